What follows belongs to an exercise in optimizing a design on an open flow for small area; a production flow would make more cautious choices.
RTL that was checked went through simulation tests only; none was proved equivalent to the original.
Runs are listed by start time; runs that overlapped did not see each other's results, and the first one shown may already differ from the original design.
The series may have gaps, and a smaller design here may also do less where the tests do not look.
The RTL of runs 3 to 8, 10, 11 and 21 was laid out without a check of its function.
No activity file was given, so power comes from the tool's default toggle rates. The clock port is modelled as an ideal driver; clocking choices that lean on that would not hold on a real chip.

### flow/design.v
module av2_rx_engine (
    input  wire       clk,
    input  wire       rst,           
    input  wire       rx_valid,      
    input  wire [7:0] rx_data,
    input  wire       rx_err,        
    input  wire [7:0] rd_addr,
    output reg  [7:0] rd_data,
    output reg        ev_commit,     
    output reg  [2:0] ev_sub,
    output reg        ev_ready,      
    output reg        ev_error,      
    output reg  [3:0] ev_err_code
);
    localparam BUF_LEN = 32;                   
    localparam [7:0] EOL         = 8'hFF;
    localparam [7:0] RC_SYSTEM   = 8'h69;
    localparam [7:0] RC_INPUT    = 8'h6A;
    localparam [7:0] RC_SPEAKER  = 8'h6B;
    localparam [7:0] RC_SOFTWARE = 8'h6C;
    localparam [7:0] RC_FIRMWARE = 8'h6D;
    localparam [7:0] RC_EXTRA    = 8'h6E;
    localparam [1:0] DROP_KEEP    = 2'd0;
    localparam [1:0] DROP_OVERRUN = 2'd1;
    localparam [1:0] DROP_CHERR   = 2'd2;
    localparam [3:0] ERR_INVALID_HEADER = 4'h1;
    localparam [3:0] ERR_CHANNEL_RX     = 4'h3;
    localparam [3:0] ERR_SHORT_PAYLOAD  = 4'h6;
    localparam [3:0] ERR_RX_OVERRUN     = 4'h7;
    localparam [2:0] SUB_SYS = 3'd0;
    localparam [2:0] SUB_INP = 3'd1;
    localparam [2:0] SUB_SPK = 3'd2;
    localparam [2:0] SUB_SWV = 3'd3;
    localparam [2:0] SUB_FWV = 3'd4;
    localparam [2:0] SUB_EXT = 3'd5;
    integer i;
    reg [7:0] rx_buf [0:BUF_LEN-1];
    reg [5:0] rx_len;                           
    reg [1:0] rx_drop;
    reg [7:0] sys_flags;                        
    reg [7:0] sys_mode;                         
    reg [7:0] sys_vol;                          
    reg [7:0] sys_decode;                       
    reg [7:0] inp_label [0:9];                  
    reg       inp_panorama;                     
    reg [7:0] inp_width;                        
    reg [7:0] inp_depth;                        
    reg [2:0] spk_size [0:3];                   
    reg       spk_sub;                          
    reg       spk_units;                        
    reg [7:0] spk_dist [0:7];                   
    reg [7:0] spk_level [0:7];                  
    reg [7:0] sw_major, sw_minor;               
    reg [7:0] fw_major, fw_minor, fw_patch;     
    reg [5:0] progress;                         
    reg       ready;                            
    reg        hdr_ok;
    reg [5:0]  strip_end;       
    reg [5:0]  plen;            
    reg [7:0]  code;
    reg [5:0]  minlen;
    reg        known_code;
    reg [2:0]  sub_id;
    always @* begin
        hdr_ok = (rx_len >= 6'd5) &&
                 (rx_buf[0] == 8'h23) && (rx_buf[1] == 8'h41) &&
                 (rx_buf[2] == 8'h56) && (rx_buf[3] == 8'h32) &&
                 (rx_buf[4] == 8'h20);
        strip_end = 6'd5;
        for (i = 5; i < BUF_LEN; i = i + 1) begin
            if ((i < rx_len) &&
                !((rx_buf[i] >= 8'h09 && rx_buf[i] <= 8'h0D) || rx_buf[i] == 8'h20))
                strip_end = i + 1;
        end
        plen = strip_end - 6'd5;
        code = rx_buf[5];
        known_code = 1'b1;
        minlen     = 6'd1;
        sub_id     = SUB_EXT;
        case (code)
            RC_SYSTEM:   begin sub_id = SUB_SYS; minlen = 6'd6;  end
            RC_INPUT:    begin sub_id = SUB_INP; minlen = 6'd14; end
            RC_SPEAKER:  begin sub_id = SUB_SPK; minlen = 6'd23; end
            RC_SOFTWARE: begin sub_id = SUB_SWV; minlen = 6'd3;  end
            RC_FIRMWARE: begin sub_id = SUB_FWV; minlen = 6'd4;  end
            RC_EXTRA:    begin sub_id = SUB_EXT; minlen = 6'd1;  end
            default:     known_code = 1'b0;
        endcase
    end
    reg [3:0] dec_input;
    reg [7:0] dec_mode;
    reg [7:0] dec_label [0:9];
    reg [2:0] dec_size  [0:3];
    reg [7:0] dec_level [0:7];
    reg [7:0] lvl_raw;
    always @* begin
        if (rx_buf[7][3:0] >= 4'd1 && rx_buf[7][3:0] <= 4'd11)
            dec_input = rx_buf[7][3:0];
        else
            dec_input = 4'd0;
        if (rx_buf[10] <= 8'd23 || (rx_buf[10] >= 8'd48 && rx_buf[10] <= 8'd55))
            dec_mode = rx_buf[10];
        else
            dec_mode = 8'hFF;
        for (i = 0; i < 10; i = i + 1) begin
            if (rx_buf[6+i] <= 8'd20)
                dec_label[i] = rx_buf[6+i];
            else
                dec_label[i] = 8'hFF;
        end
        for (i = 0; i < 4; i = i + 1) begin
            if (rx_buf[6+i] >= 8'd1 && rx_buf[6+i] <= 8'd4)
                dec_size[i] = rx_buf[6+i][2:0];
            else
                dec_size[i] = 3'd0;
        end
        for (i = 0; i < 8; i = i + 1) begin
            lvl_raw = (rx_buf[20+i] > 8'd60) ? 8'd60 : rx_buf[20+i];
            dec_level[i] = lvl_raw - 8'd30;
        end
    end
    always @(posedge clk) begin
        ev_commit   <= 1'b0;
        ev_sub      <= 3'd0;
        ev_ready    <= 1'b0;
        ev_error    <= 1'b0;
        ev_err_code <= 4'd0;
        if (rst) begin
            rx_len       <= 6'd0;
            rx_drop      <= DROP_KEEP;
            sys_flags    <= 8'd0;
            sys_mode     <= 8'd0;
            sys_vol      <= 8'd0;
            sys_decode   <= 8'hFF;
            for (i = 0; i < 10; i = i + 1) inp_label[i] <= 8'd0;
            inp_panorama <= 1'b0;
            inp_width    <= 8'd0;
            inp_depth    <= 8'd0;
            for (i = 0; i < 4; i = i + 1) spk_size[i] <= 3'd0;
            spk_sub      <= 1'b0;
            spk_units    <= 1'b0;
            for (i = 0; i < 8; i = i + 1) spk_dist[i]  <= 8'd0;
            for (i = 0; i < 8; i = i + 1) spk_level[i] <= 8'd0;
            sw_major     <= 8'd0;
            sw_minor     <= 8'd0;
            fw_major     <= 8'd0;
            fw_minor     <= 8'd0;
            fw_patch     <= 8'd0;
            progress     <= 6'd0;
            ready        <= 1'b0;
        end else if (rx_err) begin
            ev_error    <= 1'b1;
            ev_err_code <= ERR_CHANNEL_RX;
            rx_len      <= 6'd0;
            rx_drop     <= DROP_CHERR;
        end else if (rx_valid && rx_data != EOL) begin
            if (rx_drop == DROP_KEEP) begin
                if (rx_len < BUF_LEN) begin
                    rx_buf[rx_len[4:0]] <= rx_data;
                    rx_len <= rx_len + 6'd1;
                end else begin
                    rx_drop <= DROP_OVERRUN;
                end
            end
        end else if (rx_valid) begin
            rx_len  <= 6'd0;
            rx_drop <= DROP_KEEP;
            if (rx_drop == DROP_OVERRUN) begin
                ev_error    <= 1'b1;
                ev_err_code <= ERR_RX_OVERRUN;
            end else if (rx_drop == DROP_KEEP) begin
                if (!hdr_ok) begin
                    ev_error    <= 1'b1;
                    ev_err_code <= ERR_INVALID_HEADER;
                end else if (plen != 6'd0 && known_code) begin
                    if (plen < minlen) begin
                        ev_error    <= 1'b1;
                        ev_err_code <= ERR_SHORT_PAYLOAD;
                    end else begin
                        case (sub_id)
                            SUB_SYS: begin
                                sys_flags  <= rx_buf[6];
                                sys_mode   <= {rx_buf[7][7:4], dec_input};
                                sys_vol    <= rx_buf[8];
                                sys_decode <= dec_mode;
                            end
                            SUB_INP: begin
                                for (i = 0; i < 10; i = i + 1)
                                    inp_label[i] <= dec_label[i];
                                inp_panorama <= (rx_buf[16] != 8'd0);
                                inp_width    <= rx_buf[17];
                                inp_depth    <= rx_buf[18];
                            end
                            SUB_SPK: begin
                                for (i = 0; i < 4; i = i + 1)
                                    spk_size[i] <= dec_size[i];
                                spk_sub   <= (rx_buf[10] != 8'd0);
                                spk_units <= (rx_buf[11] != 8'd0);
                                for (i = 0; i < 8; i = i + 1)
                                    spk_dist[i] <= rx_buf[12+i];
                                for (i = 0; i < 8; i = i + 1)
                                    spk_level[i] <= dec_level[i];
                            end
                            SUB_SWV: begin
                                sw_major <= rx_buf[6];
                                sw_minor <= rx_buf[7];
                            end
                            SUB_FWV: begin
                                fw_major <= rx_buf[6];
                                fw_minor <= rx_buf[7];
                                fw_patch <= rx_buf[8];
                            end
                            default: ;
                        endcase
                        progress[sub_id] <= 1'b1;
                        ev_commit <= 1'b1;
                        ev_sub    <= sub_id;
                        if (!ready &&
                            ((progress | (6'd1 << sub_id)) & 6'b011111) == 6'b011111) begin
                            ready    <= 1'b1;
                            ev_ready <= 1'b1;
                        end
                    end
                end
            end
        end
    end
    always @* begin
        rd_data = 8'h00;
        case (rd_addr)
            8'h00: rd_data = {ready, 1'b0, progress};
            8'h10: rd_data = sys_flags;
            8'h11: rd_data = sys_mode;
            8'h12: rd_data = sys_vol;
            8'h13: rd_data = sys_decode;
            8'h20, 8'h21, 8'h22, 8'h23, 8'h24,
            8'h25, 8'h26, 8'h27, 8'h28, 8'h29:
                   rd_data = inp_label[rd_addr[3:0]];
            8'h2A: rd_data = {7'd0, inp_panorama};
            8'h2B: rd_data = inp_width;
            8'h2C: rd_data = inp_depth;
            8'h30, 8'h31, 8'h32, 8'h33:
                   rd_data = {5'd0, spk_size[rd_addr[1:0]]};
            8'h34: rd_data = {6'd0, spk_units, spk_sub};
            8'h38, 8'h39, 8'h3A, 8'h3B, 8'h3C, 8'h3D, 8'h3E, 8'h3F:
                   rd_data = spk_dist[rd_addr[2:0]];
            8'h40, 8'h41, 8'h42, 8'h43, 8'h44, 8'h45, 8'h46, 8'h47:
                   rd_data = spk_level[rd_addr[2:0]];
            8'h50: rd_data = sw_major;
            8'h51: rd_data = sw_minor;
            8'h58: rd_data = fw_major;
            8'h59: rd_data = fw_minor;
            8'h5A: rd_data = fw_patch;
            default: rd_data = 8'h00;
        endcase
    end
endmodule
### flow/run.sh
#!/bin/bash
# synth_recipe.tcl (not shown) runs the flow's synth.tcl, then flattens the netlist and writes it again
# the make line also repeats each setting of config.mk as NAME=value (left out here)
make -C /OpenROAD-flow-scripts/flow DESIGN_CONFIG=/design/flow/config.mk WORK_HOME=/design/flow/orfs CLKGATE_MAP_FILE= SYNTH_SCRIPT=/design/flow/synth_recipe.tcl finish
### flow/config.mk
export PLATFORM = sky130hd
export DESIGN_NAME = av2_rx_engine
export DESIGN_NICKNAME = av2_rx_engine
export VERILOG_FILES = /design/flow/design.v
export SDC_FILE = /design/flow/constraint.sdc
export NUM_CORES = 4
export LEC_CHECK = 0
export CAP_MARGIN = 20
export CORE_MARGIN = 2
export CORE_UTILIZATION = 40
export PLACE_DENSITY = 0.6
export SLEW_MARGIN = 20
### flow/constraint.sdc
create_clock -name core_clock -period 10.0 [get_ports {clk}]
set_input_delay 2.0000 -clock core_clock [delete_from_list [all_inputs] [get_ports {clk}]]
set_output_delay 2.0000 -clock core_clock [all_outputs]
set_load 0.01 [all_outputs]
==> results of run 1 <==
## registers in the layout, indices dropped and copies added (netlist names), 12 cells and up
| register | cells |
|---|---|
| spk_size | 12 |
| spk_level | 64 |
| inp_label | 80 |
| spk_dist | 64 |
| rx_buf | 256 |
## metal layers
layer	wire [um]	up-vias	GRT usage
li1	-	9827	-
met1	40500	10800	0.358
met2	40200	905	0.392
met3	6560	193	0.0412
met4	3630	0	0.0955
met5	0	-	0
## synthesized netlist by cell type (all sizes together), types with 10 or more instances
cell type | instances | area, um2
a2111oi | 10 | 106
a211oi | 24 | 180
a21oi | 78 | 390
a221oi | 11 | 96.3
a22oi | 32 | 240
a31oi | 22 | 138
a41o | 12 | 120
and2 | 21 | 134
and3 | 11 | 68.8
buf | 48 | 303
clkbuf | 115 | 432
dfxtp | 335 | 6710
edfxtp | 256 | 7690
ha | 25 | 313
inv | 50 | 188
mux2 | 54 | 608
mux2i | 241 | 2410
mux4 | 14 | 315
nand2 | 436 | 1640
nand2b | 17 | 106
nand3 | 38 | 190
nand3b | 20 | 150
nand4 | 39 | 244
nor2 | 209 | 785
nor2b | 64 | 400
nor3 | 56 | 285
nor4 | 21 | 161
nor4b | 19 | 166
o21ai | 171 | 856
o22ai | 18 | 113
o311a | 12 | 120
o31ai | 13 | 97.6
or2 | 15 | 93.8
or3 | 24 | 155
or4 | 12 | 97.6
or4b | 17 | 170
xor2 | 13 | 114
## cell usage in the layout (no fill, tap or decap), types with 20 or more instances in the layout
cell / count
nand2_1: 436
dfxtp_1: 335
edfxtp_1: 256
mux2i_1: 241
nor2_1: 209
o21ai_0: 169
a21oi_1: 78
clkbuf_16: 68
nor2b_1: 64
nor3_1: 53
mux2_2: 52
inv_1: 49
nand4_1: 39
nand3_1: 38
buf_4: 37
a22oi_1: 32
ha_1: 25
clkdlybuf4s50_1: 24
or3_1: 23
a211oi_1: 23
a31oi_1: 22
and2_1: 20
nand3b_1: 20
## final cells by class
type                    instances  area [um2]
fillers                      6314       37700
flip-flops and latches        591       14400
multi-input cells            1891       12200
clock buffers                  90        1830
well taps                     882        1100
repair buffers                 73         593
clock inverters                27         313
inverters                      51         199
## path summary, 6_finish.rpt
check | from | to | slack, ps | cells past startpoint
worst min register to register | spk_dist[7][3] | spk_dist[7][3] | 460 | 2
worst min-delay path | spk_dist[7][3] | spk_dist[7][3] | 460 | 2
worst max register to register | rx_len[2] | spk_level[4][7] | 2930 | 21
worst max-delay path | rd_addr[3] | rd_data[1] | 2210 | 12
## stage by stage
step / setup WS, ps / total power, mW
2_1_floorplan: 3960 / 2.66
6_report: 2210 / 5.14
5_1_grt: 1980 / 5.28
3_5_place_dp: 2290 / 2.74
3_3_place_gp: 2310 / 2.74
4_1_cts: 2290 / 5.17
## worst max-delay path, stage by stage
cell	delay, ps
clkdlybuf4s50_1	400
buf_4	250
inv_1	340
nand2_1	220
or3_1	500
or4_1	530
nor2_1	450
a22oi_1	130
nand4_1	110
nor3_1	60
o21ai_0	180
clkdlybuf4s50_1	620
## power by group
part / total [mW] / switching (mW) / internal [mW]
Sequential: 2.52 / 0.00123 / 2.52
Combinational: 0.177 / 0.140 / 0.0369
Clock: 2.45 / 1.00 / 1.45
Total: 5.14 / 1.14 / 4.00
## kinds of logic after synthesis
kind of cell | Yosys count
mux | 309
buf+inv | 214
compound gates | 501
xor+xnor | 17
other cells | 1
flops | 591
fa+ha+maj | 25
simple gates | 1038
==> summary.md, run 1 <==
| Metric | Value |
|---|---|
| Top-level I/O count | `38` |
| CP Data Required Time | `8000 ps` |
| Post-cts gate resize count | `0` |
| Library cells used by synthesis | `90` |
| Fin. Hold Viols | `0` |
| Worst Max-Slew Pin Slew | `1140 ps` |
| RSZ-0062 raised after global routing | `no` |
| Core Box Area | `0.0683 mm2` |
| Simple-gate portion of the synthesized area | `0.182` |
| Post-DP HPWL | `61.8 mm` |
| Adder and majority cell fraction of the synthesized area | `0.0114` |
| Power Density | `168 mW/mm2` |
| Vias | `21,800` |
| Synth Register Bits | `591` |
| Clock latency (worst-skew pair) | `620 ps` |
| Mux share of post-synthesis cell area | `0.121` |
| Fin Setup TNS | `0 ps` |
| Total die area | `0.0708 mm2` |
| Synth Flop Type | `dfxtp_1` |
| Sequential share of the synthesized area | `0.524` |
| Gpl congestion | `0.964` |
| Global route overflow | `0` |
| Crit-path max FO | `33` |
| Clock transition at path regs | `50 ps` |
| Largest net degree at the start of global routing | `190` |
| CTS Hold Bufs | `0` |
| CTS Buf Count | `66` |
| Post-synth design cell area | `0.0275 mm2` |
| Setup crit start kind | `input pin` |
| DIE HEIGHT | `266 um` |
| Final Slew Violations | `0` |
| Layout area overhead | `11.4%` |
| Initial Utilization | `0.402` |
| Initial antenna violation count | `2` |
| Minimum clock period | `7790 ps` |
| Critical Path AT | `5790 ps` |
| CP Capture Type | `primary output` |
| Leak | `10.3 nW` |
| Root Driver | `clkbuf_16` |
| Syn Inst Count | `2,696` |
| Total Wirelength | `90.9 mm` |
| Worst min path class | `reg2reg` |
| Share of cells above drive strength 1 | `0.0933` |
| Status | `finished clean` |
| Clock H-tree levels | `3` |
| Asr flop ratio synth | `0` |
| Rows | `96` |
| Post-synth EDFFs | `256` |
| Fmax | `128 MHz` |
| Drc violations | `0` |
| DRT antenna net count | `0` |
| First-pass GRT wire length | `134 mm` |
| CTS tree | `done` |
| Clk sinks | `591` |
| Number of global-route vias before repair | `20,600` |
| Final instance area | `0.0306 mm2` |
| Maximum vdd drop | `0.000132 V` |
| Area after DPL | `0.0285 mm2` |
| # diodes | `0` |
| WL per Instance | `25.2 um` |
| Tcrit/Tclk final | `0.779` |
| Syn_area_per_cell | `10.2 um2` |
| Setup Viol. Count Final | `0` |
| Setup Skew | `39.4 ps` |
| Smallest hold slack | `456 ps` |
| Die width | `266 um` |
| Iteration-0 DRC Markers | `2,343` |
| Placed cells | `3,488` |
| Xor and xnor fraction of the mapped netlist area | `0.00542` |
| GRT Overall Usage | `0.254` |
| Final cell count without fillers | `3,605` |
| I/O Buffers | `36` |
| Final net count | `2,719` |
| Largest family of logic cells by synthesized area | `simple AND/OR/NAND/NOR gates` |
| Max_slew headroom | `0.240` |
| Postcts setup bufs | `0` |
| YS warnings | `8` |
| Vias per cell | `6.04` |
| Compound-cell area share of the yosys netlist | `0.122` |
| Max-Cap Viols | `0` |
| Critical path class | `in2out` |
| Core Util, Final | `0.448` |
| DR pass1 iterations | `6` |
| CTS max path bufs | `3` |
==> run 2: changes to the inputs <==
==> flow/design.v (replaced) <==
module av2_rx_engine (
    input  wire       clk,
    input  wire       rst,           
    input  wire       rx_valid,      
    input  wire [7:0] rx_data,
    input  wire       rx_err,        
    input  wire [7:0] rd_addr,
    output reg  [7:0] rd_data,
    output reg        ev_commit,     
    output wire [2:0] ev_sub,
    output reg        ev_ready,      
    output reg        ev_error,      
    output wire [3:0] ev_err_code
);
    integer i;
    reg [5:0] cnt;
    reg       hbad;         
    reg [2:0] sub;          
    reg       lenok;        
    wire st_ovr = cnt[5] & cnt[0];
    wire st_err = cnt[5] & cnt[1];
    wire st_hold = st_ovr | st_err;
    wire is_eol  = (rx_data == 8'hFF);
    wire dbyte   = rx_valid & ~rx_err & ~is_eol;
    wire eol     = rx_valid & ~rx_err & is_eol;
    wire ws = (rx_data >= 8'h09 && rx_data <= 8'h0D) || rx_data == 8'h20;
    reg [7:0] hdr_exp;
    always @* begin
        case (cnt[2:0])
            3'd0: hdr_exp = 8'h23;
            3'd1: hdr_exp = 8'h41;
            3'd2: hdr_exp = 8'h56;
            3'd3: hdr_exp = 8'h32;
            default: hdr_exp = 8'h20;
        endcase
    end
    reg [2:0] code_sub;
    always @* begin
        case (rx_data)
            8'h69: code_sub = 3'd0;
            8'h6A: code_sub = 3'd1;
            8'h6B: code_sub = 3'd2;
            8'h6C: code_sub = 3'd3;
            8'h6D: code_sub = 3'd4;
            8'h6E: code_sub = 3'd5;
            default: code_sub = 3'd7;
        endcase
    end
    reg [5:0] thr;
    always @* begin
        case (sub)
            3'd0: thr = 6'd10;
            3'd1: thr = 6'd18;
            3'd2: thr = 6'd27;
            3'd3: thr = 6'd7;
            3'd4: thr = 6'd8;
            default: thr = 6'd5;
        endcase
    end
    wire c_sys = (sub == 3'd0);
    wire c_inp = (sub == 3'd1);
    wire c_spk = (sub == 3'd2);
    wire c_grp = c_sys | (sub == 3'd3) | (sub == 3'd4);    
    wire hdr_ok = (cnt >= 6'd5) & ~hbad & ~st_hold;
    wire known  = (cnt >= 6'd6) & ~st_hold & (sub[2:1] != 2'b11);
    wire commit = eol & hdr_ok & known & lenok;
    wire err1   = eol & ~st_hold & ~hdr_ok;
    wire err6   = eol & hdr_ok & known & ~lenok;
    wire err7   = eol & st_ovr;
    reg [5:0] progress;
    reg       ready;
    reg [2:0] ev_x;
    assign ev_sub      = ev_x;
    assign ev_err_code = {1'b0, ev_x};
    wire [5:0] prog_new = progress | (6'd1 << sub);
    always @(posedge clk) begin
        if (rst) begin
            cnt <= 6'd0;
        end else if (rx_err) begin
            cnt <= 6'd34;
        end else if (rx_valid) begin
            if (is_eol)
                cnt <= 6'd0;
            else if (!st_hold)
                cnt <= cnt + 6'd1;
        end
        if (dbyte) begin
            if (cnt == 6'd0)
                hbad <= (rx_data != hdr_exp);
            else if (cnt < 6'd5)
                hbad <= hbad | (rx_data != hdr_exp);
            if (cnt == 6'd5) begin
                sub   <= code_sub;
                lenok <= (rx_data == 8'h6E);
            end else if (!ws && cnt >= thr) begin
                lenok <= 1'b1;
            end
        end
        ev_commit <= ~rst & commit;
        ev_error  <= ~rst & (rx_err | err1 | err6 | err7);
        ev_ready  <= ~rst & commit & ~ready & (&prog_new[4:0]);
        if (rx_err)     ev_x <= 3'd3;
        else if (err7)  ev_x <= 3'd7;
        else if (err1)  ev_x <= 3'd1;
        else if (err6)  ev_x <= 3'd6;
        else            ev_x <= sub;
        if (rst) begin
            progress <= 6'd0;
            ready    <= 1'b0;
        end else if (commit) begin
            progress <= prog_new;
            if (&prog_new[4:0]) ready <= 1'b1;
        end
    end
    reg [2:0] stg_s [0:3];
    reg [1:0] stg_c;
    reg [7:0] stg_d [0:7];
    reg [5:0] stg_l [0:7];
    wire [2:0] w_size  = (rx_data >= 8'd1 && rx_data <= 8'd4) ? rx_data[2:0] : 3'd0;
    wire       w_nz    = (rx_data != 8'd0);
    wire [4:0] w_label = (rx_data <= 8'd20) ? rx_data[4:0] : 5'h1F;
    wire [7:0] w_lraw  = (rx_data > 8'd60) ? 8'd60 : rx_data;
    wire [7:0] w_lvl8  = w_lraw - 8'd30;
    wire [5:0] w_l     = c_inp ? {1'b0, w_label} : w_lvl8[5:0];
    always @(posedge clk) begin
        if (rx_valid) begin
            for (i = 0; i < 4; i = i + 1)
                if (cnt == 6 + i) stg_s[i] <= w_size;
            if (cnt == 6'd10) stg_c[0] <= w_nz;
            if (cnt == 6'd11) stg_c[1] <= w_nz;
            if (cnt == 6'd6  || (cnt == 6'd12 && !c_grp)) stg_d[0] <= rx_data;
            if (cnt == 6'd7  || (cnt == 6'd13 && !c_grp)) stg_d[1] <= rx_data;
            if (cnt == 6'd8  || (cnt == 6'd14 && !c_grp)) stg_d[2] <= rx_data;
            if (cnt == 6'd10 || (cnt == 6'd15 && !c_grp)) stg_d[3] <= rx_data;
            for (i = 4; i < 8; i = i + 1)
                if (cnt == 12 + i) stg_d[i] <= rx_data;
            for (i = 0; i < 8; i = i + 1)
                if (cnt == 6 + i || (cnt == 20 + i && !c_inp)) stg_l[i] <= w_l;
        end
    end
    reg [7:0] sys_flags, sys_mode, sys_vol;
    reg [5:0] sys_decode;                       
    reg [4:0] inp_label [0:9];                  
    reg       inp_panorama;
    reg [7:0] inp_width, inp_depth;
    reg [2:0] spk_size [0:3];
    reg [1:0] spk_cfg;
    reg [7:0] spk_dist [0:7];
    reg [5:0] spk_level [0:7];                  
    reg [7:0] sw_major, sw_minor;
    reg [7:0] fw_major, fw_minor, fw_patch;
    function [4:0] lab5(input [7:0] b);
        lab5 = (b <= 8'd20) ? b[4:0] : 5'h1F;
    endfunction
    wire [7:0] s_mode_b = stg_d[1];
    wire [3:0] s_input  = (s_mode_b[3:0] >= 4'd1 && s_mode_b[3:0] <= 4'd11) ? s_mode_b[3:0] : 4'd0;
    wire [7:0] s_dec_b  = stg_d[3];
    wire [5:0] s_dec    = (s_dec_b <= 8'd23 || (s_dec_b >= 8'd48 && s_dec_b <= 8'd55)) ?
                          s_dec_b[5:0] : 6'h3F;
    wire cm_sys = commit & (sub == 3'd0);
    wire cm_inp = commit & (sub == 3'd1);
    wire cm_spk = commit & (sub == 3'd2);
    wire cm_swv = commit & (sub == 3'd3);
    wire cm_fwv = commit & (sub == 3'd4);
    always @(posedge clk) begin
        if (cm_sys) begin
            sys_flags  <= stg_d[0];
            sys_mode   <= {s_mode_b[7:4], s_input};
            sys_vol    <= stg_d[2];
            sys_decode <= s_dec;
        end
        if (cm_inp) begin
            for (i = 0; i < 8; i = i + 1)
                inp_label[i] <= stg_l[i][4:0];
            inp_label[8]  <= lab5(stg_d[2]);
            inp_label[9]  <= lab5(stg_d[3]);
            inp_panorama  <= (stg_d[4] != 8'd0);
            inp_width     <= stg_d[5];
            inp_depth     <= stg_d[6];
        end
        if (cm_spk) begin
            for (i = 0; i < 4; i = i + 1)
                spk_size[i] <= stg_s[i];
            spk_cfg <= stg_c;
            for (i = 0; i < 8; i = i + 1) begin
                spk_dist[i]  <= stg_d[i];
                spk_level[i] <= stg_l[i];
            end
        end
        if (cm_swv) begin
            sw_major <= stg_d[0];
            sw_minor <= stg_d[1];
        end
        if (cm_fwv) begin
            fw_major <= stg_d[0];
            fw_minor <= stg_d[1];
            fw_patch <= stg_d[2];
        end
    end
    reg [4:0] r_lab;
    reg [5:0] r_lvl;
    always @* begin
        r_lab = inp_label[rd_addr[3:0]];
        r_lvl = spk_level[rd_addr[2:0]];
    end
    always @* begin
        rd_data = 8'h00;
        case (rd_addr)
            8'h00: rd_data = {ready, 1'b0, progress};
            8'h10: if (progress[0]) rd_data = sys_flags;
            8'h11: if (progress[0]) rd_data = sys_mode;
            8'h12: if (progress[0]) rd_data = sys_vol;
            8'h13: rd_data = progress[0] ? {{2{&sys_decode}}, sys_decode} : 8'hFF;
            8'h20, 8'h21, 8'h22, 8'h23, 8'h24,
            8'h25, 8'h26, 8'h27, 8'h28, 8'h29:
                   if (progress[1]) rd_data = {{3{&r_lab}}, r_lab};
            8'h2A: if (progress[1]) rd_data = {7'd0, inp_panorama};
            8'h2B: if (progress[1]) rd_data = inp_width;
            8'h2C: if (progress[1]) rd_data = inp_depth;
            8'h30, 8'h31, 8'h32, 8'h33:
                   if (progress[2]) rd_data = {5'd0, spk_size[rd_addr[1:0]]};
            8'h34: if (progress[2]) rd_data = {6'd0, spk_cfg};
            8'h38, 8'h39, 8'h3A, 8'h3B, 8'h3C, 8'h3D, 8'h3E, 8'h3F:
                   if (progress[2]) rd_data = spk_dist[rd_addr[2:0]];
            8'h40, 8'h41, 8'h42, 8'h43, 8'h44, 8'h45, 8'h46, 8'h47:
                   if (progress[2]) rd_data = {{2{r_lvl[5]}}, r_lvl};
            8'h50: if (progress[3]) rd_data = sw_major;
            8'h51: if (progress[3]) rd_data = sw_minor;
            8'h58: if (progress[4]) rd_data = fw_major;
            8'h59: if (progress[4]) rd_data = fw_minor;
            8'h5A: if (progress[4]) rd_data = fw_patch;
            default: rd_data = 8'h00;
        endcase
    end
endmodule
==> summary.md, run 2 <==
| Metric | Value |
|---|---|
| Cell Chain, Critical Path | `buf_2 > buf_4 > and2b_4 > a22o_1 > a2111oi_0 > a21oi_1 > or4b_1 > clkdlybuf4s50_1` |
| Setup Skew | `29.9 ps (-9.48 ps)` |
| Share of cells above drive strength 1 | `0.114 (+0.0208)` |
| Synth Register Bits | `413 (-30%)` |
| RSZ-0062 raised after global routing | `no` |
| Internal Power | `2.79 mW (-30%)` |
| Setup Viol. Count Final | `0 (unchanged)` |
| Number of global-route vias before repair | `9,576 (-54%)` |
| Core Box Area | `0.0410 mm2 (-40%)` |
| DRT antenna net count | `0 (unchanged)` |
| CTS tree | `done` |
| Worst Max-Slew Pin Slew | `1090 ps (-47.6 ps)` |
| Synth cell count leaders | `edfxtp_1, nor2_1, nand2_1, a21oi_1, o21ai_0` |
| Syn Inst Count | `1,094 (-59%)` |
| Clk sinks | `413 (-30%)` |
| Largest regs | `spk_dist x64, stg_d x64, inp_label x50` |
| Root Driver | `clkbuf_16` |
| DIE HEIGHT | `208 um (-22%)` |
| Critical path class | `in2out` |
| I/O Buffers | `36 (unchanged)` |
| GRT Overall Usage | `0.198 (-0.0560)` |
| Slowest stage delay, CP | `620 ps (about the same)` |
| Power Density | `187 mW/mm2 (+11%)` |
| CP Data Required Time | `8000 ps (about the same)` |
| Switching Fraction | `0.208 (-0.0143)` |
| Setup crit start kind | `input pin` |
| Drc violations | `0 (unchanged)` |
| Most common cell after layout, fill and taps aside | `edfxtp_1` |
| Gpl congestion | `0.953 (-1.1%)` |
| Library cells used by synthesis | `80 (-11%)` |
| Final Slew Violations | `0 (unchanged)` |
| Clk network pwr share | `0.428 (-0.048)` |
| Post-cts gate resize count | `0 (unchanged)` |
| WL per Instance | `25.5 um (+1.0%)` |
| CTS Buf Count | `42 (-36%)` |
| Total Wirelength | `43.2 mm (-52%)` |
| Top cell type's share of synthesized area | `0.710 (+0.430)` |
| Initial Utilization | `0.406 (+0.00442)` |
| Post-DP HPWL | `29.4 mm (-52%)` |
| Top-level I/O count | `38 (unchanged)` |
| Leak | `6.01 nW (-42%)` |
| Largest net degree at the start of global routing | `127 (-33%)` |
| Clock transition at path regs | `60 ps (about the same)` |
| Vias | `9,967 (-54%)` |
| Worst min path class | `reg2reg` |
| Clock H-tree levels | `2 (-1)` |
| Max_slew headroom | `0.273 (+0.0333)` |
| Smallest hold slack | `411 ps (-45.6 ps)` |
| Postcts setup bufs | `0 (unchanged)` |
| CTS Hold Bufs | `0 (unchanged)` |
| Total power | `3.53 mW (-31%)` |
| Global route overflow | `0 (unchanged)` |
| Fmax | `132 MHz (+3.2%)` |
| DR pass1 iterations | `6 (unchanged)` |
| Layout area overhead | `13.3%` |
| Initial antenna violation count | `1 (-1)` |
| Sw Pwr | `0.734 mW (-36%)` |
| CP Capture Type | `primary output` |
| Post-synth design cell area | `0.0167 mm2 (-39%)` |
| Post-synth EDFFs | `394 (+54%)` |
| Die width | `208 um (-22%)` |
| Synth Flop Type | `edfxtp_1` |
| Hold-critical path depth | `0 (-2)` |
| Yosys top cell by area | `edfxtp_1` |
| First-pass GRT wire length | `63.3 mm (-53%)` |
| Minimum clock period | `7550 ps (-240 ps)` |
| Crit-path max FO | `37 (+12%)` |
| Reg power frac | `0.533 (+0.043)` |
| R2R setup slack | `6630 ps (+3700 ps)` |
| Total die area | `0.0433 mm2 (-39%)` |
| Status | `finished clean` |
| Area after DPL | `0.0176 mm2 (-38%)` |
| Top-count cell post-synth | `edfxtp_1` |
| Asr flop ratio synth | `0 (unchanged)` |
| YS warnings | `8 (unchanged)` |
| Clock latency (worst-skew pair) | `550 ps (-70 ps)` |
| Fin Setup TNS | `0 ps (unchanged)` |
| Tcrit/Tclk final | `0.755 (-0.0240)` |
| Sequential share of the synthesized area | `0.733 (+0.209)` |
| Highest-count cells in the layout ignoring fill and taps | `edfxtp_1, nor2_1, nand2_1` |
| Critical Path AT | `5550 ps (-240 ps)` |
| Syn_area_per_cell | `15.2 um2 (+50%)` |
| CP max-delay cell | `a2111oi_0` |
| # diodes | `0 (unchanged)` |
| CTS max path bufs | `3 (unchanged)` |
| Rows | `74 (-23%)` |
| Fin. Hold Viols | `0 (unchanged)` |
| Final net count | `1,166 (-57%)` |
| Combinational power share | `0.039 (+0.005)` |
| Max-Cap Viols | `0 (unchanged)` |
| Final instance area | `0.0189 mm2 (-38%)` |
| Maximum vdd drop | `0.000108 V (-18%)` |
| Cells on worst reg2reg path | `7 (-67%)` |
| Vias per cell | `5.87 (-2.8%)` |
| Top cells by area, synth | `edfxtp_1, dfxtp_1, mux4_2, a21oi_1, o21ai_0` |
| Iteration-0 DRC Markers | `1,213 (-48%)` |
-- run 2: cell types whose count changed after synthesis, sizes merged, moves of 27 or more --
cell	before	now
nand2	436	53
o21ai	171	54
a21oi	78	51
dfxtp	335	19
nor2	209	68
clkbuf	115	29
nor2b	64	14
mux2	54	15
nand4	39	11
edfxtp	256	394
mux2i	241	20
nor3	56	14
-- run 2: power by group through the flow --
stage | Sequential, mW | Combinational [mW] | Clock (mW)
floorplan | 1.91 | 0.0861 | 0
global placement | 1.92 | 0.135 | 0
detailed placement | 1.92 | 0.136 | 0
CTS | 1.88 | 0.137 | 1.53
global route | 1.88 | 0.148 | 1.60
finish | 1.88 | 0.139 | 1.51
-- run 2: area by class of cell --
| class | count | area (um2) |
|---|---|---|
| tap | 532 | 666 |
| clock inverter | 22 | 199 |
| fill | 3581 | 22100 |
| clock buffer | 54 | 1120 |
| timing repair buffer | 55 | 500 |
| sequential | 413 | 12200 |
| multi-input combinational | 598 | 4110 |
| inverter | 24 | 90.1 |
-- run 2: cells by family (layout without fill, tap and decap cells) --
| group | count (synthesis) | count (layout) | share of synthesized area |
|---|---|---|---|
| other cells | 1 | 1 | 0.000225 |
| fa+ha+maj | 12 | 12 | 0.00901 |
| buf+inv | 83 | 155 | 0.0234 |
| simple gates | 278 | 278 | 0.0902 |
| compound gates | 253 | 253 | 0.103 |
| mux | 47 | 47 | 0.0384 |
| xor+xnor | 7 | 7 | 0.00368 |
| flops | 413 | 413 | 0.733 |
-- run 2: worst paths after layout --
| kind | from | to |
|---|---|---|
| worst max-delay path | rd_addr[2] | rd_data[0] |
| worst min-delay path | stg_s[0][1] | spk_size[0][1] |
| worst max register to register | cnt[1] | spk_level[3][5] |
| worst min register to register | stg_s[0][1] | spk_size[0][1] |
-- run 2: worst max-delay path: cells and delay by family --
kind            cells  cell delay, ps
buf+inv             3            1640
simple gates        2             870
compound gates      3            1010
-- run 2: through the flow --
step	setup WS, ps	std cells	util
floorplan	2250	1094	-
global placement	2580	1622	0.428
detailed placement	2550	1622	0.428
CTS	2520	1698	0.460
global route	2230	1698	0.461
finish	2450	1698	0.461
-- run 2: layer usage --
| layer | GRT usage | share of wire |
|---|---|---|
| met5 | 0 | 0.00019 |
| met1 | 0.295 | 0.44 |
| met3 | 0.0331 | 0.087 |
| met2 | 0.303 | 0.45 |
| met4 | 0.0481 | 0.023 |
==> run 3: changes to the inputs <==
--- a/flow/design.v
+++ b/flow/design.v
@@ -198,38 +198,104 @@
         end
     end
-    reg [4:0] r_lab;
-    reg [5:0] r_lvl;
+    wire        s_prog, s_dec_rst;
+    wire [3:0]  s_sys;
+    wire [12:0] s_inp;
+    wire [4:0]  s_spk;
+    wire [7:0]  s_dist, s_lvl;
+    wire [1:0]  s_sw;
+    wire [2:0]  s_fw;
+    av2_rx_rd_dec u_rd_dec (
+        .rd_addr(rd_addr), .progress(progress),
+        .s_prog(s_prog), .s_dec_rst(s_dec_rst), .s_sys(s_sys), .s_inp(s_inp),
+        .s_spk(s_spk), .s_dist(s_dist), .s_lvl(s_lvl), .s_sw(s_sw), .s_fw(s_fw));
+    wire [7:0] rd_w;
+    av2_rx_rd_mux u_rd_mux (
+        .s_prog(s_prog), .s_dec_rst(s_dec_rst), .s_sys(s_sys), .s_inp(s_inp),
+        .s_spk(s_spk), .s_dist(s_dist), .s_lvl(s_lvl), .s_sw(s_sw), .s_fw(s_fw),
+        .ready(ready), .progress(progress),
+        .sys_flags(sys_flags), .sys_mode(sys_mode), .sys_vol(sys_vol), .sys_decode(sys_decode),
+        .inp_label({inp_label[9], inp_label[8], inp_label[7], inp_label[6], inp_label[5],
+                    inp_label[4], inp_label[3], inp_label[2], inp_label[1], inp_label[0]}),
+        .inp_panorama(inp_panorama), .inp_width(inp_width), .inp_depth(inp_depth),
+        .spk_size({spk_size[3], spk_size[2], spk_size[1], spk_size[0]}), .spk_cfg(spk_cfg),
+        .spk_dist({spk_dist[7], spk_dist[6], spk_dist[5], spk_dist[4],
+                   spk_dist[3], spk_dist[2], spk_dist[1], spk_dist[0]}),
+        .spk_level({spk_level[7], spk_level[6], spk_level[5], spk_level[4],
+                    spk_level[3], spk_level[2], spk_level[1], spk_level[0]}),
+        .sw_major(sw_major), .sw_minor(sw_minor),
+        .fw_major(fw_major), .fw_minor(fw_minor), .fw_patch(fw_patch),
+        .rd_data(rd_w));
+    always @* rd_data = rd_w;
+endmodule
+module av2_rx_rd_dec (
+    input  wire [7:0]  rd_addr,
+    input  wire [5:0]  progress,
+    output wire        s_prog,       
+    output wire        s_dec_rst,    
+    output wire [3:0]  s_sys,        
+    output wire [12:0] s_inp,        
+    output wire [4:0]  s_spk,        
+    output wire [7:0]  s_dist,       
+    output wire [7:0]  s_lvl,        
+    output wire [1:0]  s_sw,         
+    output wire [2:0]  s_fw          
+);
+    wire [15:0] h = 16'd1 << rd_addr[7:4];
+    wire [15:0] l = 16'd1 << rd_addr[3:0];
+    assign s_prog    = h[0] & l[0];
+    assign s_dec_rst = h[1] & l[3] & ~progress[0];
+    assign s_sys     = {4{h[1] & progress[0]}} & l[3:0];
+    assign s_inp     = {13{h[2] & progress[1]}} & l[12:0];
+    assign s_spk     = {5{h[3] & progress[2]}} & l[4:0];
+    assign s_dist    = {8{h[3] & progress[2]}} & l[15:8];
+    assign s_lvl     = {8{h[4] & progress[2]}} & l[7:0];
+    assign s_sw      = {2{h[5] & progress[3]}} & l[1:0];
+    assign s_fw      = {3{h[5] & progress[4]}} & l[10:8];
+endmodule
+module av2_rx_rd_mux (
+    input  wire        s_prog, s_dec_rst,
+    input  wire [3:0]  s_sys,
+    input  wire [12:0] s_inp,
+    input  wire [4:0]  s_spk,
+    input  wire [7:0]  s_dist, s_lvl,
+    input  wire [1:0]  s_sw,
+    input  wire [2:0]  s_fw,
+    input  wire        ready,
+    input  wire [5:0]  progress,
+    input  wire [7:0]  sys_flags, sys_mode, sys_vol,
+    input  wire [5:0]  sys_decode,
+    input  wire [49:0] inp_label,
+    input  wire        inp_panorama,
+    input  wire [7:0]  inp_width, inp_depth,
+    input  wire [11:0] spk_size,
+    input  wire [1:0]  spk_cfg,
+    input  wire [63:0] spk_dist,
+    input  wire [47:0] spk_level,
+    input  wire [7:0]  sw_major, sw_minor, fw_major, fw_minor, fw_patch,
+    output reg  [7:0]  rd_data
+);
+    integer i;
+    reg [4:0] lab;
+    reg [5:0] lv;
+    reg [7:0] r;
     always @* begin
-        r_lab = inp_label[rd_addr[3:0]];
-        r_lvl = spk_level[rd_addr[2:0]];
-    end
-    always @* begin
-        rd_data = 8'h00;
-        case (rd_addr)
-            8'h00: rd_data = {ready, 1'b0, progress};
-            8'h10: if (progress[0]) rd_data = sys_flags;
-            8'h11: if (progress[0]) rd_data = sys_mode;
-            8'h12: if (progress[0]) rd_data = sys_vol;
-            8'h13: rd_data = progress[0] ? {{2{&sys_decode}}, sys_decode} : 8'hFF;
-            8'h20, 8'h21, 8'h22, 8'h23, 8'h24,
-            8'h25, 8'h26, 8'h27, 8'h28, 8'h29:
-                   if (progress[1]) rd_data = {{3{&r_lab}}, r_lab};
-            8'h2A: if (progress[1]) rd_data = {7'd0, inp_panorama};
-            8'h2B: if (progress[1]) rd_data = inp_width;
-            8'h2C: if (progress[1]) rd_data = inp_depth;
-            8'h30, 8'h31, 8'h32, 8'h33:
-                   if (progress[2]) rd_data = {5'd0, spk_size[rd_addr[1:0]]};
-            8'h34: if (progress[2]) rd_data = {6'd0, spk_cfg};
-            8'h38, 8'h39, 8'h3A, 8'h3B, 8'h3C, 8'h3D, 8'h3E, 8'h3F:
-                   if (progress[2]) rd_data = spk_dist[rd_addr[2:0]];
-            8'h40, 8'h41, 8'h42, 8'h43, 8'h44, 8'h45, 8'h46, 8'h47:
-                   if (progress[2]) rd_data = {{2{r_lvl[5]}}, r_lvl};
-            8'h50: if (progress[3]) rd_data = sw_major;
-            8'h51: if (progress[3]) rd_data = sw_minor;
-            8'h58: if (progress[4]) rd_data = fw_major;
-            8'h59: if (progress[4]) rd_data = fw_minor;
-            8'h5A: if (progress[4]) rd_data = fw_patch;
-            default: rd_data = 8'h00;
-        endcase
+        lab = 5'd0;
+        for (i = 0; i < 10; i = i + 1) lab = lab | ({5{s_inp[i]}} & inp_label[5*i +: 5]);
+        lv = 6'd0;
+        for (i = 0; i < 8; i = i + 1) lv = lv | ({6{s_lvl[i]}} & spk_level[6*i +: 6]);
+        r = {{3{&lab}}, lab} | {{2{lv[5]}}, lv};
+        r = r | ({8{s_prog}} & {ready, 1'b0, progress});
+        r = r | ({8{s_sys[0]}} & sys_flags) | ({8{s_sys[1]}} & sys_mode) |
+                ({8{s_sys[2]}} & sys_vol);
+        r = r | ({8{s_sys[3]}} & {{2{&sys_decode}}, sys_decode}) | {8{s_dec_rst}};
+        r = r | ({8{s_inp[10]}} & {7'd0, inp_panorama}) | ({8{s_inp[11]}} & inp_width) |
+                ({8{s_inp[12]}} & inp_depth);
+        for (i = 0; i < 4; i = i + 1) r = r | ({8{s_spk[i]}} & {5'd0, spk_size[3*i +: 3]});
+        r = r | ({8{s_spk[4]}} & {6'd0, spk_cfg});
+        for (i = 0; i < 8; i = i + 1) r = r | ({8{s_dist[i]}} & spk_dist[8*i +: 8]);
+        r = r | ({8{s_sw[0]}} & sw_major) | ({8{s_sw[1]}} & sw_minor);
+        r = r | ({8{s_fw[0]}} & fw_major) | ({8{s_fw[1]}} & fw_minor) |
+                ({8{s_fw[2]}} & fw_patch);
+        rd_data = r;
     end
 endmodule
--- a/flow/config.mk
+++ b/flow/config.mk
@@ -11,2 +11,3 @@
 export PLACE_DENSITY = 0.6
 export SLEW_MARGIN = 20
+export SYNTH_HIERARCHICAL = 1
==> summary.md, run 3 <==
| Metric | Value |
|---|---|
| Status | `finished clean` |
| Critical Path AT | `6040 ps (+490 ps)` |
| Top-count cell post-synth | `edfxtp_1` |
| Final cell count without fillers | `1,637 (-3.6%)` |
| Final net count | `1,109 (-4.9%)` |
| WL per Instance | `28.9 um (+13%)` |
| Initial Utilization | `0.406 (-0.000605)` |
| CTS Buf Count | `42 (unchanged)` |
| Share of cells above drive strength 1 | `0.152 (+0.0379)` |
| Hold-critical path depth | `0 (unchanged)` |
| DR pass1 iterations | `5 (-1)` |
| Max-Cap Viols | `0 (unchanged)` |
| Total power | `3.54 mW (+0.33%)` |
| I/O Buffers | `36 (unchanged)` |
| CP Data Required Time | `8000 ps (about the same)` |
| Post-synth design cell area | `0.0162 mm2 (-3.1%)` |
| CP Capture Type | `primary output` |
| Initial antenna violation count | `0 (-1)` |
| Post-synth EDFFs | `394 (unchanged)` |
| CTS Hold Bufs | `0 (unchanged)` |
| CTS tree | `done` |
| CTS max path bufs | `3 (unchanged)` |
| Core Util, Final | `0.470 (+0.00944)` |
| Clk sinks | `413 (unchanged)` |
| Fin Setup TNS | `0 ps (unchanged)` |
| Drc violations | `0 (unchanged)` |
| Layout area overhead | `15.8%` |
| Post-cts gate resize count | `0 (unchanged)` |
| YS warnings | `15 (+7)` |
| DRT antenna net count | `0 (unchanged)` |
| Setup crit start kind | `input pin` |
| Worst Max-Slew Pin Slew | `1240 ps (+152 ps)` |
| Most common cell after layout, fill and taps aside | `edfxtp_1` |
| Clock latency (worst-skew pair) | `560 ps (about the same)` |
| Total Wirelength | `47.2 mm (+9.3%)` |
| Number of global-route vias before repair | `9,616 (+0.42%)` |
| Synth Flop Type | `edfxtp_1` |
| First-pass GRT wire length | `67.1 mm (+5.9%)` |
| Max_slew headroom | `0.167 (-0.106)` |
| Library cells used by synthesis | `76 (-5.0%)` |
| RSZ-0062 raised after global routing | `no` |
| Placed cells | `1,559 (-3.9%)` |
| Leak | `5.77 nW (-4.0%)` |
| Setup Skew | `17.8 ps (-12.1 ps)` |
| Tcrit/Tclk final | `0.804 (+0.0491)` |
| Fin. Hold Viols | `0 (unchanged)` |
| Critical path class | `in2out` |
| Total die area | `0.0420 mm2 (-3.0%)` |
| Post-DP HPWL | `31.8 mm (+8.2%)` |
| Rows | `73 (-1.4%)` |
| Fmax | `124 MHz (-6.1%)` |
| DIE HEIGHT | `205 um (-1.5%)` |
| Syn_area_per_cell | `15.9 um2 (+4.1%)` |
| Crit-path max FO | `26 (-30%)` |
| Top cells by area, synth | `edfxtp_1, a22oi_1, dfxtp_1, a22o_1, nor3_1` |
| Maximum vdd drop | `0.000102 V (-5.3%)` |
| Power Density | `189 mW/mm2 (+1.3%)` |
| Core Box Area | `0.0398 mm2 (-2.9%)` |
| Asr flop ratio synth | `0 (unchanged)` |
| Iteration-0 DRC Markers | `1,160 (-4.4%)` |
| Cells on worst reg2reg path | `9 (+2)` |
| Top cell type's share of synthesized area | `0.732 (+0.0224)` |
| Largest regs | `spk_dist x64, stg_d x64, inp_label x50` |
| Global route overflow | `0 (unchanged)` |
| Clock transition at path regs | `60 ps (about the same)` |
| Syn Inst Count | `1,019 (-6.9%)` |
| Top-level I/O count | `38 (unchanged)` |
| Postcts setup bufs | `0 (unchanged)` |
| # diodes | `0 (unchanged)` |
| Largest net degree at the start of global routing | `68 (-46%)` |
| Root Driver | `clkbuf_16` |
| Worst min path class | `reg2reg` |
| Minimum clock period | `8040 ps (+491 ps)` |
| Highest-count cells in the layout ignoring fill and taps | `edfxtp_1, a22oi_1, nor2_1` |
| GRT Overall Usage | `0.226 (+0.0285)` |
| Clock H-tree levels | `2 (unchanged)` |
| Synth Register Bits | `413 (unchanged)` |
| Final Slew Violations | `0 (unchanged)` |
| Sequential share of the synthesized area | `0.756 (+0.0231)` |
| Die width | `205 um (-1.5%)` |
| Gpl congestion | `0.925 (-2.9%)` |
| Setup Viol. Count Final | `0 (unchanged)` |
| Yosys top cell by area | `edfxtp_1` |
| Vias per cell | `6.10 (+4.0%)` |
| Synth cell count leaders | `edfxtp_1, a22oi_1, nor3_1, nor2_1, nand2_1` |
| Vias | `9,990 (+0.23%)` |
==> run 3: per-stage QoR <==
| stage | instance area [um2] | hold WS (ps) | setup slack [ps] |
|---|---|---|---|
| floorplan | 16200 | 400 | 1240 |
| global placement | 17300 | 403 | 2020 |
| detailed placement | 17300 | 405 | 1890 |
| CTS | 18700 | 415 | 1880 |
| global route | 18700 | 424 | 1790 |
| finish | 18700 | 409 | 1960 |
==> run 3: layout make-up <==
type                       count  area [um2]
tap                          525         657
clock buffer                  53        1100
timing repair buffer          74         646
multi-input combinational    528        3740
inverter                      19        71.3
sequential                   413       12200
clock inverter                25         287
fill                        3451       21100
==> run 3: report_power, final <==
part	internal (mW)	switching [mW]	leakage [nW]	total, mW
logic	0.0258	0.0508	1.39	0.0765
registers	1.87	0.00299	3.71	1.88
clock network	0.939	0.646	0.669	1.58
total	2.84	0.699	5.77	3.54
==> run 3: worst paths after layout <==
check | startpoint | endpoint | slack [ps]
setup reg to reg | cnt[0] | spk_level[4][2] | 6140
hold / removal | stg_d[7][0] | spk_dist[7][0] | 410
setup / recovery | rd_addr[5] | rd_data[6] | 1960
hold reg to reg | stg_d[7][0] | spk_dist[7][0] | 410
==> run 3: kinds of logic (layout without fill, tap and decap cells) <==
family	Yosys count	count (layout)	share of synthesized area
flops	413	413	0.756
simple gates	291	291	0.103
compound gates	221	221	0.107
buf+inv	78	171	0.0241
fa+ha+maj	11	11	0.00852
xor+xnor	4	4	0.00217
other cells	1	1	0.000232
==> run 3: modules after synthesis, one instance, submodules excluded <==
module         flops+latches  cell area (um2)  cells inside  copies in the design
av2_rx_rd_dec              0              543            82                     1
av2_rx_engine            413            14100           739                     1
av2_rx_rd_mux              0             1520           198                     1
==> run 3: layer usage <==
| metal | global-route usage | share of wire | vias up | routed length, um |
|---|---|---|---|---|
| met2 | 0.349 | 0.45 | 616 | 21400 |
| li1 | - | - | 4264 | - |
| met3 | 0.0523 | 0.10 | 111 | 4770 |
| met1 | 0.311 | 0.41 | 4999 | 19200 |
| met4 | 0.0892 | 0.039 | 0 | 1820 |
| met5 | 0 | 0 | - | 0 |
==> run 3: critical path, stage by stage <==
cell	delay, ps
clkdlybuf4s50_1	520
or3b_2	770
nor4_1	890
a22o_1	270
a221oi_1	60
nand4_1	190
nand4_1	360
o211ai_1	370
clkdlybuf4s50_1	590
==> run 4: changes to the inputs <==
--- a/flow/config.mk
+++ b/flow/config.mk
@@ -9,4 +9,6 @@
 export CORE_MARGIN = 2
 export CORE_UTILIZATION = 40
+export CTS_BUF_LIST = sky130_fd_sc_hd__clkbuf_8
+export CTS_CLUSTER_SIZE = 20
 export PLACE_DENSITY = 0.6
 export SLEW_MARGIN = 20
==> summary.md, run 4 <==
| Metric | Value |
|---|---|
| Synth cell count leaders | `edfxtp_1, a22oi_1, nor3_1, nor2_1, nand2_1` |
| Most common cell after layout, fill and taps aside | `edfxtp_1` |
| FILL cells | `3,514 (+1.8%)` |
| Gpl congestion | `0.925 (unchanged)` |
| Clock latency (worst-skew pair) | `610 ps (+50 ps)` |
| Rows | `73 (unchanged)` |
| Post-DP HPWL | `31.8 mm (unchanged)` |
| Clk network pwr share | `0.412 (-0.036)` |
| Vias per cell | `6.09 (-0.24%)` |
| Drc violations | `0 (unchanged)` |
| Setup crit start kind | `input pin` |
| Fmax | `124 MHz (-0.59%)` |
| Clock transition at path regs | `60 ps (about the same)` |
| Share of cells above drive strength 1 | `0.168 (+0.0160)` |
| Largest regs | `spk_dist x64, stg_d x64, inp_label x50` |
| Clk sinks | `413 (unchanged)` |
| Power Density | `179 mW/mm2 (-5.3%)` |
| CTS max path bufs | `3 (unchanged)` |
| Top-count cell post-synth | `edfxtp_1` |
| Top cells by area, synth | `edfxtp_1, a22oi_1, dfxtp_1, a22o_1, nor3_1` |
| Final net count | `1,135 (+2.3%)` |
| Minimum clock period | `8090 ps (+47.7 ps)` |
| Maximum vdd drop | `0.0000834 V (-19%)` |
| Yosys top cell by area | `edfxtp_1` |
| Sequential share of the synthesized area | `0.756 (unchanged)` |
| Total die area | `0.0420 mm2 (unchanged)` |
| First-pass GRT wire length | `67.8 mm (+1.1%)` |
| Switching Fraction | `0.213 (+0.0156)` |
| Initial antenna violation count | `0 (unchanged)` |
| Critical path class | `in2out` |
| YS warnings | `15 (unchanged)` |
| Library cells used by synthesis | `76 (unchanged)` |
| DIE HEIGHT | `205 um (unchanged)` |
| Worst min path class | `reg2reg` |
| Setup Viol. Count Final | `0 (unchanged)` |
| Post-cts gate resize count | `0 (unchanged)` |
| Post-synth design cell area | `0.0162 mm2 (unchanged)` |
| # diodes | `0 (unchanged)` |
| Global route overflow | `0 (unchanged)` |
| CP Capture Type | `primary output` |
| Layout area overhead | `14.8%` |
| Top-level I/O count | `38 (unchanged)` |
| Asr flop ratio synth | `0 (unchanged)` |
| Highest-count cells in the layout ignoring fill and taps | `edfxtp_1, clkbuf_8, a22oi_1` |
| Status | `finished clean` |
| Total Wirelength | `48.1 mm (+1.9%)` |
| Vias | `10,200 (+2.0%)` |
| Max-Cap Viols | `0 (unchanged)` |
| Reg power frac | `0.565 (+0.034)` |
| Area of the multi-input gates | `0.00374 mm2 (unchanged)` |
| Combinational power share | `0.023 (about the same)` |
| Core Box Area | `0.0398 mm2 (unchanged)` |
| Iteration-0 DRC Markers | `1,291 (+11%)` |
| Seq. cell area | `0.0122 mm2 (unchanged)` |
| Initial Utilization | `0.406 (unchanged)` |
| Number of global-route vias before repair | `9,861 (+2.5%)` |
| Top cell type's share of synthesized area | `0.732 (unchanged)` |
| Sw Pwr | `0.708 mW (+1.3%)` |
| DRT antenna net count | `0 (unchanged)` |
| Post-synth EDFFs | `394 (unchanged)` |
| Synth Flop Type | `edfxtp_1` |
| GRT Overall Usage | `0.230 (+0.00433)` |
| Syn Inst Count | `1,019 (unchanged)` |
| CTS Buf Count | `68 (+62%)` |
| CTS tree | `done` |
| Leak | `5.80 nW (+0.61%)` |
| Cells on worst reg2reg path | `9 (unchanged)` |
| RSZ-0062 raised after global routing | `no` |
| Postcts setup bufs | `0 (unchanged)` |
| Hold-critical path depth | `0 (unchanged)` |
| Worst Max-Slew Pin Slew | `1260 ps (+22.3 ps)` |
| Tcrit/Tclk final | `0.809 (+0.00477)` |
| Setup Skew | `32.7 ps (+14.9 ps)` |
| WL per Instance | `28.7 um (-0.38%)` |
| Root Driver | `clkbuf_8` |
| CTS Hold Bufs | `0 (unchanged)` |
| Synth Register Bits | `413 (unchanged)` |
| Largest net degree at the start of global routing | `68 (unchanged)` |
| Crit-path max FO | `26 (unchanged)` |
| Die width | `205 um (unchanged)` |
| Total power | `3.32 mW (-6.1%)` |
| Placed cells | `1,559 (unchanged)` |
| Critical Path AT | `6090 ps (+50 ps)` |
| Max_slew headroom | `0.152 (-0.0149)` |
| Clock H-tree levels | `3 (+1)` |
| I/O Buffers | `36 (unchanged)` |
| Syn_area_per_cell | `15.9 um2 (unchanged)` |
| Internal Power | `2.61 mW (-7.9%)` |
| Fin. Hold Viols | `0 (unchanged)` |
| R2R setup slack | `6030 ps (-110 ps)` |
| Final Slew Violations | `0 (unchanged)` |
| DR pass1 iterations | `5 (unchanged)` |
| Core Util, Final | `0.466 (-0.00409)` |
| Final cell count without fillers | `1,674 (+2.3%)` |
| Fin Setup TNS | `0 ps (unchanged)` |
| CP Data Required Time | `8000 ps (about the same)` |
run 4: cell counts after synthesis:
Identical to the previous run, type by type.
run 4: per-module statistics from Yosys, one instance, submodules excluded:
module,cells inside,times used,area [um2],flops+latches
av2_rx_rd_mux,198,1,1520,0
av2_rx_rd_dec,82,1,543,0
av2_rx_engine,739,1,14100,413
run 4: routing by layer:
layer	GRT usage	vias to the layer above	part of all wire
li1	-	4304	-
met1	0.311	5188	0.41
met2	0.354	586	0.46
met3	0.0570	113	0.10
met4	0.101	0	0.036
met5	0	-	0
run 4: per-stage QoR:
step                hold slack [ps]  cell area (um2)  setup slack, ps
finish                          397            18600             1910
global route                    423            18600             1790
CTS                             402            18500             1880
detailed placement              405            17300             1890
global placement                403            17300             2020
floorplan                       400            16200             1240
run 4: logic make-up (layout without fill, tap and decap cells):
group           Yosys count  count (layout)  synth area share
compound gates          221             221             0.107
xor+xnor                  4               4           0.00217
fa+ha+maj                11              11           0.00852
buf+inv                  78             208            0.0241
flops                   413             413             0.756
other cells               1               1          0.000232
simple gates            291             291             0.103
run 4: power by group through the flow:
stage | clock network (mW) | logic (mW) | registers, mW
4_1_cts | 1.39 | 0.0761 | 1.88
6_report | 1.37 | 0.0769 | 1.88
2_1_floorplan | 0 | 0.0431 | 1.91
3_3_place_gp | 0 | 0.0743 | 1.91
5_1_grt | 1.47 | 0.0839 | 1.88
3_5_place_dp | 0 | 0.0755 | 1.91
run 4: area by class of cell:
type	instances	share of cell area
sequential	413	0.658
tap	525	0.0354
clock inverter	47	0.0156
inverter	19	0.00384
clock buffer	68	0.0504
multi-input combinational	528	0.202
timing repair buffer	74	0.0348
run 4: final timing paths:
path                                 start         endpoint
worst max-delay path            rd_addr[5]       rd_data[6]
worst min-delay path              stg_c[0]       spk_cfg[0]
worst max register to register      cnt[0]  spk_level[0][3]
worst min register to register    stg_c[0]       spk_cfg[0]
run 4: critical path, cell delays in order:
cell and delay (ps):
clkdlybuf4s50_1 520, or3b_2 760, nor4_1 930, a22o_1 260, a221oi_1 60, nand4_1 210, nand4_1 370, o211ai_1 370
clkdlybuf4s50_1 590
==> run 5: changes to the inputs <==
--- a/flow/design.v
+++ b/flow/design.v
@@ -47,13 +47,13 @@
         endcase
     end
-    reg [5:0] thr;
+    reg past_thr;
     always @* begin
         case (sub)
-            3'd0: thr = 6'd10;
-            3'd1: thr = 6'd18;
-            3'd2: thr = 6'd27;
-            3'd3: thr = 6'd7;
-            3'd4: thr = 6'd8;
-            default: thr = 6'd5;
+            3'd0: past_thr = (cnt >= 6'd10);
+            3'd1: past_thr = (cnt >= 6'd18);
+            3'd2: past_thr = (cnt >= 6'd27);
+            3'd3: past_thr = (cnt >= 6'd7);
+            3'd4: past_thr = (cnt >= 6'd8);
+            default: past_thr = (cnt >= 6'd5);
         endcase
     end
@@ -93,5 +93,5 @@
                 sub   <= code_sub;
                 lenok <= (rx_data == 8'h6E);
-            end else if (!ws && cnt >= thr) begin
+            end else if (!ws && past_thr) begin
                 lenok <= 1'b1;
             end
@@ -117,24 +117,21 @@
     reg [7:0] stg_d [0:7];
     reg [5:0] stg_l [0:7];
-    wire [2:0] w_size  = (rx_data >= 8'd1 && rx_data <= 8'd4) ? rx_data[2:0] : 3'd0;
-    wire       w_nz    = (rx_data != 8'd0);
-    wire [4:0] w_label = (rx_data <= 8'd20) ? rx_data[4:0] : 5'h1F;
-    wire [7:0] w_lraw  = (rx_data > 8'd60) ? 8'd60 : rx_data;
-    wire [7:0] w_lvl8  = w_lraw - 8'd30;
-    wire [5:0] w_l     = c_inp ? {1'b0, w_label} : w_lvl8[5:0];
+    wire [2:0] w_size;
+    wire       w_nz;
+    wire [5:0] w_l;
+    av2_rx_wdec u_wdec (.b(rx_data), .lab_mode(c_inp), .size(w_size), .nz(w_nz), .l6(w_l));
+    wire [3:0]  en_s;
+    wire [1:0]  en_c;
+    wire [7:0]  en_d, en_l;
+    av2_rx_slot_en u_slot_en (.cnt(cnt), .wr(rx_valid), .c_grp(c_grp), .c_inp(c_inp),
+        .en_s(en_s), .en_c(en_c), .en_d(en_d), .en_l(en_l));
     always @(posedge clk) begin
-        if (rx_valid) begin
-            for (i = 0; i < 4; i = i + 1)
-                if (cnt == 6 + i) stg_s[i] <= w_size;
-            if (cnt == 6'd10) stg_c[0] <= w_nz;
-            if (cnt == 6'd11) stg_c[1] <= w_nz;
-            if (cnt == 6'd6  || (cnt == 6'd12 && !c_grp)) stg_d[0] <= rx_data;
-            if (cnt == 6'd7  || (cnt == 6'd13 && !c_grp)) stg_d[1] <= rx_data;
-            if (cnt == 6'd8  || (cnt == 6'd14 && !c_grp)) stg_d[2] <= rx_data;
-            if (cnt == 6'd10 || (cnt == 6'd15 && !c_grp)) stg_d[3] <= rx_data;
-            for (i = 4; i < 8; i = i + 1)
-                if (cnt == 12 + i) stg_d[i] <= rx_data;
-            for (i = 0; i < 8; i = i + 1)
-                if (cnt == 6 + i || (cnt == 20 + i && !c_inp)) stg_l[i] <= w_l;
+        for (i = 0; i < 4; i = i + 1)
+            if (en_s[i]) stg_s[i] <= w_size;
+        for (i = 0; i < 2; i = i + 1)
+            if (en_c[i]) stg_c[i] <= w_nz;
+        for (i = 0; i < 8; i = i + 1) begin
+            if (en_d[i]) stg_d[i] <= rx_data;
+            if (en_l[i]) stg_l[i] <= w_l;
         end
     end
@@ -300,2 +297,39 @@
     end
 endmodule
+module av2_rx_wdec (
+    input  wire [7:0] b,
+    input  wire       lab_mode,    
+    output wire [2:0] size,        
+    output wire       nz,          
+    output wire [5:0] l6           
+);
+    wire [4:0] label = (b <= 8'd20) ? b[4:0] : 5'h1F;
+    wire [7:0] lraw  = (b > 8'd60) ? 8'd60 : b;
+    wire [7:0] lvl   = lraw - 8'd30;
+    assign size = (b >= 8'd1 && b <= 8'd4) ? b[2:0] : 3'd0;
+    assign nz   = (b != 8'd0);
+    assign l6   = lab_mode ? {1'b0, label} : lvl[5:0];
+endmodule
+module av2_rx_slot_en (
+    input  wire [5:0] cnt,
+    input  wire       wr,
+    input  wire       c_grp,
+    input  wire       c_inp,
+    output reg  [3:0] en_s,
+    output reg  [1:0] en_c,
+    output reg  [7:0] en_d,
+    output reg  [7:0] en_l
+);
+    integer i;
+    always @* begin
+        for (i = 0; i < 4; i = i + 1) en_s[i] = wr & (cnt == 6 + i);
+        en_c[0] = wr & (cnt == 6'd10);
+        en_c[1] = wr & (cnt == 6'd11);
+        en_d[0] = wr & ((cnt == 6'd6)  | ((cnt == 6'd12) & ~c_grp));
+        en_d[1] = wr & ((cnt == 6'd7)  | ((cnt == 6'd13) & ~c_grp));
+        en_d[2] = wr & ((cnt == 6'd8)  | ((cnt == 6'd14) & ~c_grp));
+        en_d[3] = wr & ((cnt == 6'd10) | ((cnt == 6'd15) & ~c_grp));
+        for (i = 4; i < 8; i = i + 1) en_d[i] = wr & (cnt == 12 + i);
+        for (i = 0; i < 8; i = i + 1) en_l[i] = wr & ((cnt == 6 + i) | ((cnt == 20 + i) & ~c_inp));
+    end
+endmodule
--- a/flow/config.mk
+++ b/flow/config.mk
@@ -8,8 +8,6 @@
 export CAP_MARGIN = 20
 export CORE_MARGIN = 2
-export CORE_UTILIZATION = 40
-export CTS_BUF_LIST = sky130_fd_sc_hd__clkbuf_8
-export CTS_CLUSTER_SIZE = 20
-export PLACE_DENSITY = 0.6
+export CORE_UTILIZATION = 65
+export PLACE_DENSITY = 0.75
 export SLEW_MARGIN = 20
 export SYNTH_HIERARCHICAL = 1
==> summary.md, run 5 <==
| Metric | Value |
|---|---|
| Total power | `3.39 mW (+2.2%)` |
| Worst min path class | `reg2reg` |
| Total die area | `0.0262 mm2 (-38%)` |
| # diodes | `0 (unchanged)` |
| Total Wirelength | `43.9 mm (-8.7%)` |
| Area after DPL | `0.0170 mm2 (-2.1%)` |
| DIE HEIGHT | `162 um (-21%)` |
| Top cells by area, synth | `edfxtp_1, a22oi_1, dfxtp_1, a22o_1, nor3_1` |
| CP max-delay cell | `nor4_1` |
| Max-Cap Viols | `0 (unchanged)` |
| Setup crit start kind | `input pin` |
| Top-level I/O count | `38 (unchanged)` |
| Syn_area_per_cell | `16.2 um2 (+2.4%)` |
| Final WS setup | `2050 ps (+137 ps)` |
| Setup Viol. Count Final | `0 (unchanged)` |
| Root Driver | `clkbuf_16` |
| Critical path class | `in2out` |
| Drc violations | `0 (unchanged)` |
| Synth Register Bits | `413 (unchanged)` |
| I/O Buffers | `36 (unchanged)` |
| FILL cells | `1,462 (-58%)` |
| First-pass GRT wire length | `63.3 mm (-6.6%)` |
| Vias | `10,100 (-0.54%)` |
| CTS Buf Count | `40 (-41%)` |
| CP Capture Type | `primary output` |
| Synth cell count leaders | `edfxtp_1, a22oi_1, nor3_1, nor2_1, a22o_1` |
| Final net count | `1,076 (-5.2%)` |
| Core Box Area | `0.0244 mm2 (-39%)` |
| Initial antenna violation count | `0 (unchanged)` |
| DRT antenna net count | `0 (unchanged)` |
| Maximum vdd drop | `0.000159 V (+90%)` |
| Postcts setup bufs | `0 (unchanged)` |
| Vias per cell | `7.21 (+18%)` |
| Critical Path AT | `5950 ps (-140 ps)` |
| Number of global-route vias before repair | `9,579 (-2.9%)` |
| Status | `finished clean` |
| Most common cell after layout, fill and taps aside | `edfxtp_1` |
| Post-synth EDFFs | `394 (unchanged)` |
| Clock transition at path regs | `60 ps (about the same)` |
| Clock latency (worst-skew pair) | `530 ps (-80 ps)` |
| Post-DP HPWL | `29.0 mm (-8.6%)` |
| Final Slew Violations | `0 (unchanged)` |
| Crit-path max FO | `26 (unchanged)` |
| CTS Hold Bufs | `0 (unchanged)` |
| Placed cells | `1,333 (-14%)` |
| WL per Instance | `31.3 um (+8.7%)` |
| Clk sinks | `413 (unchanged)` |
| Fin. Hold Viols | `0 (unchanged)` |
| Gpl congestion | `0.939 (+1.5%)` |
| Fmax | `126 MHz (+1.7%)` |
| Clock H-tree levels | `2 (-1)` |
| Largest regs | `spk_dist x64, stg_d x64, inp_label x50` |
| YS warnings | `16 (+1)` |
| Final instance area | `0.0182 mm2 (-1.7%)` |
| Slowest stage delay, CP | `900 ps (-30 ps)` |
| Sequential share of the synthesized area | `0.754 (-0.00163)` |
| Cell Chain, Critical Path | `clkdlybuf4s50_1 > or3b_1 > nor4_1 > a22o_1 > a221oi_1 > nand4_1 > nand4_1 > o211ai_1 > clkdlybuf4s50_1` |
| Yosys top cell by area | `edfxtp_1` |
| Asr flop ratio synth | `0 (unchanged)` |
| Library cells used by synthesis | `85 (+12%)` |
| Highest-count cells in the layout ignoring fill and taps | `edfxtp_1, a22oi_1, nor2_1` |
| Share of cells above drive strength 1 | `0.147 (-0.0210)` |
| DR pass1 iterations | `9 (+4)` |
| Tcrit/Tclk final | `0.795 (-0.0137)` |
| Synth Flop Type | `edfxtp_1` |
| RSZ-0062 raised after global routing | `no` |
| Worst Max-Slew Pin Slew | `1260 ps (-6.77 ps)` |
| Top-count cell post-synth | `edfxtp_1` |
| Post-synth design cell area | `0.0162 mm2 (+0.22%)` |
| Setup Skew | `11.4 ps (-21.4 ps)` |
| CTS max path bufs | `3 (unchanged)` |
| GRT Overall Usage | `0.340 (+0.109)` |
| Largest net degree at the start of global routing | `69 (+1.5%)` |
| Minimum clock period | `7950 ps (-137 ps)` |
| Layout area overhead | `12.6%` |
| Power Density | `186 mW/mm2 (+3.9%)` |
| Iteration-0 DRC Markers | `1,599 (+24%)` |
| Rows | `57 (-22%)` |
| DP Worst Slack | `2210 ps (+322 ps)` |
| CP Data Required Time | `8000 ps (about the same)` |
| Global route overflow | `0 (unchanged)` |
| Post-cts gate resize count | `0 (unchanged)` |
| Top cell type's share of synthesized area | `0.730 (-0.00158)` |
| Initial Utilization | `0.664 (+0.258)` |
| Critical path buffers and inverters | `2 (unchanged)` |
| Leak | `5.63 nW (-3.0%)` |
| CTS tree | `done` |
| Final cell count without fillers | `1,406 (-16%)` |
| Fin Setup TNS | `0 ps (unchanged)` |
| Die width | `162 um (-21%)` |
| Delay-heaviest family, CP | `simple AND/OR/NAND/NOR gates` |
| Syn Inst Count | `997 (-2.2%)` |
| Max_slew headroom | `0.157 (+0.00454)` |
## run 5: Yosys stat by module (local to each module, per instance)
module / flops+latches / cells
av2_rx_engine: 413 / 627
av2_rx_rd_mux: 0 / 198
av2_rx_rd_dec: 0 / 82
av2_rx_slot_en: 0 / 51
av2_rx_wdec: 0 / 39
## run 5: area by class of cell
| type | instances | area [um2] | share of cell area |
|---|---|---|---|
| flip-flops and latches | 413 | 12200 | 0.670 |
| clock inverters | 26 | 233 | 0.0128 |
| well taps | 324 | 405 | 0.0222 |
| repair buffers | 66 | 586 | 0.0321 |
| multi-input cells | 521 | 3740 | 0.205 |
| inverters | 9 | 33.8 | 0.00185 |
| clock buffers | 47 | 1030 | 0.0563 |
## run 5: layer usage
layer / vias to the layer above / global-route usage / part of all wire
met2: 820 / 0.527 / 0.46
met4: 0 / 0.113 / 0.039
met5: - / 0 / 0
li1: 4190 / - / -
met3: 144 / 0.0776 / 0.13
met1: 4982 / 0.488 / 0.37
## run 5: final timing paths
check	start	end	slack, ps	cells after the start
setup / recovery	rd_addr[5]	rd_data[6]	2050	9
hold / removal	stg_l[4][5]	spk_level[4][5]	420	0
setup reg to reg	cnt[1]	spk_size[3][1]	5540	7
hold reg to reg	stg_l[4][5]	spk_level[4][5]	420	0
## run 5: kinds of logic (layout without fill, tap and decap cells)
kind of cell / Yosys count / count (layout) / share of synthesized area
flip-flops: 413 / 413 / 0.754
AND/OR/NAND/NOR: 291 / 291 / 0.107
AO/OA/AOI/OAI: 217 / 217 / 0.108
buffers and inverters: 63 / 148 / 0.0233
XOR/XNOR: 7 / 7 / 0.00379
adder cells (fa/ha/maj): 5 / 5 / 0.00386
other: 1 / 1 / 0.000232
## run 5: stage by stage
step / util / hold WS, ps
6_report: 0.748 / 416
5_1_grt: 0.748 / 419
4_1_cts: 0.747 / 417
3_5_place_dp: 0.695 / 405
3_3_place_gp: 0.695 / 401
2_1_floorplan: - / 400
## run 5: report_power, final
group          total (mW)  switching [mW]  leakage [nW]  internal, mW
registers            1.88         0.00430          3.68          1.87
logic              0.0733          0.0479          1.34        0.0254
clock network        1.44           0.623         0.605         0.820
==> run 6: changes to the inputs <==
--- a/flow/config.mk
+++ b/flow/config.mk
@@ -9,4 +9,6 @@
 export CORE_MARGIN = 2
 export CORE_UTILIZATION = 65
+export CTS_CLUSTER_DIAMETER = 150
+export CTS_CLUSTER_SIZE = 30
 export PLACE_DENSITY = 0.75
 export SLEW_MARGIN = 20
==> summary.md, run 6 <==
| Metric | Value |
|---|---|
| Asr flop ratio synth | `0 (unchanged)` |
| Largest net degree at the start of global routing | `69 (unchanged)` |
| Fin Setup TNS | `0 ps (unchanged)` |
| Synth Register Bits | `413 (unchanged)` |
| Clock H-tree levels | `1 (-1)` |
| Largest family of logic cells by synthesized area | `compound AO/OA/AOI/OAI gates` |
| DR pass1 iterations | `7 (-2)` |
| Internal Power | `2.22 mW (-18%)` |
| Final WS setup | `2040 ps (-1.96 ps)` |
| Xor and xnor fraction of the mapped netlist area | `0.00379 (unchanged)` |
| CTS Hold Bufs | `0 (unchanged)` |
| Iteration-0 DRC Markers | `1,590 (-0.56%)` |
| Global route overflow | `0 (unchanged)` |
| Mux share of post-synthesis cell area | `0 (unchanged)` |
| Layout area overhead | `7.60%` |
| Combinational power share | `0.026 (+0.004)` |
| Final instance area | `0.0174 mm2 (-4.4%)` |
| Leak | `5.23 nW (-7.0%)` |
| Sequential share of the synthesized area | `0.754 (unchanged)` |
| Area after DPL | `0.0170 mm2 (unchanged)` |
| Root Driver | `clkbuf_16` |
| Drc violations | `0 (unchanged)` |
| Post-cts gate resize count | `0 (unchanged)` |
| Fin. Hold Viols | `0 (unchanged)` |
| Yosys top cell by area | `edfxtp_1` |
| Initial antenna violation count | `0 (unchanged)` |
| Slowest stage delay, CP | `920 ps (+20 ps)` |
| Area of the multi-input gates | `0.00373 mm2 (-0.30%)` |
| Core Box Area | `0.0244 mm2 (unchanged)` |
| Minimum clock period | `7960 ps (+1.96 ps)` |
| Syn Inst Count | `997 (unchanged)` |
| Number of global-route vias before repair | `9,185 (-4.1%)` |
| Share of cells above drive strength 1 | `0.117 (-0.0299)` |
| Simple-gate portion of the synthesized area | `0.107 (unchanged)` |
| WL per Instance | `31.4 um (+0.59%)` |
| Worst min path class | `reg2reg` |
| Fmax | `126 MHz (about the same)` |
| Post-DP HPWL | `29.0 mm (unchanged)` |
| Synth Flop Type | `edfxtp_1` |
| CTS tree | `done` |
| Gpl congestion | `0.939 (unchanged)` |
| Max-Cap Viols | `0 (unchanged)` |
| Clk sinks | `413 (unchanged)` |
| Setup Skew | `20.2 ps (+8.86 ps)` |
| Top-level I/O count | `38 (unchanged)` |
| Synth cell count leaders | `edfxtp_1, a22oi_1, nor3_1, nor2_1, a22o_1` |
| Postcts setup bufs | `0 (unchanged)` |
| Power Density | `158 mW/mm2 (-15%)` |
| Sw Pwr | `0.534 mW (-21%)` |
| Top-count cell post-synth | `edfxtp_1` |
| Compound-cell area share of the yosys netlist | `0.108 (unchanged)` |
| Crit-path max FO | `26 (unchanged)` |
| Total die area | `0.0262 mm2 (unchanged)` |
| Critical Path AT | `5960 ps (about the same)` |
| Reg power frac | `0.681 (+0.128)` |
| Die width | `162 um (unchanged)` |
| YS warnings | `16 (unchanged)` |
| Clk network pwr share | `0.292 (-0.133)` |
| Hold Path Origin | `stg_l[4][5]` |
| Critical path buffers and inverters | `2 (unchanged)` |
| Largest regs | `spk_dist x64, stg_d x64, inp_label x50` |
| Status | `finished clean` |
| Worst r2r src | `cnt[1]` |
| Vias per cell | `7.25 (+0.54%)` |
| RSZ-0062 raised after global routing | `no` |
| Tcrit/Tclk final | `0.796 (about the same)` |
| Max_slew headroom | `0.126 (-0.0312)` |
| # diodes | `0 (unchanged)` |
| Final cell count without fillers | `1,358 (-3.4%)` |
| CTS Buf Count | `17 (-57%)` |
| CP max-delay cell | `nor4_1` |
| Library cells used by synthesis | `85 (unchanged)` |
| Worst Max-Slew Pin Slew | `1300 ps (+46.5 ps)` |
| Adder and majority cell fraction of the synthesized area | `0.00386 (unchanged)` |
| Post-synth EDFFs | `394 (unchanged)` |
| I/O Buffers | `36 (unchanged)` |
| DP Worst Slack | `2210 ps (unchanged)` |
| Placed cells | `1,333 (unchanged)` |
| DRT antenna net count | `0 (unchanged)` |
| FILL cells | `1,551 (+6.1%)` |
| Delay-heaviest family, CP | `simple AND/OR/NAND/NOR gates` |
| Total Wirelength | `42.7 mm (-2.8%)` |
| Clock transition at path regs | `110 ps (+50 ps)` |
| Maximum vdd drop | `0.000136 V (-14%)` |
| Most common cell after layout, fill and taps aside | `edfxtp_1` |
| Top cells by area, synth | `edfxtp_1, a22oi_1, dfxtp_1, a22o_1, nor3_1` |
| Vias | `9,843 (-2.9%)` |
| GRT Overall Usage | `0.329 (-0.0109)` |
| Syn_area_per_cell | `16.2 um2 (unchanged)` |
| Rows | `57 (unchanged)` |
| DIE HEIGHT | `162 um (unchanged)` |
| Setup Viol. Count Final | `0 (unchanged)` |
| CTS max path bufs | `3 (unchanged)` |
| Initial Utilization | `0.664 (unchanged)` |
| Post-synth design cell area | `0.0162 mm2 (unchanged)` |
| CP Data Required Time | `8000 ps (about the same)` |
| CP Capture Type | `primary output` |
| Setup crit start | `rd_addr[5]` |
| Top cell type's share of synthesized area | `0.730 (unchanged)` |
| Seq. cell area | `0.0122 mm2 (unchanged)` |
| Cell Chain, Critical Path | `clkdlybuf4s50_1 > or3b_1 > nor4_1 > a22o_1 > a221oi_1 > nand4_1 > nand4_1 > o211ai_1 > clkdlybuf4s50_1` |
| Final net count | `1,053 (-2.1%)` |
| Highest-count cells in the layout ignoring fill and taps | `edfxtp_1, a22oi_1, nor2_1` |
| Critical path class | `in2out` |
| Final Slew Violations | `0 (unchanged)` |
| Clock latency (worst-skew pair) | `530 ps (about the same)` |
| First-pass GRT wire length | `61.3 mm (-3.2%)` |
| Switching Fraction | `0.194 (-0.00506)` |
| Setup crit start kind | `input pin` |
[run 6: cell count changes in the layout (fill, tap and decap cells not counted)]
cell | previous run | this run
clkbuf_16 | 40 | 17
clkinv_8 | 1 | 0
bufinv_16 | 3 | 0
clkinv_1 | 11 | 1
nor3_1 | 35 | 36
clkinvlp_4 | 4 | 0
nor3_4 | 4 | 3
inv_6 | 1 | 2
inv_16 | 1 | 0
clkinv_2 | 6 | 0
clkbuf_1 | 7 | 6
[run 6: path summary, 6_finish.rpt]
path / to / slack, ps / cells after the start
worst max-delay path: rd_data[6] / 2040 / 9
worst min-delay path: spk_level[4][5] / 420 / 0
worst max register to register: spk_dist[0][1] / 5550 / 7
worst min register to register: spk_level[4][5] / 420 / 0
[run 6: power groups by stage]
stage               clock (mW)  combinational, mW  sequential [mW]
global route             0.853             0.0780             1.88
CTS                      0.803             0.0716             1.87
floorplan                    0             0.0414             1.91
detailed placement           0             0.0713             1.91
global placement             0             0.0702             1.91
finish                   0.804             0.0728             1.87
[run 6: routing by layer]
| metal | part of all wire | vias up | GRT usage |
|---|---|---|---|
| met3 | 0.12 | 122 | 0.0669 |
| met1 | 0.38 | 4858 | 0.476 |
| met5 | 0 | - | 0 |
| met2 | 0.46 | 756 | 0.514 |
| met4 | 0.038 | 0 | 0.104 |
| li1 | - | 4107 | - |
[run 6: metrics by stage]
stage | total power, mW | hold slack (ps) | util
after floorplan | 1.95 | 400 | -
after global placement | 1.98 | 401 | 0.695
after detailed placement | 1.99 | 405 | 0.695
after CTS | 2.75 | 426 | 0.714
after global routing | 2.81 | 432 | 0.715
final | 2.75 | 423 | 0.715
[run 6: layout make-up]
| type | count | share of cell area |
|---|---|---|
| flip-flops and latches | 413 | 0.701 |
| multi-input cells | 521 | 0.214 |
| repair buffers | 66 | 0.0336 |
| clock buffers | 23 | 0.0257 |
| well taps | 324 | 0.0233 |
| inverters | 9 | 0.00194 |
| clock inverters | 2 | 0.00101 |
[run 6: kinds of logic after synthesis]
| family | Yosys count |
|---|---|
| DFF | 413 |
| other | 1 |
| and+or+nand+nor | 291 |
| buffers and inverters | 63 |
| adders and majority gates | 5 |
| AOI/OAI and AO/OA | 217 |
| xor gates and xnor gates | 7 |
[run 6: per-module statistics from Yosys, one instance, submodules excluded]
| module | flip-flops and latches | times used | cells | cell area, um2 |
|---|---|---|---|---|
| av2_rx_engine | 413 | 1 | 627 | 13600 |
| av2_rx_rd_dec | 0 | 1 | 82 | 543 |
| av2_rx_rd_mux | 0 | 1 | 198 | 1520 |
| av2_rx_slot_en | 0 | 1 | 51 | 305 |
| av2_rx_wdec | 0 | 1 | 39 | 246 |
==> run 7: changes to the inputs <==
--- a/flow/config.mk
+++ b/flow/config.mk
@@ -9,6 +9,6 @@
 export CORE_MARGIN = 2
 export CORE_UTILIZATION = 65
-export CTS_CLUSTER_DIAMETER = 150
-export CTS_CLUSTER_SIZE = 30
+export CTS_CLUSTER_DIAMETER = 120
+export CTS_CLUSTER_SIZE = 24
 export PLACE_DENSITY = 0.75
 export SLEW_MARGIN = 20
==> summary.md, run 7 <==
| Metric | Value |
|---|---|
| Status | `finished clean` |
| # diodes | `0 (unchanged)` |
| Drc violations | `0 (unchanged)` |
| DP Worst Slack | `2210 ps (unchanged)` |
| FILL cells | `1,544 (-0.45%)` |
| Internal Power | `2.29 mW (+3.3%)` |
| Yosys top cell by area | `edfxtp_1` |
| Clock H-tree levels | `1 (unchanged)` |
| Iteration-0 DRC Markers | `1,684 (+5.9%)` |
| CTS max path bufs | `3 (unchanged)` |
| Synth Register Bits | `413 (unchanged)` |
| Synth cell count leaders | `edfxtp_1, a22oi_1, nor3_1, nor2_1, a22o_1` |
| Clk network pwr share | `0.318 (+0.026)` |
| Sequential share of the synthesized area | `0.754 (unchanged)` |
| Post-cts gate resize count | `0 (unchanged)` |
| CTS Buf Count | `21 (+4)` |
| DR pass1 iterations | `6 (-1)` |
| Clock latency (worst-skew pair) | `540 ps (about the same)` |
| Library cells used by synthesis | `85 (unchanged)` |
| Synth Flop Type | `edfxtp_1` |
| Cell Chain, Critical Path | `clkdlybuf4s50_1 > or3b_1 > nor4_1 > a22o_1 > a221oi_2 > nand4_1 > nand4_1 > o211ai_1 > clkdlybuf4s50_1` |
| Combinational power share | `0.025 (about the same)` |
| Total die area | `0.0262 mm2 (unchanged)` |
| GRT Overall Usage | `0.334 (+0.00464)` |
| Max_slew headroom | `0.124 (-0.00196)` |
| Largest net degree at the start of global routing | `69 (unchanged)` |
| Area of the multi-input gates | `0.00373 mm2 (+0.17%)` |
| Initial antenna violation count | `0 (unchanged)` |
| Share of cells above drive strength 1 | `0.120 (+0.00317)` |
| Critical path buffers and inverters | `2 (unchanged)` |
| Core Box Area | `0.0244 mm2 (unchanged)` |
| DRT antenna net count | `0 (unchanged)` |
| Reg power frac | `0.657 (-0.024)` |
| Placed cells | `1,333 (unchanged)` |
| Total Wirelength | `43.3 mm (+1.4%)` |
| Sw Pwr | `0.562 mW (+5.2%)` |
| Max-Cap Viols | `0 (unchanged)` |
| I/O Buffers | `36 (unchanged)` |
| CTS tree | `done` |
| CP max-delay cell | `nor4_1` |
| Gpl congestion | `0.939 (unchanged)` |
| Most common cell after layout, fill and taps aside | `edfxtp_1` |
| CP Data Required Time | `8000 ps (about the same)` |
| Crit-path max FO | `26 (unchanged)` |
| Critical Path AT | `6030 ps (+70 ps)` |
| WL per Instance | `31.7 um (+0.91%)` |
| Setup Skew | `31.5 ps (+11.2 ps)` |
| Leak | `5.30 nW (+1.3%)` |
| Layout area overhead | `8.37%` |
| DIE HEIGHT | `162 um (unchanged)` |
| Seq. cell area | `0.0122 mm2 (unchanged)` |
| Worst min path class | `reg2reg` |
| Fin Setup TNS | `0 ps (unchanged)` |
| RSZ-0062 raised after global routing | `no` |
| Top cell type's share of synthesized area | `0.730 (unchanged)` |
| Post-synth EDFFs | `394 (unchanged)` |
| Top-level I/O count | `38 (unchanged)` |
| Highest-count cells in the layout ignoring fill and taps | `edfxtp_1, a22oi_1, nor2_1` |
| YS warnings | `16 (unchanged)` |
| Rows | `57 (unchanged)` |
| Final WS setup | `1970 ps (-72.5 ps)` |
| Die width | `162 um (unchanged)` |
| Top cells by area, synth | `edfxtp_1, a22oi_1, dfxtp_1, a22o_1, nor3_1` |
| Syn Inst Count | `997 (unchanged)` |
| Switching Fraction | `0.197 (+0.00290)` |
| Top-count cell post-synth | `edfxtp_1` |
| Delay-heaviest family, CP | `simple AND/OR/NAND/NOR gates` |
| CTS Hold Bufs | `0 (unchanged)` |
| Maximum vdd drop | `0.000110 V (-19%)` |
| Final cell count without fillers | `1,364 (+0.44%)` |
| Clk sinks | `413 (unchanged)` |
| Number of global-route vias before repair | `9,337 (+1.7%)` |
| Worst Max-Slew Pin Slew | `1310 ps (+2.92 ps)` |
| Vias | `9,894 (+0.52%)` |
| Critical path class | `in2out` |
| Setup crit start kind | `input pin` |
| Asr flop ratio synth | `0 (unchanged)` |
| Global route overflow | `0 (unchanged)` |
| Post-synth design cell area | `0.0162 mm2 (unchanged)` |
| Power Density | `163 mW/mm2 (+2.9%)` |
| Post-DP HPWL | `29.0 mm (unchanged)` |
| Setup Viol. Count Final | `0 (unchanged)` |
| Fmax | `125 MHz (-0.90%)` |
| CP Capture Type | `primary output` |
| Postcts setup bufs | `0 (unchanged)` |
| Final net count | `1,057 (+0.38%)` |
| First-pass GRT wire length | `62.1 mm (+1.3%)` |
| Initial Utilization | `0.664 (unchanged)` |
| Minimum clock period | `8030 ps (+72.5 ps)` |
| Clock transition at path regs | `80 ps (-30 ps)` |
| Tcrit/Tclk final | `0.803 (+0.00725)` |
| Final Slew Violations | `0 (unchanged)` |
| Syn_area_per_cell | `16.2 um2 (unchanged)` |
| Vias per cell | `7.25 (about the same)` |
| Fin. Hold Viols | `0 (unchanged)` |
| Root Driver | `clkbuf_16` |
| Largest regs | `spk_dist x64, stg_d x64, inp_label x50` |
| Slowest stage delay, CP | `1010 ps (+90 ps)` |
## run 7: cell type report
type / instances / area share
Timing Repair Buffer: 66 / 0.0334
Clock inverter: 2 / 0.00164
Multi-Input combinational cell: 521 / 0.213
Tap cell: 324 / 0.0231
Clock buffer: 29 / 0.0316
Inverter: 9 / 0.00192
Sequential cell: 413 / 0.696
## run 7: final timing paths
kind,startpoint,to,slack [ps],depth (start not counted)
setup / recovery,rd_addr[5],rd_data[6],1970,9
hold / removal,stg_l[5][5],spk_level[5][5],420,0
setup reg to reg,cnt[1],spk_dist[3][1],5570,7
hold reg to reg,stg_l[5][5],spk_level[5][5],420,0
## run 7: cell families (layout without fill, tap and decap cells)
family,Yosys count,count (layout),synth area share
AO/OA/AOI/OAI,217,217,0.108
XOR/XNOR,7,7,0.00379
adder cells (fa/ha/maj),5,5,0.00386
buffers and inverters,63,106,0.0233
flip-flops,413,413,0.754
other,1,1,0.000232
AND/OR/NAND/NOR,291,291,0.107
## run 7: stage by stage
| step | instance area, um2 | hold WS [ps] | utilization | total power [mW] |
|---|---|---|---|---|
| 2_1_floorplan | 16200 | 400 | - | 1.95 |
| 3_5_place_dp | 17000 | 405 | 0.695 | 1.99 |
| 6_report | 17600 | 423 | 0.720 | 2.85 |
| 4_1_cts | 17500 | 425 | 0.719 | 2.85 |
| 3_3_place_gp | 16900 | 401 | 0.695 | 1.98 |
| 5_1_grt | 17600 | 429 | 0.720 | 2.92 |
## run 7: power by group through the flow
| stage | logic [mW] | clock network, mW | registers (mW) |
|---|---|---|---|
| final | 0.0726 | 0.906 | 1.87 |
| after floorplan | 0.0414 | 0 | 1.91 |
| after global routing | 0.0781 | 0.963 | 1.87 |
| after CTS | 0.0716 | 0.905 | 1.87 |
| after global placement | 0.0702 | 0 | 1.91 |
| after detailed placement | 0.0713 | 0 | 1.91 |
## run 7: per-layer routing
metal | global-route usage | vias up | wire [um]
met5 | 0 | - | 0
met4 | 0.120 | 0 | 1550
met3 | 0.0781 | 102 | 5750
met2 | 0.513 | 765 | 19900
met1 | 0.477 | 4900 | 16000
li1 | - | 4127 | -
## run 7: per-module statistics from Yosys, one instance, submodules excluded
module          cells inside  flip-flops and latches  copies in the design
av2_rx_engine            627                     413                     1
av2_rx_rd_dec             82                       0                     1
av2_rx_rd_mux            198                       0                     1
av2_rx_slot_en            51                       0                     1
av2_rx_wdec               39                       0                     1
==> run 8: changes to the inputs <==
--- a/flow/config.mk
+++ b/flow/config.mk
@@ -8,8 +8,8 @@
 export CAP_MARGIN = 20
 export CORE_MARGIN = 2
-export CORE_UTILIZATION = 65
-export CTS_CLUSTER_DIAMETER = 120
-export CTS_CLUSTER_SIZE = 24
-export PLACE_DENSITY = 0.75
+export CORE_UTILIZATION = 75
+export CTS_CLUSTER_DIAMETER = 100
+export CTS_CLUSTER_SIZE = 30
+export PLACE_DENSITY = 0.85
 export SLEW_MARGIN = 20
 export SYNTH_HIERARCHICAL = 1
==> summary.md, run 8 <==
| Metric | Value |
|---|---|
| Largest regs | `spk_dist x64, stg_d x64, inp_label x50` |
| Initial Utilization | `0.768 (+0.104)` |
| Max_slew headroom | `0.0917 (-0.0321)` |
| Setup Skew | `25.9 ps (-5.55 ps)` |
| Final instance area | `0.0174 mm2 (-0.83%)` |
| WL per Instance | `34.6 um (+9.0%)` |
| Total power | `2.75 mW (-3.5%)` |
| Status | `finished clean` |
| Fmax | `124 MHz (-0.82%)` |
| GRT Overall Usage | `0.414 (+0.0803)` |
| Post-synth design cell area | `0.0162 mm2 (unchanged)` |
| Critical path class | `in2out` |
| Most common cell after layout, fill and taps aside | `edfxtp_1` |
| Tcrit/Tclk final | `0.809 (+0.00662)` |
| Maximum vdd drop | `0.000138 V (+25%)` |
| Final net count | `1,056 (-0.095%)` |
| Library cells used by synthesis | `85 (unchanged)` |
| Fin. Hold Viols | `0 (unchanged)` |
| Die width | `151 um (-6.7%)` |
| Sequential share of the synthesized area | `0.754 (unchanged)` |
| Delay-heaviest family, CP | `simple AND/OR/NAND/NOR gates` |
| Initial antenna violation count | `2 (+2)` |
| Slowest stage delay, CP | `940 ps (-70 ps)` |
| Drc violations | `0 (unchanged)` |
| RSZ-0062 raised after global routing | `no` |
| YS warnings | `16 (unchanged)` |
| Synth Flop Type | `edfxtp_1` |
| Clk sinks | `413 (unchanged)` |
| Smallest hold slack | `420 ps (-3.14 ps)` |
| DP Worst Slack | `2120 ps (-95.0 ps)` |
| Top cells by area, synth | `edfxtp_1, a22oi_1, dfxtp_1, a22o_1, nor3_1` |
| Minimum clock period | `8090 ps (+66.2 ps)` |
| Syn_area_per_cell | `16.2 um2 (unchanged)` |
| Vias | `10,400 (+4.8%)` |
| CP Data Required Time | `8000 ps (about the same)` |
| Asr flop ratio synth | `0 (unchanged)` |
| Clock H-tree levels | `1 (unchanged)` |
| I/O Buffers | `36 (unchanged)` |
| CTS Buf Count | `17 (-19%)` |
| Top cell type's share of synthesized area | `0.730 (unchanged)` |
| Cell Chain, Critical Path | `clkdlybuf4s50_1 > or3b_1 > nor4_1 > a22o_1 > a221oi_1 > nand4_1 > nand4_1 > o21ai_0 > clkdlybuf4s50_1` |
| Rows | `53 (-7.0%)` |
| Critical Path AT | `6090 ps (+60 ps)` |
| Share of cells above drive strength 1 | `0.119 (-0.00108)` |
| DIE HEIGHT | `151 um (-6.7%)` |
| Critical path buffers and inverters | `2 (unchanged)` |
| Top-count cell post-synth | `edfxtp_1` |
| Final WS setup | `1910 ps (-66.2 ps)` |
| Root Driver | `clkbuf_16` |
| Area after DPL | `0.0169 mm2 (-0.38%)` |
| Total Wirelength | `45.5 mm (+5.2%)` |
| Post-DP HPWL | `30.2 mm (+4.0%)` |
| Post-cts gate resize count | `0 (unchanged)` |
| Clock latency (worst-skew pair) | `540 ps (about the same)` |
| Synth cell count leaders | `edfxtp_1, a22oi_1, nor3_1, nor2_1, a22o_1` |
| Postcts setup bufs | `0 (unchanged)` |
| Layout area overhead | `7.48%` |
| DRT antenna net count | `0 (unchanged)` |
| Core Box Area | `0.0211 mm2 (-14%)` |
| Crit-path max FO | `26 (unchanged)` |
| CP max-delay cell | `nor4_1` |
| Leak | `5.26 nW (-0.82%)` |
| Total die area | `0.0228 mm2 (-13%)` |
| FILL cells | `1,028 (-33%)` |
| Worst Max-Slew Pin Slew | `1360 ps (+50.2 ps)` |
| Setup crit start kind | `input pin` |
| Max-Cap Viols | `0 (unchanged)` |
| Worst min path class | `reg2reg` |
| CTS tree | `done` |
| Fin Setup TNS | `0 ps (unchanged)` |
| Setup Viol. Count Final | `0 (unchanged)` |
| Top-level I/O count | `38 (unchanged)` |
| Post-synth EDFFs | `394 (unchanged)` |
| Clock transition at path regs | `110 ps (+30 ps)` |
| Iteration-0 DRC Markers | `1,706 (+1.3%)` |
| CP Capture Type | `primary output` |
| Synth Register Bits | `413 (unchanged)` |
| Syn Inst Count | `997 (unchanged)` |
| Gpl congestion | `0.971 (+3.4%)` |
| CTS max path bufs | `3 (unchanged)` |
| DR pass1 iterations | `8 (+2)` |
| First-pass GRT wire length | `64.7 mm (+4.2%)` |
| Number of global-route vias before repair | `9,657 (+3.4%)` |
| Final Slew Violations | `0 (unchanged)` |
| Vias per cell | `7.87 (+8.5%)` |
| Highest-count cells in the layout ignoring fill and taps | `edfxtp_1, a22oi_1, nor2_1` |
| Yosys top cell by area | `edfxtp_1` |
| CTS Hold Bufs | `0 (unchanged)` |
| Largest net degree at the start of global routing | `76 (+10%)` |
| Global route overflow | `0 (unchanged)` |
| Power Density | `158 mW/mm2 (-2.7%)` |
[run 8: cell count changes in the layout (fill, tap and decap cells not counted), sizes merged]
cell    before  now
clkbuf      29   28
inv         10    9
buf         30   33
diode        0    1
[run 8: per-stage QoR]
stage | instances | utilization
4_1_cts | 1315 | 0.824
5_1_grt | 1316 | 0.825
3_3_place_gp | 1286 | 0.801
6_report | 1317 | 0.826
3_5_place_dp | 1286 | 0.801
2_1_floorplan | 997 | -
[run 8: Yosys stat by module (local to each module, per instance)]
module | times used | flops+latches | cells
av2_rx_engine | 1 | 413 | 627
av2_rx_rd_dec | 1 | 0 | 82
av2_rx_wdec | 1 | 0 | 39
av2_rx_slot_en | 1 | 0 | 51
av2_rx_rd_mux | 1 | 0 | 198
[run 8: kinds of logic after synthesis]
| group | count (synthesis) | synth area share |
|---|---|---|
| adder cells (fa/ha/maj) | 5 | 0.00386 |
| XOR/XNOR | 7 | 0.00379 |
| flip-flops | 413 | 0.754 |
| buffers and inverters | 63 | 0.0233 |
| AND/OR/NAND/NOR | 291 | 0.107 |
| AO/OA/AOI/OAI | 217 | 0.108 |
| other | 1 | 0.000232 |
[run 8: area by class of cell]
cell class	count	area, um2	share of cell area
tap	275	344	0.0198
timing repair buffer	69	608	0.0349
antenna	1	2.50	0.000144
clock inverter	1	8.76	0.000503
inverter	9	33.8	0.00194
clock buffer	28	467	0.0268
sequential	413	12200	0.702
multi-input combinational	521	3730	0.214
[run 8: worst paths after layout]
check | start | to | slack (ps) | cells after the start
worst max-delay path | rd_addr[5] | rd_data[5] | 1910 | 9
worst min-delay path | stg_d[7][2] | spk_dist[7][2] | 420 | 0
worst max register to register | cnt[0] | spk_size[3][2] | 5400 | 7
worst min register to register | stg_d[7][2] | spk_dist[7][2] | 420 | 0
[run 8: power breakdown]
group | internal [mW] | total (mW) | switching [mW]
Combinational | 0.0252 | 0.0712 | 0.0460
Clock | 0.328 | 0.806 | 0.478
Sequential | 1.87 | 1.88 | 0.00581
Total | 2.22 | 2.75 | 0.530
[run 8: per-layer routing]
layer  global-route usage  vias up  wire [um]
li1                     -     4123          -
met1                0.566     4924      15000
met2                0.610     1108      20100
met3                0.146      212       7750
met4                0.190        0       2640
met5                    0        -          0
==> run 9: changes to the inputs <==
--- a/flow/design.v
+++ b/flow/design.v
@@ -238,15 +238,66 @@
     output wire [2:0]  s_fw          
 );
+    wire [15:0] l_n;
+    wire [5:0]  g_n;    
+    av2_rx_rd_pre u_pre (.rd_addr(rd_addr), .progress(progress), .l_n(l_n), .g_n(g_n),
+                         .s_prog(s_prog), .s_dec_rst(s_dec_rst));
+    av2_rx_nor2 u_s_sys_0 (.a(g_n[0]), .b(l_n[0]), .y(s_sys[0]));
+    av2_rx_nor2 u_s_sys_1 (.a(g_n[0]), .b(l_n[1]), .y(s_sys[1]));
+    av2_rx_nor2 u_s_sys_2 (.a(g_n[0]), .b(l_n[2]), .y(s_sys[2]));
+    av2_rx_nor2 u_s_sys_3 (.a(g_n[0]), .b(l_n[3]), .y(s_sys[3]));
+    av2_rx_nor2 u_s_inp_0 (.a(g_n[1]), .b(l_n[0]), .y(s_inp[0]));
+    av2_rx_nor2 u_s_inp_1 (.a(g_n[1]), .b(l_n[1]), .y(s_inp[1]));
+    av2_rx_nor2 u_s_inp_2 (.a(g_n[1]), .b(l_n[2]), .y(s_inp[2]));
+    av2_rx_nor2 u_s_inp_3 (.a(g_n[1]), .b(l_n[3]), .y(s_inp[3]));
+    av2_rx_nor2 u_s_inp_4 (.a(g_n[1]), .b(l_n[4]), .y(s_inp[4]));
+    av2_rx_nor2 u_s_inp_5 (.a(g_n[1]), .b(l_n[5]), .y(s_inp[5]));
+    av2_rx_nor2 u_s_inp_6 (.a(g_n[1]), .b(l_n[6]), .y(s_inp[6]));
+    av2_rx_nor2 u_s_inp_7 (.a(g_n[1]), .b(l_n[7]), .y(s_inp[7]));
+    av2_rx_nor2 u_s_inp_8 (.a(g_n[1]), .b(l_n[8]), .y(s_inp[8]));
+    av2_rx_nor2 u_s_inp_9 (.a(g_n[1]), .b(l_n[9]), .y(s_inp[9]));
+    av2_rx_nor2 u_s_inp_10 (.a(g_n[1]), .b(l_n[10]), .y(s_inp[10]));
+    av2_rx_nor2 u_s_inp_11 (.a(g_n[1]), .b(l_n[11]), .y(s_inp[11]));
+    av2_rx_nor2 u_s_inp_12 (.a(g_n[1]), .b(l_n[12]), .y(s_inp[12]));
+    av2_rx_nor2 u_s_spk_0 (.a(g_n[2]), .b(l_n[0]), .y(s_spk[0]));
+    av2_rx_nor2 u_s_spk_1 (.a(g_n[2]), .b(l_n[1]), .y(s_spk[1]));
+    av2_rx_nor2 u_s_spk_2 (.a(g_n[2]), .b(l_n[2]), .y(s_spk[2]));
+    av2_rx_nor2 u_s_spk_3 (.a(g_n[2]), .b(l_n[3]), .y(s_spk[3]));
+    av2_rx_nor2 u_s_spk_4 (.a(g_n[2]), .b(l_n[4]), .y(s_spk[4]));
+    av2_rx_nor2 u_s_dist_0 (.a(g_n[2]), .b(l_n[8]), .y(s_dist[0]));
+    av2_rx_nor2 u_s_dist_1 (.a(g_n[2]), .b(l_n[9]), .y(s_dist[1]));
+    av2_rx_nor2 u_s_dist_2 (.a(g_n[2]), .b(l_n[10]), .y(s_dist[2]));
+    av2_rx_nor2 u_s_dist_3 (.a(g_n[2]), .b(l_n[11]), .y(s_dist[3]));
+    av2_rx_nor2 u_s_dist_4 (.a(g_n[2]), .b(l_n[12]), .y(s_dist[4]));
+    av2_rx_nor2 u_s_dist_5 (.a(g_n[2]), .b(l_n[13]), .y(s_dist[5]));
+    av2_rx_nor2 u_s_dist_6 (.a(g_n[2]), .b(l_n[14]), .y(s_dist[6]));
+    av2_rx_nor2 u_s_dist_7 (.a(g_n[2]), .b(l_n[15]), .y(s_dist[7]));
+    av2_rx_nor2 u_s_lvl_0 (.a(g_n[3]), .b(l_n[0]), .y(s_lvl[0]));
+    av2_rx_nor2 u_s_lvl_1 (.a(g_n[3]), .b(l_n[1]), .y(s_lvl[1]));
+    av2_rx_nor2 u_s_lvl_2 (.a(g_n[3]), .b(l_n[2]), .y(s_lvl[2]));
+    av2_rx_nor2 u_s_lvl_3 (.a(g_n[3]), .b(l_n[3]), .y(s_lvl[3]));
+    av2_rx_nor2 u_s_lvl_4 (.a(g_n[3]), .b(l_n[4]), .y(s_lvl[4]));
+    av2_rx_nor2 u_s_lvl_5 (.a(g_n[3]), .b(l_n[5]), .y(s_lvl[5]));
+    av2_rx_nor2 u_s_lvl_6 (.a(g_n[3]), .b(l_n[6]), .y(s_lvl[6]));
+    av2_rx_nor2 u_s_lvl_7 (.a(g_n[3]), .b(l_n[7]), .y(s_lvl[7]));
+    av2_rx_nor2 u_s_sw_0 (.a(g_n[4]), .b(l_n[0]), .y(s_sw[0]));
+    av2_rx_nor2 u_s_sw_1 (.a(g_n[4]), .b(l_n[1]), .y(s_sw[1]));
+    av2_rx_nor2 u_s_fw_0 (.a(g_n[5]), .b(l_n[8]), .y(s_fw[0]));
+    av2_rx_nor2 u_s_fw_1 (.a(g_n[5]), .b(l_n[9]), .y(s_fw[1]));
+    av2_rx_nor2 u_s_fw_2 (.a(g_n[5]), .b(l_n[10]), .y(s_fw[2]));
+endmodule
+module av2_rx_rd_pre (
+    input  wire [7:0]  rd_addr,
+    input  wire [5:0]  progress,
+    output wire [15:0] l_n,
+    output wire [5:0]  g_n,
+    output wire        s_prog,
+    output wire        s_dec_rst
+);
     wire [15:0] h = 16'd1 << rd_addr[7:4];
-    wire [15:0] l = 16'd1 << rd_addr[3:0];
-    assign s_prog    = h[0] & l[0];
-    assign s_dec_rst = h[1] & l[3] & ~progress[0];
-    assign s_sys     = {4{h[1] & progress[0]}} & l[3:0];
-    assign s_inp     = {13{h[2] & progress[1]}} & l[12:0];
-    assign s_spk     = {5{h[3] & progress[2]}} & l[4:0];
-    assign s_dist    = {8{h[3] & progress[2]}} & l[15:8];
-    assign s_lvl     = {8{h[4] & progress[2]}} & l[7:0];
-    assign s_sw      = {2{h[5] & progress[3]}} & l[1:0];
-    assign s_fw      = {3{h[5] & progress[4]}} & l[10:8];
+    assign l_n = ~(16'd1 << rd_addr[3:0]);
+    assign g_n = ~{h[5] & progress[4], h[5] & progress[3], h[4] & progress[2],
+                   h[3] & progress[2], h[2] & progress[1], h[1] & progress[0]};
+    assign s_prog    = h[0] & ~l_n[0];
+    assign s_dec_rst = h[1] & ~l_n[3] & ~progress[0];
 endmodule
 module av2_rx_rd_mux (
@@ -270,30 +321,326 @@
     input  wire [47:0] spk_level,
     input  wire [7:0]  sw_major, sw_minor, fw_major, fw_minor, fw_patch,
-    output reg  [7:0]  rd_data
+    output wire [7:0]  rd_data
 );
-    integer i;
-    reg [4:0] lab;
-    reg [5:0] lv;
-    reg [7:0] r;
-    always @* begin
-        lab = 5'd0;
-        for (i = 0; i < 10; i = i + 1) lab = lab | ({5{s_inp[i]}} & inp_label[5*i +: 5]);
-        lv = 6'd0;
-        for (i = 0; i < 8; i = i + 1) lv = lv | ({6{s_lvl[i]}} & spk_level[6*i +: 6]);
-        r = {{3{&lab}}, lab} | {{2{lv[5]}}, lv};
-        r = r | ({8{s_prog}} & {ready, 1'b0, progress});
-        r = r | ({8{s_sys[0]}} & sys_flags) | ({8{s_sys[1]}} & sys_mode) |
-                ({8{s_sys[2]}} & sys_vol);
-        r = r | ({8{s_sys[3]}} & {{2{&sys_decode}}, sys_decode}) | {8{s_dec_rst}};
-        r = r | ({8{s_inp[10]}} & {7'd0, inp_panorama}) | ({8{s_inp[11]}} & inp_width) |
-                ({8{s_inp[12]}} & inp_depth);
-        for (i = 0; i < 4; i = i + 1) r = r | ({8{s_spk[i]}} & {5'd0, spk_size[3*i +: 3]});
-        r = r | ({8{s_spk[4]}} & {6'd0, spk_cfg});
-        for (i = 0; i < 8; i = i + 1) r = r | ({8{s_dist[i]}} & spk_dist[8*i +: 8]);
-        r = r | ({8{s_sw[0]}} & sw_major) | ({8{s_sw[1]}} & sw_minor);
-        r = r | ({8{s_fw[0]}} & fw_major) | ({8{s_fw[1]}} & fw_minor) |
-                ({8{s_fw[2]}} & fw_patch);
-        rd_data = r;
-    end
+    wire n1;
+    av2_rx_aoi222 u_n1 (.a0(s_inp[0]), .b0(inp_label[0]), .a1(s_inp[1]), .b1(inp_label[5]), .a2(s_inp[2]), .b2(inp_label[10]), .y(n1));
+    wire n2;
+    av2_rx_aoi222 u_n2 (.a0(s_inp[3]), .b0(inp_label[15]), .a1(s_inp[4]), .b1(inp_label[20]), .a2(s_inp[5]), .b2(inp_label[25]), .y(n2));
+    wire n3;
+    av2_rx_aoi222 u_n3 (.a0(s_inp[6]), .b0(inp_label[30]), .a1(s_inp[7]), .b1(inp_label[35]), .a2(s_inp[8]), .b2(inp_label[40]), .y(n3));
+    wire n4;
+    av2_rx_nand2 u_n4 (.a(s_inp[9]), .b(inp_label[45]), .y(n4));
+    wire p5;
+    av2_rx_nand4 u_p5 (.a(n1), .b(n2), .c(n3), .d(n4), .y(p5));
+    wire o6 = p5;
+    wire n7;
+    av2_rx_aoi222 u_n7 (.a0(s_inp[0]), .b0(inp_label[1]), .a1(s_inp[1]), .b1(inp_label[6]), .a2(s_inp[2]), .b2(inp_label[11]), .y(n7));
+    wire n8;
+    av2_rx_aoi222 u_n8 (.a0(s_inp[3]), .b0(inp_label[16]), .a1(s_inp[4]), .b1(inp_label[21]), .a2(s_inp[5]), .b2(inp_label[26]), .y(n8));
+    wire n9;
+    av2_rx_aoi222 u_n9 (.a0(s_inp[6]), .b0(inp_label[31]), .a1(s_inp[7]), .b1(inp_label[36]), .a2(s_inp[8]), .b2(inp_label[41]), .y(n9));
+    wire n10;
+    av2_rx_nand2 u_n10 (.a(s_inp[9]), .b(inp_label[46]), .y(n10));
+    wire p11;
+    av2_rx_nand4 u_p11 (.a(n7), .b(n8), .c(n9), .d(n10), .y(p11));
+    wire o12 = p11;
+    wire n13;
+    av2_rx_aoi222 u_n13 (.a0(s_inp[0]), .b0(inp_label[2]), .a1(s_inp[1]), .b1(inp_label[7]), .a2(s_inp[2]), .b2(inp_label[12]), .y(n13));
+    wire n14;
+    av2_rx_aoi222 u_n14 (.a0(s_inp[3]), .b0(inp_label[17]), .a1(s_inp[4]), .b1(inp_label[22]), .a2(s_inp[5]), .b2(inp_label[27]), .y(n14));
+    wire n15;
+    av2_rx_aoi222 u_n15 (.a0(s_inp[6]), .b0(inp_label[32]), .a1(s_inp[7]), .b1(inp_label[37]), .a2(s_inp[8]), .b2(inp_label[42]), .y(n15));
+    wire n16;
+    av2_rx_nand2 u_n16 (.a(s_inp[9]), .b(inp_label[47]), .y(n16));
+    wire p17;
+    av2_rx_nand4 u_p17 (.a(n13), .b(n14), .c(n15), .d(n16), .y(p17));
+    wire o18 = p17;
+    wire n19;
+    av2_rx_aoi222 u_n19 (.a0(s_inp[0]), .b0(inp_label[3]), .a1(s_inp[1]), .b1(inp_label[8]), .a2(s_inp[2]), .b2(inp_label[13]), .y(n19));
+    wire n20;
+    av2_rx_aoi222 u_n20 (.a0(s_inp[3]), .b0(inp_label[18]), .a1(s_inp[4]), .b1(inp_label[23]), .a2(s_inp[5]), .b2(inp_label[28]), .y(n20));
+    wire n21;
+    av2_rx_aoi222 u_n21 (.a0(s_inp[6]), .b0(inp_label[33]), .a1(s_inp[7]), .b1(inp_label[38]), .a2(s_inp[8]), .b2(inp_label[43]), .y(n21));
+    wire n22;
+    av2_rx_nand2 u_n22 (.a(s_inp[9]), .b(inp_label[48]), .y(n22));
+    wire p23;
+    av2_rx_nand4 u_p23 (.a(n19), .b(n20), .c(n21), .d(n22), .y(p23));
+    wire o24 = p23;
+    wire n25;
+    av2_rx_aoi222 u_n25 (.a0(s_inp[0]), .b0(inp_label[4]), .a1(s_inp[1]), .b1(inp_label[9]), .a2(s_inp[2]), .b2(inp_label[14]), .y(n25));
+    wire n26;
+    av2_rx_aoi222 u_n26 (.a0(s_inp[3]), .b0(inp_label[19]), .a1(s_inp[4]), .b1(inp_label[24]), .a2(s_inp[5]), .b2(inp_label[29]), .y(n26));
+    wire n27;
+    av2_rx_aoi222 u_n27 (.a0(s_inp[6]), .b0(inp_label[34]), .a1(s_inp[7]), .b1(inp_label[39]), .a2(s_inp[8]), .b2(inp_label[44]), .y(n27));
+    wire n28;
+    av2_rx_nand2 u_n28 (.a(s_inp[9]), .b(inp_label[49]), .y(n28));
+    wire p29;
+    av2_rx_nand4 u_p29 (.a(n25), .b(n26), .c(n27), .d(n28), .y(p29));
+    wire o30 = p29;
+    wire lab_ff = o6 & o12 & o18 & o24 & o30;
+    wire n31;
+    av2_rx_aoi222 u_n31 (.a0(s_lvl[0]), .b0(spk_level[0]), .a1(s_lvl[1]), .b1(spk_level[6]), .a2(s_lvl[2]), .b2(spk_level[12]), .y(n31));
+    wire n32;
+    av2_rx_aoi222 u_n32 (.a0(s_lvl[3]), .b0(spk_level[18]), .a1(s_lvl[4]), .b1(spk_level[24]), .a2(s_lvl[5]), .b2(spk_level[30]), .y(n32));
+    wire n33;
+    av2_rx_nand2 u_n33 (.a(s_lvl[6]), .b(spk_level[36]), .y(n33));
+    wire n34;
+    av2_rx_nand2 u_n34 (.a(s_lvl[7]), .b(spk_level[42]), .y(n34));
+    wire p35;
+    av2_rx_nand4 u_p35 (.a(n31), .b(n32), .c(n33), .d(n34), .y(p35));
+    wire o36 = p35;
+    wire n37;
+    av2_rx_aoi222 u_n37 (.a0(s_lvl[0]), .b0(spk_level[1]), .a1(s_lvl[1]), .b1(spk_level[7]), .a2(s_lvl[2]), .b2(spk_level[13]), .y(n37));
+    wire n38;
+    av2_rx_aoi222 u_n38 (.a0(s_lvl[3]), .b0(spk_level[19]), .a1(s_lvl[4]), .b1(spk_level[25]), .a2(s_lvl[5]), .b2(spk_level[31]), .y(n38));
+    wire n39;
+    av2_rx_nand2 u_n39 (.a(s_lvl[6]), .b(spk_level[37]), .y(n39));
+    wire n40;
+    av2_rx_nand2 u_n40 (.a(s_lvl[7]), .b(spk_level[43]), .y(n40));
+    wire p41;
+    av2_rx_nand4 u_p41 (.a(n37), .b(n38), .c(n39), .d(n40), .y(p41));
+    wire o42 = p41;
+    wire n43;
+    av2_rx_aoi222 u_n43 (.a0(s_lvl[0]), .b0(spk_level[2]), .a1(s_lvl[1]), .b1(spk_level[8]), .a2(s_lvl[2]), .b2(spk_level[14]), .y(n43));
+    wire n44;
+    av2_rx_aoi222 u_n44 (.a0(s_lvl[3]), .b0(spk_level[20]), .a1(s_lvl[4]), .b1(spk_level[26]), .a2(s_lvl[5]), .b2(spk_level[32]), .y(n44));
+    wire n45;
+    av2_rx_nand2 u_n45 (.a(s_lvl[6]), .b(spk_level[38]), .y(n45));
+    wire n46;
+    av2_rx_nand2 u_n46 (.a(s_lvl[7]), .b(spk_level[44]), .y(n46));
+    wire p47;
+    av2_rx_nand4 u_p47 (.a(n43), .b(n44), .c(n45), .d(n46), .y(p47));
+    wire o48 = p47;
+    wire n49;
+    av2_rx_aoi222 u_n49 (.a0(s_lvl[0]), .b0(spk_level[3]), .a1(s_lvl[1]), .b1(spk_level[9]), .a2(s_lvl[2]), .b2(spk_level[15]), .y(n49));
+    wire n50;
+    av2_rx_aoi222 u_n50 (.a0(s_lvl[3]), .b0(spk_level[21]), .a1(s_lvl[4]), .b1(spk_level[27]), .a2(s_lvl[5]), .b2(spk_level[33]), .y(n50));
+    wire n51;
+    av2_rx_nand2 u_n51 (.a(s_lvl[6]), .b(spk_level[39]), .y(n51));
+    wire n52;
+    av2_rx_nand2 u_n52 (.a(s_lvl[7]), .b(spk_level[45]), .y(n52));
+    wire p53;
+    av2_rx_nand4 u_p53 (.a(n49), .b(n50), .c(n51), .d(n52), .y(p53));
+    wire o54 = p53;
+    wire n55;
+    av2_rx_aoi222 u_n55 (.a0(s_lvl[0]), .b0(spk_level[4]), .a1(s_lvl[1]), .b1(spk_level[10]), .a2(s_lvl[2]), .b2(spk_level[16]), .y(n55));
+    wire n56;
+    av2_rx_aoi222 u_n56 (.a0(s_lvl[3]), .b0(spk_level[22]), .a1(s_lvl[4]), .b1(spk_level[28]), .a2(s_lvl[5]), .b2(spk_level[34]), .y(n56));
+    wire n57;
+    av2_rx_nand2 u_n57 (.a(s_lvl[6]), .b(spk_level[40]), .y(n57));
+    wire n58;
+    av2_rx_nand2 u_n58 (.a(s_lvl[7]), .b(spk_level[46]), .y(n58));
+    wire p59;
+    av2_rx_nand4 u_p59 (.a(n55), .b(n56), .c(n57), .d(n58), .y(p59));
+    wire o60 = p59;
+    wire n61;
+    av2_rx_aoi222 u_n61 (.a0(s_lvl[0]), .b0(spk_level[5]), .a1(s_lvl[1]), .b1(spk_level[11]), .a2(s_lvl[2]), .b2(spk_level[17]), .y(n61));
+    wire n62;
+    av2_rx_aoi222 u_n62 (.a0(s_lvl[3]), .b0(spk_level[23]), .a1(s_lvl[4]), .b1(spk_level[29]), .a2(s_lvl[5]), .b2(spk_level[35]), .y(n62));
+    wire n63;
+    av2_rx_nand2 u_n63 (.a(s_lvl[6]), .b(spk_level[41]), .y(n63));
+    wire n64;
+    av2_rx_nand2 u_n64 (.a(s_lvl[7]), .b(spk_level[47]), .y(n64));
+    wire p65;
+    av2_rx_nand4 u_p65 (.a(n61), .b(n62), .c(n63), .d(n64), .y(p65));
+    wire o66 = p65;
+    wire dec_ff = &sys_decode;
+    wire n67;
+    av2_rx_aoi222 u_n67 (.a0(s_prog), .b0(progress[0]), .a1(s_sys[0]), .b1(sys_flags[0]), .a2(s_sys[1]), .b2(sys_mode[0]), .y(n67));
+    wire n68;
+    av2_rx_aoi222 u_n68 (.a0(s_sys[2]), .b0(sys_vol[0]), .a1(s_sys[3]), .b1(sys_decode[0]), .a2(s_inp[10]), .b2(inp_panorama), .y(n68));
+    wire n69;
+    av2_rx_aoi222 u_n69 (.a0(s_inp[11]), .b0(inp_width[0]), .a1(s_inp[12]), .b1(inp_depth[0]), .a2(s_spk[0]), .b2(spk_size[0]), .y(n69));
+    wire n70;
+    av2_rx_aoi222 u_n70 (.a0(s_spk[1]), .b0(spk_size[3]), .a1(s_spk[2]), .b1(spk_size[6]), .a2(s_spk[3]), .b2(spk_size[9]), .y(n70));
+    wire n71;
+    av2_rx_aoi222 u_n71 (.a0(s_spk[4]), .b0(spk_cfg[0]), .a1(s_dist[0]), .b1(spk_dist[0]), .a2(s_dist[1]), .b2(spk_dist[8]), .y(n71));
+    wire n72;
+    av2_rx_aoi222 u_n72 (.a0(s_dist[2]), .b0(spk_dist[16]), .a1(s_dist[3]), .b1(spk_dist[24]), .a2(s_dist[4]), .b2(spk_dist[32]), .y(n72));
+    wire n73;
+    av2_rx_aoi222 u_n73 (.a0(s_dist[5]), .b0(spk_dist[40]), .a1(s_dist[6]), .b1(spk_dist[48]), .a2(s_dist[7]), .b2(spk_dist[56]), .y(n73));
+    wire n74;
+    av2_rx_aoi222 u_n74 (.a0(s_sw[0]), .b0(sw_major[0]), .a1(s_sw[1]), .b1(sw_minor[0]), .a2(s_fw[0]), .b2(fw_major[0]), .y(n74));
+    wire n75;
+    av2_rx_nand2 u_n75 (.a(s_fw[1]), .b(fw_minor[0]), .y(n75));
+    wire n76;
+    av2_rx_nand2 u_n76 (.a(s_fw[2]), .b(fw_patch[0]), .y(n76));
+    wire p77;
+    av2_rx_nand4 u_p77 (.a(n67), .b(n68), .c(n69), .d(n70), .y(p77));
+    wire p78;
+    av2_rx_nand4 u_p78 (.a(n71), .b(n72), .c(n73), .d(n74), .y(p78));
+    wire p79;
+    av2_rx_nand2 u_p79 (.a(n75), .b(n76), .y(p79));
+    wire o80 = s_dec_rst | o6 | o36 | p77 | p78 | p79;
+    assign rd_data[0] = o80;
+    wire n81;
+    av2_rx_aoi222 u_n81 (.a0(s_prog), .b0(progress[1]), .a1(s_sys[0]), .b1(sys_flags[1]), .a2(s_sys[1]), .b2(sys_mode[1]), .y(n81));
+    wire n82;
+    av2_rx_aoi222 u_n82 (.a0(s_sys[2]), .b0(sys_vol[1]), .a1(s_sys[3]), .b1(sys_decode[1]), .a2(s_inp[11]), .b2(inp_width[1]), .y(n82));
+    wire n83;
+    av2_rx_aoi222 u_n83 (.a0(s_inp[12]), .b0(inp_depth[1]), .a1(s_spk[0]), .b1(spk_size[1]), .a2(s_spk[1]), .b2(spk_size[4]), .y(n83));
+    wire n84;
+    av2_rx_aoi222 u_n84 (.a0(s_spk[2]), .b0(spk_size[7]), .a1(s_spk[3]), .b1(spk_size[10]), .a2(s_spk[4]), .b2(spk_cfg[1]), .y(n84));
+    wire n85;
+    av2_rx_aoi222 u_n85 (.a0(s_dist[0]), .b0(spk_dist[1]), .a1(s_dist[1]), .b1(spk_dist[9]), .a2(s_dist[2]), .b2(spk_dist[17]), .y(n85));
+    wire n86;
+    av2_rx_aoi222 u_n86 (.a0(s_dist[3]), .b0(spk_dist[25]), .a1(s_dist[4]), .b1(spk_dist[33]), .a2(s_dist[5]), .b2(spk_dist[41]), .y(n86));
+    wire n87;
+    av2_rx_aoi222 u_n87 (.a0(s_dist[6]), .b0(spk_dist[49]), .a1(s_dist[7]), .b1(spk_dist[57]), .a2(s_sw[0]), .b2(sw_major[1]), .y(n87));
+    wire n88;
+    av2_rx_aoi222 u_n88 (.a0(s_sw[1]), .b0(sw_minor[1]), .a1(s_fw[0]), .b1(fw_major[1]), .a2(s_fw[1]), .b2(fw_minor[1]), .y(n88));
+    wire n89;
+    av2_rx_nand2 u_n89 (.a(s_fw[2]), .b(fw_patch[1]), .y(n89));
+    wire p90;
+    av2_rx_nand4 u_p90 (.a(n81), .b(n82), .c(n83), .d(n84), .y(p90));
+    wire p91;
+    av2_rx_nand4 u_p91 (.a(n85), .b(n86), .c(n87), .d(n88), .y(p91));
+    wire o92 = s_dec_rst | o12 | o42 | p90 | p91 | ~n89;
+    assign rd_data[1] = o92;
+    wire n93;
+    av2_rx_aoi222 u_n93 (.a0(s_prog), .b0(progress[2]), .a1(s_sys[0]), .b1(sys_flags[2]), .a2(s_sys[1]), .b2(sys_mode[2]), .y(n93));
+    wire n94;
+    av2_rx_aoi222 u_n94 (.a0(s_sys[2]), .b0(sys_vol[2]), .a1(s_sys[3]), .b1(sys_decode[2]), .a2(s_inp[11]), .b2(inp_width[2]), .y(n94));
+    wire n95;
+    av2_rx_aoi222 u_n95 (.a0(s_inp[12]), .b0(inp_depth[2]), .a1(s_spk[0]), .b1(spk_size[2]), .a2(s_spk[1]), .b2(spk_size[5]), .y(n95));
+    wire n96;
+    av2_rx_aoi222 u_n96 (.a0(s_spk[2]), .b0(spk_size[8]), .a1(s_spk[3]), .b1(spk_size[11]), .a2(s_dist[0]), .b2(spk_dist[2]), .y(n96));
+    wire n97;
+    av2_rx_aoi222 u_n97 (.a0(s_dist[1]), .b0(spk_dist[10]), .a1(s_dist[2]), .b1(spk_dist[18]), .a2(s_dist[3]), .b2(spk_dist[26]), .y(n97));
+    wire n98;
+    av2_rx_aoi222 u_n98 (.a0(s_dist[4]), .b0(spk_dist[34]), .a1(s_dist[5]), .b1(spk_dist[42]), .a2(s_dist[6]), .b2(spk_dist[50]), .y(n98));
+    wire n99;
+    av2_rx_aoi222 u_n99 (.a0(s_dist[7]), .b0(spk_dist[58]), .a1(s_sw[0]), .b1(sw_major[2]), .a2(s_sw[1]), .b2(sw_minor[2]), .y(n99));
+    wire n100;
+    av2_rx_aoi222 u_n100 (.a0(s_fw[0]), .b0(fw_major[2]), .a1(s_fw[1]), .b1(fw_minor[2]), .a2(s_fw[2]), .b2(fw_patch[2]), .y(n100));
+    wire p101;
+    av2_rx_nand4 u_p101 (.a(n93), .b(n94), .c(n95), .d(n96), .y(p101));
+    wire p102;
+    av2_rx_nand4 u_p102 (.a(n97), .b(n98), .c(n99), .d(n100), .y(p102));
+    wire o103 = s_dec_rst | o18 | o48 | p101 | p102;
+    assign rd_data[2] = o103;
+    wire n104;
+    av2_rx_aoi222 u_n104 (.a0(s_prog), .b0(progress[3]), .a1(s_sys[0]), .b1(sys_flags[3]), .a2(s_sys[1]), .b2(sys_mode[3]), .y(n104));
+    wire n105;
+    av2_rx_aoi222 u_n105 (.a0(s_sys[2]), .b0(sys_vol[3]), .a1(s_sys[3]), .b1(sys_decode[3]), .a2(s_inp[11]), .b2(inp_width[3]), .y(n105));
+    wire n106;
+    av2_rx_aoi222 u_n106 (.a0(s_inp[12]), .b0(inp_depth[3]), .a1(s_dist[0]), .b1(spk_dist[3]), .a2(s_dist[1]), .b2(spk_dist[11]), .y(n106));
+    wire n107;
+    av2_rx_aoi222 u_n107 (.a0(s_dist[2]), .b0(spk_dist[19]), .a1(s_dist[3]), .b1(spk_dist[27]), .a2(s_dist[4]), .b2(spk_dist[35]), .y(n107));
+    wire n108;
+    av2_rx_aoi222 u_n108 (.a0(s_dist[5]), .b0(spk_dist[43]), .a1(s_dist[6]), .b1(spk_dist[51]), .a2(s_dist[7]), .b2(spk_dist[59]), .y(n108));
+    wire n109;
+    av2_rx_aoi222 u_n109 (.a0(s_sw[0]), .b0(sw_major[3]), .a1(s_sw[1]), .b1(sw_minor[3]), .a2(s_fw[0]), .b2(fw_major[3]), .y(n109));
+    wire n110;
+    av2_rx_nand2 u_n110 (.a(s_fw[1]), .b(fw_minor[3]), .y(n110));
+    wire n111;
+    av2_rx_nand2 u_n111 (.a(s_fw[2]), .b(fw_patch[3]), .y(n111));
+    wire p112;
+    av2_rx_nand4 u_p112 (.a(n104), .b(n105), .c(n106), .d(n107), .y(p112));
+    wire p113;
+    av2_rx_nand4 u_p113 (.a(n108), .b(n109), .c(n110), .d(n111), .y(p113));
+    wire o114 = s_dec_rst | o24 | o54 | p112 | p113;
+    assign rd_data[3] = o114;
+    wire n115;
+    av2_rx_aoi222 u_n115 (.a0(s_prog), .b0(progress[4]), .a1(s_sys[0]), .b1(sys_flags[4]), .a2(s_sys[1]), .b2(sys_mode[4]), .y(n115));
+    wire n116;
+    av2_rx_aoi222 u_n116 (.a0(s_sys[2]), .b0(sys_vol[4]), .a1(s_sys[3]), .b1(sys_decode[4]), .a2(s_inp[11]), .b2(inp_width[4]), .y(n116));
+    wire n117;
+    av2_rx_aoi222 u_n117 (.a0(s_inp[12]), .b0(inp_depth[4]), .a1(s_dist[0]), .b1(spk_dist[4]), .a2(s_dist[1]), .b2(spk_dist[12]), .y(n117));
+    wire n118;
+    av2_rx_aoi222 u_n118 (.a0(s_dist[2]), .b0(spk_dist[20]), .a1(s_dist[3]), .b1(spk_dist[28]), .a2(s_dist[4]), .b2(spk_dist[36]), .y(n118));
+    wire n119;
+    av2_rx_aoi222 u_n119 (.a0(s_dist[5]), .b0(spk_dist[44]), .a1(s_dist[6]), .b1(spk_dist[52]), .a2(s_dist[7]), .b2(spk_dist[60]), .y(n119));
+    wire n120;
+    av2_rx_aoi222 u_n120 (.a0(s_sw[0]), .b0(sw_major[4]), .a1(s_sw[1]), .b1(sw_minor[4]), .a2(s_fw[0]), .b2(fw_major[4]), .y(n120));
+    wire n121;
+    av2_rx_nand2 u_n121 (.a(s_fw[1]), .b(fw_minor[4]), .y(n121));
+    wire n122;
+    av2_rx_nand2 u_n122 (.a(s_fw[2]), .b(fw_patch[4]), .y(n122));
+    wire p123;
+    av2_rx_nand4 u_p123 (.a(n115), .b(n116), .c(n117), .d(n118), .y(p123));
+    wire p124;
+    av2_rx_nand4 u_p124 (.a(n119), .b(n120), .c(n121), .d(n122), .y(p124));
+    wire o125 = s_dec_rst | o30 | o60 | p123 | p124;
+    assign rd_data[4] = o125;
+    wire n126;
+    av2_rx_aoi222 u_n126 (.a0(s_prog), .b0(progress[5]), .a1(s_sys[0]), .b1(sys_flags[5]), .a2(s_sys[1]), .b2(sys_mode[5]), .y(n126));
+    wire n127;
+    av2_rx_aoi222 u_n127 (.a0(s_sys[2]), .b0(sys_vol[5]), .a1(s_sys[3]), .b1(sys_decode[5]), .a2(s_inp[11]), .b2(inp_width[5]), .y(n127));
+    wire n128;
+    av2_rx_aoi222 u_n128 (.a0(s_inp[12]), .b0(inp_depth[5]), .a1(s_dist[0]), .b1(spk_dist[5]), .a2(s_dist[1]), .b2(spk_dist[13]), .y(n128));
+    wire n129;
+    av2_rx_aoi222 u_n129 (.a0(s_dist[2]), .b0(spk_dist[21]), .a1(s_dist[3]), .b1(spk_dist[29]), .a2(s_dist[4]), .b2(spk_dist[37]), .y(n129));
+    wire n130;
+    av2_rx_aoi222 u_n130 (.a0(s_dist[5]), .b0(spk_dist[45]), .a1(s_dist[6]), .b1(spk_dist[53]), .a2(s_dist[7]), .b2(spk_dist[61]), .y(n130));
+    wire n131;
+    av2_rx_aoi222 u_n131 (.a0(s_sw[0]), .b0(sw_major[5]), .a1(s_sw[1]), .b1(sw_minor[5]), .a2(s_fw[0]), .b2(fw_major[5]), .y(n131));
+    wire n132;
+    av2_rx_nand2 u_n132 (.a(s_fw[1]), .b(fw_minor[5]), .y(n132));
+    wire n133;
+    av2_rx_nand2 u_n133 (.a(s_fw[2]), .b(fw_patch[5]), .y(n133));
+    wire p134;
+    av2_rx_nand4 u_p134 (.a(n126), .b(n127), .c(n128), .d(n129), .y(p134));
+    wire p135;
+    av2_rx_nand4 u_p135 (.a(n130), .b(n131), .c(n132), .d(n133), .y(p135));
+    wire o136 = s_dec_rst | lab_ff | o66 | p134 | p135;
+    assign rd_data[5] = o136;
+    wire n137;
+    av2_rx_aoi222 u_n137 (.a0(s_sys[0]), .b0(sys_flags[6]), .a1(s_sys[1]), .b1(sys_mode[6]), .a2(s_sys[2]), .b2(sys_vol[6]), .y(n137));
+    wire n138;
+    av2_rx_aoi222 u_n138 (.a0(s_sys[3]), .b0(dec_ff), .a1(s_inp[11]), .b1(inp_width[6]), .a2(s_inp[12]), .b2(inp_depth[6]), .y(n138));
+    wire n139;
+    av2_rx_aoi222 u_n139 (.a0(s_dist[0]), .b0(spk_dist[6]), .a1(s_dist[1]), .b1(spk_dist[14]), .a2(s_dist[2]), .b2(spk_dist[22]), .y(n139));
+    wire n140;
+    av2_rx_aoi222 u_n140 (.a0(s_dist[3]), .b0(spk_dist[30]), .a1(s_dist[4]), .b1(spk_dist[38]), .a2(s_dist[5]), .b2(spk_dist[46]), .y(n140));
+    wire n141;
+    av2_rx_aoi222 u_n141 (.a0(s_dist[6]), .b0(spk_dist[54]), .a1(s_dist[7]), .b1(spk_dist[62]), .a2(s_sw[0]), .b2(sw_major[6]), .y(n141));
+    wire n142;
+    av2_rx_aoi222 u_n142 (.a0(s_sw[1]), .b0(sw_minor[6]), .a1(s_fw[0]), .b1(fw_major[6]), .a2(s_fw[1]), .b2(fw_minor[6]), .y(n142));
+    wire n143;
+    av2_rx_nand2 u_n143 (.a(s_fw[2]), .b(fw_patch[6]), .y(n143));
+    wire p144;
+    av2_rx_nand4 u_p144 (.a(n137), .b(n138), .c(n139), .d(n140), .y(p144));
+    wire p145;
+    av2_rx_nand3 u_p145 (.a(n141), .b(n142), .c(n143), .y(p145));
+    wire o146 = s_dec_rst | lab_ff | o66 | p144 | p145;
+    assign rd_data[6] = o146;
+    wire n147;
+    av2_rx_aoi222 u_n147 (.a0(s_prog), .b0(ready), .a1(s_sys[0]), .b1(sys_flags[7]), .a2(s_sys[1]), .b2(sys_mode[7]), .y(n147));
+    wire n148;
+    av2_rx_aoi222 u_n148 (.a0(s_sys[2]), .b0(sys_vol[7]), .a1(s_sys[3]), .b1(dec_ff), .a2(s_inp[11]), .b2(inp_width[7]), .y(n148));
+    wire n149;
+    av2_rx_aoi222 u_n149 (.a0(s_inp[12]), .b0(inp_depth[7]), .a1(s_dist[0]), .b1(spk_dist[7]), .a2(s_dist[1]), .b2(spk_dist[15]), .y(n149));
+    wire n150;
+    av2_rx_aoi222 u_n150 (.a0(s_dist[2]), .b0(spk_dist[23]), .a1(s_dist[3]), .b1(spk_dist[31]), .a2(s_dist[4]), .b2(spk_dist[39]), .y(n150));
+    wire n151;
+    av2_rx_aoi222 u_n151 (.a0(s_dist[5]), .b0(spk_dist[47]), .a1(s_dist[6]), .b1(spk_dist[55]), .a2(s_dist[7]), .b2(spk_dist[63]), .y(n151));
+    wire n152;
+    av2_rx_aoi222 u_n152 (.a0(s_sw[0]), .b0(sw_major[7]), .a1(s_sw[1]), .b1(sw_minor[7]), .a2(s_fw[0]), .b2(fw_major[7]), .y(n152));
+    wire n153;
+    av2_rx_nand2 u_n153 (.a(s_fw[1]), .b(fw_minor[7]), .y(n153));
+    wire n154;
+    av2_rx_nand2 u_n154 (.a(s_fw[2]), .b(fw_patch[7]), .y(n154));
+    wire p155;
+    av2_rx_nand4 u_p155 (.a(n147), .b(n148), .c(n149), .d(n150), .y(p155));
+    wire p156;
+    av2_rx_nand4 u_p156 (.a(n151), .b(n152), .c(n153), .d(n154), .y(p156));
+    wire o157 = s_dec_rst | lab_ff | o66 | p155 | p156;
+    assign rd_data[7] = o157;
+endmodule
+module av2_rx_aoi222 (input wire a0, b0, a1, b1, a2, b2, output wire y);
+    assign y = ~((a0 & b0) | (a1 & b1) | (a2 & b2));
+endmodule
+module av2_rx_nand2 (input wire a, b, output wire y);
+    assign y = ~(a & b);
+endmodule
+module av2_rx_nand3 (input wire a, b, c, output wire y);
+    assign y = ~(a & b & c);
+endmodule
+module av2_rx_nand4 (input wire a, b, c, d, output wire y);
+    assign y = ~(a & b & c & d);
+endmodule
+module av2_rx_nor2 (input wire a, b, output wire y);
+    assign y = ~(a | b);
 endmodule
 module av2_rx_wdec (
--- a/flow/config.mk
+++ b/flow/config.mk
@@ -8,8 +8,8 @@
 export CAP_MARGIN = 20
 export CORE_MARGIN = 2
-export CORE_UTILIZATION = 75
-export CTS_CLUSTER_DIAMETER = 100
-export CTS_CLUSTER_SIZE = 30
-export PLACE_DENSITY = 0.85
+export CORE_UTILIZATION = 65
+export CTS_CLUSTER_DIAMETER = 120
+export CTS_CLUSTER_SIZE = 24
+export PLACE_DENSITY = 0.75
 export SLEW_MARGIN = 20
 export SYNTH_HIERARCHICAL = 1
==> summary.md, run 9 <==
| Metric | Value |
|---|---|
| Minimum clock period | `7550 ps (-543 ps)` |
| Post-synth EDFFs | `394 (unchanged)` |
| Worst min path class | `reg2reg` |
| Critical Path AT | `5550 ps (-540 ps)` |
| Total Wirelength | `38.8 mm (-15%)` |
| Switching Fraction | `0.194 (+0.00177)` |
| Highest-count cells in the layout ignoring fill and taps | `edfxtp_1, nor2_1, a222oi_1` |
| Gpl congestion | `0.938 (-3.4%)` |
| Clk network pwr share | `0.316 (+0.023)` |
| CP Capture Type | `primary output` |
| Sequential share of the synthesized area | `0.772 (+0.0182)` |
| Max-Cap Viols | `0 (unchanged)` |
| Total die area | `0.0256 mm2 (+12%)` |
| WL per Instance | `28.8 um (-17%)` |
| Post-cts gate resize count | `0 (unchanged)` |
| Sw Pwr | `0.553 mW (+4.3%)` |
| CTS max path bufs | `3 (unchanged)` |
| Internal Power | `2.29 mW (+3.1%)` |
| CP max-delay cell | `nor2_1` |
| Crit-path max FO | `13 (-50%)` |
| Asr flop ratio synth | `0 (unchanged)` |
| Postcts setup bufs | `0 (unchanged)` |
| Core Util, Final | `0.710 (-0.116)` |
| Power Density | `166 mW/mm2 (+5.1%)` |
| I/O Buffers | `36 (unchanged)` |
| Max_slew headroom | `0.265 (+0.174)` |
| Final instance area | `0.0171 mm2 (-1.7%)` |
| Largest regs | `spk_dist x64, stg_d x64, inp_label x50` |
| Iteration-0 DRC Markers | `1,691 (-0.88%)` |
| Final net count | `1,040 (-1.5%)` |
| Core Box Area | `0.0241 mm2 (+14%)` |
| Rows | `57 (+7.5%)` |
| Syn_area_per_cell | `16.3 um2 (+0.47%)` |
| Final Slew Violations | `0 (unchanged)` |
| CP Depth | `9 (unchanged)` |
| Combinational power share | `0.025 (about the same)` |
| CTS Hold Bufs | `0 (unchanged)` |
| Critical path class | `in2out` |
| Post-synth design cell area | `0.0158 mm2 (-2.4%)` |
| Clock H-tree levels | `1 (unchanged)` |
| Hold-critical path depth | `0 (unchanged)` |
| Clock latency (worst-skew pair) | `550 ps (about the same)` |
| Critical path buffers and inverters | `2 (unchanged)` |
| Most common cell after layout, fill and taps aside | `edfxtp_1` |
| Setup crit start kind | `input pin` |
| Post-DP HPWL | `26.1 mm (-13%)` |
| Top-level I/O count | `38 (unchanged)` |
| CTS Buf Count | `21 (+4)` |
| Top cell type's share of synthesized area | `0.748 (+0.0176)` |
| Total power | `2.84 mW (+3.3%)` |
| Largest net degree at the start of global routing | `73 (-3.9%)` |
| Layout area overhead | `8.20%` |
| CP Data Required Time | `8000 ps (about the same)` |
| Maximum vdd drop | `0.000171 V (+24%)` |
| Tcrit/Tclk final | `0.755 (-0.0543)` |
| FILL cells | `1,615 (+57%)` |
| Cell Chain, Critical Path | `clkdlybuf4s50_1 > nor2_1 > nand4b_1 > nor2_1 > a222oi_1 > nand4_1 > nand4_1 > o21ai_1 > clkdlybuf4s50_1` |
| Setup Skew | `24.5 ps (-1.35 ps)` |
| Top-count cell post-synth | `edfxtp_1` |
| Final cell count without fillers | `1,346 (+2.2%)` |
| DIE HEIGHT | `160 um (+6.0%)` |
| Drc violations | `0 (unchanged)` |
| Synth Flop Type | `edfxtp_1` |
| Fin. Hold Viols | `0 (unchanged)` |
| First-pass GRT wire length | `57.2 mm (-12%)` |
| # diodes | `0 (-1)` |
| Root Driver | `clkbuf_16` |
| Vias per cell | `7.05 (-10%)` |
| Cells on worst reg2reg path | `7 (unchanged)` |
| Initial antenna violation count | `1 (-1)` |
| CTS tree | `done` |
| Vias | `9,483 (-8.5%)` |
| Number of global-route vias before repair | `9,114 (-5.6%)` |
| Fin Setup TNS | `0 ps (unchanged)` |
| GRT Overall Usage | `0.305 (-0.108)` |
| Setup Viol. Count Final | `0 (unchanged)` |
| Reg power frac | `0.660 (-0.021)` |
| Clock transition at path regs | `90 ps (-20 ps)` |
| Placed cells | `1,315 (+2.3%)` |
| Library cells used by synthesis | `81 (-4.7%)` |
| Synth cell count leaders | `edfxtp_1, nor2_1, a222oi_1, nand2_1, nand4_1` |
| Die width | `160 um (+6.0%)` |
| Area after DPL | `0.0165 mm2 (-2.2%)` |
| Worst Max-Slew Pin Slew | `1090 ps (-265 ps)` |
| Fmax | `132 MHz (+7.2%)` |
| Delay-heaviest family, CP | `simple AND/OR/NAND/NOR gates` |
| Slowest stage delay, CP | `600 ps (-340 ps)` |
| Synth Register Bits | `413 (unchanged)` |
| Top cells by area, synth | `edfxtp_1, a222oi_1, dfxtp_1, nor2_1, nand2_1` |
| DR pass1 iterations | `6 (-2)` |
| DRT antenna net count | `0 (unchanged)` |
| Status | `finished clean` |
| Initial Utilization | `0.656 (-0.112)` |
| Yosys top cell by area | `edfxtp_1` |
| YS warnings | `15 (-1)` |
| Global route overflow | `0 (unchanged)` |
| RSZ-0062 raised after global routing | `no` |
| Leak | `5.17 nW (-1.6%)` |
| Clk sinks | `413 (unchanged)` |
| Syn Inst Count | `969 (-2.8%)` |
| Share of cells above drive strength 1 | `0.0851 (-0.0340)` |
[run 9: changes by cell type in the layout (fill, tap and decap cells not counted), sizes merged, moves of 32 or more]
cell	change
nand2	+39
nor3	-36
a22oi	-59
a221oi	-33
a222oi	+75
nor2	+48
a22o	-32
[run 9: worst paths after layout]
kind / start / to / slack, ps
hold reg to reg: stg_d[7][5] / spk_dist[7][5] / 420
setup reg to reg: cnt[0] / spk_level[7][5] / 5490
setup / recovery: rd_addr[6] / rd_data[7] / 2450
hold / removal: stg_d[7][5] / spk_dist[7][5] / 420
[run 9: cells by family after synthesis]
| family | synth area share |
|---|---|
| flip-flops | 0.772 |
| AND/OR/NAND/NOR | 0.113 |
| AO/OA/AOI/OAI | 0.0897 |
| buffers and inverters | 0.0160 |
| XOR/XNOR | 0.00388 |
| adder cells (fa/ha/maj) | 0.00475 |
| other | 0.000237 |
[run 9: power groups by stage]
stage | clock network [mW] | logic [mW] | registers [mW]
global placement | 0 | 0.0680 | 1.92
CTS | 0.904 | 0.0691 | 1.88
global route | 0.964 | 0.0756 | 1.88
finish | 0.898 | 0.0700 | 1.88
detailed placement | 0 | 0.0688 | 1.92
floorplan | 0 | 0.0365 | 1.91
[run 9: stage by stage]
stage / hold slack, ps / setup slack [ps]
6_report: 422 / 2450
5_1_grt: 438 / 2310
4_1_cts: 423 / 2510
3_5_place_dp: 405 / 2500
3_3_place_gp: 400 / 2550
2_1_floorplan: 400 / 3610
[run 9: layout make-up]
class | count | area, um2 | share of cell area
Clock inverter | 2 | 28.8 | 0.00168
Sequential cell | 413 | 12200 | 0.714
Inverter | 8 | 30.0 | 0.00175
Clock buffer | 29 | 556 | 0.0325
Timing Repair Buffer | 55 | 503 | 0.0294
Multi-Input combinational cell | 515 | 3380 | 0.197
Tap cell | 324 | 405 | 0.0237
[run 9: per-module statistics from Yosys, one instance, submodules excluded, a selection]
module	area, um2	times used	cells inside
av2_rx_aoi222	10.0	81	1
av2_rx_engine	13600	1	627
av2_rx_nand2	3.75	30	1
av2_rx_nand3	5.00	1	1
av2_rx_nand4	6.26	26	1
av2_rx_nor2	3.75	43	1
av2_rx_rd_mux	200	1	34
av2_rx_rd_pre	213	1	35
av2_rx_slot_en	305	1	51
av2_rx_wdec	264	1	41
[run 9: metal layers]
metal	GRT usage	up-vias	routed length, um
li1	-	4053	-
met1	0.459	4615	14900
met2	0.461	710	17300
met3	0.0553	103	4930
met4	0.109	2	1650
met5	0	-	12
==> run 10: changes to the inputs <==
--- a/flow/design.v
+++ b/flow/design.v
@@ -69,8 +69,8 @@
     wire err7   = eol & st_ovr;
     reg [5:0] progress;
-    reg       ready;
-    reg [2:0] ev_x;
-    assign ev_sub      = ev_x;
-    assign ev_err_code = {1'b0, ev_x};
+    reg [1:0] ev_e;         
+    wire ready = &progress[4:0];
+    assign ev_sub      = sub;
+    assign ev_err_code = {1'b0, ev_e[1], ev_e[1] | ev_e[0], ~ev_e[1] | ev_e[0]};
     wire [5:0] prog_new = progress | (6'd1 << sub);
     always @(posedge clk) begin
@@ -100,16 +100,12 @@
         ev_error  <= ~rst & (rx_err | err1 | err6 | err7);
         ev_ready  <= ~rst & commit & ~ready & (&prog_new[4:0]);
-        if (rx_err)     ev_x <= 3'd3;
-        else if (err7)  ev_x <= 3'd7;
-        else if (err1)  ev_x <= 3'd1;
-        else if (err6)  ev_x <= 3'd6;
-        else            ev_x <= sub;
-        if (rst) begin
+        if (rx_err)     ev_e <= 2'd1;
+        else if (err7)  ev_e <= 2'd3;
+        else if (err6)  ev_e <= 2'd2;
+        else            ev_e <= 2'd0;
+        if (rst)
             progress <= 6'd0;
-            ready    <= 1'b0;
-        end else if (commit) begin
+        else if (commit)
             progress <= prog_new;
-            if (&prog_new[4:0]) ready <= 1'b1;
-        end
     end
     reg [2:0] stg_s [0:3];
--- a/flow/config.mk
+++ b/flow/config.mk
@@ -11,4 +11,5 @@
 export CTS_CLUSTER_DIAMETER = 120
 export CTS_CLUSTER_SIZE = 24
+export GPL_TIMING_DRIVEN = 0
 export PLACE_DENSITY = 0.75
 export SLEW_MARGIN = 20
==> summary.md, run 10 <==
| Metric | Value |
|---|---|
| Status | `finished clean` |
| Worst Max-Slew Pin Slew | `1130 ps (+41.1 ps)` |
| I/O Buffers | `36 (unchanged)` |
| Post-synth EDFFs | `394 (unchanged)` |
| Number of global-route vias before repair | `9,168 (+0.59%)` |
| Critical path class | `in2out` |
| YS warnings | `15 (unchanged)` |
| Initial Utilization | `0.665 (+0.00856)` |
| Setup Viol. Count Final | `0 (unchanged)` |
| Vias | `9,553 (+0.74%)` |
| Leak | `5.27 nW (+1.9%)` |
| Clock H-tree levels | `1 (unchanged)` |
| Post-cts gate resize count | `0 (unchanged)` |
| Global route overflow | `0 (unchanged)` |
| Layout area overhead | `10.6%` |
| RSZ-0062 raised after global routing | `no` |
| Crit-path max FO | `13 (unchanged)` |
| Rows | `56 (-1.8%)` |
| Total Wirelength | `38.3 mm (-1.3%)` |
| CP Capture Type | `primary output` |
| Maximum vdd drop | `0.000145 V (-15%)` |
| Worst r2r src | `cnt[1]` |
| Syn Inst Count | `962 (-0.72%)` |
| Total die area | `0.0254 mm2 (-0.75%)` |
| Postcts setup bufs | `0 (unchanged)` |
| Total power | `2.85 mW (+0.12%)` |
| Asr flop ratio synth | `0 (unchanged)` |
| Post-DP HPWL | `26.3 mm (+0.69%)` |
| Final Slew Violations | `0 (unchanged)` |
| Critical Path AT | `5880 ps (+330 ps)` |
| Setup crit start kind | `input pin` |
| Synth Register Bits | `411 (-0.48%)` |
| Final instance area | `0.0174 mm2 (+1.5%)` |
| Area after DPL | `0.0167 mm2 (+1.4%)` |
| FILL cells | `1,482 (-8.2%)` |
| Largest regs | `spk_dist x64, stg_d x64, inp_label x50` |
| DIE HEIGHT | `159 um (-0.38%)` |
| Share of cells above drive strength 1 | `0.107 (+0.0217)` |
| Top cell type's share of synthesized area | `0.754 (+0.00579)` |
| Final net count | `1,061 (+2.0%)` |
| Top-count cell post-synth | `edfxtp_1` |
| Yosys top cell by area | `edfxtp_1` |
| CP Data Required Time | `8000 ps (about the same)` |
| Hold Path Origin | `stg_d[7][1]` |
| Max_slew headroom | `0.241 (-0.0240)` |
| First-pass GRT wire length | `56.6 mm (-0.97%)` |
| Max-Cap Viols | `0 (unchanged)` |
| DRT antenna net count | `0 (unchanged)` |
| Minimum clock period | `7880 ps (+328 ps)` |
| Drc violations | `0 (unchanged)` |
| Highest-count cells in the layout ignoring fill and taps | `edfxtp_1, nor2_1, a222oi_1` |
| Clk sinks | `411 (-0.48%)` |
| Tcrit/Tclk final | `0.788 (+0.0328)` |
| Clock latency (worst-skew pair) | `530 ps (-20 ps)` |
| DR pass1 iterations | `7 (+1)` |
| Vias per cell | `6.99 (-0.81%)` |
| Top cells by area, synth | `edfxtp_1, a222oi_1, dfxtp_1, nor2_1, nand2_1` |
| CTS tree | `done` |
| CTS Hold Bufs | `0 (unchanged)` |
| Library cells used by synthesis | `78 (-3.7%)` |
| Initial antenna violation count | `1 (unchanged)` |
| Fmax | `127 MHz (-4.2%)` |
| Clock transition at path regs | `100 ps (about the same)` |
| Iteration-0 DRC Markers | `1,604 (-5.1%)` |
| Root Driver | `clkbuf_16` |
| Largest net degree at the start of global routing | `30 (-59%)` |
| CTS max path bufs | `3 (unchanged)` |
| WL per Instance | `28.0 um (-2.8%)` |
| Synth cell count leaders | `edfxtp_1, nor2_1, a222oi_1, nand2_1, nand4_1` |
| Core Box Area | `0.0236 mm2 (-2.0%)` |
| Worst min path class | `reg2reg` |
| Syn_area_per_cell | `16.3 um2 (about the same)` |
| GRT Overall Usage | `0.303 (-0.00237)` |
| Die width | `159 um (-0.38%)` |
| Post-synth design cell area | `0.0157 mm2 (-0.77%)` |
| Top-level I/O count | `38 (unchanged)` |
| # diodes | `0 (unchanged)` |
| Fin. Hold Viols | `0 (unchanged)` |
| Smallest hold slack | `420 ps (-1.78 ps)` |
| Setup crit start | `rd_addr[7]` |
| Sequential share of the synthesized area | `0.776 (+0.00342)` |
| Synth Flop Type | `edfxtp_1` |
| Power Density | `164 mW/mm2 (-1.3%)` |
| Gpl congestion | `0.891 (-5.0%)` |
| Setup Skew | `23.7 ps (-0.853 ps)` |
| Most common cell after layout, fill and taps aside | `edfxtp_1` |
| CTS Buf Count | `21 (unchanged)` |
## run 10: final cells by class
class,count,area [um2],share of cell area
sequential,411,12200,0.701
multi-input combinational,508,3350,0.193
timing repair buffer,50,601,0.0346
clock buffer,35,578,0.0333
tap,319,399,0.0230
buffer,23,156,0.00901
inverter,20,75.1,0.00432
clock inverter,1,30.0,0.00173
## run 10: where the power goes
part / total (mW) / switching (mW) / internal (mW) / leakage (nW)
combinational: 0.0729 / 0.0488 / 0.0241 / 1.34
sequential: 1.87 / 0.00292 / 1.86 / 3.65
clock: 0.909 / 0.505 / 0.404 / 0.287
## run 10: critical path, stage by stage
cell and delay [ps]:
clkdlybuf4s50_1 520, nor2_1 250, nand4b_1 660, nor2_1 1060, a222oi_1 380, nand4_1 230, nor4_2 70, nand3b_1 80
buf_4 100, clkdlybuf4s50_1 520
## run 10: final timing paths
kind	cells after the start	end	slack [ps]
worst min-delay path	0	spk_dist[7][1]	420
worst min register to register	0	spk_dist[7][1]	420
worst max register to register	12	spk_level[6][4]	6340
worst max-delay path	10	rd_data[1]	2120
## run 10: cell families after synthesis
| group | Yosys count | share of synthesized area |
|---|---|---|
| xor gates and xnor gates | 6 | 0.00335 |
| buffers and inverters | 43 | 0.0147 |
| DFF | 411 | 0.776 |
| adders and majority gates | 6 | 0.00478 |
| AOI/OAI and AO/OA | 165 | 0.0903 |
| other | 1 | 0.000239 |
| and+or+nand+nor | 330 | 0.111 |
## run 10: per-stage QoR
| step | TNS (ps) | std cells | util | setup WS [ps] |
|---|---|---|---|---|
| finish | 0 | 1367 | 0.735 | 2120 |
| global route | 0 | 1367 | 0.735 | 2050 |
| CTS | 0 | 1367 | 0.735 | 2290 |
| detailed placement | 0 | 1331 | 0.709 | 2290 |
| global placement | -383490 | 1317 | 0.697 | -3050 |
| floorplan | 0 | 962 | - | 920 |
## run 10: per-layer routing
| layer | wire [um] | track usage |
|---|---|---|
| met1 | 14100 | 0.436 |
| met2 | 17600 | 0.470 |
| met3 | 5660 | 0.0813 |
| met4 | 848 | 0.0793 |
| met5 | 0 | 0 |
## run 10: Yosys stat by module (local to each module, per instance), a selection
module	cell area, um2	flops+latches	copies in the design	cells
av2_rx_rd_pre	213	0	1	35
av2_rx_nor2	3.75	0	43	1
av2_rx_rd_mux	200	0	1	34
av2_rx_nand2	3.75	0	30	1
av2_rx_slot_en	305	0	1	51
av2_rx_engine	13400	411	1	617
av2_rx_nand3	5.00	0	1	1
av2_rx_nand4	6.26	0	26	1
av2_rx_aoi222	10.0	0	81	1
av2_rx_wdec	302	0	1	44
==> run 11: changes to the inputs <==
==> flow/flow/run.sh (new file) <==
#!/bin/bash
# Layout flow: the standard flow (standard.sh, unchanged synthesis) with
# two layout choices changed:
#  - port buffers use the smallest buffer cell (sky130_fd_sc_hd__buf_1);
#  - clock tree synthesis inserts no dummy loads.
# All of make's output goes to flow_make.log in the work folder; ORFS keeps
# each tool's own log under orfs/logs/.
set -euo pipefail
export BUFFER_PORTS_ARGS="-buffer_cell sky130_fd_sc_hd__buf_1"
export CTS_ARGS="-sink_clustering_enable -repair_clock_nets -sink_clustering_size 24 -sink_clustering_max_diameter 120 -dont_use_dummy_load"
bash standard.sh finish > flow_make.log 2>&1
==> flow/standard.sh (new file) <==
#!/bin/bash
# synth_recipe.tcl (not shown) runs the flow's synth.tcl, then flattens the netlist and writes it again
# the make line also repeats each setting of config.mk as NAME=value (left out here)
make -C /OpenROAD-flow-scripts/flow DESIGN_CONFIG=/design/flow/config.mk WORK_HOME=/design/flow/orfs CLKGATE_MAP_FILE= SYNTH_SCRIPT=/design/flow/synth_recipe.tcl "${@:-finish}"
--- a/flow/config.mk
+++ b/flow/config.mk
@@ -11,5 +11,4 @@
 export CTS_CLUSTER_DIAMETER = 120
 export CTS_CLUSTER_SIZE = 24
-export GPL_TIMING_DRIVEN = 0
 export PLACE_DENSITY = 0.75
 export SLEW_MARGIN = 20
removed: flow/run.sh
==> summary.md, run 11 <==
| Metric | Value |
|---|---|
| Setup Viol. Count Final | `0 (unchanged)` |
| Setup crit start kind | `input pin` |
| FILL cells | `1,573 (+6.1%)` |
| Area of the multi-input gates | `0.00332 mm2 (-0.82%)` |
| Die width | `159 um (unchanged)` |
| Synth Flop Type | `edfxtp_1` |
| YS warnings | `15 (unchanged)` |
| CP Capture Type | `primary output` |
| Synth cell count leaders | `edfxtp_1, nor2_1, a222oi_1, nand2_1, nand4_1` |
| Highest-count cells in the layout ignoring fill and taps | `edfxtp_1, nor2_1, a222oi_1` |
| Post-cts gate resize count | `0 (unchanged)` |
| Post-DP HPWL | `26.4 mm (+0.31%)` |
| Top cells by area, synth | `edfxtp_1, a222oi_1, dfxtp_1, nor2_1, nand2_1` |
| Root Driver | `clkbuf_16` |
| DRT antenna net count | `0 (unchanged)` |
| Critical Path AT | `4770 ps (-1110 ps)` |
| CTS Buf Count | `21 (unchanged)` |
| Post-synth EDFFs | `394 (unchanged)` |
| Setup Skew | `55.2 ps (+31.5 ps)` |
| Synth Register Bits | `411 (unchanged)` |
| Global route overflow | `0 (unchanged)` |
| RSZ-0062 raised after global routing | `no` |
| Syn_area_per_cell | `16.3 um2 (unchanged)` |
| Vias | `9,424 (-1.4%)` |
| Final Slew Violations | `0 (unchanged)` |
| Largest regs | `spk_dist x64, stg_d x64, inp_label x50` |
| DIE HEIGHT | `159 um (unchanged)` |
| Vias per cell | `7.05 (+0.94%)` |
| Hold Path Origin | `stg_l[0][5]` |
| WL met1 | `15.4 mm (+9.3%)` |
| CTS Hold Bufs | `0 (unchanged)` |
| Max-Cap Viols | `0 (unchanged)` |
| Met2 WL post-DR | `16.3 mm (-7.5%)` |
| Iteration-0 DRC Markers | `1,837 (+15%)` |
| Total die area | `0.0254 mm2 (unchanged)` |
| Layout area overhead | `6.93%` |
| Fin Setup TNS | `0 ps (unchanged)` |
| DR pass1 iterations | `9 (+2)` |
| Crit-path max FO | `13 (unchanged)` |
| Sequential share of the synthesized area | `0.776 (unchanged)` |
| Seq. cell area | `0.0122 mm2 (unchanged)` |
| Clk sinks | `411 (unchanged)` |
| Core Util, Final | `0.711 (-0.0245)` |
| Max_slew headroom | `0.214 (-0.0273)` |
| Yosys top cell by area | `edfxtp_1` |
| Power Density | `166 mW/mm2 (+1.1%)` |
| CP Data Required Time | `8000 ps (about the same)` |
| Clock H-tree levels | `1 (unchanged)` |
| Rows | `56 (unchanged)` |
| Fin. Hold Viols | `0 (unchanged)` |
| Largest net degree at the start of global routing | `73 (+140%)` |
| CTS tree | `done` |
| Met3 routed WL | `5.30 mm (-6.4%)` |
| Fmax | `148 MHz (+16%)` |
| Minimum clock period | `6770 ps (-1110 ps)` |
| GRT Overall Usage | `0.304 (+0.000732)` |
| Initial antenna violation count | `1 (unchanged)` |
| Top cell type's share of synthesized area | `0.754 (unchanged)` |
| First-pass GRT wire length | `56.6 mm (about the same)` |
| Critical path class | `in2out` |
| Syn Inst Count | `962 (unchanged)` |
| Top-count cell post-synth | `edfxtp_1` |
| Worst r2r src | `cnt[1]` |
| Most common cell after layout, fill and taps aside | `edfxtp_1` |
| Gpl congestion | `0.973 (+9.2%)` |
| Top sig layer | `met4` |
| Library cells used by synthesis | `78 (unchanged)` |
| Setup crit start | `rd_addr[6]` |
| Drc violations | `0 (unchanged)` |
| Number of global-route vias before repair | `8,842 (-3.6%)` |
| Postcts setup bufs | `0 (unchanged)` |
| Worst Max-Slew Pin Slew | `1170 ps (+40.8 ps)` |
| WL per Instance | `28.6 um (+2.3%)` |
| Core Box Area | `0.0236 mm2 (unchanged)` |
| Total Wirelength | `38.3 mm (about the same)` |
| Final net count | `1,044 (-1.6%)` |
| Share of cells above drive strength 1 | `0.0876 (-0.0193)` |
| Clock transition at path regs | `80 ps (-20 ps)` |
| Asr flop ratio synth | `0 (unchanged)` |
| Worst min path class | `reg2reg` |
| Tcrit/Tclk final | `0.677 (-0.111)` |
| Initial Utilization | `0.665 (unchanged)` |
| Post-synth design cell area | `0.0157 mm2 (unchanged)` |
| Final instance area | `0.0168 mm2 (-3.3%)` |
| Area after DPL | `0.0162 mm2 (-3.0%)` |
| CTS max path bufs | `3 (unchanged)` |
| Maximum vdd drop | `0.000175 V (+20%)` |
| Top-level I/O count | `38 (unchanged)` |
| Clock latency (worst-skew pair) | `530 ps (about the same)` |
| Status | `finished clean` |
| Leak | `5.03 nW (-4.6%)` |
| I/O Buffers | `36 (unchanged)` |
[run 11: stage by stage]
| stage | cells | power, mW | worst slack, ps | hold slack [ps] |
|---|---|---|---|---|
| after floorplan | 962 | 1.94 | 920 | 400 |
| after global placement | 1314 | 1.97 | 3550 | 401 |
| after detailed placement | 1314 | 1.97 | 3480 | 405 |
| after CTS | 1335 | 2.79 | 3470 | 425 |
| after global routing | 1336 | 2.86 | 3160 | 436 |
| final | 1336 | 2.78 | 3230 | 419 |
[run 11: cell families after synthesis]
group,share of synthesized area
DFF,0.776
AOI/OAI and AO/OA,0.0903
adders and majority gates,0.00478
and+or+nand+nor,0.111
xor gates and xnor gates,0.00335
other,0.000239
buffers and inverters,0.0147
[run 11: per-module statistics from Yosys, one instance, submodules excluded, a selection]
module | cells inside | flops+latches | copies in the design | area, um2
av2_rx_aoi222 | 1 | 0 | 81 | 10.0
av2_rx_engine | 617 | 411 | 1 | 13400
av2_rx_nand2 | 1 | 0 | 30 | 3.75
av2_rx_nand3 | 1 | 0 | 1 | 5.00
av2_rx_nand4 | 1 | 0 | 26 | 6.26
av2_rx_nor2 | 1 | 0 | 43 | 3.75
av2_rx_rd_mux | 34 | 0 | 1 | 200
av2_rx_rd_pre | 35 | 0 | 1 | 213
av2_rx_slot_en | 51 | 0 | 1 | 305
av2_rx_wdec | 44 | 0 | 1 | 302
[run 11: per-layer routing]
layer  vias to the layer above  GRT usage
li1                       4021          -
met1                      4593      0.479
met2                       716      0.433
met3                        94     0.0675
met4                         0     0.0876
met5                         -          0
[run 11: worst paths after layout]
kind | cells past startpoint | endpoint | slack [ps]
setup reg to reg | 9 | spk_level[3][1] | 5470
hold reg to reg | 0 | spk_level[0][5] | 420
hold / removal | 0 | spk_level[0][5] | 420
setup / recovery | 9 | rd_data[4] | 3230
[run 11: power breakdown]
part / switching (mW) / leakage, nW / total [mW] / internal [mW]
combinational: 0.0462 / 1.12 / 0.0659 / 0.0197
sequential: 0.00386 / 3.65 / 1.87 / 1.86
clock: 0.474 / 0.259 / 0.849 / 0.375
[run 11: critical path, cell delays in order]
cell and delay (ps):
buf_1 120, nor2_1 220, nand4_1 460, nor2_1 1060, a222oi_1 370, nand4_1 200, nor2_1 110, nand2_1 80
buf_1 150
[run 11: layout make-up]
cell class,count,area share
antenna,1,0.000149
clock buffer,21,0.0313
inverter,20,0.00447
multi-input combinational,508,0.198
sequential,411,0.725
tap,319,0.0238
timing repair buffer,56,0.0170
==> run 12: changes to the inputs <==
--- a/flow/design.v
+++ b/flow/design.v
@@ -25,14 +25,9 @@
     wire eol     = rx_valid & ~rx_err & is_eol;
     wire ws = (rx_data >= 8'h09 && rx_data <= 8'h0D) || rx_data == 8'h20;
-    reg [7:0] hdr_exp;
-    always @* begin
-        case (cnt[2:0])
-            3'd0: hdr_exp = 8'h23;
-            3'd1: hdr_exp = 8'h41;
-            3'd2: hdr_exp = 8'h56;
-            3'd3: hdr_exp = 8'h32;
-            default: hdr_exp = 8'h20;
-        endcase
-    end
+    wire hdr_match = (cnt[2:0] == 3'd0 && rx_data == 8'h23) ||
+                     (cnt[2:0] == 3'd1 && rx_data == 8'h41) ||
+                     (cnt[2:0] == 3'd2 && rx_data == 8'h56) ||
+                     (cnt[2:0] == 3'd3 && rx_data == 8'h32) ||
+                     (cnt[2:0] == 3'd4 && rx_data == 8'h20);
     reg [2:0] code_sub;
     always @* begin
@@ -86,8 +81,6 @@
         end
         if (dbyte) begin
-            if (cnt == 6'd0)
-                hbad <= (rx_data != hdr_exp);
-            else if (cnt < 6'd5)
-                hbad <= hbad | (rx_data != hdr_exp);
+            if (cnt[5:3] == 3'd0 && (cnt[2:0] <= 3'd4))
+                hbad <= (hbad & (cnt[2:0] != 3'd0)) | ~hdr_match;
             if (cnt == 6'd5) begin
                 sub   <= code_sub;
==> flow/run.sh (new file) <==
#!/bin/bash
# synth_recipe.tcl (not shown) runs the flow's synth.tcl, then flattens the netlist and writes it again
# the make line also repeats each setting of config.mk as NAME=value (left out here)
make -C /OpenROAD-flow-scripts/flow DESIGN_CONFIG=/design/flow/config.mk WORK_HOME=/design/flow/orfs CLKGATE_MAP_FILE= SYNTH_SCRIPT=/design/flow/synth_recipe.tcl finish
removed: flow/flow/run.sh
removed: flow/standard.sh
==> summary.md, run 12 <==
| Metric | Value |
|---|---|
| Highest-count cells in the layout ignoring fill and taps | `edfxtp_1, nor2_1, nand2_1, a222oi_1, clkdlybuf4s50_1` |
| DIE HEIGHT | `159 um (-0.41%)` |
| Hold endpoint | `spk_size[2][2]` |
| Status | `finished clean` |
| CP Depth | `9 (unchanged)` |
| Post-synth design cell area | `0.0156 mm2 (-0.84%)` |
| Layout area overhead | `8.64%` |
| Vias | `9,368 (-0.59%)` |
| Cell Chain, Critical Path | `clkdlybuf4s50_1 > nor2_1 > nand4b_1 > nor2_1 > a222oi_1 > nand4_1 > nand4_1 > o21ai_1 > clkdlybuf4s50_1` |
| Maximum vdd drop | `0.000131 V (-25%)` |
| I/O Buffers | `36 (unchanged)` |
| Initial Utilization | `0.663 (-0.00163)` |
| Placed cells | `1,292 (-1.7%)` |
| Number of global-route vias before repair | `8,774 (-0.77%)` |
| CTS tree | `done` |
| CP Capture Type | `primary output` |
| Die width | `159 um (-0.41%)` |
| First-pass GRT wire length | `57.2 mm (+1.0%)` |
| Library cells used by synthesis | `74 (-5.1%)` |
| Syn_area_per_cell | `16.4 um2 (+0.63%)` |
| WL per Instance | `29.4 um (+2.8%)` |
| GRT Overall Usage | `0.309 (+0.00557)` |
| YS warnings | `15 (unchanged)` |
| Worst r2r src | `cnt[1]` |
| Iteration-0 DRC Markers | `1,716 (-6.6%)` |
| Rows | `56 (unchanged)` |
| Leak | `5.02 nW (-0.14%)` |
| Worst Max-Slew Pin Slew | `1160 ps (-10.9 ps)` |
| Total die area | `0.0252 mm2 (-0.82%)` |
| Largest net degree at the start of global routing | `71 (-2.7%)` |
| Core Box Area | `0.0235 mm2 (-0.59%)` |
| Post-synth EDFFs | `394 (unchanged)` |
| Fin Setup TNS | `0 ps (unchanged)` |
| Setup Skew | `21.8 ps (-33.5 ps)` |
| RSZ-0062 raised after global routing | `no` |
| Power Density | `167 mW/mm2 (+0.58%)` |
| Post-DP HPWL | `26.4 mm (about the same)` |
| CTS max path bufs | `3 (unchanged)` |
| Critical path buffers and inverters | `2 (unchanged)` |
| Hold-critical path depth | `0 (unchanged)` |
| R2R setup slack | `6540 ps (+1070 ps)` |
| Fmax | `131 MHz (-11%)` |
| FILL cells | `1,484 (-5.7%)` |
| Delay-heaviest family, CP | `simple AND/OR/NAND/NOR gates` |
| Clock H-tree levels | `1 (unchanged)` |
| Crit-path max FO | `13 (unchanged)` |
| Clock latency (worst-skew pair) | `520 ps (about the same)` |
| Top-level I/O count | `38 (unchanged)` |
| Cells on worst reg2reg path | `8 (-1)` |
| Synth Flop Type | `edfxtp_1` |
| Clock transition at path regs | `90 ps (about the same)` |
| Hold Path Origin | `stg_s[2][2]` |
| CP max-delay cell | `nor2_1` |
| Syn Inst Count | `948 (-1.5%)` |
| Fin. Hold Viols | `0 (unchanged)` |
| Drc violations | `0 (unchanged)` |
| Total Wirelength | `39.0 mm (+1.8%)` |
| Critical path class | `in2out` |
| CTS Buf Count | `21 (unchanged)` |
| Asr flop ratio synth | `0 (unchanged)` |
| Final net count | `1,022 (-2.1%)` |
| Largest regs | `spk_dist x64, stg_d x64, inp_label x50` |
| Final Slew Violations | `0 (unchanged)` |
| CTS Hold Bufs | `0 (unchanged)` |
| Setup Viol. Count Final | `0 (unchanged)` |
| Top-count cell post-synth | `edfxtp_1` |
| Final WS setup | `2390 ps (-835 ps)` |
| Worst min path class | `reg2reg` |
| Synth Register Bits | `411 (unchanged)` |
| Global route overflow | `0 (unchanged)` |
| Setup crit start kind | `input pin` |
| Tcrit/Tclk final | `0.761 (+0.0835)` |
| Gpl congestion | `0.929 (-4.6%)` |
| Share of cells above drive strength 1 | `0.0837 (-0.00385)` |
| Clk sinks | `411 (unchanged)` |
| Top cells by area, synth | `edfxtp_1, a222oi_1, dfxtp_1, nor2_1, nand2_1` |
| Max_slew headroom | `0.221 (+0.00727)` |
| Top cell type's share of synthesized area | `0.760 (+0.00636)` |
| Final cell count without fillers | `1,323 (-0.97%)` |
| DP Worst Slack | `2520 ps (-954 ps)` |
| Slowest stage delay, CP | `650 ps (-410 ps)` |
| Yosys top cell by area | `edfxtp_1` |
| DRT antenna net count | `0 (unchanged)` |
| Sequential share of the synthesized area | `0.782 (+0.00655)` |
| Post-cts gate resize count | `0 (unchanged)` |
| Minimum clock period | `7610 ps (+835 ps)` |
| Most common cell after layout, fill and taps aside | `edfxtp_1` |
| Vias per cell | `7.08 (+0.38%)` |
| DR pass1 iterations | `10 (+1)` |
| Max-Cap Viols | `0 (unchanged)` |
| Synth cell count leaders | `edfxtp_1, nor2_1, a222oi_1, nand2_1, nand4_1` |
| Postcts setup bufs | `0 (unchanged)` |
| Critical Path AT | `5610 ps (+840 ps)` |
| Initial antenna violation count | `1 (unchanged)` |
| CP Data Required Time | `8000 ps (about the same)` |
| Root Driver | `clkbuf_16` |
| Reg2reg end | `spk_level[5][1]` |
run 12: cell types whose count changed after synthesis, moves of 5 or more:
cell,previous run,this run
buf_2,4,9
a21oi_1,18,9
o21ai_0,17,8
nand2_1,75,81
inv_1,19,13
run 12: per-module statistics from Yosys (local to each module, per instance), a selection:
module	copies in the design	cell area, um2
av2_rx_nand3	1	5.00
av2_rx_aoi222	81	10.0
av2_rx_nor2	43	3.75
av2_rx_wdec	1	246
av2_rx_nand4	26	6.26
av2_rx_slot_en	1	305
av2_rx_engine	1	13300
av2_rx_rd_pre	1	213
av2_rx_rd_mux	1	200
av2_rx_nand2	30	3.75
run 12: worst max path at each step:
stage / start / to / slack [ps]
6_report: rd_addr[6] / rd_data[7] / 2390
5_1_grt: rd_addr[7] / rd_data[5] / 2340
4_1_cts: rd_addr[6] / rd_data[7] / 2520
3_5_place_dp: rd_addr[6] / rd_data[7] / 2520
3_3_place_gp: rd_addr[6] / rd_data[7] / 2580
2_1_floorplan: rx_data[1] / spk_cfg[0] / 1250
run 12: worst reg2reg max path: cells and delay by family, from the launching register on:
family / cells / cell delay, ps
simple gates: 4 / 990
fa+ha+maj: 1 / 250
flops: 1 / 840
buf+inv: 2 / 850
compound gates: 1 / 90
run 12: layout make-up:
type	count	area [um2]	share of cell area
multi-input combinational	494	3210	0.190
inverter	17	63.8	0.00377
sequential	411	12200	0.720
clock inverter	1	30.0	0.00178
timing repair buffer	52	480	0.0284
tap	319	399	0.0236
antenna	1	2.50	0.000148
clock buffer	28	552	0.0326
run 12: kinds of logic after synthesis:
| group | synth area share |
|---|---|
| adders and majority gates | 0.00402 |
| buffers and inverters | 0.0148 |
| other | 0.000241 |
| DFF | 0.782 |
| muxes | 0.000724 |
| and+or+nand+nor | 0.113 |
| xor gates and xnor gates | 0.00225 |
| AOI/OAI and AO/OA | 0.0830 |
run 12: per-layer routing:
layer	up-vias	GRT usage	wire length (um)
met2	753	0.470	17700
li1	3963	-	-
met1	4550	0.454	14200
met4	0	0.107	1540
met5	-	0	0
met3	102	0.0656	5500
run 12: stage by stage:
step / area, um2 / power, mW / util / hold WS [ps]
global placement: 16300 / 1.97 / 0.695 / 402
detailed placement: 16300 / 1.97 / 0.695 / 405
global route: 16900 / 2.89 / 0.720 / 409
finish: 16900 / 2.82 / 0.720 / 408
floorplan: 15600 / 1.93 / - / 400
CTS: 16900 / 2.82 / 0.720 / 409
run 12: where the power goes:
group | switching, mW | internal (mW) | total, mW
Sequential | 0.00390 | 1.86 | 1.87
Combinational | 0.0404 | 0.0212 | 0.0617
Clock | 0.498 | 0.393 | 0.891
==> run 13: changes to the inputs <==
==> flow/flow/run.sh (new file) <==
#!/bin/bash
# Layout flow: the standard flow (standard.sh, unchanged synthesis) with
# two layout choices changed:
#  - port buffers use the smallest buffer cell (sky130_fd_sc_hd__buf_1);
#  - clock tree synthesis inserts no dummy loads.
# All of make's output goes to flow_make.log in the work folder; ORFS keeps
# each tool's own log under orfs/logs/.
set -euo pipefail
export BUFFER_PORTS_ARGS="-buffer_cell sky130_fd_sc_hd__buf_1"
export CTS_ARGS="-sink_clustering_enable -repair_clock_nets -sink_clustering_size 32 -sink_clustering_max_diameter 120 -dont_use_dummy_load"
bash standard.sh finish > flow_make.log 2>&1
==> flow/standard.sh (new file) <==
#!/bin/bash
# synth_recipe.tcl (not shown) runs the flow's synth.tcl, then flattens the netlist and writes it again
# the make line also repeats each setting of config.mk as NAME=value (left out here)
make -C /OpenROAD-flow-scripts/flow DESIGN_CONFIG=/design/flow/config.mk WORK_HOME=/design/flow/orfs CLKGATE_MAP_FILE= SYNTH_SCRIPT=/design/flow/synth_recipe.tcl "${@:-finish}"
--- a/flow/config.mk
+++ b/flow/config.mk
@@ -9,6 +9,4 @@
 export CORE_MARGIN = 2
 export CORE_UTILIZATION = 65
-export CTS_CLUSTER_DIAMETER = 120
-export CTS_CLUSTER_SIZE = 24
 export PLACE_DENSITY = 0.75
 export SLEW_MARGIN = 20
removed: flow/run.sh
==> summary.md, run 13 <==
| Metric | Value |
|---|---|
| CTS max path bufs | `3 (unchanged)` |
| Number of global-route vias before repair | `8,763 (-0.13%)` |
| Power Density | `162 mW/mm2 (-3.0%)` |
| Critical Path AT | `4980 ps (-630 ps)` |
| Top cell type's share of synthesized area | `0.760 (unchanged)` |
| Library cells used by synthesis | `74 (unchanged)` |
| Max_slew headroom | `0.189 (-0.0326)` |
| CP Data Required Time | `8000 ps (about the same)` |
| Post-DP HPWL | `26.4 mm (about the same)` |
| Most common cell after layout, fill and taps aside | `edfxtp_1` |
| Clk network pwr share | `0.279 (-0.037)` |
| Status | `finished clean` |
| RSZ-0062 raised after global routing | `no` |
| Synth cell count leaders | `edfxtp_1, nor2_1, a222oi_1, nand2_1, nand4_1` |
| Clock transition at path regs | `100 ps (about the same)` |
| DRT antenna net count | `0 (unchanged)` |
| Vias per cell | `7.03 (-0.79%)` |
| Iteration-0 DRC Markers | `1,732 (+0.93%)` |
| Postcts setup bufs | `0 (unchanged)` |
| Final net count | `1,017 (-0.49%)` |
| YS warnings | `15 (unchanged)` |
| Share of cells above drive strength 1 | `0.0788 (-0.00496)` |
| Core Util, Final | `0.703 (-0.0175)` |
| Syn Inst Count | `948 (unchanged)` |
| DIE HEIGHT | `159 um (unchanged)` |
| Drc violations | `0 (unchanged)` |
| Top-level I/O count | `38 (unchanged)` |
| CTS Buf Count | `16 (-24%)` |
| Root Driver | `clkbuf_16` |
| Worst Max-Slew Pin Slew | `1210 ps (+48.7 ps)` |
| Clock latency (worst-skew pair) | `520 ps (about the same)` |
| Reg power frac | `0.700 (+0.038)` |
| Die width | `159 um (unchanged)` |
| Combinational power share | `0.021 (about the same)` |
| Largest net degree at the start of global routing | `71 (unchanged)` |
| Fin Setup TNS | `0 ps (unchanged)` |
| Sw Pwr | `0.498 mW (-8.1%)` |
| Slowest stage delay, CP | `1100 ps (+450 ps)` |
| Fin. Hold Viols | `0 (unchanged)` |
| CP Capture Type | `primary output` |
| CP max-delay cell | `nor2_1` |
| I/O Buffers | `36 (unchanged)` |
| Highest-count cells in the layout ignoring fill and taps | `edfxtp_1, nor2_1, nand2_1, a222oi_1, buf_1` |
| Clk sinks | `411 (unchanged)` |
| Sequential share of the synthesized area | `0.782 (unchanged)` |
| Core Box Area | `0.0235 mm2 (unchanged)` |
| First-pass GRT wire length | `56.1 mm (-1.9%)` |
| Initial antenna violation count | `4 (+3)` |
| FILL cells | `1,554 (+4.7%)` |
| GRT Overall Usage | `0.305 (-0.00411)` |
| Setup crit start kind | `input pin` |
| Asr flop ratio synth | `0 (unchanged)` |
| Rows | `56 (unchanged)` |
| Max-Cap Viols | `0 (unchanged)` |
| Critical path class | `in2out` |
| Vias | `9,210 (-1.7%)` |
| DR pass1 iterations | `9 (-1)` |
| Cell Chain, Critical Path | `buf_1 > nor2_1 > nand4b_1 > nor2_1 > a222oi_1 > nand4_1 > nor4_2 > nand3b_1 > buf_1` |
| Layout area overhead | `6.01%` |
| Minimum clock period | `6980 ps (-626 ps)` |
| Switching Fraction | `0.187 (-0.00564)` |
| WL per Instance | `29.2 um (-0.74%)` |
| Top cells by area, synth | `edfxtp_1, a222oi_1, dfxtp_1, nor2_1, nand2_1` |
| Synth Flop Type | `edfxtp_1` |
| Fmax | `143 MHz (+9.0%)` |
| Post-synth EDFFs | `394 (unchanged)` |
| Final Slew Violations | `0 (unchanged)` |
| Maximum vdd drop | `0.000127 V (-3.2%)` |
| Crit-path max FO | `13 (unchanged)` |
| Synth Register Bits | `411 (unchanged)` |
| Initial Utilization | `0.663 (unchanged)` |
| Global route overflow | `0 (unchanged)` |
| Total die area | `0.0252 mm2 (unchanged)` |
| Setup Viol. Count Final | `0 (unchanged)` |
| Clock H-tree levels | `1 (unchanged)` |
| Post-synth design cell area | `0.0156 mm2 (unchanged)` |
| Top-count cell post-synth | `edfxtp_1` |
| CTS tree | `done` |
| Largest regs | `spk_dist x64, stg_d x64, inp_label x50` |
| Tcrit/Tclk final | `0.698 (-0.0626)` |
| Delay-heaviest family, CP | `simple AND/OR/NAND/NOR gates` |
| Setup Skew | `19.3 ps (-2.49 ps)` |
| Worst min path class | `reg2reg` |
| Leak | `4.85 nW (-3.5%)` |
| Post-cts gate resize count | `0 (unchanged)` |
| Yosys top cell by area | `edfxtp_1` |
| Internal Power | `2.17 mW (-4.7%)` |
| Total Wirelength | `38.3 mm (-1.6%)` |
| Syn_area_per_cell | `16.4 um2 (unchanged)` |
| Gpl congestion | `0.937 (+0.85%)` |
| Critical path buffers and inverters | `2 (unchanged)` |
| CTS Hold Bufs | `0 (unchanged)` |
## run 13: cell types whose count changed in the layout (fill, tap and decap cells not counted)
cell,previous run,this run
diode_2,1,2
clkbuf_16,21,16
nor3_4,1,0
buf_1,0,36
clkbuf_1,7,0
nor3_2,3,4
clkinv_16,1,0
buf_4,15,16
clkbuf_4,1,0
clkdlybuf4s50_1,36,0
## run 13: kinds of logic after synthesis
family	Yosys count	share of synthesized area
flops	411	0.782
simple gates	334	0.113
compound gates	149	0.0830
buf+inv	43	0.0148
fa+ha+maj	5	0.00402
xor+xnor	4	0.00225
other cells	1	0.000241
mux	1	0.000724
## run 13: final timing paths
kind	start	end	slack, ps	cells past startpoint
min reg2reg	stg_s[1][0]	spk_size[1][0]	410	0
max	rd_addr[6]	rd_data[1]	3020	9
max reg2reg	cnt[1]	spk_level[0][1]	5850	9
min	stg_s[1][0]	spk_size[1][0]	410	0
## run 13: metal layers
metal / wire length [um] / GRT usage / up-vias
li1: - / - / 3948
met1: 14200 / 0.438 / 4500
met2: 17600 / 0.473 / 681
met3: 5370 / 0.0747 / 77
met4: 1230 / 0.0913 / 4
met5: 20 / 0 / -
## run 13: cell type report
cell class | instances | area, um2 | area share
multi-input combinational | 494 | 3200 | 0.194
inverter | 17 | 63.8 | 0.00387
clock buffer | 16 | 400 | 0.0243
timing repair buffer | 52 | 255 | 0.0155
sequential | 411 | 12200 | 0.738
antenna | 2 | 5.00 | 0.000303
tap | 319 | 399 | 0.0242
## run 13: per-module statistics from Yosys, one instance, submodules excluded, excerpt
module	cells inside	flip-flops and latches	cell area (um2)
av2_rx_aoi222	1	0	10.0
av2_rx_engine	608	411	13300
av2_rx_nand2	1	0	3.75
av2_rx_nand3	1	0	5.00
av2_rx_nand4	1	0	6.26
av2_rx_nor2	1	0	3.75
av2_rx_rd_mux	34	0	200
av2_rx_rd_pre	35	0	213
av2_rx_slot_en	51	0	305
av2_rx_wdec	39	0	246
## run 13: metrics by stage
step | setup WS, ps | hold WS, ps | instance area (um2) | total power [mW] | std cells
2_1_floorplan | 1250 | 400 | 15600 | 1.93 | 948
6_report | 3020 | 415 | 16500 | 2.67 | 1311
3_5_place_dp | 3340 | 405 | 16100 | 1.96 | 1293
4_1_cts | 3330 | 427 | 16500 | 2.68 | 1309
5_1_grt | 3010 | 436 | 16500 | 2.74 | 1310
3_3_place_gp | 3360 | 400 | 16100 | 1.96 | 1293
## run 13: power groups by stage
stage               Sequential (mW)  Combinational (mW)  Clock (mW)
floorplan                      1.90              0.0308           0
global route                   1.87              0.0609       0.810
CTS                            1.87              0.0550       0.759
global placement               1.91              0.0537           0
detailed placement             1.91              0.0550           0
finish                         1.87              0.0562       0.745
## run 13: worst register-to-register path, delay by kind of cell (launching register included)
kind | cells | cell delay, ps
compound gates | 1 | 70
fa+ha+maj | 1 | 250
buf+inv | 3 | 1610
flops | 1 | 820
simple gates | 4 | 990
==> run 14: changes to the inputs <==
==> flow/flow/run.sh (replaced) <==
#!/bin/bash
# Layout flow: the standard flow (standard.sh, unchanged synthesis) with
# these layout choices changed:
#  - port buffers use the smallest buffer cell (sky130_fd_sc_hd__buf_1);
#  - clock tree synthesis inserts no dummy loads;
#  - the buffers abc inserted are removed at floorplan (placement is not
#    timing driven, so repair_design alone buffers the netlist).
# All of make's output goes to flow_make.log in the work folder; ORFS keeps
# each tool's own log under orfs/logs/.
set -euo pipefail
export BUFFER_PORTS_ARGS="-buffer_cell sky130_fd_sc_hd__buf_1"
export REMOVE_ABC_BUFFERS=1
export CTS_ARGS="-sink_clustering_enable -repair_clock_nets -sink_clustering_size 32 -sink_clustering_max_diameter 120 -dont_use_dummy_load"
bash standard.sh finish > flow_make.log 2>&1
--- a/flow/config.mk
+++ b/flow/config.mk
@@ -9,4 +9,5 @@
 export CORE_MARGIN = 2
 export CORE_UTILIZATION = 65
+export GPL_TIMING_DRIVEN = 0
 export PLACE_DENSITY = 0.75
 export SLEW_MARGIN = 20
==> summary.md, run 14 <==
| Metric | Value |
|---|---|
| Reg power frac | `0.702 (+0.002)` |
| Fmax | `142 MHz (-0.93%)` |
| Synth cell count leaders | `edfxtp_1, nor2_1, a222oi_1, nand2_1, nand4_1` |
| Critical path class | `in2out` |
| Post-synth design cell area | `0.0156 mm2 (unchanged)` |
| Combinational power share | `0.020 (about the same)` |
| Top-level I/O count | `38 (unchanged)` |
| Cells on worst reg2reg path | `9 (unchanged)` |
| Top cells by area, synth | `edfxtp_1, a222oi_1, dfxtp_1, nor2_1, nand2_1` |
| Total die area | `0.0252 mm2 (unchanged)` |
| Area after DPL | `0.0162 mm2 (+0.93%)` |
| CP Capture Type | `primary output` |
| I/O Buffers | `36 (unchanged)` |
| Met3 GRT Util | `0.0695 (-0.00522)` |
| Clock H-tree levels | `1 (unchanged)` |
| Internal Power | `2.17 mW (about the same)` |
| Sw Pwr | `0.494 mW (-0.80%)` |
| Sequential share of the synthesized area | `0.782 (unchanged)` |
| Fin Setup TNS | `0 ps (unchanged)` |
| Setup crit start kind | `input pin` |
| First-pass GRT wire length | `53.8 mm (-4.2%)` |
| Synth Register Bits | `411 (unchanged)` |
| DRT antenna net count | `0 (unchanged)` |
| Rows | `56 (unchanged)` |
| Tcrit/Tclk final | `0.705 (+0.00659)` |
| DR pass1 iterations | `7 (-2)` |
| Met1 GRT Util | `0.412 (-0.0262)` |
| Number of global-route vias before repair | `8,845 (+0.94%)` |
| Seq. cell area | `0.0122 mm2 (unchanged)` |
| Syn_area_per_cell | `16.4 um2 (unchanged)` |
| Worst Max-Slew Pin Slew | `1250 ps (+35.3 ps)` |
| Met2 usage | `0.442 (-0.0310)` |
| Clk sinks | `411 (unchanged)` |
| Grt peak-use layer | `met2` |
| Switching Fraction | `0.186 (-0.00110)` |
| Max-Cap Viols | `0 (unchanged)` |
| Worst setup endpoint | `rd_data[1]` |
| Setup Skew | `20.2 ps (+0.907 ps)` |
| FILL cells | `1,464 (-5.8%)` |
| Post-cts gate resize count | `0 (unchanged)` |
| Vias per cell | `7.07 (+0.70%)` |
| Final WS setup | `2950 ps (-65.9 ps)` |
| Power Density | `160 mW/mm2 (-1.1%)` |
| Worst r2r src | `cnt[0]` |
| Final instance area | `0.0166 mm2 (+0.91%)` |
| Top-count cell post-synth | `edfxtp_1` |
| Clk network pwr share | `0.278 (about the same)` |
| Setup Viol. Count Final | `0 (unchanged)` |
| YS warnings | `15 (unchanged)` |
| Setup crit start | `rd_addr[6]` |
| Area of the multi-input gates | `0.00322 mm2 (+0.47%)` |
| DIE HEIGHT | `159 um (unchanged)` |
| Total Wirelength | `36.4 mm (-5.0%)` |
| RSZ-0062 raised after global routing | `no` |
| Global route overflow | `0 (unchanged)` |
| DP Worst Slack | `3240 ps (-101 ps)` |
| Minimum clock period | `7050 ps (+65.9 ps)` |
| Final Slew Violations | `0 (unchanged)` |
| Largest net degree at the start of global routing | `33 (-54%)` |
| WL per Instance | `27.8 um (-4.8%)` |
| Fin. Hold Viols | `0 (unchanged)` |
| Post-synth EDFFs | `394 (unchanged)` |
| Core Util, Final | `0.709 (+0.00640)` |
| Leak | `4.90 nW (+1.1%)` |
| Drc violations | `0 (unchanged)` |
| CTS Buf Count | `16 (unchanged)` |
| Critical Path AT | `5050 ps (+70 ps)` |
| Largest regs | `spk_dist x64, stg_d x64, inp_label x50` |
| Root Driver | `clkbuf_16` |
| Clock latency (worst-skew pair) | `510 ps (about the same)` |
| Max_slew headroom | `0.165 (-0.0236)` |
| Vias | `9,260 (+0.54%)` |
| Clock transition at path regs | `110 ps (about the same)` |
| Maximum vdd drop | `0.000129 V (+1.5%)` |
| Post-DP HPWL | `25.2 mm (-4.5%)` |
| Die width | `159 um (unchanged)` |
| Postcts setup bufs | `0 (unchanged)` |
| CP Data Required Time | `8000 ps (about the same)` |
| Share of cells above drive strength 1 | `0.0859 (+0.00716)` |
| Library cells used by synthesis | `74 (unchanged)` |
| Iteration-0 DRC Markers | `1,602 (-7.5%)` |
| Initial Utilization | `0.663 (unchanged)` |
| Highest-count cells in the layout ignoring fill and taps | `edfxtp_1, nor2_1, nand2_1, a222oi_1, nand4_1` |
| CTS max path bufs | `3 (unchanged)` |
| Syn Inst Count | `948 (unchanged)` |
| Yosys top cell by area | `edfxtp_1` |
| Worst min path class | `reg2reg` |
| Core Box Area | `0.0235 mm2 (unchanged)` |
| Initial antenna violation count | `2 (-2)` |
| CTS Hold Bufs | `0 (unchanged)` |
| Top cell type's share of synthesized area | `0.760 (unchanged)` |
| Smallest hold slack | `426 ps (+11.0 ps)` |
| Most common cell after layout, fill and taps aside | `edfxtp_1` |
| CTS tree | `done` |
| Final net count | `1,016 (-0.098%)` |
| Gpl congestion | `0.930 (-0.74%)` |
| Synth Flop Type | `edfxtp_1` |
| Asr flop ratio synth | `0 (unchanged)` |
| Crit-path max FO | `13 (unchanged)` |
| Layout area overhead | `6.97%` |
| GRT Overall Usage | `0.290 (-0.0156)` |
| Status | `finished clean` |
| R2R setup slack | `6160 ps (+310 ps)` |
| Reg2reg end | `inp_label[4][3]` |
run 14: changes by cell type in the layout (fill, tap and decap cells not counted), moves of 4 or more:
| cell | previous run | this run |
|---|---|---|
| buf_1 | 36 | 30 |
| buf_12 | 0 | 4 |
| buf_16 | 0 | 4 |
| buf_2 | 0 | 4 |
| buf_4 | 16 | 5 |
run 14: worst max-delay path: stages:
cell	delay (ps)
buf_1	110
nor2_1	240
nand4b_1	570
nor2_1	1090
a222oi_1	360
nand4_1	240
nor4_2	70
nand3b_1	190
buf_1	180
run 14: power by group through the flow:
stage | logic, mW | registers, mW | clock network (mW)
global placement | 0.0502 | 1.91 | 0
finish | 0.0534 | 1.87 | 0.741
detailed placement | 0.0521 | 1.91 | 0
CTS | 0.0522 | 1.87 | 0.749
global route | 0.0578 | 1.87 | 0.809
floorplan | 0.0246 | 1.91 | 0
run 14: kinds of logic (layout without fill, tap and decap cells):
kind of cell	Yosys count	after routing	share of synthesized area
XOR/XNOR	4	4	0.00225
buffers and inverters	43	84	0.0148
other	1	2	0.000241
adder cells (fa/ha/maj)	5	5	0.00402
AND/OR/NAND/NOR	334	334	0.113
flip-flops	411	411	0.782
multiplexers	1	1	0.000724
AO/OA/AOI/OAI	149	149	0.0830
run 14: cell type report:
cell class / instances / area share
multi-input combinational: 494 / 0.193
clock buffer: 16 / 0.0241
timing repair buffer: 51 / 0.0236
tap: 319 / 0.0240
inverter: 17 / 0.00383
sequential: 411 / 0.731
antenna: 1 / 0.000150
run 14: worst min-delay path by stage:
stage | from | end | slack (ps) | cells past startpoint
3_5_place_dp | stg_d[7][7] | spk_dist[7][7] | 400 | 0
5_1_grt | stg_l[7][5] | spk_level[7][5] | 440 | 0
4_1_cts | stg_l[7][5] | spk_level[7][5] | 430 | 0
3_3_place_gp | stg_d[7][6] | spk_dist[7][6] | 400 | 0
6_report | stg_l[7][5] | spk_level[7][5] | 430 | 0
2_1_floorplan | stg_c[0] | spk_cfg[0] | 400 | 0
run 14: Yosys stat by module (local to each module, per instance), a selection:
module	area, um2	copies in the design	cells	flops+latches
av2_rx_rd_mux	200	1	34	0
av2_rx_aoi222	10.0	81	1	0
av2_rx_nand2	3.75	30	1	0
av2_rx_engine	13300	1	608	411
av2_rx_slot_en	305	1	51	0
av2_rx_nand3	5.00	1	1	0
av2_rx_nor2	3.75	43	1	0
av2_rx_rd_pre	213	1	35	0
run 14: metal layers:
metal  wire (um)  part of all wire
met4        1520             0.042
met5           0                 0
met3        4860              0.13
met1       13400              0.37
met2       16600              0.46
run 14: stage by stage:
| step | total power, mW | cells |
|---|---|---|
| final | 2.66 | 1309 |
| after global routing | 2.73 | 1309 |
| after CTS | 2.67 | 1308 |
| after detailed placement | 1.96 | 1292 |
| after global placement | 1.96 | 1277 |
| after floorplan | 1.93 | 922 |
==> run 15: changes to the inputs <==
==> flow/flow/run.sh (replaced) <==
#!/bin/bash
# Layout flow: the standard flow (standard.sh, unchanged synthesis) with
# these layout choices changed:
#  - port buffers use the smallest buffer cell (sky130_fd_sc_hd__buf_1);
#  - clock tree synthesis inserts no dummy loads and clusters up to 28 sinks;
#  - after global routing, repair_timing downsizes gates that have slack
#    (ORFS RECOVER_POWER).
# All of make's output goes to flow_make.log in the work folder; ORFS keeps
# each tool's own log under orfs/logs/.
set -euo pipefail
export BUFFER_PORTS_ARGS="-buffer_cell sky130_fd_sc_hd__buf_1"
export RECOVER_POWER=100
export CTS_ARGS="-sink_clustering_enable -repair_clock_nets -sink_clustering_size 28 -sink_clustering_max_diameter 110 -dont_use_dummy_load"
bash standard.sh finish > flow_make.log 2>&1
--- a/flow/config.mk
+++ b/flow/config.mk
@@ -9,5 +9,4 @@
 export CORE_MARGIN = 2
 export CORE_UTILIZATION = 65
-export GPL_TIMING_DRIVEN = 0
 export PLACE_DENSITY = 0.75
 export SLEW_MARGIN = 20
==> summary.md, run 15 <==
| Metric | Value |
|---|---|
| Setup Skew | `29.4 ps (+9.25 ps)` |
| Post-synth EDFFs | `394 (unchanged)` |
| Highest-count cells in the layout ignoring fill and taps | `edfxtp_1, nor2_1, nand2_1, a222oi_1, nand4_1` |
| Initial antenna violation count | `4 (+2)` |
| Synth Flop Type | `edfxtp_1` |
| Root Driver | `clkbuf_16` |
| Asr flop ratio synth | `0 (unchanged)` |
| Mux share of post-synthesis cell area | `0.000724 (unchanged)` |
| Clk sinks | `411 (unchanged)` |
| DIE HEIGHT | `159 um (unchanged)` |
| Syn Inst Count | `948 (unchanged)` |
| Worst r2r src | `cnt[1]` |
| Total die area | `0.0252 mm2 (unchanged)` |
| Postcts setup bufs | `0 (unchanged)` |
| Top cell type's share of synthesized area | `0.760 (unchanged)` |
| CP Data Required Time | `10,040 ps (+2040 ps)` |
| Syn_area_per_cell | `16.4 um2 (unchanged)` |
| Tcrit/Tclk final | `0.777 (+0.0726)` |
| Xor and xnor fraction of the mapped netlist area | `0.00225 (unchanged)` |
| Die width | `159 um (unchanged)` |
| Top-count cell post-synth | `edfxtp_1` |
| Worst min path class | `reg2reg` |
| Top-level I/O count | `38 (unchanged)` |
| Status | `failed layout checks` |
| Post-DP HPWL | `26.4 mm (+4.8%)` |
| Max_slew headroom | `-1.77 (-1.94)` |
| Number of global-route vias before repair | `8,822 (-0.26%)` |
| CTS tree | `done` |
| Critical Path AT | `7810 ps (+2760 ps)` |
| First-pass GRT wire length | `56.5 mm (+5.2%)` |
| Fail Reasons | `max-capacitance violations, max-slew violations` |
| Core Box Area | `0.0235 mm2 (unchanged)` |
| Adder and majority cell fraction of the synthesized area | `0.00402 (unchanged)` |
| DRT antenna net count | `0 (unchanged)` |
| Initial Utilization | `0.663 (unchanged)` |
| Drc violations | `0 (unchanged)` |
| CP Capture Type | `flop` |
| Maximum vdd drop | `0.000113 V (-12%)` |
| Layout area overhead | `5.56%` |
| Post-synth design cell area | `0.0156 mm2 (unchanged)` |
| Power Density | `165 mW/mm2 (+3.2%)` |
| Yosys top cell by area | `edfxtp_1` |
| I/O Buffers | `36 (unchanged)` |
| CTS max path bufs | `3 (unchanged)` |
| Setup Viol. Count Final | `0 (unchanged)` |
| WL per Instance | `29.5 um (+6.1%)` |
| Leak | `4.81 nW (-1.8%)` |
| Setup crit start kind | `input pin` |
| Minimum clock period | `7770 ps (+726 ps)` |
| Synth Register Bits | `411 (unchanged)` |
| Synth cell count leaders | `edfxtp_1, nor2_1, a222oi_1, nand2_1, nand4_1` |
| Hold endpoint | `spk_size[3][1]` |
| GRT Overall Usage | `0.307 (+0.0176)` |
| Simple-gate portion of the synthesized area | `0.113 (unchanged)` |
| CTS Buf Count | `18 (+2)` |
| Post-cts gate resize count | `0 (unchanged)` |
| Fin. Hold Viols | `0 (unchanged)` |
| FILL cells | `1,591 (+8.7%)` |
| Iteration-0 DRC Markers | `1,654 (+3.2%)` |
| RSZ-0062 raised after global routing | `no` |
| R2R setup slack | `4320 ps (-1840 ps)` |
| Largest family of logic cells by synthesized area | `simple AND/OR/NAND/NOR gates` |
| Top cells by area, synth | `edfxtp_1, a222oi_1, dfxtp_1, nor2_1, nand2_1` |
| DR pass1 iterations | `10 (+3)` |
| Max-Cap Viols | `6 (+6)` |
| Final net count | `1,019 (+0.30%)` |
| YS warnings | `15 (unchanged)` |
| Clock latency (worst-skew pair) | `520 ps (about the same)` |
| Fmax | `129 MHz (-9.3%)` |
| Fin Setup TNS | `0 ps (unchanged)` |
| Gpl congestion | `0.937 (+0.74%)` |
| Vias per cell | `7.09 (+0.28%)` |
| Cells on worst reg2reg path | `8 (-1)` |
| Total Wirelength | `38.8 mm (+6.5%)` |
| Sequential share of the synthesized area | `0.782 (unchanged)` |
| Most common cell after layout, fill and taps aside | `edfxtp_1` |
| Hold-critical path depth | `0 (unchanged)` |
| Clock transition at path regs | `110 ps (about the same)` |
| Library cells used by synthesis | `74 (unchanged)` |
| Critical path class | `in2reg` |
| Crit-path max FO | `67 (+54)` |
| Share of cells above drive strength 1 | `0.0544 (-0.0315)` |
| Vias | `9,314 (+0.58%)` |
| Reg2reg end | `inp_width[1]` |
| Rows | `56 (unchanged)` |
| Global route overflow | `0 (unchanged)` |
| Compound-cell area share of the yosys netlist | `0.0830 (unchanged)` |
| CTS Hold Bufs | `0 (unchanged)` |
| Final Slew Violations | `171 (+171)` |
| Worst Max-Slew Pin Slew | `4150 ps (+2910 ps)` |
| Placed cells | `1,293 (+0.077%)` |
| Largest net degree at the start of global routing | `71 (+120%)` |
| Largest regs | `spk_dist x64, stg_d x64, inp_label x50` |
| Clock H-tree levels | `1 (unchanged)` |
| Hold Path Origin | `stg_s[3][1]` |
| Final cell count without fillers | `1,313 (+0.31%)` |
-- run 15: cells by family (layout without fill, tap and decap cells) --
logic type	after synthesis	in the layout
buffers and inverters	43	87
AO/OA/AOI/OAI	149	149
adder cells (fa/ha/maj)	5	5
XOR/XNOR	4	4
flip-flops	411	411
AND/OR/NAND/NOR	334	334
other	1	3
multiplexers	1	1
-- run 15: how the worst max path moves through the flow --
stage | start | end | slack, ps | depth (start not counted)
floorplan | rx_data[1] | spk_cfg[0] | 1250 | 6
global placement | rd_addr[6] | rd_data[6] | 3360 | 9
detailed placement | rd_addr[6] | rd_data[7] | 3340 | 9
CTS | rd_addr[6] | rd_data[7] | 3320 | 9
global route | rx_data[1] | inp_width[1] | 1720 | 8
finish | rx_data[1] | inp_width[1] | 2230 | 8
-- run 15: routing by layer --
metal	part of all wire	track usage	vias up
met5	0.00052	0	-
met4	0.037	0.102	4
met3	0.15	0.0880	99
met2	0.46	0.474	746
met1	0.36	0.429	4507
li1	-	-	3958
-- run 15: Yosys stat by module (local to each module, per instance), a selection --
| module | cells inside | times used | area, um2 | flops+latches |
|---|---|---|---|---|
| av2_rx_wdec | 39 | 1 | 246 | 0 |
| av2_rx_nand3 | 1 | 1 | 5.00 | 0 |
| av2_rx_nand4 | 1 | 26 | 6.26 | 0 |
| av2_rx_rd_mux | 34 | 1 | 200 | 0 |
| av2_rx_engine | 608 | 1 | 13300 | 411 |
| av2_rx_rd_pre | 35 | 1 | 213 | 0 |
| av2_rx_aoi222 | 1 | 81 | 10.0 | 0 |
| av2_rx_nand2 | 1 | 30 | 3.75 | 0 |
| av2_rx_nor2 | 1 | 43 | 3.75 | 0 |
| av2_rx_slot_en | 51 | 1 | 305 | 0 |
-- run 15: area by class of cell --
cell class | count | area [um2] | share of cell area
Antenna cell | 2 | 5.00 | 0.000305
Tap cell | 319 | 399 | 0.0243
Clock buffer | 18 | 450 | 0.0274
Timing Repair Buffer | 52 | 206 | 0.0126
Inverter | 17 | 63.8 | 0.00388
Multi-Input combinational cell | 494 | 3130 | 0.191
Sequential cell | 411 | 12200 | 0.741
-- run 15: critical path, stage by stage --
cell	delay, ps
buf_1	60
clkbuf_1	1110
nand2_1	270
nor3_1	490
and2b_1	260
nand4_1	420
nor2_4	200
clkbuf_1	2930
-- run 15: power breakdown --
group          switching, mW  leakage (nW)  internal [mW]
clock                  0.464         0.222          0.325
sequential           0.00406          3.65           1.86
combinational         0.0395         0.944         0.0142
-- run 15: through the flow --
| stage | total power [mW] | hold slack [ps] | worst slack, ps | utilization | area, um2 |
|---|---|---|---|---|---|
| 2_1_floorplan | 1.93 | 400 | 1250 | - | 15600 |
| 3_3_place_gp | 1.96 | 400 | 3360 | 0.685 | 16100 |
| 3_5_place_dp | 1.96 | 405 | 3340 | 0.685 | 16100 |
| 4_1_cts | 2.72 | 396 | 3320 | 0.705 | 16500 |
| 5_1_grt | 2.78 | 410 | 1720 | 0.700 | 16400 |
| 6_report | 2.71 | 398 | 2230 | 0.700 | 16400 |
==> run 16: changes to the inputs <==
==> flow/flow/run.sh (replaced) <==
#!/bin/bash
# Layout flow: the standard flow (standard.sh, unchanged synthesis) with
# these layout choices changed:
#  - port buffers use the smallest buffer cell (sky130_fd_sc_hd__buf_1);
#  - clock tree synthesis inserts no dummy loads and clusters up to 28 sinks;
# All of make's output goes to flow_make.log in the work folder; ORFS keeps
# each tool's own log under orfs/logs/.
set -euo pipefail
export BUFFER_PORTS_ARGS="-buffer_cell sky130_fd_sc_hd__buf_1"
export CTS_ARGS="-sink_clustering_enable -repair_clock_nets -sink_clustering_size 28 -sink_clustering_max_diameter 110 -dont_use_dummy_load"
bash standard.sh finish > flow_make.log 2>&1
==> summary.md, run 16 <==
| Metric | Value |
|---|---|
| Status | `finished clean` |
| CTS max path bufs | `3 (unchanged)` |
| Post-cts gate resize count | `0 (unchanged)` |
| Fin Setup TNS | `0 ps (unchanged)` |
| Vias per cell | `7.07 (-0.30%)` |
| Met3 routed WL | `5.59 mm (-2.5%)` |
| Combinational power share | `0.021 (about the same)` |
| Switching Fraction | `0.189 (+0.00142)` |
| Sw Pwr | `0.513 mW (+1.0%)` |
| Layout area overhead | `6.34%` |
| YS warnings | `15 (unchanged)` |
| CP Capture Type | `primary output` |
| Hold Path Origin | `stg_s[3][2]` |
| Setup crit start | `rd_addr[6]` |
| Post-synth design cell area | `0.0156 mm2 (unchanged)` |
| Top cells by area, synth | `edfxtp_1, a222oi_1, dfxtp_1, nor2_1, nand2_1` |
| Root Driver | `clkbuf_16` |
| Total Wirelength | `38.8 mm (about the same)` |
| Number of global-route vias before repair | `8,822 (unchanged)` |
| Clock H-tree levels | `1 (unchanged)` |
| CTS Buf Count | `18 (unchanged)` |
| CP max-delay cell | `nor2_1` |
| Worst r2r src | `cnt[1]` |
| Top-count cell post-synth | `edfxtp_1` |
| Cell Chain, Critical Path | `buf_1 > nor2_1 > nand4b_1 > nor2_1 > a222oi_1 > nand4_1 > nor4_2 > nand3b_1 > buf_1` |
| CP Data Required Time | `8000 ps (-2040 ps)` |
| Reg power frac | `0.687 (-0.002)` |
| Initial antenna violation count | `4 (unchanged)` |
| Iteration-0 DRC Markers | `1,721 (+4.1%)` |
| RSZ-0062 raised after global routing | `no` |
| Clock transition at path regs | `90 ps (-20 ps)` |
| R2R setup slack | `5820 ps (+1500 ps)` |
| Internal Power | `2.20 mW (about the same)` |
| Final WS setup | `3050 ps (+819 ps)` |
| Post-DP HPWL | `26.4 mm (unchanged)` |
| Initial Utilization | `0.663 (unchanged)` |
| Critical Path AT | `4950 ps (-2860 ps)` |
| Synth Flop Type | `edfxtp_1` |
| Syn Inst Count | `948 (unchanged)` |
| Clk sinks | `411 (unchanged)` |
| Largest regs | `spk_dist x64, stg_d x64, inp_label x50` |
| Gpl congestion | `0.937 (unchanged)` |
| Fin. Hold Viols | `0 (unchanged)` |
| Share of cells above drive strength 1 | `0.0817 (+0.0272)` |
| Placed cells | `1,293 (unchanged)` |
| Setup Skew | `29.6 ps (+0.228 ps)` |
| Final Slew Violations | `0 (-100%)` |
| Asr flop ratio synth | `0 (unchanged)` |
| Postcts setup bufs | `0 (unchanged)` |
| Library cells used by synthesis | `74 (unchanged)` |
| Global route overflow | `0 (unchanged)` |
| Drc violations | `0 (unchanged)` |
| Most common cell after layout, fill and taps aside | `edfxtp_1` |
| DR pass1 iterations | `9 (-1)` |
| Total power | `2.72 mW (+0.24%)` |
| Synth cell count leaders | `edfxtp_1, nor2_1, a222oi_1, nand2_1, nand4_1` |
| CTS Hold Bufs | `0 (unchanged)` |
| Fmax | `144 MHz (+12%)` |
| Leak | `4.87 nW (+1.3%)` |
| Final cell count without fillers | `1,313 (unchanged)` |
| Smallest hold slack | `396 ps (-1.56 ps)` |
| CTS tree | `done` |
| Met2 WL post-DR | `17.6 mm (-0.52%)` |
| I/O Buffers | `36 (unchanged)` |
| Critical path class | `in2out` |
| Final instance area | `0.0165 mm2 (+0.74%)` |
| First-pass GRT wire length | `56.5 mm (unchanged)` |
| Highest-count cells in the layout ignoring fill and taps | `edfxtp_1, nor2_1, nand2_1, a222oi_1` |
| Worst min path class | `reg2reg` |
| Synth Register Bits | `411 (unchanged)` |
| Clock latency (worst-skew pair) | `520 ps (about the same)` |
| Vias | `9,286 (-0.30%)` |
| GRT Overall Usage | `0.307 (unchanged)` |
| Max-Cap Viols | `0 (-6)` |
| Setup Viol. Count Final | `0 (unchanged)` |
| Minimum clock period | `6950 ps (-819 ps)` |
| Area after DPL | `0.0161 mm2 (unchanged)` |
| Clk network pwr share | `0.292 (about the same)` |
| Die width | `159 um (unchanged)` |
| DRT antenna net count | `0 (unchanged)` |
| Yosys top cell by area | `edfxtp_1` |
| WL met1 | `14.2 mm (+1.8%)` |
| Top-level I/O count | `38 (unchanged)` |
| Power Density | `164 mW/mm2 (-0.49%)` |
| Max_slew headroom | `0.200 (+1.97)` |
| Setup crit start kind | `input pin` |
| Core Box Area | `0.0235 mm2 (unchanged)` |
| Top sig layer | `met5` |
| Tcrit/Tclk final | `0.695 (-0.0819)` |
| Post-synth EDFFs | `394 (unchanged)` |
| Maximum vdd drop | `0.000113 V (+0.14%)` |
| Sequential share of the synthesized area | `0.782 (unchanged)` |
| Rows | `56 (unchanged)` |
| WL per Instance | `29.6 um (about the same)` |
| Crit-path max FO | `13 (-81%)` |
| DIE HEIGHT | `159 um (unchanged)` |
| DP Worst Slack | `3340 ps (unchanged)` |
| Core Util, Final | `0.705 (+0.00517)` |
| Total die area | `0.0252 mm2 (unchanged)` |
| Top cell type's share of synthesized area | `0.760 (unchanged)` |
| Worst Max-Slew Pin Slew | `1200 ps (-2960 ps)` |
| Slowest stage delay, CP | `1060 ps (-1870 ps)` |
| Syn_area_per_cell | `16.4 um2 (unchanged)` |
| Final net count | `1,019 (unchanged)` |
| Largest net degree at the start of global routing | `71 (unchanged)` |
-- run 16: cell counts after synthesis --
Identical to the previous run, type by type.
-- run 16: logic make-up after synthesis --
group | count (synthesis) | synth area share
fa+ha+maj | 5 | 0.00402
mux | 1 | 0.000724
other cells | 1 | 0.000241
xor+xnor | 4 | 0.00225
simple gates | 334 | 0.113
compound gates | 149 | 0.0830
flops | 411 | 0.782
buf+inv | 43 | 0.0148
-- run 16: cell type report --
class	count	area [um2]
sequential	411	12200
fill	1562	6920
multi-input combinational	494	3200
clock buffer	18	450
tap	319	399
timing repair buffer	52	256
inverter	17	63.8
antenna	2	5.00
-- run 16: Yosys stat by module, one instance, submodules excluded, a selection --
module | times used | cells | flops+latches | cell area (um2)
av2_rx_engine | 1 | 608 | 411 | 13300
av2_rx_aoi222 | 81 | 1 | 0 | 10.0
av2_rx_nand2 | 30 | 1 | 0 | 3.75
av2_rx_wdec | 1 | 39 | 0 | 246
av2_rx_slot_en | 1 | 51 | 0 | 305
av2_rx_rd_mux | 1 | 34 | 0 | 200
-- run 16: worst paths after layout --
kind,depth (start not counted),end
min,0,spk_size[3][2]
max reg2reg,9,spk_level[1][1]
min reg2reg,0,spk_size[3][2]
max,9,rd_data[1]
-- run 16: critical path, delay by kind of cell --
kind | cells | cell delay, ps
buf+inv | 2 | 260
compound gates | 1 | 470
simple gates | 6 | 2210
-- run 16: per-layer routing --
metal  vias up  GRT usage
li1       3955          -
met1      4550      0.429
met2       685      0.474
met3        92     0.0880
met4         4      0.102
met5         -          0
-- run 16: power groups by stage --
stage | combinational (mW) | clock, mW | sequential [mW]
4_1_cts | 0.0549 | 0.800 | 1.87
5_1_grt | 0.0611 | 0.855 | 1.87
2_1_floorplan | 0.0308 | 0 | 1.90
6_report | 0.0565 | 0.794 | 1.87
3_5_place_dp | 0.0550 | 0 | 1.91
3_3_place_gp | 0.0537 | 0 | 1.91
==> run 17: changes to the inputs <==
--- a/flow/config.mk
+++ b/flow/config.mk
@@ -8,6 +8,6 @@
 export CAP_MARGIN = 20
 export CORE_MARGIN = 2
-export CORE_UTILIZATION = 65
-export PLACE_DENSITY = 0.75
+export CORE_UTILIZATION = 72
+export PLACE_DENSITY = 0.82
 export SLEW_MARGIN = 20
 export SYNTH_HIERARCHICAL = 1
==> summary.md, run 17 <==
| Metric | Value |
|---|---|
| Status | `finished clean` |
| Fin. Hold Viols | `0 (unchanged)` |
| Post-cts gate resize count | `0 (unchanged)` |
| Cells on worst reg2reg path | `8 (-1)` |
| WL per Instance | `31.8 um (+7.4%)` |
| First-pass GRT wire length | `58.7 mm (+3.9%)` |
| GRT Overall Usage | `0.365 (+0.0582)` |
| Global route overflow | `0 (unchanged)` |
| Critical Path AT | `4710 ps (-240 ps)` |
| Setup crit start kind | `input pin` |
| Maximum vdd drop | `0.000186 V (+64%)` |
| RSZ-0062 raised after global routing | `no` |
| Total Wirelength | `40.2 mm (+3.7%)` |
| Die width | `151 um (-4.9%)` |
| I/O Buffers | `36 (unchanged)` |
| Postcts setup bufs | `0 (unchanged)` |
| CP Depth | `9 (unchanged)` |
| CP Capture Type | `primary output` |
| Root Driver | `clkbuf_16` |
| # diodes | `0 (-2)` |
| CTS Buf Count | `18 (unchanged)` |
| Clock latency (worst-skew pair) | `530 ps (about the same)` |
| Largest regs | `spk_dist x64, stg_d x64, inp_label x50` |
| Syn Inst Count | `948 (unchanged)` |
| Slowest stage delay, CP | `980 ps (-80 ps)` |
| Synth Flop Type | `edfxtp_1` |
| Setup Skew | `23.7 ps (-5.94 ps)` |
| Syn_area_per_cell | `16.4 um2 (unchanged)` |
| Final cell count without fillers | `1,267 (-3.5%)` |
| Yosys top cell by area | `edfxtp_1` |
| Critical path class | `in2out` |
| Worst Max-Slew Pin Slew | `1100 ps (-95.5 ps)` |
| CTS max path bufs | `3 (unchanged)` |
| DP Worst Slack | `3490 ps (+147 ps)` |
| Sequential share of the synthesized area | `0.782 (unchanged)` |
| Tcrit/Tclk final | `0.671 (-0.0239)` |
| Placed cells | `1,248 (-3.5%)` |
| Total die area | `0.0228 mm2 (-9.5%)` |
| Top-level I/O count | `38 (unchanged)` |
| Crit-path max FO | `13 (unchanged)` |
| Highest-count cells in the layout ignoring fill and taps | `edfxtp_1, nand2_1, nor2_1, a222oi_1, buf_1` |
| Clock H-tree levels | `1 (unchanged)` |
| Most common cell after layout, fill and taps aside | `edfxtp_1` |
| CP max-delay cell | `nor2_1` |
| Largest net degree at the start of global routing | `68 (-4.2%)` |
| Hold-critical path depth | `0 (unchanged)` |
| Library cells used by synthesis | `74 (unchanged)` |
| Critical path buffers and inverters | `2 (unchanged)` |
| Setup Viol. Count Final | `0 (unchanged)` |
| Clk sinks | `411 (unchanged)` |
| CP Data Required Time | `8000 ps (about the same)` |
| Clock transition at path regs | `90 ps (about the same)` |
| Post-synth design cell area | `0.0156 mm2 (unchanged)` |
| DRT antenna net count | `0 (unchanged)` |
| Fin Setup TNS | `0 ps (unchanged)` |
| Final Slew Violations | `0 (unchanged)` |
| Vias per cell | `7.66 (+8.4%)` |
| Minimum clock period | `6710 ps (-239 ps)` |
| Asr flop ratio synth | `0 (unchanged)` |
| Synth cell count leaders | `edfxtp_1, nor2_1, a222oi_1, nand2_1, nand4_1` |
| Rows | `53 (-5.4%)` |
| Fmax | `149 MHz (+3.6%)` |
| CTS tree | `done` |
| Top cell type's share of synthesized area | `0.760 (unchanged)` |
| Synth Register Bits | `411 (unchanged)` |
| Cell Chain, Critical Path | `buf_1 > nor2_1 > nand4b_1 > nor2_1 > a222oi_1 > nand4_1 > nor4_1 > o21ai_1 > buf_1` |
| Core Box Area | `0.0211 mm2 (-10%)` |
| Delay-heaviest family, CP | `simple AND/OR/NAND/NOR gates` |
| Worst min path class | `reg2reg` |
| Iteration-0 DRC Markers | `2,232 (+30%)` |
| Top-count cell post-synth | `edfxtp_1` |
| Vias | `9,711 (+4.6%)` |
| DIE HEIGHT | `151 um (-4.9%)` |
| Share of cells above drive strength 1 | `0.0827 (+0.00101)` |
| YS warnings | `15 (unchanged)` |
| Max_slew headroom | `0.263 (+0.0634)` |
| Final net count | `1,019 (unchanged)` |
| DR pass1 iterations | `11 (+2)` |
| Max-Cap Viols | `0 (unchanged)` |
| Initial antenna violation count | `1 (-3)` |
| Gpl congestion | `0.994 (+6.1%)` |
| Power Density | `165 mW/mm2 (+0.29%)` |
| R2R setup slack | `5920 ps (+100 ps)` |
| Leak | `4.88 nW (+0.15%)` |
| Post-DP HPWL | `27.5 mm (+4.1%)` |
| Final WS setup | `3290 ps (+239 ps)` |
| Top cells by area, synth | `edfxtp_1, a222oi_1, dfxtp_1, nor2_1, nand2_1` |
| Number of global-route vias before repair | `8,986 (+1.9%)` |
| Initial Utilization | `0.738 (+0.0750)` |
| Layout area overhead | `6.17%` |
| CTS Hold Bufs | `0 (unchanged)` |
| Post-synth EDFFs | `394 (unchanged)` |
| Drc violations | `0 (unchanged)` |
[run 17: cell counts after synthesis]
Identical to the previous run, type by type.
[run 17: kinds of logic (layout without fill, tap and decap cells)]
logic type | Yosys count | in the layout | synth area share
AO/OA/AOI/OAI | 149 | 149 | 0.0830
flip-flops | 411 | 411 | 0.782
multiplexers | 1 | 1 | 0.000724
AND/OR/NAND/NOR | 334 | 334 | 0.113
XOR/XNOR | 4 | 4 | 0.00225
buffers and inverters | 43 | 87 | 0.0148
other | 1 | 1 | 0.000241
adder cells (fa/ha/maj) | 5 | 5 | 0.00402
[run 17: layout make-up]
type / instances / area [um2]
sequential: 411 / 12200
fill: 1143 / 4570
clock buffer: 18 / 450
tap: 275 / 344
timing repair buffer: 52 / 275
multi-input combinational: 494 / 3220
inverter: 17 / 63.8
[run 17: routing by layer]
metal,global-route usage,wire [um]
met5,0,8
met4,0.118,1690
met3,0.107,6900
met2,0.542,17900
met1,0.537,13700
[run 17: where the power goes]
part | switching [mW] | leakage (nW) | internal (mW)
Sequential | 0.00545 | 3.65 | 1.86
Clock | 0.472 | 0.222 | 0.326
Combinational | 0.0388 | 1.01 | 0.0158
[run 17: worst paths after layout]
path | startpoint | to
max | rd_addr[6] | rd_data[5]
min | stg_d[7][7] | spk_dist[7][7]
max reg2reg | cnt[0] | spk_size[0][2]
min reg2reg | stg_d[7][7] | spk_dist[7][7]
[run 17: per-module statistics from Yosys (local to each module, per instance), excerpt]
module	times used	flip-flops and latches	area, um2	cells
av2_rx_nand2	30	0	3.75	1
av2_rx_nand4	26	0	6.26	1
av2_rx_rd_pre	1	0	213	35
av2_rx_wdec	1	0	246	39
av2_rx_aoi222	81	0	10.0	1
av2_rx_engine	1	411	13300	608
[run 17: through the flow]
stage               instance area [um2]   util  hold WS (ps)  total power [mW]
floorplan                         15600      -           400              1.93
global placement                  16000  0.760           401              1.96
detailed placement                16000  0.760           405              1.96
CTS                               16500  0.782           411              2.72
global route                      16500  0.783           419              2.78
finish                            16500  0.783           408              2.72
==> run 18: changes to the inputs <==
--- a/flow/flow/run.sh
+++ b/flow/flow/run.sh
@@ -4,8 +4,11 @@
 #  - port buffers use the smallest buffer cell (sky130_fd_sc_hd__buf_1);
 #  - clock tree synthesis inserts no dummy loads and clusters up to 28 sinks;
+#  - after floorplan, combinational cells are set to their smallest drive
+#    (flow/downsize.tcl); placement's repairs size up what needs it.
 # All of make's output goes to flow_make.log in the work folder; ORFS keeps
 # each tool's own log under orfs/logs/.
 set -euo pipefail
 export BUFFER_PORTS_ARGS="-buffer_cell sky130_fd_sc_hd__buf_1"
+export POST_FLOORPLAN_TCL="$PWD/flow/downsize.tcl"
 export CTS_ARGS="-sink_clustering_enable -repair_clock_nets -sink_clustering_size 28 -sink_clustering_max_diameter 110 -dont_use_dummy_load"
 bash standard.sh finish > flow_make.log 2>&1
==> flow/flow/downsize.tcl (new file) <==
# Sourced after floorplan (POST_FLOORPLAN_TCL): set every combinational cell
# to the smallest drive strength of its function. Placement's repair_design
# and the later timing repairs size up whatever then needs it.
set n 0
foreach inst [[ord::get_db_block] getInsts] {
  set master [[$inst getMaster] getName]
  if {![regexp {^(sky130_fd_sc_hd__[a-z0-9]+)_([0-9]+)$} $master -> base drive]} { continue }
  if {[regexp {df|dl|clk|buf|conb|tap|fill|decap|diode|probe} $base]} { continue }
  set best ""
  set best_area 1e9
  foreach d {0 1 2} {
    set cand [get_lib_cells -quiet ${base}_$d]
    if {$cand eq ""} { continue }
    set m [[ord::get_db] findMaster ${base}_$d]
    if {$m eq "NULL" || $m eq ""} { continue }
    set a [expr {[$m getWidth] * [$m getHeight]}]
    if {$a < $best_area} { set best_area $a; set best ${base}_$d }
  }
  set cur [[ord::get_db] findMaster $master]
  if {$best ne "" && $best ne $master && $best_area < [$cur getWidth] * [$cur getHeight]} {
    replace_cell [$inst getName] $best
    incr n
  }
}
puts "downsize.tcl: resized $n instances"
--- a/flow/config.mk
+++ b/flow/config.mk
@@ -8,6 +8,6 @@
 export CAP_MARGIN = 20
 export CORE_MARGIN = 2
-export CORE_UTILIZATION = 72
-export PLACE_DENSITY = 0.82
+export CORE_UTILIZATION = 65
+export PLACE_DENSITY = 0.75
 export SLEW_MARGIN = 20
 export SYNTH_HIERARCHICAL = 1
==> summary.md, run 18 <==
| Metric | Value |
|---|---|
| Status | `finished clean` |
| Total Wirelength | `39.4 mm (-2.0%)` |
| Clk sinks | `411 (unchanged)` |
| Hold Path Origin | `stg_d[7][5]` |
| Maximum vdd drop | `0.000133 V (-28%)` |
| Iteration-0 DRC Markers | `2,167 (-2.9%)` |
| Clock H-tree levels | `1 (unchanged)` |
| Top cells by area, synth | `edfxtp_1, a222oi_1, dfxtp_1, nor2_1, nand2_1` |
| RSZ-0062 raised after global routing | `no` |
| CTS tree | `done` |
| Worst min path class | `reg2reg` |
| Power Density | `165 mW/mm2 (about the same)` |
| Final Slew Violations | `0 (unchanged)` |
| Leak | `4.87 nW (-0.31%)` |
| Highest-count cells in the layout ignoring fill and taps | `edfxtp_1, nor2_1, nand2_1, a222oi_1, buf_1` |
| Hold-critical path depth | `0 (unchanged)` |
| Crit-path max FO | `13 (unchanged)` |
| Setup Skew | `31.4 ps (+7.72 ps)` |
| Gpl congestion | `0.985 (-0.92%)` |
| Total die area | `0.0252 mm2 (+10%)` |
| Hold endpoint | `spk_dist[7][5]` |
| Setup crit start kind | `input pin` |
| Minimum clock period | `6720 ps (+10.1 ps)` |
| DR pass1 iterations | `9 (-2)` |
| Asr flop ratio synth | `0 (unchanged)` |
| Die width | `159 um (+5.1%)` |
| CP Capture Type | `primary output` |
| CTS Buf Count | `18 (unchanged)` |
| CTS max path bufs | `3 (unchanged)` |
| Synth Register Bits | `411 (unchanged)` |
| WL per Instance | `30.1 um (-5.3%)` |
| Sequential share of the synthesized area | `0.782 (unchanged)` |
| Top-count cell post-synth | `edfxtp_1` |
| YS warnings | `15 (unchanged)` |
| FILL cells | `1,521 (+33%)` |
| Worst r2r src | `cnt[0]` |
| Setup Viol. Count Final | `0 (unchanged)` |
| Initial Utilization | `0.663 (-0.0750)` |
| Rows | `56 (+5.7%)` |
| Max-Cap Viols | `0 (unchanged)` |
| Syn Inst Count | `948 (unchanged)` |
| Area after DPL | `0.0160 mm2 (-0.15%)` |
| CTS Hold Bufs | `0 (unchanged)` |
| R2R setup slack | `5860 ps (-60 ps)` |
| DRT antenna net count | `0 (unchanged)` |
| Postcts setup bufs | `0 (unchanged)` |
| Clock transition at path regs | `100 ps (about the same)` |
| Core Box Area | `0.0235 mm2 (+11%)` |
| Share of cells above drive strength 1 | `0.0655 (-0.0171)` |
| CP Data Required Time | `8000 ps (about the same)` |
| Number of global-route vias before repair | `8,655 (-3.7%)` |
| Vias | `9,361 (-3.6%)` |
| Fin. Hold Viols | `0 (unchanged)` |
| Setup crit start | `rd_addr[6]` |
| GRT Overall Usage | `0.312 (-0.0530)` |
| Syn_area_per_cell | `16.4 um2 (unchanged)` |
| Synth cell count leaders | `edfxtp_1, nor2_1, a222oi_1, nand2_1, nand4_1` |
| Post-cts gate resize count | `0 (unchanged)` |
| Final instance area | `0.0165 mm2 (-0.19%)` |
| Max_slew headroom | `0.260 (-0.00317)` |
| Cells on worst reg2reg path | `9 (+1)` |
| Top cell type's share of synthesized area | `0.760 (unchanged)` |
| Fin Setup TNS | `0 ps (unchanged)` |
| First-pass GRT wire length | `57.5 mm (-2.1%)` |
| Most common cell after layout, fill and taps aside | `edfxtp_1` |
| Largest net degree at the start of global routing | `68 (unchanged)` |
| Fmax | `149 MHz (-0.15%)` |
| Drc violations | `0 (unchanged)` |
| Reg2reg end | `spk_dist[4][2]` |
| DIE HEIGHT | `159 um (+5.1%)` |
| Largest regs | `spk_dist x64, stg_d x64, inp_label x50` |
| Global route overflow | `0 (unchanged)` |
| Synth Flop Type | `edfxtp_1` |
| Yosys top cell by area | `edfxtp_1` |
| Tcrit/Tclk final | `0.672 (+0.00101)` |
| Critical Path AT | `4720 ps (about the same)` |
| Library cells used by synthesis | `74 (unchanged)` |
| Post-synth design cell area | `0.0156 mm2 (unchanged)` |
| Post-DP HPWL | `27.0 mm (-1.8%)` |
| Worst Max-Slew Pin Slew | `1110 ps (+4.74 ps)` |
| Final net count | `1,019 (unchanged)` |
| Clock latency (worst-skew pair) | `530 ps (about the same)` |
| Top-level I/O count | `38 (unchanged)` |
| Post-synth EDFFs | `394 (unchanged)` |
| I/O Buffers | `36 (unchanged)` |
| Critical path class | `in2out` |
| Layout area overhead | `5.97%` |
| Root Driver | `clkbuf_16` |
| Vias per cell | `7.13 (-6.9%)` |
| Initial antenna violation count | `0 (-1)` |
## run 18: cell counts after synthesis
Identical to the previous run, type by type.
## run 18: per-stage QoR
step | hold slack (ps) | power [mW] | setup slack (ps) | util | std cells
floorplan | 400 | 1.93 | 1250 | - | 948
global placement | 402 | 1.96 | 3350 | 0.682 | 1292
detailed placement | 405 | 1.96 | 3340 | 0.682 | 1292
CTS | 411 | 2.72 | 3340 | 0.701 | 1310
global route | 420 | 2.78 | 3100 | 0.702 | 1311
finish | 414 | 2.72 | 3280 | 0.703 | 1312
## run 18: routing by layer
layer,track usage,share of wire,wire length (um),vias to the layer above
met4,0.0959,0.036,1410,0
li1,-,-,-,3948
met5,0,0,0,-
met1,0.474,0.38,15000,4573
met2,0.485,0.46,18200,757
met3,0.0381,0.12,4860,83
## run 18: worst max path at each step
| stage | end | slack (ps) | depth (start not counted) |
|---|---|---|---|
| floorplan | spk_cfg[0] | 1250 | 6 |
| global placement | rd_data[7] | 3350 | 9 |
| detailed placement | rd_data[7] | 3340 | 9 |
| CTS | rd_data[7] | 3340 | 9 |
| global route | rd_data[6] | 3100 | 9 |
| finish | rd_data[7] | 3280 | 9 |
## run 18: cells by family after synthesis
logic type,synth area share
AO/OA/AOI/OAI,0.0830
XOR/XNOR,0.00225
adder cells (fa/ha/maj),0.00402
buffers and inverters,0.0148
flip-flops,0.782
multiplexers,0.000724
other,0.000241
AND/OR/NAND/NOR,0.113
## run 18: final cells by class
class,count,area (um2),share of cell area
Inverter,17,63.8,0.00387
Multi-Input combinational cell,494,3130,0.190
Antenna cell,1,2.50,0.000152
Clock buffer,18,450,0.0273
Timing Repair Buffer,52,275,0.0167
Tap cell,319,399,0.0242
Sequential cell,411,12200,0.738
## run 18: per-module statistics from Yosys (local to each module, per instance), excerpt
| module | flip-flops and latches | cells |
|---|---|---|
| av2_rx_aoi222 | 0 | 1 |
| av2_rx_engine | 411 | 608 |
| av2_rx_nand2 | 0 | 1 |
| av2_rx_nand3 | 0 | 1 |
| av2_rx_nand4 | 0 | 1 |
| av2_rx_nor2 | 0 | 1 |
| av2_rx_rd_mux | 0 | 34 |
| av2_rx_rd_pre | 0 | 35 |
| av2_rx_slot_en | 0 | 51 |
| av2_rx_wdec | 0 | 39 |
## run 18: critical path, cell delays in order
cell and delay, ps:
buf_1 100, nor2_1 270, nand4b_1 550, nor2_1 610, a222oi_1 290, nand4_1 160
nand4_1 320, o21ai_1 240, buf_1 180
## run 18: report_power, final
part | internal (mW) | switching [mW]
combinational | 0.0151 | 0.0383
sequential | 1.86 | 0.00533
clock | 0.326 | 0.471
total | 2.20 | 0.514
==> run 19: changes to the inputs <==
==> flow/flow/run.sh (replaced) <==
#!/bin/bash
# Layout flow: the standard flow (standard.sh, unchanged synthesis) with
# these layout choices changed:
#  - port buffers use the smallest buffer cell (sky130_fd_sc_hd__buf_1);
#  - clock tree synthesis inserts no dummy loads and clusters up to 28 sinks;
# All of make's output goes to flow_make.log in the work folder; ORFS keeps
# each tool's own log under orfs/logs/.
set -euo pipefail
export BUFFER_PORTS_ARGS="-buffer_cell sky130_fd_sc_hd__buf_1"
export CTS_ARGS="-sink_clustering_enable -repair_clock_nets -sink_clustering_size 28 -sink_clustering_max_diameter 110 -dont_use_dummy_load -root_buf sky130_fd_sc_hd__clkbuf_8 -tree_buf sky130_fd_sc_hd__clkbuf_8"
bash standard.sh finish > flow_make.log 2>&1
removed: flow/flow/downsize.tcl
==> summary.md, run 19 <==
| Metric | Value |
|---|---|
| Most common cell after layout, fill and taps aside | `edfxtp_1` |
| Global route overflow | `0 (unchanged)` |
| YS warnings | `15 (unchanged)` |
| Largest family of logic cells by synthesized area | `simple AND/OR/NAND/NOR gates` |
| First-pass GRT wire length | `56.5 mm (-1.8%)` |
| Top-level I/O count | `38 (unchanged)` |
| Simple-gate portion of the synthesized area | `0.113 (unchanged)` |
| Syn_area_per_cell | `16.4 um2 (unchanged)` |
| Synth Register Bits | `411 (unchanged)` |
| Synth Flop Type | `edfxtp_1` |
| CTS max path bufs | `3 (unchanged)` |
| GRT Overall Usage | `0.307 (-0.00565)` |
| Drc violations | `0 (unchanged)` |
| Max_slew headroom | `0.176 (-0.0844)` |
| Vias | `9,354 (-0.075%)` |
| CTS Hold Bufs | `0 (unchanged)` |
| Clock latency (worst-skew pair) | `600 ps (+70 ps)` |
| DIE HEIGHT | `159 um (unchanged)` |
| Core Box Area | `0.0235 mm2 (unchanged)` |
| Yosys top cell by area | `edfxtp_1` |
| DRT antenna net count | `0 (unchanged)` |
| Placed cells | `1,293 (+0.077%)` |
| CP Data Required Time | `8000 ps (about the same)` |
| Adder and majority cell fraction of the synthesized area | `0.00402 (unchanged)` |
| Top cells by area, synth | `edfxtp_1, a222oi_1, dfxtp_1, nor2_1, nand2_1` |
| Top cell type's share of synthesized area | `0.760 (unchanged)` |
| Iteration-0 DRC Markers | `1,722 (-21%)` |
| Library cells used by synthesis | `74 (unchanged)` |
| Worst Max-Slew Pin Slew | `1230 ps (+127 ps)` |
| DP Worst Slack | `3340 ps (-0.440 ps)` |
| I/O Buffers | `36 (unchanged)` |
| Total power | `2.69 mW (-1.2%)` |
| Vias per cell | `7.12 (-0.15%)` |
| Initial antenna violation count | `4 (+4)` |
| Final WS setup | `3120 ps (-157 ps)` |
| Top-count cell post-synth | `edfxtp_1` |
| Final net count | `1,019 (unchanged)` |
| Fin Setup TNS | `0 ps (unchanged)` |
| DR pass1 iterations | `11 (+2)` |
| Core Util, Final | `0.704 (+0.00101)` |
| Compound-cell area share of the yosys netlist | `0.0830 (unchanged)` |
| Clock H-tree levels | `1 (unchanged)` |
| Leak | `4.86 nW (-0.16%)` |
| Worst min path class | `reg2reg` |
| Largest regs | `spk_dist x64, stg_d x64, inp_label x50` |
| Status | `finished clean` |
| Final cell count without fillers | `1,313 (+0.076%)` |
| Share of cells above drive strength 1 | `0.0817 (+0.0161)` |
| Post-synth design cell area | `0.0156 mm2 (unchanged)` |
| Power Density | `163 mW/mm2 (-1.3%)` |
| Highest-count cells in the layout ignoring fill and taps | `edfxtp_1, nor2_1, nand2_1, a222oi_1` |
| Smallest hold slack | `387 ps (-26.9 ps)` |
| Crit-path max FO | `13 (unchanged)` |
| Die width | `159 um (unchanged)` |
| Largest net degree at the start of global routing | `71 (+4.4%)` |
| Tcrit/Tclk final | `0.688 (+0.0157)` |
| Number of global-route vias before repair | `8,804 (+1.7%)` |
| Rows | `56 (unchanged)` |
| FILL cells | `1,562 (+2.7%)` |
| Critical path class | `in2out` |
| Post-DP HPWL | `26.4 mm (-2.2%)` |
| Fmax | `145 MHz (-2.3%)` |
| Area after DPL | `0.0161 mm2 (+0.50%)` |
| Maximum vdd drop | `0.000113 V (-15%)` |
| Setup crit start kind | `input pin` |
| Root Driver | `clkbuf_8` |
| Fin. Hold Viols | `0 (unchanged)` |
| Syn Inst Count | `948 (unchanged)` |
| WL per Instance | `29.5 um (-1.8%)` |
| CTS Buf Count | `18 (unchanged)` |
| Sequential share of the synthesized area | `0.782 (unchanged)` |
| Setup Viol. Count Final | `0 (unchanged)` |
| CTS tree | `done` |
| Postcts setup bufs | `0 (unchanged)` |
| Setup Skew | `41.2 ps (+9.76 ps)` |
| Final instance area | `0.0165 mm2 (+0.14%)` |
| CP Capture Type | `primary output` |
| Asr flop ratio synth | `0 (unchanged)` |
| Total Wirelength | `38.8 mm (-1.7%)` |
| Post-synth EDFFs | `394 (unchanged)` |
| Minimum clock period | `6880 ps (+157 ps)` |
| Synth cell count leaders | `edfxtp_1, nor2_1, a222oi_1, nand2_1, nand4_1` |
| Clk sinks | `411 (unchanged)` |
| Mux share of post-synthesis cell area | `0.000724 (unchanged)` |
| Initial Utilization | `0.663 (unchanged)` |
| Layout area overhead | `6.12%` |
| Max-Cap Viols | `0 (unchanged)` |
| Critical Path AT | `4880 ps (+160 ps)` |
| Total die area | `0.0252 mm2 (unchanged)` |
| Clock transition at path regs | `90 ps (about the same)` |
| Xor and xnor fraction of the mapped netlist area | `0.00225 (unchanged)` |
| Final Slew Violations | `0 (unchanged)` |
| RSZ-0062 raised after global routing | `no` |
| Post-cts gate resize count | `0 (unchanged)` |
| Gpl congestion | `0.937 (-4.9%)` |
-- run 19: routing by layer --
metal  wire, um  track usage  up-vias
li1           -            -     3950
met1      14300        0.432     4555
met2      17600        0.476      736
met3       5370       0.0818      109
met4       1480       0.0988        4
met5         20            0        -
-- run 19: modules after synthesis, one instance, submodules excluded, a selection --
module          flip-flops and latches  cells  copies in the design  cell area (um2)
av2_rx_engine                      411    608                     1            13300
av2_rx_slot_en                       0     51                     1              305
av2_rx_wdec                          0     39                     1              246
av2_rx_rd_pre                        0     35                     1              213
av2_rx_rd_mux                        0     34                     1              200
av2_rx_nand4                         0      1                    26             6.26
av2_rx_nand3                         0      1                     1             5.00
av2_rx_nand2                         0      1                    30             3.75
-- run 19: kinds of logic after synthesis --
group	Yosys count
flops	411
xor+xnor	4
buf+inv	43
compound gates	149
other cells	1
simple gates	334
fa+ha+maj	5
mux	1
-- run 19: final timing paths --
path | end | cells after the start | startpoint | slack (ps)
worst min-delay path | spk_size[3][1] | 0 | stg_s[3][1] | 390
worst max register to register | spk_level[1][1] | 9 | cnt[1] | 5800
worst max-delay path | rd_data[1] | 9 | rd_addr[6] | 3120
worst min register to register | spk_size[3][1] | 0 | stg_s[3][1] | 390
-- run 19: where the power goes --
group	internal [mW]	total (mW)	switching [mW]	leakage, nW
logic	0.0158	0.0562	0.0405	1.01
clock network	0.296	0.763	0.467	0.206
registers	1.86	1.87	0.00409	3.65
total	2.17	2.69	0.511	4.86
-- run 19: layout make-up --
type                    instances  area (um2)  area share
clock buffers                  18         417      0.0252
inverters                      17        63.8     0.00386
multi-input cells             494        3200       0.194
repair buffers                 52         256      0.0155
diodes                          2        5.00    0.000303
well taps                     319         399      0.0242
flip-flops and latches        411       12200       0.737
-- run 19: worst max-delay path, stage by stage --
cell      delay [ps]
buf_1            110
nor2_1           230
nand4b_1         480
nor2_1          1050
a222oi_1         440
nand4_1          240
nor4_2            60
nand3b_1         120
buf_1            150
==> run 20: changes to the inputs <==
==> flow/flow/run.sh (replaced) <==
#!/bin/bash
# Layout flow: the standard flow (standard.sh, unchanged synthesis) with
# these layout choices changed:
#  - port buffers use the smallest buffer cell (sky130_fd_sc_hd__buf_1);
#  - clock tree synthesis inserts no dummy loads and clusters up to 17 sinks under sky130_fd_sc_hd__clkbuf_8 buffers;
#  - after floorplan, combinational cells are set to their smallest drive
#    (flow/downsize.tcl); placement's repairs size up what needs it.
# All of make's output goes to flow_make.log in the work folder; ORFS keeps
# each tool's own log under orfs/logs/.
set -euo pipefail
export BUFFER_PORTS_ARGS="-buffer_cell sky130_fd_sc_hd__buf_1"
export POST_FLOORPLAN_TCL="$PWD/flow/downsize.tcl"
export CTS_ARGS="-sink_clustering_enable -repair_clock_nets -sink_clustering_size 17 -sink_clustering_max_diameter 80 -dont_use_dummy_load -buf_list sky130_fd_sc_hd__clkbuf_8 -root_buf sky130_fd_sc_hd__clkbuf_8 -sink_clustering_buffer sky130_fd_sc_hd__clkbuf_8"
bash standard.sh finish > flow_make.log 2>&1
==> flow/flow/downsize.tcl (new file) <==
# Sourced after floorplan (POST_FLOORPLAN_TCL): set every combinational cell
# to the smallest drive strength of its function. Placement's repair_design
# and the later timing repairs size up whatever then needs it.
set n 0
foreach inst [[ord::get_db_block] getInsts] {
  set master [[$inst getMaster] getName]
  if {![regexp {^(sky130_fd_sc_hd__[a-z0-9]+)_([0-9]+)$} $master -> base drive]} { continue }
  if {[regexp {df|dl|clk|buf|conb|tap|fill|decap|diode|probe} $base]} { continue }
  set best ""
  set best_area 1e9
  foreach d {0 1 2} {
    set cand [get_lib_cells -quiet ${base}_$d]
    if {$cand eq ""} { continue }
    set m [[ord::get_db] findMaster ${base}_$d]
    if {$m eq "NULL" || $m eq ""} { continue }
    set a [expr {[$m getWidth] * [$m getHeight]}]
    if {$a < $best_area} { set best_area $a; set best ${base}_$d }
  }
  set cur [[ord::get_db] findMaster $master]
  if {$best ne "" && $best ne $master && $best_area < [$cur getWidth] * [$cur getHeight]} {
    replace_cell [$inst getName] $best
    incr n
  }
}
puts "downsize.tcl: resized $n instances"
==> summary.md, run 20 <==
| Metric | Value |
|---|---|
| Highest-count cells in the layout ignoring fill and taps | `edfxtp_1, nor2_1, nand2_1, a222oi_1, buf_1` |
| Setup Viol. Count Final | `0 (unchanged)` |
| Hold-critical path depth | `0 (unchanged)` |
| CTS Hold Bufs | `0 (unchanged)` |
| Fmax | `148 MHz (+1.6%)` |
| Top-count cell post-synth | `edfxtp_1` |
| Leak | `4.85 nW (-0.26%)` |
| Initial antenna violation count | `0 (-4)` |
| Maximum vdd drop | `0.000120 V (+5.8%)` |
| Top cells by area, synth | `edfxtp_1, a222oi_1, dfxtp_1, nor2_1, nand2_1` |
| Setup Skew | `50.2 ps (+9.00 ps)` |
| Synth Flop Type | `edfxtp_1` |
| Syn Inst Count | `948 (unchanged)` |
| CTS tree | `done` |
| Fin. Hold Viols | `0 (unchanged)` |
| Core Box Area | `0.0235 mm2 (unchanged)` |
| Worst Max-Slew Pin Slew | `1150 ps (-85.9 ps)` |
| Crit-path max FO | `13 (unchanged)` |
| Root Driver | `clkbuf_8` |
| Core Util, Final | `0.700 (-0.00389)` |
| Sequential share of the synthesized area | `0.782 (unchanged)` |
| RSZ-0062 raised after global routing | `no` |
| Hold endpoint | `spk_level[4][5]` |
| Total Wirelength | `39.3 mm (+1.4%)` |
| Initial Utilization | `0.663 (unchanged)` |
| Largest regs | `spk_dist x64, stg_d x64, inp_label x50` |
| YS warnings | `15 (unchanged)` |
| Post-cts gate resize count | `0 (unchanged)` |
| I/O Buffers | `36 (unchanged)` |
| Status | `finished clean` |
| Max-Cap Viols | `0 (unchanged)` |
| Rows | `56 (unchanged)` |
| # diodes | `0 (-2)` |
| Largest net degree at the start of global routing | `68 (-4.2%)` |
| Library cells used by synthesis | `74 (unchanged)` |
| Top cell type's share of synthesized area | `0.760 (unchanged)` |
| Post-DP HPWL | `27.0 mm (+2.2%)` |
| Cells on worst reg2reg path | `9 (unchanged)` |
| Critical Path AT | `4770 ps (-110 ps)` |
| CP Data Required Time | `8000 ps (about the same)` |
| Die width | `159 um (unchanged)` |
| First-pass GRT wire length | `57.1 mm (+1.1%)` |
| Iteration-0 DRC Markers | `2,030 (+18%)` |
| CTS Buf Count | `28 (+10)` |
| DIE HEIGHT | `159 um (unchanged)` |
| Vias | `9,420 (+0.71%)` |
| Synth cell count leaders | `edfxtp_1, nor2_1, a222oi_1, nand2_1, nand4_1` |
| Share of cells above drive strength 1 | `0.0749 (-0.00680)` |
| Reg2reg end | `spk_dist[6][0]` |
| GRT Overall Usage | `0.310 (+0.00319)` |
| Postcts setup bufs | `0 (unchanged)` |
| Top-level I/O count | `38 (unchanged)` |
| Clock H-tree levels | `1 (unchanged)` |
| Minimum clock period | `6770 ps (-110 ps)` |
| Asr flop ratio synth | `0 (unchanged)` |
| Clk sinks | `411 (unchanged)` |
| Fin Setup TNS | `0 ps (unchanged)` |
| Worst r2r src | `cnt[0]` |
| Hold Path Origin | `stg_l[4][5]` |
| Gpl congestion | `0.985 (+5.1%)` |
| Layout area overhead | `5.53%` |
| CP Capture Type | `primary output` |
| Critical path class | `in2out` |
| Final Slew Violations | `0 (unchanged)` |
| Total die area | `0.0252 mm2 (unchanged)` |
| FILL cells | `1,523 (-2.5%)` |
| Vias per cell | `7.13 (about the same)` |
| Post-synth design cell area | `0.0156 mm2 (unchanged)` |
| DP Worst Slack | `3340 ps (+0.440 ps)` |
| Clock transition at path regs | `90 ps (about the same)` |
| CTS max path bufs | `3 (unchanged)` |
| Tcrit/Tclk final | `0.677 (-0.0110)` |
| WL per Instance | `29.8 um (+0.84%)` |
| R2R setup slack | `5880 ps (+80 ps)` |
| Max_slew headroom | `0.232 (+0.0570)` |
| Drc violations | `0 (unchanged)` |
| Synth Register Bits | `411 (unchanged)` |
| Global route overflow | `0 (unchanged)` |
| Final net count | `1,029 (+0.98%)` |
| DRT antenna net count | `0 (unchanged)` |
| Number of global-route vias before repair | `8,667 (-1.6%)` |
| Post-synth EDFFs | `394 (unchanged)` |
| Final WS setup | `3230 ps (+110 ps)` |
| Most common cell after layout, fill and taps aside | `edfxtp_1` |
| DR pass1 iterations | `10 (-1)` |
| Setup crit start kind | `input pin` |
| Worst min path class | `reg2reg` |
| Power Density | `161 mW/mm2 (-1.0%)` |
| Yosys top cell by area | `edfxtp_1` |
| Syn_area_per_cell | `16.4 um2 (unchanged)` |
| Clock latency (worst-skew pair) | `610 ps (about the same)` |
-- run 20: worst max-delay path, cell delays in order --
cell	delay, ps
buf_1	100
nor2_1	280
nand4b_1	550
nor2_1	620
a222oi_1	310
nand4_1	170
nand4_1	320
o21ai_1	240
buf_1	180
-- run 20: worst max path at each step --
stage	startpoint	endpoint	cells after the start
global route	rd_addr[6]	rd_data[6]	9
detailed placement	rd_addr[6]	rd_data[7]	9
global placement	rd_addr[6]	rd_data[7]	9
finish	rd_addr[6]	rd_data[7]	9
floorplan	rx_data[1]	spk_cfg[0]	6
CTS	rd_addr[6]	rd_data[7]	9
-- run 20: area by class of cell --
| type | count | area (um2) | area share |
|---|---|---|---|
| sequential | 411 | 12200 | 0.741 |
| multi-input combinational | 494 | 3130 | 0.190 |
| tap | 319 | 399 | 0.0243 |
| clock buffer | 28 | 385 | 0.0235 |
| timing repair buffer | 52 | 275 | 0.0168 |
| inverter | 17 | 63.8 | 0.00389 |
-- run 20: routing by layer --
metal,vias to the layer above,routed length (um),global-route usage
met1,4599,14800,0.469
met5,-,0,0
met4,0,1430,0.0997
met2,753,18000,0.478
li1,3968,-,-
met3,100,5120,0.0410
-- run 20: power by group --
group          total (mW)  internal [mW]  switching (mW)
logic              0.0533         0.0151          0.0382
registers            1.87           1.86         0.00536
clock network       0.723          0.250           0.472
-- run 20: Yosys stat by module (local to each module, per instance), excerpt --
module | area (um2) | copies in the design | flip-flops and latches
av2_rx_nand3 | 5.00 | 1 | 0
av2_rx_rd_mux | 200 | 1 | 0
av2_rx_rd_pre | 213 | 1 | 0
av2_rx_nand2 | 3.75 | 30 | 0
av2_rx_slot_en | 305 | 1 | 0
av2_rx_aoi222 | 10.0 | 81 | 0
av2_rx_wdec | 246 | 1 | 0
av2_rx_engine | 13300 | 1 | 411
av2_rx_nand4 | 6.26 | 26 | 0
av2_rx_nor2 | 3.75 | 43 | 0
-- run 20: per-stage QoR --
| step | hold slack [ps] | total power, mW | cells | instance area (um2) |
|---|---|---|---|---|
| floorplan | 400 | 1.93 | 948 | 15600 |
| global placement | 402 | 1.96 | 1292 | 16000 |
| detailed placement | 405 | 1.96 | 1292 | 16000 |
| CTS | 427 | 2.65 | 1320 | 16400 |
| global route | 433 | 2.71 | 1321 | 16400 |
| finish | 425 | 2.64 | 1321 | 16400 |
-- run 20: cell families (layout without fill, tap and decap cells) --
family	count (synthesis)	count (layout)	synth area share
DFF	411	411	0.782
other	1	1	0.000241
and+or+nand+nor	334	334	0.113
adders and majority gates	5	5	0.00402
buffers and inverters	43	97	0.0148
xor gates and xnor gates	4	4	0.00225
muxes	1	1	0.000724
AOI/OAI and AO/OA	149	149	0.0830
==> run 21: changes to the inputs <==
--- a/flow/design.v
+++ b/flow/design.v
@@ -139,7 +139,7 @@
         lab5 = (b <= 8'd20) ? b[4:0] : 5'h1F;
     endfunction
-    wire [7:0] s_mode_b = stg_d[1];
+    wire [7:0] s_mode_b = stg_d[3];
     wire [3:0] s_input  = (s_mode_b[3:0] >= 4'd1 && s_mode_b[3:0] <= 4'd11) ? s_mode_b[3:0] : 4'd0;
-    wire [7:0] s_dec_b  = stg_d[3];
+    wire [7:0] s_dec_b  = stg_d[6];
     wire [5:0] s_dec    = (s_dec_b <= 8'd23 || (s_dec_b >= 8'd48 && s_dec_b <= 8'd55)) ?
                           s_dec_b[5:0] : 6'h3F;
@@ -151,12 +151,12 @@
     always @(posedge clk) begin
         if (cm_sys) begin
-            sys_flags  <= stg_d[0];
+            sys_flags  <= stg_d[2];
             sys_mode   <= {s_mode_b[7:4], s_input};
-            sys_vol    <= stg_d[2];
+            sys_vol    <= stg_d[4];
             sys_decode <= s_dec;
         end
         if (cm_inp) begin
             for (i = 0; i < 8; i = i + 1)
-                inp_label[i] <= stg_l[i][4:0];
+                inp_label[i] <= stg_l[(i + 2) % 8][4:0];
             inp_label[8]  <= lab5(stg_d[2]);
             inp_label[9]  <= lab5(stg_d[3]);
@@ -175,11 +175,11 @@
         end
         if (cm_swv) begin
-            sw_major <= stg_d[0];
-            sw_minor <= stg_d[1];
+            sw_major <= stg_d[2];
+            sw_minor <= stg_d[3];
         end
         if (cm_fwv) begin
-            fw_major <= stg_d[0];
-            fw_minor <= stg_d[1];
-            fw_patch <= stg_d[2];
+            fw_major <= stg_d[2];
+            fw_minor <= stg_d[3];
+            fw_patch <= stg_d[4];
         end
     end
@@ -650,22 +650,28 @@
     input  wire [5:0] cnt,
     input  wire       wr,
-    input  wire       c_grp,
+    input  wire       c_grp,       
     input  wire       c_inp,
-    output reg  [3:0] en_s,
-    output reg  [1:0] en_c,
-    output reg  [7:0] en_d,
-    output reg  [7:0] en_l
+    output wire [3:0] en_s,
+    output wire [1:0] en_c,
+    output wire [7:0] en_d,
+    output wire [7:0] en_l
 );
-    integer i;
-    always @* begin
-        for (i = 0; i < 4; i = i + 1) en_s[i] = wr & (cnt == 6 + i);
-        en_c[0] = wr & (cnt == 6'd10);
-        en_c[1] = wr & (cnt == 6'd11);
-        en_d[0] = wr & ((cnt == 6'd6)  | ((cnt == 6'd12) & ~c_grp));
-        en_d[1] = wr & ((cnt == 6'd7)  | ((cnt == 6'd13) & ~c_grp));
-        en_d[2] = wr & ((cnt == 6'd8)  | ((cnt == 6'd14) & ~c_grp));
-        en_d[3] = wr & ((cnt == 6'd10) | ((cnt == 6'd15) & ~c_grp));
-        for (i = 4; i < 8; i = i + 1) en_d[i] = wr & (cnt == 12 + i);
-        for (i = 0; i < 8; i = i + 1) en_l[i] = wr & ((cnt == 6 + i) | ((cnt == 20 + i) & ~c_inp));
-    end
+    wire [7:0] lo = 8'd1 << cnt[2:0];
+    wire [3:0] hi = {4{wr & ~cnt[5]}} & (4'd1 << cnt[4:3]);    
+    wire [31:0] p;
+    genvar n;
+    generate for (n = 0; n < 32; n = n + 1) begin : g_p
+        assign p[n] = hi[n / 8] & lo[n % 8];
+    end endgenerate
+    wire h_d2 = (hi[1] & ~c_grp) | hi[0];    
+    wire h_d4 = (hi[2] & ~c_grp) | hi[1];    
+    wire h_l0 = (hi[2] & ~c_inp) | hi[1];    
+    wire h_l2 = (hi[2] & ~c_inp) | hi[0];    
+    wire h_l4 = (hi[3] & ~c_inp) | hi[1];    
+    assign en_s = p[9:6];
+    assign en_c = p[11:10];
+    assign en_d = {p[19], lo[2] & h_d4, p[17], lo[0] & h_d4, lo[7] & h_d2, lo[6] & h_d2,
+                   p[13], p[12]};
+    assign en_l = {lo[3] & h_l4, lo[2] & h_l4, lo[1] & h_l4, lo[0] & h_l4,
+                   lo[7] & h_l2, lo[6] & h_l2, lo[5] & h_l0, lo[4] & h_l0};
 endmodule
==> summary.md, run 21 <==
| Metric | Value |
|---|---|
| GRT Overall Usage | `0.322 (+0.0121)` |
| Compound-cell area share of the yosys netlist | `0.0884 (+0.00543)` |
| Adder and majority cell fraction of the synthesized area | `0.00480 (+0.000784)` |
| Root Driver | `clkbuf_8` |
| Sequential share of the synthesized area | `0.779 (-0.00319)` |
| Core Util, Final | `0.702 (+0.00275)` |
| Top cells by area, synth | `edfxtp_1, a222oi_1, dfxtp_1, nor2_1, nand2_1` |
| Worst r2r src | `cnt[0]` |
| FILL cells | `1,575 (+3.4%)` |
| Number of global-route vias before repair | `8,999 (+3.8%)` |
| Status | `finished clean` |
| Fin. Hold Viols | `0 (unchanged)` |
| Highest-count cells in the layout ignoring fill and taps | `edfxtp_1, a222oi_1, nor2_1` |
| CTS max path bufs | `3 (unchanged)` |
| Xor and xnor fraction of the mapped netlist area | `0.00224 (-0.00000919)` |
| Post-synth design cell area | `0.0156 mm2 (+0.41%)` |
| Fmax | `149 MHz (+0.71%)` |
| Final Slew Violations | `0 (unchanged)` |
| Largest regs | `spk_dist x64, stg_d x64, inp_label x50` |
| Placed cells | `1,293 (+0.077%)` |
| RSZ-0062 raised after global routing | `no` |
| Postcts setup bufs | `0 (unchanged)` |
| CP max-delay cell | `a222oi_1` |
| Top cell type's share of synthesized area | `0.757 (-0.00310)` |
| CP Capture Type | `primary output` |
| Post-cts gate resize count | `0 (unchanged)` |
| Critical Path AT | `4720 ps (-50 ps)` |
| Fin Setup TNS | `0 ps (unchanged)` |
| Layout area overhead | `5.83%` |
| Worst setup endpoint | `rd_data[5]` |
| Clock H-tree levels | `1 (unchanged)` |
| R2R setup slack | `5570 ps (-310 ps)` |
| I/O Buffers | `36 (unchanged)` |
| Top-level I/O count | `38 (unchanged)` |
| Tcrit/Tclk final | `0.672 (-0.00478)` |
| Synth cell count leaders | `edfxtp_1, a222oi_1, nor2_1, nand2_1, nand4_1` |
| Smallest hold slack | `359 ps (-66.1 ps)` |
| Crit-path max FO | `13 (unchanged)` |
| YS warnings | `14 (-1)` |
| Total Wirelength | `40.9 mm (+3.9%)` |
| Worst min path class | `reg2reg` |
| Synth Flop Type | `edfxtp_1` |
| Vias | `9,699 (+3.0%)` |
| Max-Cap Viols | `0 (unchanged)` |
| DR pass1 iterations | `9 (-1)` |
| WL per Instance | `30.9 um (+3.9%)` |
| Syn_area_per_cell | `16.6 um2 (+1.3%)` |
| Sw Pwr | `0.519 mW (+0.59%)` |
| Yosys top cell by area | `edfxtp_1` |
| CTS Hold Bufs | `0 (unchanged)` |
| Iteration-0 DRC Markers | `1,912 (-5.8%)` |
| Post-DP HPWL | `28.4 mm (+5.2%)` |
| Clock transition at path regs | `90 ps (about the same)` |
| Setup crit start | `rd_addr[7]` |
| Final net count | `1,030 (+0.097%)` |
| Cell Chain, Critical Path | `buf_1 > nor2_1 > nand4b_1 > nor2_1 > a222oi_1 > nand4_1 > nor4_1 > o21ai_1 > buf_1` |
| Post-synth EDFFs | `394 (unchanged)` |
| CTS tree | `done` |
| Simple-gate portion of the synthesized area | `0.111 (-0.00206)` |
| Grt peak-use layer | `met2` |
| Total die area | `0.0253 mm2 (+0.40%)` |
| Power Density | `160 mW/mm2 (-0.51%)` |
| Drc violations | `0 (unchanged)` |
| Gpl congestion | `1.10 (+12%)` |
| Share of cells above drive strength 1 | `0.0868 (+0.0120)` |
| Clk network pwr share | `0.273 (about the same)` |
| Met2 usage | `0.484 (+0.00642)` |
| Final cell count without fillers | `1,322 (+0.076%)` |
| Leak | `4.91 nW (+1.3%)` |
| Mux share of post-synthesis cell area | `0.000721 (-0.00000295)` |
| Asr flop ratio synth | `0 (unchanged)` |
| Met1 GRT Util | `0.466 (-0.00368)` |
| Reg power frac | `0.705 (about the same)` |
| Core Box Area | `0.0235 mm2 (+0.30%)` |
| Setup crit start kind | `input pin` |
| DIE HEIGHT | `159 um (+0.20%)` |
| First-pass GRT wire length | `59.5 mm (+4.1%)` |
| Largest net degree at the start of global routing | `76 (+12%)` |
| Max_slew headroom | `0.290 (+0.0578)` |
| Worst Max-Slew Pin Slew | `1060 ps (-83.7 ps)` |
| Reg2reg end | `spk_dist[5][1]` |
| Library cells used by synthesis | `74 (unchanged)` |
| Clk sinks | `411 (unchanged)` |
| CP Data Required Time | `8000 ps (about the same)` |
| DRT antenna net count | `0 (unchanged)` |
| Most common cell after layout, fill and taps aside | `edfxtp_1` |
| Combinational power share | `0.022 (+0.002)` |
| Global route overflow | `0 (unchanged)` |
| Rows | `56 (unchanged)` |
| Initial Utilization | `0.664 (+0.000737)` |
| Met3 GRT Util | `0.0604 (+0.0194)` |
| Total power | `2.65 mW (+0.18%)` |
| Internal Power | `2.13 mW (about the same)` |
| Initial antenna violation count | `1 (+1)` |
| Syn Inst Count | `940 (-0.84%)` |
| Die width | `159 um (+0.20%)` |
| Synth Register Bits | `411 (unchanged)` |
| Setup Skew | `49.9 ps (-0.254 ps)` |
| Largest family of logic cells by synthesized area | `simple AND/OR/NAND/NOR gates` |
| Switching Fraction | `0.196 (+0.000800)` |
| Top-count cell post-synth | `edfxtp_1` |
| Cells on worst reg2reg path | `9 (unchanged)` |
| Maximum vdd drop | `0.000110 V (-8.2%)` |
| Minimum clock period | `6720 ps (-47.8 ps)` |
| CTS Buf Count | `28 (unchanged)` |
| Critical path class | `in2out` |
| Slowest stage delay, CP | `750 ps (+130 ps)` |
| Vias per cell | `7.34 (+2.9%)` |
| Clock latency (worst-skew pair) | `600 ps (about the same)` |
| Setup Viol. Count Final | `0 (unchanged)` |
[run 21: cell count changes in the layout (fill, tap and decap cells not counted), sizes merged, moves of 4 or more]
cell     delta
o31ai       +5
nand2b     +14
nand3       -5
buf         +9
nor4        +6
nor2        -8
nand2      -10
and2b       -4
a211oi      +5
a2111oi     +5
nand4       -4
[run 21: logic make-up after synthesis]
family,after synthesis
XOR/XNOR,4
AO/OA/AOI/OAI,155
flip-flops,411
buffers and inverters,40
AND/OR/NAND/NOR,322
adder cells (fa/ha/maj),6
multiplexers,1
other,1
[run 21: worst min-delay path by stage]
stage | from | slack [ps] | depth (start not counted) | endpoint
after global routing | stg_l[4][5] | 360 | 0 | spk_level[4][5]
final | stg_l[4][5] | 360 | 0 | spk_level[4][5]
after CTS | stg_l[4][5] | 360 | 0 | spk_level[4][5]
after detailed placement | stg_d[0][1] | 400 | 0 | spk_dist[0][1]
after floorplan | stg_c[0] | 400 | 0 | spk_cfg[0]
after global placement | stg_d[1][7] | 400 | 0 | spk_dist[1][7]
[run 21: area by class of cell]
| type | instances | area (um2) | share of cell area |
|---|---|---|---|
| Multi-Input combinational cell | 489 | 3210 | 0.194 |
| Inverter | 13 | 48.8 | 0.00295 |
| Timing Repair Buffer | 61 | 323 | 0.0195 |
| Clock buffer | 28 | 385 | 0.0233 |
| Tap cell | 319 | 399 | 0.0241 |
| Sequential cell | 411 | 12200 | 0.736 |
| Antenna cell | 1 | 2.50 | 0.000151 |
[run 21: worst max-delay path, delay by kind of cell]
kind / cells / cell delay (ps)
AO/OA/AOI/OAI: 2 / 910
buffers and inverters: 2 / 320
AND/OR/NAND/NOR: 5 / 1470
[run 21: power groups by stage]
stage / Combinational (mW) / Clock (mW) / Sequential (mW)
floorplan: 0.0295 / 0 / 1.90
global placement: 0.0555 / 0 / 1.91
detailed placement: 0.0567 / 0 / 1.91
CTS: 0.0568 / 0.730 / 1.87
global route: 0.0620 / 0.784 / 1.87
finish: 0.0583 / 0.723 / 1.87
[run 21: modules after synthesis, one instance, submodules excluded, excerpt]
module,flip-flops and latches,times used,cells
av2_rx_nand3,0,1,1
av2_rx_rd_pre,0,1,35
av2_rx_aoi222,0,81,1
av2_rx_nand2,0,30,1
av2_rx_wdec,0,1,41
av2_rx_nor2,0,43,1
av2_rx_engine,411,1,609
av2_rx_nand4,0,26,1
av2_rx_slot_en,0,1,40
av2_rx_rd_mux,0,1,34
[run 21: layer usage]
layer  vias to the layer above  share of wire
li1                       3983              -
met1                      4716           0.37
met2                       844           0.45
met3                       156           0.12
met4                         0          0.058
met5                         -              0
[run 21: per-stage QoR]
| stage | cell area [um2] | worst slack, ps |
|---|---|---|
| final | 16500 | 3280 |
| after global routing | 16500 | 3170 |
| after CTS | 16500 | 3390 |
| after detailed placement | 16100 | 3390 |
| after global placement | 16100 | 3480 |
| after floorplan | 15600 | 1010 |

[re-timing with driven ports]
The flow's constraints put no driver on any port. The routed layouts listed below were extracted and timed again, unchanged, in two steps. Step 1, drivers: a clkbuf_16 drives clk and a buf_2 each remaining input, both assumed. Step 2 times the ports against the registers' clock, not the clock port: input delays grow and output delays shrink by t, the midpoint of the rising clock arrivals with the driver on. Slacks: no drivers / after step 1 / after step 2; pairs: no drivers / after step 1.
| run | shift t [ns] | setup WS [ns] | clock arrival spread, ns | slew at the worst register clock pin (ns) | cell pins on the clock port's net |
|---|---|---|---|---|---|
| run 1 | 0.658 | 2.208 / 2.186 / 2.186 | 0.039 / 0.040 | 0.07 / 0.07 | 1 |
| run 2 | 0.583 | 2.448 / 2.413 / 2.413 | 0.030 / 0.030 | 0.07 / 0.07 | 1 |
| run 3 | 0.601 | 1.957 / 1.923 / 1.923 | 0.023 / 0.023 | 0.07 / 0.07 | 1 |
| run 4 | 0.653 | 1.909 / 1.875 / 1.875 | 0.041 / 0.041 | 0.06 / 0.06 | 1 |
| run 5 | 0.575 | 2.046 / 2.022 / 2.022 | 0.012 / 0.013 | 0.06 / 0.06 | 1 |
| run 6 | 0.570 | 2.044 / 2.019 / 2.019 | 0.021 / 0.020 | 0.11 / 0.11 | 1 |
| run 7 | 0.578 | 1.972 / 1.947 / 1.947 | 0.037 / 0.038 | 0.10 / 0.10 | 1 |
| run 8 | 0.572 | 1.905 / 1.874 / 1.874 | 0.028 / 0.028 | 0.12 / 0.12 | 1 |
| run 9 | 0.583 | 2.448 / 2.427 / 2.427 | 0.025 / 0.026 | 0.10 / 0.10 | 1 |
| run 10 | 0.572 | 2.120 / 2.080 / 2.080 | 0.024 / 0.024 | 0.10 / 0.10 | 1 |
| run 11 | 0.552 | 3.229 / 3.182 / 3.182 | 0.055 / 0.055 | 0.09 / 0.09 | 1 |
| run 12 | 0.560 | 2.395 / 2.344 / 2.344 | 0.023 / 0.024 | 0.10 / 0.10 | 1 |
| run 13 | 0.555 | 3.021 / 2.959 / 2.959 | 0.025 / 0.024 | 0.12 / 0.12 | 1 |
| run 14 | 0.548 | 2.955 / 2.902 / 2.902 | 0.024 / 0.024 | 0.11 / 0.11 | 1 |
| run 15 | 0.556 | 2.229 / 2.258 / 1.701 | 0.030 / 0.029 | 0.11 / 0.11 | 1 |
| run 16 | 0.558 | 3.048 / 2.987 / 2.987 | 0.030 / 0.029 | 0.11 / 0.11 | 1 |
| run 17 | 0.567 | 3.287 / 3.264 / 3.264 | 0.026 / 0.026 | 0.11 / 0.11 | 1 |
| run 18 | 0.562 | 3.277 / 3.254 / 3.254 | 0.036 / 0.035 | 0.11 / 0.11 | 1 |
| run 19 | 0.622 | 3.120 / 3.057 / 3.057 | 0.041 / 0.042 | 0.11 / 0.11 | 1 |
| run 20 | 0.630 | 3.230 / 3.206 / 3.206 | 0.050 / 0.050 | 0.11 / 0.11 | 1 |
| run 21 | 0.631 | 3.277 / 3.252 / 3.252 | 0.065 / 0.065 | 0.11 / 0.11 | 1 |
For run 15, which loses most, drivers alone change the setup slack by +0.029 ns; drivers and shift together by -0.528 ns.
